This design comes from an exercise in tuning for small area on the open sky130 flow, not from production work. In this exercise RTL edits were held to simulation tests only and were not proved equivalent to the original. The runs stand in the order in which they began. Some may have run side by side, so a run need not build on the results above it, and the first need not be the original design. Some runs may be left out. An edit can pass the tests and still lose a function that they never use. The flow treats the clock pin as an ideal source, which a real chip does not have.

### design/flow/run.sh
#!/bin/bash
# synth_recipe.tcl (not shown) runs the flow's synth.tcl, then flattens the netlist and writes it again
# the make line also repeats each setting of config.mk as NAME=value (left out here)
make -C /OpenROAD-flow-scripts/flow DESIGN_CONFIG=/design/flow/config.mk WORK_HOME=/design/flow/orfs CLKGATE_MAP_FILE= SYNTH_SCRIPT=/design/flow/synth_recipe.tcl finish
### design/flow/config.mk
export PLATFORM = sky130hd
export DESIGN_NAME = wiegand_core
export DESIGN_NICKNAME = wiegand_core
export VERILOG_FILES = /design/flow/design.v
export SDC_FILE = /design/flow/constraint.sdc
export NUM_CORES = 4
export LEC_CHECK = 0
export CAP_MARGIN = 20
export CORE_MARGIN = 2
export CORE_UTILIZATION = 40
export SLEW_MARGIN = 20
### design/flow/constraint.sdc
create_clock -name core_clock -period 16.0 [get_ports {clk}]
set_input_delay 3.2000 -clock core_clock [delete_from_list [all_inputs] [get_ports {clk}]]
set_output_delay 3.2000 -clock core_clock [all_outputs]
set_load 0.01 [all_outputs]
### design/flow/design.v
module wiegand_core (
    input  wire        clk,
    input  wire        rst,
    input  wire [2:0]  cfg,          
    input  wire        op_valid,
    input  wire [2:0]  op,
    input  wire        lineA,        
    input  wire        lineB,
    input  wire [31:0] now,          
    output reg         digit_valid,
    output reg  [3:0]  digit,
    output reg         code_valid,
    output reg  [23:0] code,
    output reg         data_valid,
    output reg  [23:0] data,
    output reg         state_valid,
    output reg  [7:0]  state
);
    localparam [2:0] OP_INIT  = 3'd0;
    localparam [2:0] OP_BIT   = 3'd1;
    localparam [2:0] OP_TICK  = 3'd2;
    localparam [2:0] OP_QUERY = 3'd3;
    localparam [2:0] OP_RESET = 3'd4;
    localparam [31:0] FRAME_GAP_MS = 32'd20;
    localparam [31:0] KEY_IDLE_MS  = 32'd5000;
    localparam [31:0] CODE_MAX     = 32'h00FF_FFFF;
    localparam F_INITIALIZED  = 0;
    localparam F_DATA_SENT    = 1;
    localparam F_CONNECTION   = 2;
    localparam F_LOGIC_FAULT  = 3;
    localparam F_RX_TIMEOUT   = 4;
    localparam F_BITS_FAULT   = 5;
    localparam F_PARITY1      = 6;
    localparam F_PARITY2      = 7;
    reg [25:0] frame;             
    reg [4:0]  bit_count;         
    reg [3:0]  key_bit_count;     
    reg [31:0] acc_code;          
    reg [7:0]  flags;             
    reg [7:0]  snapshot;          
    reg        first_pending;     
    reg [31:0] last_ts;           
    reg        always_send;       
    reg        byte_reorder;      
    reg        keypad_en;         
    wire is_init  = rst | (op_valid & (op == OP_INIT));
    wire is_bit   = ~rst & op_valid & (op == OP_BIT);
    wire is_tick  = ~rst & op_valid & (op == OP_TICK);
    wire is_query = ~rst & op_valid & (op == OP_QUERY);
    wire is_reset = ~rst & op_valid & (op == OP_RESET);
    wire line_a_asserted = ~lineA;
    wire line_b_asserted = ~lineB;
    wire [7:0] flags_after_reset;
    assign flags_after_reset = (8'd1 << F_INITIALIZED)
                             | ((lineA & lineB) ? (8'd1 << F_CONNECTION) : 8'd0);
    wire [31:0] elapsed   = now - last_ts;
    wire        key_idle  = (is_bit | is_tick) & (elapsed > KEY_IDLE_MS);
    wire        frame_gap = (is_bit | is_tick) & (elapsed > FRAME_GAP_MS) & (bit_count != 5'd0);
    wire [25:0] frame1   = frame_gap ? 26'd0 : frame;
    wire [4:0]  bc1      = frame_gap ? 5'd0  : bit_count;
    wire [3:0]  kbc1     = frame_gap ? 4'd0  : key_bit_count;
    wire [7:0]  flags1   = frame_gap ? flags_after_reset : flags;
    wire        logic_fault = (line_a_asserted == line_b_asserted);
    wire        bit_value   = ~logic_fault & line_b_asserted;
    reg [25:0] frame2;
    always @* begin
        frame2 = frame1;
        if (bit_value)
            frame2[bc1] = 1'b1;
    end
    wire [7:0] flags2 = flags1 | (logic_fault ? (8'd1 << F_LOGIC_FAULT) : 8'd0);
    wire [4:0] bc2    = bc1 + 5'd1;
    wire [3:0] kbc2   = keypad_en ? kbc1 + 4'd1 : kbc1;
    wire       key_step   = is_bit & keypad_en & (kbc2 == 4'd8);
    wire [3:0] key_n1     = frame2[3:0];
    wire [3:0] key_n2     = frame2[7:4];
    wire       key_agree  = (key_n1 == key_n2);
    wire       key_digit  = key_step & key_agree & (key_n1 <= 4'd9);
    wire       key_submit = key_step & key_agree & (key_n1 == 4'd11);
    wire        full_frame = is_bit & (bc2 == 5'd26);
    wire        run_emit   = frame_gap | full_frame;
    wire [25:0] ep_frame   = frame_gap ? frame : frame2;
    wire        parity1    = ^ep_frame[12:0];
    wire        parity2    = ^ep_frame[25:13];
    wire        parity_ok  = ~parity1 & parity2;
    wire        emit_data  = run_emit & parity_ok;
    wire [7:0] ep_flags;
    assign ep_flags = (frame_gap  ? (8'd1 << F_RX_TIMEOUT) : 8'd0)
                    | (frame_gap  ? (8'd1 << F_BITS_FAULT) : 8'd0)    
                    | (parity1    ? (8'd1 << F_PARITY1)    : 8'd0)
                    | (~parity2   ? (8'd1 << F_PARITY2)    : 8'd0)
                    | (parity_ok  ? (8'd1 << F_DATA_SENT)  : 8'd0);
    wire [23:0] payload = ep_frame[24:1];
    wire [23:0] aligned = byte_reorder ? {payload[7:0], payload[15:8], payload[23:16]}
                                       : payload;
    wire [31:0] acc1 = key_idle ? 32'd0 : acc_code;
    wire [31:0] acc2 = (frame_gap & parity_ok) ? 32'd0 : acc1;
    wire [31:0] acc_digit = acc2 * 32'd10 + {28'd0, key_n1};
    wire        submit_send = key_submit & (acc2 != 32'd0) & (acc2 <= CODE_MAX);
    wire key_action = key_digit | key_submit;
    wire run_reset_proc = frame_gap | key_action | full_frame | is_reset;
    reg [7:0] notify_flags;
    always @* begin
        if (frame_gap)
            notify_flags = flags | ep_flags;
        else if (full_frame)
            notify_flags = flags2 | ep_flags;
        else if (key_digit | submit_send)
            notify_flags = flags2 | (8'd1 << F_DATA_SENT);
        else if (key_submit)
            notify_flags = flags2;
        else
            notify_flags = flags;
    end
    wire notify_fire = run_reset_proc
                     & (first_pending | (notify_flags != snapshot) | always_send);
    always @(posedge clk) begin
        if (is_init) begin
            always_send   <= cfg[0];
            byte_reorder  <= cfg[1];
            keypad_en     <= cfg[2];
            acc_code      <= 32'd0;
            snapshot      <= 8'h00;
            first_pending <= 1'b1;
            last_ts       <= 32'd0;
            frame         <= 26'd0;
            bit_count     <= 5'd0;
            key_bit_count <= 4'd0;
            flags         <= flags_after_reset;
        end else begin
            if (notify_fire) begin
                snapshot      <= notify_flags;
                first_pending <= 1'b0;
            end
            if (is_bit) begin
                last_ts <= now;
                if (key_action | full_frame) begin
                    frame         <= 26'd0;
                    bit_count     <= 5'd0;
                    key_bit_count <= 4'd0;
                    flags         <= flags_after_reset;
                end else begin
                    frame         <= frame2;
                    bit_count     <= bc2;
                    key_bit_count <= key_step ? 4'd0 : kbc2;
                    flags         <= flags2;
                end
            end else if (frame_gap | is_reset) begin
                frame         <= 26'd0;
                bit_count     <= 5'd0;
                key_bit_count <= 4'd0;
                flags         <= flags_after_reset;
            end
            if (is_bit | is_tick) begin
                if (full_frame & parity_ok)
                    acc_code <= 32'd0;
                else if (key_digit)
                    acc_code <= acc_digit;
                else if (key_submit)
                    acc_code <= 32'd0;
                else
                    acc_code <= acc2;
            end
        end
    end
    always @(posedge clk) begin
        if (rst) begin
            digit_valid <= 1'b0;
            code_valid  <= 1'b0;
            data_valid  <= 1'b0;
            state_valid <= 1'b0;
        end else begin
            digit_valid <= key_digit;
            code_valid  <= submit_send;
            data_valid  <= emit_data;
            state_valid <= notify_fire | is_query;
        end
        digit <= key_n1;
        code  <= acc2[23:0];
        data  <= aligned;
        state <= is_query ? flags : notify_flags;
    end
endmodule
==> results.cfg, run 1 <==
[place]
place_ws_ns = 1.13
post-place-cells = 2046
portBuffers = 106
hpwlAfterDp_mm = 27.7
gp_congestion = 0.930

[detailed_routing]
dr.first_iter.drc_count = 699
ant_nets = 0
drc = 0
routed_wl_mm = 36.9
dr.pass1.iters = 5
vias = 11800
viasPerCell = 5.67
wl_per_cell_um = 17.7

[floorplan]
start_util_pct = 40.5
core_area_um2 = 31400
rows = 65
die_h_um = 182
pin_count = 107
die_w_um = 182
dieArea_um2 = 33200

[timing]
slew_headroom_pct = 30.7
layout_min_cycle_time_ns = 14.49
final.setup.tns_ns = 0
rsz0062_at_grt = no
fin_ws_ns = 1.51
final-hold-violation-count = 0
finalClockSkew_ns = 0.0175
fmax_ghz = 0.0690
setup_violations = 0
maxSlewViolCount = 0
min_period_over_period_pct = 90.5
worst_pin_slew_ns = 1.03

[finish]
multi_input_area_um2 = 8320
seq_area_um2 = 3760
synthToLayoutAreaGrowth_pct = 15.7
layout-drive-gt1-share_pct = 6.50
final_cells = 2079
final_cell_mix = nand2_1 (179), dfxtp_1 (173), nor2_1 (125), a21oi_1 (120), clkdlybuf4s50_1 (106)
fillCellCount = 3125
finalNetCount = 1783
final_common_cell = nand2_1

[setup_path]
crit_path_start_kind = primary input
crit_arrival_ns = 14.84
slowest_delay_ns = 0.66
cp_max_fo = 20
worstPathRequired_ns = 16.36
critPathSlowestCell = o41ai_1
r2r_cells = 47
critical_path_class = primary input to flip-flop
cp-end-kind = flip-flop

[logic_synthesis]
synth_comb_area_leader = compound AO/OA/AOI/OAI gates
yosys.area_share.simple_pct = 23.2
synthTopCellsByArea = dfxtp_1 (27%), ha_1 (7.3%), xnor2_1 (5.3%)
yosys.area_share.adder_pct = 7.75
synth_edf_count = 10
synth_warnings = 1
syn-instance-count = 1599
synth_compound_area_share_pct = 23.4
synth-xor-area-share_pct = 8.50
synth.cell_area_um2 = 12700
syn_avg_cell_area_um2 = 7.95
ys_seq_area_share_pct = 29.6
synth_cell_types = 92
netlist.area_leader.share_pct = 27.2
synthArstFlopShare_pct = 0
yosys.area.top_type = dfxtp_1
synth_fp_nets = 1719
synth-seq-cells = 183
yosys_most_used_dff = dfxtp_1
synthMuxAreaShare_pct = 2.42

[clocking]
clk_pin_slew_ns = 0.08
cts_resized = 0
cts_tree = built
cts_made_buffers = 17
cts_buffer_depth = 2
htree_levels = 4
clk_latency_ns = 0.46
root_buffer = clkbuf_16
cts_hold_buf = 0
cts.sinks = 183
post_cts_buffers = 0

[global_routing]
grt_pass1_wl_mm = 59.1
grt_max_degree = 65
grt_overflow_total = 0
antenna_found_initial = 0
grt_pass1_vias = 11400
grt_use_total_pct = 22.3

[min_path]
whs_path_depth = 0
worstHoldPathType = flip-flop to flip-flop

[outcome]
status = no timing/DRC/antenna violations

[job]
maxCapViolCount = 0
[routing by layer]
| metal | track usage [%] | part of all wire (%) | vias up |
|---|---|---|---|
| met1 | 28.6 | 46 | 5522 |
| met5 | 0 | 0 | - |
| met4 | 10.4 | 3.8 | 0 |
| li1 | - | - | 5892 |
| met2 | 36.9 | 46 | 305 |
| met3 | 3.33 | 4.5 | 75 |
[cell type report]
type | instances | share of cell area [%]
flip-flops and latches | 183 | 25.6
inverters | 83 | 2.12
diodes | 1 | 0.0170
multi-input cells | 1251 | 56.6
well taps | 402 | 3.42
clock inverters | 15 | 1.11
clock buffers | 17 | 2.89
repair buffers | 127 | 8.28
[registers in the layout (all words and copies together), names as in the netlist, 4 cells and up]
signal,flops
acc_code,32
bit_count,5
code,24
data,24
digit,4
flags,8
frame,26
key_bit_count,4
last_ts,32
snapshot,8
state,8
[logic make-up (layout without fill, tap and decap cells)]
group / Yosys count / count (layout)
xor gates and xnor gates: 117 / 117
adders and majority gates: 77 / 77
muxes: 30 / 30
DFF: 183 / 183
other: 0 / 1
AOI/OAI and AO/OA: 431 / 431
and+or+nand+nor: 596 / 596
buffers and inverters: 165 / 242
[critical path, delay by kind of cell]
| family | cells | cell delay [ns] |
|---|---|---|
| compound gates | 17 | 3.75 |
| simple gates | 15 | 3.02 |
| fa+ha+maj | 6 | 1.84 |
| xor+xnor | 6 | 1.39 |
| buf+inv | 4 | 1.03 |
| mux | 1 | 0.60 |
[synthesized netlist by cell type, drive strengths merged (5+ instances only)]
cell type,n
o211ai,13
nand2b,17
a31oi,17
or3,14
xnor2,77
a21oi,123
or4,6
o21a,16
nor2,126
o22ai,7
o2111ai,9
edfxtp,10
o21bai,8
inv,83
nand3,42
a21o,20
a211oi,22
or2,20
o41ai,5
nor4,18
and2,36
nor2b,9
nand2,180
and4,5
xor2,36
a22oi,15
mux2i,27
a32oi,6
buf,23
o31ai,7
and3,55
nand4,17
dfxtp,173
ha,74
o21ai,77
a31o,5
nor3,37
clkbuf,59
a22o,32
[worst paths after layout]
path,startpoint,to,slack [ns]
max reg2reg,last_ts[1],acc_code[31],4.48
max,now[0],acc_code[31],1.51
min reg2reg,flags[0],state[0],0.41
min,flags[0],state[0],0.41
[through the flow]
step / util [%] / hold slack (ns) / instance area, µm²
2_1_floorplan: - / 0.419 / 12700
4_1_cts: 46.9 / 0.413 / 14700
5_1_grt: 46.9 / 0.415 / 14700
6_report: 46.9 / 0.409 / 14700
3_5_place_dp: 45.0 / 0.400 / 14100
3_3_place_gp: 45.0 / 0.394 / 14100
Power of run 1 is not shown: the default activity estimate is doubtful for this run.
==> run 2, diff against run 1 <==
==> design/flow/design.v (replaced) <==
module wiegand_core (
    input  wire        clk,
    input  wire        rst,
    input  wire [2:0]  cfg,          
    input  wire        op_valid,
    input  wire [2:0]  op,
    input  wire        lineA,        
    input  wire        lineB,
    input  wire [31:0] now,          
    output reg         digit_valid,
    output wire [3:0]  digit,
    output reg         code_valid,
    output wire [23:0] code,
    output reg         data_valid,
    output wire [23:0] data,
    output reg         state_valid,
    output wire [7:0]  state
);
    localparam [2:0] OP_INIT  = 3'd0;
    localparam [2:0] OP_BIT   = 3'd1;
    localparam [2:0] OP_TICK  = 3'd2;
    localparam [2:0] OP_QUERY = 3'd3;
    localparam [2:0] OP_RESET = 3'd4;
    reg [25:0] frame;             
    reg [4:0]  bit_count;
    reg        par1;              
    reg        par2;              
    reg [31:0] acc_code;
    reg        acc_zero;          
    reg        f_conn;            
    reg        f_logic;           
    reg [7:1]  snapshot;          
    reg        first_pending;     
    reg [31:0] last_ts;
    reg        always_send;
    reg        byte_reorder;
    reg        keypad_en;
    reg        was_query;
    wire is_init  = rst | (op_valid & (op == OP_INIT));
    wire is_bit   = ~rst & op_valid & (op == OP_BIT);
    wire is_tick  = ~rst & op_valid & (op == OP_TICK);
    wire is_query = ~rst & op_valid & (op == OP_QUERY);
    wire is_reset = ~rst & op_valid & (op == OP_RESET);
    wire conn_now = lineA & lineB;
    wire [31:0] elapsed   = now - last_ts;
    wire        timed     = is_bit | is_tick;
    wire        key_idle  = timed & (elapsed > 32'd5000);
    wire        frame_gap = timed & (elapsed > 32'd20) & (bit_count != 5'd0);
    wire       logic_fault = (lineA == lineB);
    wire       bit_value   = ~logic_fault & ~lineB;
    wire [4:0] wpos        = frame_gap ? 5'd0 : bit_count;
    wire       first_half  = (wpos < 5'd13);
    wire       key_pos   = (wpos == 5'd7);
    wire       last_pos  = (wpos == 5'd25);
    wire [3:0] key_n1     = frame[3:0];
    wire [3:0] key_n2     = {bit_value, frame[6:4]};
    wire       key_step   = is_bit & keypad_en & key_pos;
    wire       key_agree  = (key_n1 == key_n2);
    wire       key_digit  = key_step & key_agree & (key_n1 <= 4'd9);
    wire       key_submit = key_step & key_agree & (key_n1 == 4'd11);
    wire full_frame = is_bit & last_pos;
    wire run_emit   = frame_gap | full_frame;
    wire ep_p1      = par1;
    wire ep_p2      = frame_gap ? par2 : (par2 ^ bit_value);
    wire parity_ok  = ~ep_p1 & ep_p2;
    wire emit_data  = run_emit & parity_ok;
    wire        acc_is0     = acc_zero | key_idle;    
    wire [31:0] acc_digit   = acc_is0 ? {28'd0, key_n1} : acc_code * 32'd10 + {28'd0, key_n1};
    wire        submit_send = key_submit & ~acc_is0 & (acc_code != 32'd0) & (acc_code[31:24] == 8'd0);
    wire key_action     = key_digit | key_submit;
    wire run_reset_proc = frame_gap | key_action | full_frame | is_reset;
    wire in_op_flags    = is_bit & ~frame_gap;    
    wire [7:1] notify_flags;
    assign notify_flags[1] = emit_data | key_digit | submit_send;
    assign notify_flags[2] = f_conn;
    assign notify_flags[3] = f_logic | (in_op_flags & logic_fault);
    assign notify_flags[4] = frame_gap;
    assign notify_flags[5] = frame_gap;
    assign notify_flags[6] = run_emit & ep_p1;
    assign notify_flags[7] = run_emit & ~ep_p2;
    wire notify_fire = run_reset_proc
                     & (first_pending | (notify_flags != snapshot) | always_send);
    always @(posedge clk) begin
        if (is_init) begin
            always_send   <= cfg[0];
            byte_reorder  <= cfg[1];
            keypad_en     <= cfg[2];
            acc_zero      <= 1'b1;
            first_pending <= 1'b1;
            last_ts       <= 32'd0;
            bit_count     <= 5'd0;
            f_conn        <= conn_now;
            f_logic       <= 1'b0;
        end else begin
            if (notify_fire) begin
                snapshot      <= notify_flags;
                first_pending <= 1'b0;
            end
            if (is_bit)
                last_ts <= now;
            if (key_action | full_frame | (frame_gap & ~is_bit) | is_reset) begin
                bit_count <= 5'd0;
                f_conn    <= conn_now;
                f_logic   <= 1'b0;
            end else if (is_bit) begin
                bit_count <= wpos + 5'd1;
                if (frame_gap) begin
                    f_conn  <= conn_now;
                    f_logic <= logic_fault;
                end else begin
                    f_logic <= f_logic | logic_fault;
                end
            end
            if (key_digit) begin
                acc_code <= acc_digit;
                acc_zero <= 1'b0;
            end else if (key_idle | emit_data | key_submit) begin
                acc_zero <= 1'b1;
            end
        end
        if (is_bit) begin
            frame[wpos] <= bit_value;
            if (wpos == 5'd1)
                frame[25:2] <= 24'd0;
            if (wpos == 5'd0) begin
                par1 <= bit_value;
                par2 <= 1'b0;
            end else if (first_half)
                par1 <= par1 ^ bit_value;
            else
                par2 <= par2 ^ bit_value;
        end
        digit_valid <= key_digit;
        code_valid  <= submit_send;
        data_valid  <= emit_data;
        state_valid <= notify_fire | is_query;
        was_query   <= is_query;
    end
    assign digit = frame[3:0];
    assign code  = acc_code[23:0];
    assign data  = byte_reorder ? {frame[8:1], frame[16:9], frame[24:17]} : frame[24:1];
    assign state = was_query ? {4'd0, f_logic, f_conn, 2'b01} : {snapshot, 1'b1};
endmodule
==> results.cfg, run 2 <==
[global_routing]
grt_pass1_wl_mm = 41.4
grt_overflow_total = 0
grt_max_degree = 47
antenna_found_initial = 0
grt_pass1_vias = 8126
grt_use_total_pct = 19.5

[timing]
finalClockSkew_ns = 0.0156
rsz0062_at_grt = no
worst_pin_slew_ns = 0.930
maxSlewViolCount = 0
setup_violations = 0
fmax_ghz = 0.114
final.setup.tns_ns = 0
slew_headroom_pct = 38.0
layout_min_cycle_time_ns = 8.74
final-hold-violation-count = 0
min_period_over_period_pct = 54.6

[setup_path]
r2r-start = last_ts[0]
slowest_delay_ns = 0.58
rrSetupSlack_ns = 10.26
critPathLaunch = now[0]
critical_path_class = primary input to flip-flop
crit_chain = clkdlybuf4s50_1, inv_1, ha_1, fa_1, nand2b_1, a211oi_2, o21a_1, o21ai_0, o41ai_2, o21ai_1, or4b_4, nor4_4, a21o_1, and2_2, inv_1, ha_1, inv_1, nor2_1, ha_1, nand2_1, nor3_1, mux2_2
rr_endpoint = frame[1]
cp_max_fo = 14
critical-path-top-delay-family = simple AND/OR/NAND/NOR gates
critPathSlowestCell = or4b_4
crit_path_start_kind = primary input
cp-end-kind = flip-flop
crit_buf_inv = 4
crit_arrival_ns = 8.92
r2r_cells = 20
worstPathRequired_ns = 16.18

[finish]
final_common_cell = nand2_1
finalNetCount = 1391
layout-drive-gt1-share_pct = 6.49
fillCellCount = 2481
reg_top3 = acc_code x32, last_ts x32, frame x25
synthToLayoutAreaGrowth_pct = 16.0
antenna_cells = 0
final_cell_mix = nand2_1 (135), nor2_1 (115), clkdlybuf4s50_1 (105), a21oi_1 (96), ha_1 (95)

[logic_synthesis]
synth.cell_area_um2 = 10100
syn_avg_cell_area_um2 = 8.39
synthArstFlopShare_pct = 0
synth_cell_types = 79
synth_common_cells = nand2_1 (135), nor2_1 (115), a21oi_1 (96), ha_1 (95), edfxtp_1 (69)
synth_edf_count = 69
yosys_most_used_dff = edfxtp_1
ys_seq_area_share_pct = 29.5
syn-instance-count = 1202
synth_fp_nets = 1343
synth.most_common_cell = nand2_1
yosys.area.top_type = edfxtp_1
netlist.area_leader.share_pct = 20.6
synthTopCellsByArea = edfxtp_1 (21%), ha_1 (12%), dfxtp_1 (8.9%)
synth_warnings = 1
synth-seq-cells = 114

[detailed_routing]
wl_per_cell_um = 15.8
routed_wl_mm = 25.2
dr.first_iter.drc_count = 502
vias = 8631
viasPerCell = 5.42
ant_nets = 0
dr.pass1.iters = 5
drc = 0

[clocking]
htree_levels = 4
cts_resized = 0
clk_latency_ns = 0.43
cts_made_buffers = 17
clk_pin_slew_ns = 0.06
cts_tree = built
post_cts_buffers = 0
cts_hold_buf = 0
cts.sinks = 114
cts_buffer_depth = 2
root_buffer = clkbuf_16

[outcome]
status = no timing/DRC/antenna violations

[floorplan]
rows = 58
start_util_pct = 40.4
pin_count = 107
dieArea_um2 = 26500
core_area_um2 = 25000
die_w_um = 163
die_h_um = 163

[min_path]
holdPathEnd = last_ts[28]
min-delay-start = last_ts[28]
worstHoldPathType = flip-flop to flip-flop
whs_path_depth = 2

[place]
hpwlAfterDp_mm = 18.8
portBuffers = 105
gp_congestion = 0.905

[job]
maxCapViolCount = 0
==> run 2: final cells by class <==
| type | instances | area, µm² | area share, % |
|---|---|---|---|
| Clock buffer | 17 | 425 | 3.64 |
| Sequential cell | 114 | 2970 | 25.4 |
| Timing Repair Buffer | 110 | 1090 | 9.31 |
| Inverter | 66 | 250 | 2.14 |
| Multi-Input combinational cell | 941 | 6410 | 54.8 |
| Tap cell | 330 | 413 | 3.53 |
| Clock inverter | 15 | 128 | 1.09 |
==> run 2: worst reg2reg max path, cell delays in order, from the launching register on <==
cell and delay (ns):
dfxtp_1 0.31, ha_1 0.21, fa_1 0.40, nand2b_1 0.19, a211oi_2 0.35, o21a_1 0.23, o21ai_0 0.14, o41ai_2 0.21
o21ai_1 0.12, or4b_4 0.58, nor4_4 0.40, a21o_1 0.33, and2_2 0.24, inv_1 0.05, ha_1 0.25, inv_1 0.11
nor2_1 0.05, ha_1 0.57, nand2_1 0.18, nor3_1 0.20, mux2_2 0.35
==> run 2: routing by layer <==
metal / track usage (%) / up-vias / wire, µm
met5: 0 / - / 0
met4: 7.24 / 0 / 590
met3: 3.21 / 34 / 931
met2: 30.9 / 191 / 11200
met1: 26.7 / 4015 / 12500
li1: - / 4391 / -
==> run 2: logic make-up (layout without fill, tap and decap cells) <==
kind of cell	after synthesis	count (layout)	share of synthesized area [%]
fa+ha+maj	98	98	12.4
simple gates	438	438	21.1
other cells	1	1	0.0372
xor+xnor	82	82	7.26
buf+inv	147	208	6.96
compound gates	273	273	17.6
flops	114	114	29.5
mux	49	49	5.16
==> run 2: worst max-delay path by stage <==
| stage | end | slack, ns | depth (start not counted) |
|---|---|---|---|
| after floorplan | acc_code[0] | 6.60 | 18 |
| after global placement | frame[13] | 6.94 | 23 |
| after detailed placement | frame[0] | 6.84 | 23 |
| after CTS | frame[0] | 7.28 | 23 |
| after global routing | frame[4] | 6.76 | 21 |
| final | frame[1] | 7.26 | 22 |
==> run 2: metrics by stage <==
stage / hold WS [ns] / util, % / setup WS, ns / cell area (µm²) / cells
final: 0.452 / 46.8 / 7.26 / 11700 / 1593
after global routing: 0.471 / 46.8 / 6.76 / 11700 / 1593
after CTS: 0.455 / 46.8 / 7.28 / 11700 / 1593
after detailed placement: 0.446 / 44.6 / 6.84 / 11100 / 1561
after global placement: 0.442 / 44.6 / 6.94 / 11100 / 1561
after floorplan: 0.436 / - / 6.60 / 10100 / 1202
Power of run 2 is not shown: the default activity estimate is doubtful for this run.
==> run 3, diff against run 2 <==
--- a/design/flow/design.v
+++ b/design/flow/design.v
@@ -42,7 +42,15 @@
     wire is_query = ~rst & op_valid & (op == OP_QUERY);
     wire is_reset = ~rst & op_valid & (op == OP_RESET);
     wire conn_now = lineA & lineB;
-    wire [31:0] elapsed   = now - last_ts;
+    wire [31:0] nlast = ~last_ts;
+    wire [32:0] ec;
+    wire [31:0] elapsed;
+    assign ec[0] = 1'b1;
+    genvar ei;
+    generate for (ei = 0; ei < 32; ei = ei + 1) begin : sub
+        assign elapsed[ei] = now[ei] ^ nlast[ei] ^ ec[ei];
+        assign ec[ei+1]    = (now[ei] & nlast[ei]) | (ec[ei] & (now[ei] ^ nlast[ei]));
+    end endgenerate
     wire        timed     = is_bit | is_tick;
     wire        key_idle  = timed & (elapsed > 32'd5000);
     wire        frame_gap = timed & (elapsed > 32'd20) & (bit_count != 5'd0);
@@ -65,7 +73,18 @@
     wire parity_ok  = ~ep_p1 & ep_p2;
     wire emit_data  = run_emit & parity_ok;
     wire        acc_is0     = acc_zero | key_idle;    
-    wire [31:0] acc_digit   = acc_is0 ? {28'd0, key_n1} : acc_code * 32'd10 + {28'd0, key_n1};
+    wire [31:0] acc_m = acc_is0 ? 32'd0 : acc_code;
+    wire        n8    = key_n1[3];
+    wire [31:0] mA    = {acc_m[28:0], {3{n8}} | key_n1[2:0]};
+    wire [31:0] mB    = {acc_m[30:0], n8};
+    wire [32:0] mc;
+    wire [31:0] acc_digit;
+    assign mc[0] = n8 & key_n1[0];
+    genvar gi;
+    generate for (gi = 0; gi < 32; gi = gi + 1) begin : mul10
+        assign acc_digit[gi] = mA[gi] ^ mB[gi] ^ mc[gi];
+        assign mc[gi+1]      = (mA[gi] & mB[gi]) | (mc[gi] & (mA[gi] ^ mB[gi]));
+    end endgenerate
     wire        submit_send = key_submit & ~acc_is0 & (acc_code != 32'd0) & (acc_code[31:24] == 8'd0);
     wire key_action     = key_digit | key_submit;
     wire run_reset_proc = frame_gap | key_action | full_frame | is_reset;
==> results.cfg, run 3 <==
[clocking]
cts.sinks = 114
root_buffer = clkbuf_16
clk_latency_ns = 0.42
cts_tree = built
clk_pin_slew_ns = 0.06
cts_hold_buf = 0
htree_levels = 4
cts_made_buffers = 17
cts_buffer_depth = 2

[timing]
slew_headroom_pct = 47.7
min_period_over_period_pct = 149
fin_ws_ns = -7.87
layout_min_cycle_time_ns = 23.87
maxSlewViolCount = 0
rsz0062_at_grt = yes
setup_violations = 24
worst_pin_slew_ns = 0.785
finalClockSkew_ns = 0.0110
final-hold-violation-count = 0
fmax_ghz = 0.0419

[floorplan]
core_area_um2 = 18600
pin_count = 107
rows = 50
die_w_um = 142
start_util_pct = 40.6
dieArea_um2 = 20100
die_h_um = 142

[logic_synthesis]
synthArstFlopShare_pct = 0
syn_avg_cell_area_um2 = 10.2
yosys_most_used_dff = edfxtp_1
synthTopCellsByArea = edfxtp_1 (27%), fa_1 (16%), dfxtp_1 (12%)
ys_seq_area_share_pct = 39.2
syn-instance-count = 745
synth.most_common_cell = nand2_1
synth_warnings = 1
synth.cell_area_um2 = 7570
synth_cell_types = 77
yosys.area.top_type = edfxtp_1
netlist.area_leader.share_pct = 27.4
synth_fp_nets = 856
synth_common_cells = nand2_1 (112), inv_1 (73), edfxtp_1 (69), fa_1 (60), a21oi_1 (48)
synth-seq-cells = 114
synth_edf_count = 69

[finish]
final_common_cell = nand2_1
synthToLayoutAreaGrowth_pct = 31.5
antenna_cells = 0
layout-drive-gt1-share_pct = 27.8
reg_top3 = acc_code x32, last_ts x32, frame x25
postLayoutCellArea_um2 = 9960
finalNetCount = 991
post-route-util_pct = 53.4
final_cell_mix = nand2_1 (112), clkdlybuf4s50_1 (102), buf_4 (78), edfxtp_1 (69), fa_2 (59)

[setup_path]
cp-end-kind = flip-flop
crit_arrival_ns = 24.04
slowest_delay_ns = 0.41
critPathSlowestCell = fa_1
critical_path_class = primary input to flip-flop
worstPathRequired_ns = 16.17
cp_max_fo = 2
crit_path_start_kind = primary input
cp_common_cell = fa_2

[place]
hpwlAfterDp_mm = 13.2
place_ws_ns = -8.84
gp_congestion = 0.896
dpl_cell_area_um2 = 9300
portBuffers = 105

[detailed_routing]
drc = 0
ant_nets = 0
routed_wl_mm = 17.6
dr.pass1.iters = 5
vias = 5680
dr.first_iter.drc_count = 234
wl_per_cell_um = 15.6
viasPerCell = 5.04

[outcome]
failed_checks = negative setup slack
status = failed layout checks

[global_routing]
grt_use_total_pct = 18.8
grt_max_degree = 42
grt_pass1_vias = 6052
antenna_found_initial = 0
grt_pass1_wl_mm = 29.7
grt_overflow_total = 0

[min_path]
worstHoldPathType = flip-flop to flip-flop

[job]
maxCapViolCount = 0
-- run 3: cell types whose count changed after synthesis, moves of 17 or more --
cell / change
a21oi_1: -48
ha_1: -87
mux2i_1: -17
o21ai_0: -33
a21o_1: -23
fa_1: +57
nor2_1: -80
nor3_1: -27
xnor2_1: -30
and2_1: +21
nand2_1: -23
xor2_1: -36
-- run 3: path summary, 6_finish.rpt --
kind	start	end	slack, ns	cells after the start
worst max-delay path	now[0]	acc_code[31]	-7.87	93
worst min-delay path	first_pending	first_pending	0.44	1
worst max register to register	last_ts[0]	acc_code[31]	-5.32	91
worst min register to register	first_pending	first_pending	0.44	1
-- run 3: cells by family after synthesis --
| logic type | share of synthesized area, % |
|---|---|
| buf+inv | 9.13 |
| xor+xnor | 1.73 |
| fa+ha+maj | 17.2 |
| flops | 39.2 |
| simple gates | 19.5 |
| compound gates | 8.87 |
| mux | 4.29 |
| other cells | 0.0495 |
-- run 3: timing repair --
action / 4_1_cts / 5_1_grt
setup endpoints to repair: 33 / 32
pin swaps: 2 / 2
gates resized for setup: 14 / 3
setup buffers: 1 / 2
-- run 3: metal layers --
metal	track usage, %	vias up	part of all wire, %
li1	-	2742	-
met1	23.3	2754	43
met2	32.4	152	50
met3	3.68	32	4.3
met4	7.89	0	2.8
met5	0	-	0
-- run 3: worst max-delay path, delay by kind of cell --
family	cells	cell delay, ns
adders and majority gates	61	18.67
buffers and inverters	26	1.36
and+or+nand+nor	4	0.45
AOI/OAI and AO/OA	1	0.23
xor gates and xnor gates	1	0.14
-- run 3: layout make-up --
cell class	instances	area, µm²
Timing Repair Buffer	186	1700
Tap cell	234	293
Fill cell	1662	8680
Multi-Input combinational cell	488	4090
Clock inverter	13	190
Sequential cell	114	2970
Clock buffer	19	433
Inverter	73	287
-- run 3: per-stage QoR --
step	std cells	setup TNS, ns	hold slack (ns)
floorplan	745	-92.15	0.420
global placement	1092	-123.65	0.428
detailed placement	1092	-134.45	0.434
CTS	1125	-99.09	0.447
global route	1127	-111.63	0.477
finish	1127	-99.23	0.443
Power of run 3 is not shown: the default activity estimate is doubtful for this run.
==> run 4, diff against run 3 <==
--- a/design/flow/design.v
+++ b/design/flow/design.v
@@ -26,6 +26,10 @@
     reg        par1;              
     reg        par2;              
     reg [31:0] acc_code;
+    reg [2:0]  mul_cnt;           
+    reg        mul_zero;          
+    reg [3:1]  mul_prev;          
+    reg        mul_carry;
     reg        acc_zero;          
     reg        f_conn;            
     reg        f_logic;           
@@ -43,17 +47,22 @@
     wire is_reset = ~rst & op_valid & (op == OP_RESET);
     wire conn_now = lineA & lineB;
     wire [31:0] nlast = ~last_ts;
-    wire [32:0] ec;
-    wire [31:0] elapsed;
+    wire [13:0] ec;
+    wire [12:0] elo;
     assign ec[0] = 1'b1;
     genvar ei;
-    generate for (ei = 0; ei < 32; ei = ei + 1) begin : sub
-        assign elapsed[ei] = now[ei] ^ nlast[ei] ^ ec[ei];
-        assign ec[ei+1]    = (now[ei] & nlast[ei]) | (ec[ei] & (now[ei] ^ nlast[ei]));
+    generate for (ei = 0; ei < 13; ei = ei + 1) begin : sub
+        assign elo[ei]  = now[ei] ^ nlast[ei] ^ ec[ei];
+        assign ec[ei+1] = (now[ei] & nlast[ei]) | (ec[ei] & (now[ei] ^ nlast[ei]));
     end endgenerate
+    wire [31:13] hx = now[31:13] ^ nlast[31:13];
+    wire [31:13] hc = {now[30:13] | nlast[30:13], ec[13]};
+    wire         hi_zero = (hx == hc);
+    wire         gt5000  = ~hi_zero | (elo > 13'd5000);
+    wire         gt20    = ~hi_zero | (elo > 13'd20);
     wire        timed     = is_bit | is_tick;
-    wire        key_idle  = timed & (elapsed > 32'd5000);
-    wire        frame_gap = timed & (elapsed > 32'd20) & (bit_count != 5'd0);
+    wire        key_idle  = timed & gt5000;
+    wire        frame_gap = timed & gt20 & (bit_count != 5'd0);
     wire       logic_fault = (lineA == lineB);
     wire       bit_value   = ~logic_fault & ~lineB;
     wire [4:0] wpos        = frame_gap ? 5'd0 : bit_count;
@@ -72,19 +81,16 @@
     wire ep_p2      = frame_gap ? par2 : (par2 ^ bit_value);
     wire parity_ok  = ~ep_p1 & ep_p2;
     wire emit_data  = run_emit & parity_ok;
-    wire        acc_is0     = acc_zero | key_idle;    
-    wire [31:0] acc_m = acc_is0 ? 32'd0 : acc_code;
-    wire        n8    = key_n1[3];
-    wire [31:0] mA    = {acc_m[28:0], {3{n8}} | key_n1[2:0]};
-    wire [31:0] mB    = {acc_m[30:0], n8};
-    wire [32:0] mc;
-    wire [31:0] acc_digit;
-    assign mc[0] = n8 & key_n1[0];
-    genvar gi;
-    generate for (gi = 0; gi < 32; gi = gi + 1) begin : mul10
-        assign acc_digit[gi] = mA[gi] ^ mB[gi] ^ mc[gi];
-        assign mc[gi+1]      = (mA[gi] & mB[gi]) | (mc[gi] & (mA[gi] ^ mB[gi]));
-    end endgenerate
+    wire        acc_is0     = acc_zero;
+    wire        step0  = key_digit;
+    wire        busy   = (mul_cnt != 3'd0);
+    wire        mzero  = step0 ? acc_is0 : mul_zero;
+    wire [3:0]  cur    = acc_code[3:0] & {4{~mzero}};
+    wire        n8     = key_n1[3];
+    wire        mx     = step0 ? n8 : mul_prev[3];
+    wire [2:0]  my     = step0 ? ({3{n8}} | key_n1[2:0]) : mul_prev;
+    wire        mci    = step0 ? (n8 & key_n1[0]) : mul_carry;
+    wire [4:0]  msum   = {1'b0, cur[2:0], mx} + {1'b0, cur[0], my} + {4'd0, mci};
     wire        submit_send = key_submit & ~acc_is0 & (acc_code != 32'd0) & (acc_code[31:24] == 8'd0);
     wire key_action     = key_digit | key_submit;
     wire run_reset_proc = frame_gap | key_action | full_frame | is_reset;
@@ -131,7 +137,6 @@
                 end
             end
             if (key_digit) begin
-                acc_code <= acc_digit;
                 acc_zero <= 1'b0;
             end else if (key_idle | emit_data | key_submit) begin
                 acc_zero <= 1'b1;
@@ -149,6 +154,14 @@
             else
                 par2 <= par2 ^ bit_value;
         end
+        if (step0 | busy) begin
+            acc_code <= {msum[3:0], acc_code[31:4]};
+            mul_cnt  <= mul_cnt + 3'd1;
+        end
+        if (step0)
+            mul_zero <= acc_is0;
+        mul_prev  <= cur[3:1];
+        mul_carry <= msum[4];
         digit_valid <= key_digit;
         code_valid  <= submit_send;
         data_valid  <= emit_data;
==> design/flow/flow/run.sh (new file) <==
#!/bin/bash
# The standard layout (standard.sh, unchanged synthesis and steps), with the
# port buffers that placement inserts made sky130_fd_sc_hd__buf_1 instead of
# the buffer buffer_ports picks by default. Every port still gets a buffer.
set -euo pipefail
export BUFFER_PORTS_ARGS="-buffer_cell sky130_fd_sc_hd__buf_1"
bash standard.sh > standard.log 2>&1
==> design/flow/standard.sh (new file) <==
#!/bin/bash
# synth_recipe.tcl (not shown) runs the flow's synth.tcl, then flattens the netlist and writes it again
# the make line also repeats each setting of config.mk as NAME=value (left out here)
make -C /OpenROAD-flow-scripts/flow DESIGN_CONFIG=/design/flow/config.mk WORK_HOME=/design/flow/orfs CLKGATE_MAP_FILE= SYNTH_SCRIPT=/design/flow/synth_recipe.tcl "${@:-finish}"
--- a/design/flow/config.mk
+++ b/design/flow/config.mk
@@ -8,4 +8,5 @@
 export CAP_MARGIN = 20
 export CORE_MARGIN = 2
 export CORE_UTILIZATION = 40
+export CTS_BUF_LIST = sky130_fd_sc_hd__clkbuf_4
 export SLEW_MARGIN = 20
removed: design/flow/run.sh
==> results.cfg, run 4 <==
[timing]
worst_pin_slew_ns = 1.08
min_period_over_period_pct = 71.4
maxSlewViolCount = 0
finalClockSkew_ns = 0.0155
slew_headroom_pct = 27.7
final-hold-violation-count = 0
fmax_ghz = 0.0875
setup_violations = 0
final.setup.tns_ns = 0
layout_min_cycle_time_ns = 11.42
rsz0062_at_grt = no

[detailed_routing]
drc = 0
vias = 5124
dr.pass1.iters = 5
wl_per_cell_um = 14.9
dr.first_iter.drc_count = 292
viasPerCell = 4.99
ant_nets = 0
routed_wl_mm = 15.3

[setup_path]
r2r-start = last_ts[0]
cp_max_fo = 23
cp-end-kind = flip-flop
crit_path_start_kind = primary input
rrSetupSlack_ns = 7.05
worstPathRequired_ns = 16.29
cp_common_cell = fa_1
slowest_delay_ns = 0.55
critPathSlowestCell = nor4bb_1
critical_path_class = primary input to flip-flop
rr_endpoint = acc_code[31]
crit_arrival_ns = 11.72
r2r_cells = 35

[min_path]
min-delay-start = last_ts[6]
whs_path_depth = 2
holdPathEnd = last_ts[6]
worstHoldPathType = flip-flop to flip-flop

[global_routing]
grt_use_total_pct = 16.8
grt_pass1_vias = 4838
grt_pass1_wl_mm = 24.3
grt_max_degree = 62
grt_overflow_total = 0
antenna_found_initial = 1

[floorplan]
dieArea_um2 = 18700
die_w_um = 137
core_area_um2 = 17200
start_util_pct = 40.8
die_h_um = 137
pin_count = 107
rows = 48

[place]
hpwlAfterDp_mm = 11.1
gp_congestion = 0.809
portBuffers = 105

[logic_synthesis]
synthTopCellsByArea = edfxtp_1 (31%), dfxtp_1 (14%), nand2_1 (6.0%)
synth_cell_types = 59
synthArstFlopShare_pct = 0
synth_edf_count = 72
yosys.area.top_type = edfxtp_1
synth.cell_area_um2 = 7030
synth_warnings = 1
yosys_most_used_dff = edfxtp_1
synth_fp_nets = 817
synth_common_cells = nand2_1 (113), edfxtp_1 (72), nor2_1 (53), a21oi_1 (52)
netlist.area_leader.share_pct = 30.7
synth.most_common_cell = nand2_1
synth-seq-cells = 122
syn-instance-count = 728
ys_seq_area_share_pct = 45.0
syn_avg_cell_area_um2 = 9.66

[clocking]
clk_pin_slew_ns = 0.11
cts_buffer_depth = 2
cts_tree = built
cts_made_buffers = 17
root_buffer = clkbuf_4
htree_levels = 4
post_cts_buffers = 0
clk_latency_ns = 0.53
cts_resized = 0
cts_hold_buf = 0
cts.sinks = 122

[job]
maxCapViolCount = 0

[finish]
layout-drive-gt1-share_pct = 8.74
multi_input_area_um2 = 3290
final_common_cell = nand2_1
fillCellCount = 1710
seq_area_um2 = 3160
finalNetCount = 877
reg_top3 = acc_code x32, last_ts x32, frame x25
final_cell_mix = nand2_1 (113), buf_1 (105), edfxtp_1 (72), nor2_1 (53), a21oi_1 (51)
synthToLayoutAreaGrowth_pct = 8.80

[outcome]
status = no timing/DRC/antenna violations
-- run 4: changes by cell type after synthesis, moves of 6 or more --
cell     change
fa_1        -46
ha_1        +24
inv_1       -23
and2_1      -20
xnor2_1     +20
nor2_1      +18
a22oi_1     +14
a32o_1      -11
o21ai_0     +10
mux2i_1      -8
nor4_1       +7
nand3_1      -6
-- run 4: area by class of cell --
cell class / instances / share of cell area [%]
diodes: 1 / 0.0327
clock buffers: 17 / 1.67
clock inverters: 15 / 2.31
inverters: 50 / 2.45
multi-input cells: 488 / 43.0
flip-flops and latches: 122 / 41.3
well taps: 225 / 3.68
repair buffers: 109 / 5.54
-- run 4: per-layer routing --
metal / wire (µm) / GRT usage, % / up-vias / part of all wire, %
li1: - / - / 2604 / -
met1: 7220 / 22.1 / 2398 / 47
met2: 7050 / 26.8 / 114 / 46
met3: 869 / 5.48 / 8 / 5.7
met4: 139 / 4.11 / 0 / 0.91
met5: 0 / 0 / - / 0
-- run 4: worst max-delay path by stage --
stage / from / end / slack [ns] / depth (start not counted)
2_1_floorplan: now[0] / acc_code[31] / 5.22 / 38
3_3_place_gp: now[0] / acc_code[31] / 4.25 / 37
3_5_place_dp: now[0] / acc_code[31] / 3.99 / 37
4_1_cts: now[0] / acc_code[31] / 4.58 / 37
5_1_grt: now[0] / acc_code[31] / 3.91 / 37
6_report: now[0] / acc_code[31] / 4.58 / 37
-- run 4: kinds of logic after synthesis --
| group | synth area share, % |
|---|---|
| simple gates | 18.3 |
| flops | 45.0 |
| buf+inv | 8.36 |
| other cells | 0.0533 |
| compound gates | 10.8 |
| mux | 3.17 |
| fa+ha+maj | 9.68 |
| xor+xnor | 4.61 |
-- run 4: per-stage QoR --
step	setup slack (ns)	cell area [µm²]	hold WS [ns]	utilization [%]	std cells
floorplan	5.22	7030	0.418	-	728
global route	3.91	7650	0.483	44.4	1027
CTS	4.58	7650	0.465	44.4	1026
global placement	4.25	7350	0.433	42.6	994
finish	4.58	7650	0.462	44.4	1027
detailed placement	3.99	7350	0.435	42.6	994
-- run 4: worst max-delay path: cells and delay by family --
family                   cells  cell delay (ns)
AO/OA/AOI/OAI                4             0.94
XOR/XNOR                     1             0.08
adder cells (fa/ha/maj)     15             4.16
buffers and inverters        6             0.38
multiplexers                 1             0.37
AND/OR/NAND/NOR             10             2.59
Power of run 4 is not shown: the default activity estimate is doubtful for this run.
==> run 5, diff against run 4 <==
--- a/design/flow/design.v
+++ b/design/flow/design.v
@@ -21,8 +21,9 @@
     localparam [2:0] OP_TICK  = 3'd2;
     localparam [2:0] OP_QUERY = 3'd3;
     localparam [2:0] OP_RESET = 3'd4;
-    reg [25:0] frame;             
-    reg [4:0]  bit_count;
+    reg [24:0] frame;
+    integer    fj;
+    reg [4:0]  pos;               
     reg        par1;              
     reg        par2;              
     reg [31:0] acc_code;
@@ -35,7 +36,7 @@
     reg        f_logic;           
     reg [7:1]  snapshot;          
     reg        first_pending;     
-    reg [31:0] last_ts;
+    reg [31:0] nlast;             
     reg        always_send;
     reg        byte_reorder;
     reg        keypad_en;
@@ -46,7 +47,6 @@
     wire is_query = ~rst & op_valid & (op == OP_QUERY);
     wire is_reset = ~rst & op_valid & (op == OP_RESET);
     wire conn_now = lineA & lineB;
-    wire [31:0] nlast = ~last_ts;
     wire [13:0] ec;
     wire [12:0] elo;
     assign ec[0] = 1'b1;
@@ -55,22 +55,25 @@
         assign elo[ei]  = now[ei] ^ nlast[ei] ^ ec[ei];
         assign ec[ei+1] = (now[ei] & nlast[ei]) | (ec[ei] & (now[ei] ^ nlast[ei]));
     end endgenerate
-    wire [31:13] hx = now[31:13] ^ nlast[31:13];
     wire [31:13] hc = {now[30:13] | nlast[30:13], ec[13]};
-    wire         hi_zero = (hx == hc);
+    wire [31:13] hx = (now[31:13] ^ hc) ^ nlast[31:13];
+    wire         hi_zero = ~|hx;
     wire         gt5000  = ~hi_zero | (elo > 13'd5000);
     wire         gt20    = ~hi_zero | (elo > 13'd20);
     wire        timed     = is_bit | is_tick;
     wire        key_idle  = timed & gt5000;
-    wire        frame_gap = timed & gt20 & (bit_count != 5'd0);
+    wire        frame_gap = timed & gt20 & (pos != 5'd31);
     wire       logic_fault = (lineA == lineB);
     wire       bit_value   = ~logic_fault & ~lineB;
-    wire [4:0] wpos        = frame_gap ? 5'd0 : bit_count;
-    wire       first_half  = (wpos < 5'd13);
-    wire       key_pos   = (wpos == 5'd7);
-    wire       last_pos  = (wpos == 5'd25);
-    wire [3:0] key_n1     = frame[3:0];
-    wire [3:0] key_n2     = {bit_value, frame[6:4]};
+    wire [4:0] wp          = frame_gap ? 5'd31 : pos;
+    wire       first_half  = (wp == 5'd31) | (wp < 5'd12);
+    wire       slot_d      = bit_value & (wp != 5'd0);
+    wire [1:0] grp         = (byte_reorder & ~wp[3]) ? {~wp[4], 1'b0} : wp[4:3];
+    wire       key_pos   = (wp == 5'd6);
+    wire       last_pos  = (wp == 5'd24);
+    wire [6:1] low_bits   = byte_reorder ? frame[22:17] : frame[6:1];
+    wire [3:0] key_n1     = {low_bits[3:1], frame[0]};
+    wire [3:0] key_n2     = {bit_value, low_bits[6:4]};
     wire       key_step   = is_bit & keypad_en & key_pos;
     wire       key_agree  = (key_n1 == key_n2);
     wire       key_digit  = key_step & key_agree & (key_n1 <= 4'd9);
@@ -104,7 +107,7 @@
     assign notify_flags[6] = run_emit & ep_p1;
     assign notify_flags[7] = run_emit & ~ep_p2;
     wire notify_fire = run_reset_proc
-                     & (first_pending | (notify_flags != snapshot) | always_send);
+                     & (first_pending | (notify_flags != {snapshot[7:6], snapshot[4], snapshot[4:1]}) | always_send);
     always @(posedge clk) begin
         if (is_init) begin
             always_send   <= cfg[0];
@@ -112,23 +115,23 @@
             keypad_en     <= cfg[2];
             acc_zero      <= 1'b1;
             first_pending <= 1'b1;
-            last_ts       <= 32'd0;
-            bit_count     <= 5'd0;
+            nlast         <= 32'hFFFF_FFFF;
+            pos           <= 5'd31;
             f_conn        <= conn_now;
             f_logic       <= 1'b0;
         end else begin
             if (notify_fire) begin
-                snapshot      <= notify_flags;
+                snapshot      <= {notify_flags[7:6], 1'b0, notify_flags[4:1]};
                 first_pending <= 1'b0;
             end
             if (is_bit)
-                last_ts <= now;
+                nlast   <= ~now;
             if (key_action | full_frame | (frame_gap & ~is_bit) | is_reset) begin
-                bit_count <= 5'd0;
+                pos       <= 5'd31;
                 f_conn    <= conn_now;
                 f_logic   <= 1'b0;
             end else if (is_bit) begin
-                bit_count <= wpos + 5'd1;
+                pos       <= wp + 5'd1;
                 if (frame_gap) begin
                     f_conn  <= conn_now;
                     f_logic <= logic_fault;
@@ -143,10 +146,7 @@
             end
         end
         if (is_bit) begin
-            frame[wpos] <= bit_value;
-            if (wpos == 5'd1)
-                frame[25:2] <= 24'd0;
-            if (wpos == 5'd0) begin
+            if (wp == 5'd31) begin
                 par1 <= bit_value;
                 par2 <= 1'b0;
             end else if (first_half)
@@ -154,6 +154,12 @@
             else
                 par2 <= par2 ^ bit_value;
         end
+        if (is_bit & (wp == 5'd31))
+            frame[0] <= bit_value;
+        for (fj = 0; fj < 24; fj = fj + 1)
+            if (is_bit & (((grp == fj[4:3]) & (wp[2:0] == fj[2:0]) & (wp != 5'd24)) | (wp == 5'd0)))
+                frame[fj + 1] <= (fj == 0)  ? (bit_value & ((wp != 5'd0) | ~byte_reorder)) :
+                                 (fj == 16) ? (bit_value & ((wp != 5'd0) |  byte_reorder)) : slot_d;
         if (step0 | busy) begin
             acc_code <= {msum[3:0], acc_code[31:4]};
             mul_cnt  <= mul_cnt + 3'd1;
@@ -168,8 +174,9 @@
         state_valid <= notify_fire | is_query;
         was_query   <= is_query;
     end
-    assign digit = frame[3:0];
+    assign digit = key_n1;
     assign code  = acc_code[23:0];
-    assign data  = byte_reorder ? {frame[8:1], frame[16:9], frame[24:17]} : frame[24:1];
-    assign state = was_query ? {4'd0, f_logic, f_conn, 2'b01} : {snapshot, 1'b1};
+    assign data  = frame[24:1];
+    assign state = was_query ? {4'd0, f_logic, f_conn, 2'b01}
+                           : {snapshot[7:6], snapshot[4], snapshot[4:1], 1'b1};
 endmodule
==> design/flow/flow/run.sh (replaced) <==
#!/bin/bash
# The standard layout (standard.sh, unchanged synthesis and steps), with
# - the port buffers that placement inserts made sky130_fd_sc_hd__buf_1
#   instead of the buffer buffer_ports picks by default (every port still
#   gets a buffer);
# - clock tree synthesis without dummy loads on the clock tree's leaves.
set -euo pipefail
export BUFFER_PORTS_ARGS="-buffer_cell sky130_fd_sc_hd__buf_1"
export CTS_ARGS="-sink_clustering_enable -repair_clock_nets -buf_list {sky130_fd_sc_hd__clkbuf_4 sky130_fd_sc_hd__clkbuf_8} -dont_use_dummy_load"
bash standard.sh > standard.log 2>&1
--- a/design/flow/config.mk
+++ b/design/flow/config.mk
@@ -8,5 +8,4 @@
 export CAP_MARGIN = 20
 export CORE_MARGIN = 2
 export CORE_UTILIZATION = 40
-export CTS_BUF_LIST = sky130_fd_sc_hd__clkbuf_4
 export SLEW_MARGIN = 20
==> results.cfg, run 5 <==
[min_path]
worstHoldPathType = flip-flop to flip-flop
min-delay-start = first_pending

[timing]
layout_min_cycle_time_ns = 11.59
rsz0062_at_grt = no
worst_pin_slew_ns = 0.985
final-hold-violation-count = 0
final.setup.tns_ns = 0
finalClockSkew_ns = 0.0326
slew_headroom_pct = 34.3
holdWs_ns = 0.440
setup_violations = 0
fmax_ghz = 0.0863
min_period_over_period_pct = 72.4
maxSlewViolCount = 0

[clocking]
cts_hold_buf = 0
cts_buffer_depth = 2
root_buffer = clkbuf_8
cts.sinks = 122
clk_pin_slew_ns = 0.07
post_cts_buffers = 0
cts_resized = 0
htree_levels = 4
cts_made_buffers = 17
clk_latency_ns = 0.44
cts_tree = built

[logic_synthesis]
yosys.area.top_type = edfxtp_1
synth-seq-cells = 122
syn_avg_cell_area_um2 = 10.5
synthArstFlopShare_pct = 0
synth_fp_nets = 695
synth-xor-area-share_pct = 3.89
synth.most_common_cell = edfxtp_1
yosys.area_share.adder_pct = 7.17
synth_warnings = 1
syn-instance-count = 623
synth_compound_area_share_pct = 14.8
synth_cell_types = 77
synth_common_cells = edfxtp_1 (72), nand2_1 (65), dfxtp_1 (50), inv_1 (41), o211ai_1 (36)
yosys_most_used_dff = edfxtp_1
synth_comb_area_leader = simple AND/OR/NAND/NOR gates
synth.cell_area_um2 = 6530
ys_seq_area_share_pct = 48.5
netlist.area_leader.share_pct = 33.1
yosys.area_share.simple_pct = 16.8
synthTopCellsByArea = edfxtp_1 (33%), dfxtp_1 (15%), fa_1 (4.3%)
synth_edf_count = 72
synthMuxAreaShare_pct = 1.46

[setup_path]
critPathLaunch = now[0]
critical_path_class = primary input to flip-flop
crit_arrival_ns = 11.78
cp_max_fo = 21
cp_common_cell = fa_1
worstPathRequired_ns = 16.20
crit_path_start_kind = primary input
cp-end-kind = flip-flop
r2r-start = nlast[0]
critPathSlowestCell = fa_1
slowest_delay_ns = 0.43

[global_routing]
grt_overflow_total = 0
grt_pass1_vias = 4711
antenna_found_initial = 0
grt_pass1_wl_mm = 23.3
grt_use_total_pct = 16.7
grt_max_degree = 95

[detailed_routing]
viasPerCell = 5.26
ant_nets = 0
vias = 4805
drc = 0
wl_per_cell_um = 15.4
dr.first_iter.drc_count = 404
routed_wl_mm = 14.1
dr.pass1.iters = 5

[floorplan]
pin_count = 107
core_area_um2 = 15900
start_util_pct = 40.9
die_w_um = 132
dieArea_um2 = 17400
die_h_um = 132
rows = 46

[job]
maxCapViolCount = 0

[finish]
finalNetCount = 771
final_cell_mix = buf_1 (105), edfxtp_1 (72), nand2_1 (65), dfxtp_1 (50), inv_1 (41)
synthToLayoutAreaGrowth_pct = 9.34
final_common_cell = buf_1
reg_top3 = acc_code x32, nlast x32, frame x25
antenna_cells = 0
final_cells = 913
layout-drive-gt1-share_pct = 7.03

[place]
portBuffers = 105
post-place-cells = 896
hpwlAfterDp_mm = 10.5
gp_congestion = 0.869

[outcome]
status = no timing/DRC/antenna violations
[run 5: changes by cell type after synthesis, moves of 17 or more]
cell and change:
ha_1 -17, a21oi_1 -21, nor2_1 -24, nand2_1 -48, o211ai_1 +30
[run 5: metal layers]
metal | track usage (%) | vias to the layer above | part of all wire [%]
met2 | 25.6 | 153 | 45
met1 | 22.2 | 2258 | 46
met4 | 6.46 | 0 | 2.0
li1 | - | 2370 | -
met3 | 5.40 | 24 | 6.6
met5 | 0 | - | 0
[run 5: kinds of logic after synthesis]
family,after synthesis
adders and majority gates,29
muxes,9
and+or+nand+nor,201
buffers and inverters,94
xor gates and xnor gates,29
AOI/OAI and AO/OA,138
DFF,122
other,1
[run 5: worst paths after layout]
| path | end | slack, ns | cells past startpoint |
|---|---|---|---|
| max reg2reg | acc_code[31] | 6.98 | 37 |
| max | acc_code[31] | 4.41 | 38 |
| min | first_pending | 0.44 | 2 |
| min reg2reg | first_pending | 0.44 | 2 |
[run 5: per-stage QoR]
stage               utilization [%]  setup WS (ns)  cell area (µm²)
finish                         44.7           4.41             7130
global route                   44.7           3.74             7130
CTS                            44.7           4.54             7130
detailed placement             43.3           4.07             6900
global placement               43.3           4.40             6900
floorplan                         -           4.89             6530
[run 5: layout make-up]
| class | instances | area [µm²] |
|---|---|---|
| inverter | 43 | 164 |
| multi-input combinational | 407 | 2890 |
| tap | 216 | 270 |
| fill | 1599 | 8810 |
| clock buffer | 17 | 234 |
| timing repair buffer | 108 | 417 |
| sequential | 122 | 3160 |
[run 5: critical path: cells and delay by family]
kind,cells,cell delay [ns]
adders and majority gates,15,4.36
and+or+nand+nor,10,2.50
AOI/OAI and AO/OA,3,0.67
buffers and inverters,8,0.56
muxes,1,0.41
xor gates and xnor gates,1,0.08
Power of run 5 is not shown: the default activity estimate is doubtful for this run.
==> run 6, diff against run 5 <==
--- a/design/flow/flow/run.sh
+++ b/design/flow/flow/run.sh
@@ -6,5 +6,5 @@
 # - clock tree synthesis without dummy loads on the clock tree's leaves.
 set -euo pipefail
 export BUFFER_PORTS_ARGS="-buffer_cell sky130_fd_sc_hd__buf_1"
-export CTS_ARGS="-sink_clustering_enable -repair_clock_nets -buf_list {sky130_fd_sc_hd__clkbuf_4 sky130_fd_sc_hd__clkbuf_8} -dont_use_dummy_load"
+export CTS_ARGS="-sink_clustering_enable -repair_clock_nets -buf_list sky130_fd_sc_hd__clkbuf_4 -dont_use_dummy_load"
 bash standard.sh > standard.log 2>&1
--- a/design/flow/config.mk
+++ b/design/flow/config.mk
@@ -7,5 +7,5 @@
 export LEC_CHECK = 0
 export CAP_MARGIN = 20
 export CORE_MARGIN = 2
-export CORE_UTILIZATION = 40
+export CORE_UTILIZATION = 65
 export SLEW_MARGIN = 20
==> results.cfg, run 6 <==
[clocking]
cts_resized = 0
cts_hold_buf = 0
post_cts_buffers = 0
cts_tree = built
htree_levels = 4
root_buffer = clkbuf_4
clk_pin_slew_ns = 0.09
cts.sinks = 122
clk_latency_ns = 0.54
cts_made_buffers = 17
cts_buffer_depth = 2

[logic_synthesis]
synth_warnings = 1
synth_edf_count = 72
synthArstFlopShare_pct = 0
syn_avg_cell_area_um2 = 10.5
yosys.area.top_type = edfxtp_1
synth_fp_nets = 695
ys_seq_area_share_pct = 48.5
synth_common_cells = edfxtp_1 (72), nand2_1 (65), dfxtp_1 (50), inv_1 (41), o211ai_1 (36)
syn-instance-count = 623
synthTopCellsByArea = edfxtp_1 (33%), dfxtp_1 (15%), fa_1 (4.3%)
synth-seq-cells = 122
yosys_most_used_dff = edfxtp_1
synth.most_common_cell = edfxtp_1
synth.cell_area_um2 = 6530
netlist.area_leader.share_pct = 33.1
synth_cell_types = 77

[finish]
reg_top3 = acc_code x32, nlast x32, frame x25
finalNetCount = 771
final_common_cell = buf_1
synthToLayoutAreaGrowth_pct = 6.12
layout-drive-gt1-share_pct = 7.03
antenna_cells = 0
final_cell_mix = buf_1 (105), edfxtp_1 (72), nand2_1 (65), dfxtp_1 (50), inv_1 (41)
postLayoutCellArea_um2 = 6920

[detailed_routing]
vias = 4806
dr.pass1.iters = 5
dr.first_iter.drc_count = 291
drc = 0
ant_nets = 0
routed_wl_mm = 13.2
wl_per_cell_um = 15.9
viasPerCell = 5.79

[timing]
rsz0062_at_grt = no
final-hold-violation-count = 0
setup_violations = 0
layout_min_cycle_time_ns = 11.50
finalClockSkew_ns = 0.0276
fin_ws_ns = 4.50
maxSlewViolCount = 0
final.setup.tns_ns = 0
fmax_ghz = 0.0870
worst_pin_slew_ns = 0.911
slew_headroom_pct = 39.3
min_period_over_period_pct = 71.9

[floorplan]
core_area_um2 = 9770
start_util_pct = 66.8
die_w_um = 104
die_h_um = 104
rows = 36
pin_count = 107
dieArea_um2 = 10900

[place]
dpl_cell_area_um2 = 6800
place_ws_ns = 4.05
hpwlAfterDp_mm = 9.88
portBuffers = 105
gp_congestion = 0.883

[setup_path]
critical-path-top-delay-family = adder cells
slowest_delay_ns = 0.43
crit_buf_inv = 8
critical_path_class = primary input to flip-flop
cp_common_cell = fa_1
cp_max_fo = 21
worstPathRequired_ns = 16.28
critPathSlowestCell = fa_1
crit_path_start_kind = primary input
cp-end-kind = flip-flop
crit_arrival_ns = 11.78

[global_routing]
gr-usage-met2_pct = 38.8
antenna_found_initial = 0
grt_use_total_pct = 25.3
met1_usage_pct = 34.6
grt_overflow_total = 0
grt_max_degree = 95
grt_pass1_vias = 4530
busiest_layer = met2
grt_use_met3_pct = 6.64
grt_pass1_wl_mm = 21.5

[outcome]
status = no timing/DRC/antenna violations

[job]
maxCapViolCount = 0

[min_path]
worstHoldPathType = flip-flop to flip-flop
[run 6: stage by stage]
stage	std cells	hold slack, ns	util [%]
after floorplan	623	0.417	-
final	830	0.459	70.8
after CTS	830	0.461	70.8
after detailed placement	813	0.451	69.5
after global placement	813	0.430	69.5
after global routing	830	0.484	70.8
[run 6: worst paths after layout]
path / from / end / slack [ns] / cells after the start
hold reg to reg: acc_code[24] / acc_code[20] / 0.46 / 0
setup reg to reg: nlast[0] / acc_code[31] / 6.99 / 36
setup / recovery: now[0] / acc_code[31] / 4.50 / 37
hold / removal: acc_code[24] / acc_code[20] / 0.46 / 0
[run 6: logic make-up after synthesis]
group           share of synthesized area, %
simple gates                            16.8
compound gates                          14.8
flops                                   48.5
buf+inv                                 7.34
fa+ha+maj                               7.17
xor+xnor                                3.89
mux                                     1.46
other cells                           0.0575
[run 6: layout make-up]
type                            instances  area [µm²]
Sequential cell                       122        3160
Multi-Input combinational cell        407        2890
Fill cell                             770        2850
Timing Repair Buffer                  108         417
Tap cell                              133         166
Inverter                               43         164
Clock buffer                           17         128
[run 6: layer usage]
metal  share of wire, %  vias up  routed length [µm]
met3                5.5       17                 721
met2                 47      145                6160
met4                1.5        0                 199
met1                 46     2270                6100
li1                   -     2374                   -
met5                  0        -                   0
[run 6: worst reg2reg max path: cells and delay by family (launching register included)]
| kind | cells | cell delay [ns] |
|---|---|---|
| fa+ha+maj | 14 | 4.11 |
| simple gates | 9 | 2.58 |
| compound gates | 4 | 0.76 |
| buf+inv | 7 | 0.46 |
| mux | 1 | 0.43 |
| flops | 1 | 0.34 |
| xor+xnor | 1 | 0.08 |
Power of run 6 is not shown: the default activity estimate is doubtful for this run.
==> run 7, diff against run 6 <==
==> design/flow/flow/run.sh (replaced) <==
#!/bin/bash
# The standard layout (standard.sh, unchanged synthesis and steps), with
# - the port buffers that placement inserts made sky130_fd_sc_hd__buf_1
#   instead of the buffer buffer_ports picks by default (every port still
#   gets a buffer);
# - clock tree synthesis with clkbuf_4 buffers and no dummy loads on the
#   clock tree's leaves;
# - after floorplanning, each combinational cell at its family's smallest
#   drive strength (flow/downsize.tcl); later repair steps upsize as needed.
set -euo pipefail
export BUFFER_PORTS_ARGS="-buffer_cell sky130_fd_sc_hd__buf_1"
export CTS_ARGS="-sink_clustering_enable -repair_clock_nets -buf_list sky130_fd_sc_hd__clkbuf_4 -dont_use_dummy_load"
export POST_FLOORPLAN_TCL="$PWD/flow/downsize.tcl"
bash standard.sh > standard.log 2>&1
==> design/flow/flow/downsize.tcl (new file) <==
# Give every combinational cell the smallest drive strength of its family.
# Runs at the end of floorplanning, before placement; the later repair steps
# (repair_design, repair_timing) upsize again wherever slew, capacitance or
# timing need it. Flip-flops, buffers and tie cells keep their cells.
set db [ord::get_db]
set block [ord::get_db_block]
set dont_use $::env(DONT_USE_CELLS)
set n 0
set saved 0.0
foreach inst [$block getInsts] {
  set master [$inst getMaster]
  set name [$master getName]
  if {![regexp {^(sky130_fd_sc_hd__[a-z0-9]+)_([0-9]+)$} $name -> base drive]} { continue }
  if {[regexp {__(s?e?df|dl|conb|tap|fill|decap|diode|buf|clkbuf|clkdly|dlygate|probe|lpflow)} $base]} { continue }
  set area [expr {double([$master getWidth]) * [$master getHeight]}]
  set best ""
  set best_area $area
  foreach d {0 1 2 4} {
    set cand "${base}_$d"
    if {$cand eq $name || [lsearch -exact $dont_use $cand] >= 0} { continue }
    set m [$db findMaster $cand]
    if {$m eq "NULL" || $m eq ""} { continue }
    set a [expr {double([$m getWidth]) * [$m getHeight]}]
    if {$a < $best_area} { set best $cand; set best_area $a }
  }
  if {$best ne ""} {
    replace_cell [$inst getName] $best
    incr n
    set saved [expr {$saved + ($area - $best_area) / 1e6}]
  }
}
puts "downsize: $n cells made smaller, [format %.1f $saved] um2 less"
==> results.cfg, run 7 <==
[timing]
final.setup.tns_ns = 0
layout_min_cycle_time_ns = 11.73
worst_pin_slew_ns = 0.865
setup_violations = 0
rsz0062_at_grt = no
min_period_over_period_pct = 73.3
slew_headroom_pct = 42.3
final-hold-violation-count = 0
maxSlewViolCount = 0
finalClockSkew_ns = 0.0222
fmax_ghz = 0.0852

[finish]
reg_top3 = acc_code x32, nlast x32, frame x25
final_cell_mix = buf_1 (105), edfxtp_1 (72), nand2_1 (65), dfxtp_1 (50), inv_1 (42)
antenna_cells = 0
final_common_cell = buf_1
finalNetCount = 772
synthToLayoutAreaGrowth_pct = 4.77
layout-drive-gt1-share_pct = 5.30

[logic_synthesis]
synth_common_cells = edfxtp_1 (72), nand2_1 (65), dfxtp_1 (50), inv_1 (41), o211ai_1 (36)
synth.most_common_cell = edfxtp_1
synth_fp_nets = 695
syn-instance-count = 623
synth_compound_area_share_pct = 14.8
netlist.area_leader.share_pct = 33.1
yosys_most_used_dff = edfxtp_1
synth.cell_area_um2 = 6530
synth_comb_area_leader = simple AND/OR/NAND/NOR gates
synthTopCellsByArea = edfxtp_1 (33%), dfxtp_1 (15%), fa_1 (4.3%)
ys_seq_area_share_pct = 48.5
yosys.area_share.adder_pct = 7.17
synth-seq-cells = 122
synth_cell_types = 77
synth-xor-area-share_pct = 3.89
synth_edf_count = 72
yosys.area_share.simple_pct = 16.8
syn_avg_cell_area_um2 = 10.5
yosys.area.top_type = edfxtp_1
synth_warnings = 1
synthArstFlopShare_pct = 0
synthMuxAreaShare_pct = 1.46

[setup_path]
slowest_delay_ns = 0.61
endpoint = acc_code[30]
r2r_cells = 35
cp_max_fo = 21
worstPathRequired_ns = 16.30
critPathSlowestCell = nor2_1
cp-end-kind = flip-flop
r2r-start = nlast[0]
crit_arrival_ns = 12.03
rrSetupSlack_ns = 6.69
cp_common_cell = fa_1
critPathLaunch = now[0]
rr_endpoint = acc_code[30]
crit_path_start_kind = primary input
critical_path_class = primary input to flip-flop

[place]
gp_congestion = 0.881
portBuffers = 105
hpwlAfterDp_mm = 9.79

[clocking]
clk_latency_ns = 0.55
cts_resized = 0
cts_tree = built
post_cts_buffers = 0
cts.sinks = 122
root_buffer = clkbuf_4
cts_hold_buf = 0
htree_levels = 4
clk_pin_slew_ns = 0.09
cts_buffer_depth = 2
cts_made_buffers = 17

[detailed_routing]
wl_per_cell_um = 15.7
routed_wl_mm = 13.1
dr.pass1.iters = 5
dr.first_iter.drc_count = 360
viasPerCell = 5.82
drc = 0
ant_nets = 0
vias = 4834

[floorplan]
core_area_um2 = 9770
start_util_pct = 66.8
pin_count = 107
rows = 36
dieArea_um2 = 10900
die_h_um = 104
die_w_um = 104

[global_routing]
grt_pass1_wl_mm = 21.7
grt_use_total_pct = 25.5
grt_max_degree = 95
grt_overflow_total = 0
antenna_found_initial = 0
grt_pass1_vias = 4467

[outcome]
status = no timing/DRC/antenna violations

[min_path]
worstHoldPathType = flip-flop to flip-flop

[job]
maxCapViolCount = 0
## run 7: cell counts after synthesis
No cell type changed its count.
## run 7: kinds of logic after synthesis
logic type,after synthesis
and+or+nand+nor,201
other,1
DFF,122
adders and majority gates,29
buffers and inverters,94
muxes,9
AOI/OAI and AO/OA,138
xor gates and xnor gates,29
## run 7: area by class of cell
| type | count | area, µm² |
|---|---|---|
| inverter | 43 | 161 |
| fill | 821 | 2940 |
| timing repair buffer | 109 | 424 |
| sequential | 122 | 3160 |
| clock buffer | 17 | 128 |
| multi-input combinational | 407 | 2790 |
| tap | 133 | 166 |
## run 7: layer usage
layer | global-route usage [%] | vias to the layer above | wire length (µm)
li1 | - | 2373 | -
met1 | 35.2 | 2257 | 5800
met2 | 38.3 | 180 | 6050
met3 | 7.96 | 24 | 978
met4 | 8.78 | 0 | 217
met5 | 0 | - | 0
## run 7: worst min-delay path by stage
stage,startpoint,to,slack (ns),cells past startpoint
after floorplan,first_pending,first_pending,0.42,2
after global placement,first_pending,first_pending,0.43,2
after detailed placement,first_pending,first_pending,0.44,2
after CTS,first_pending,first_pending,0.45,2
after global routing,acc_code[26],acc_code[22],0.48,0
final,first_pending,first_pending,0.45,2
## run 7: metrics by stage
step / util (%) / area (µm²) / cells / hold WS, ns / setup slack, ns
after global placement: 68.6 / 6700 / 814 / 0.429 / 4.03
final: 69.9 / 6840 / 831 / 0.448 / 4.27
after floorplan: - / 6530 / 623 / 0.417 / 4.89
after CTS: 69.9 / 6830 / 831 / 0.451 / 4.14
after detailed placement: 68.6 / 6700 / 814 / 0.438 / 3.56
after global routing: 69.9 / 6840 / 831 / 0.478 / 3.71
## run 7: worst max-delay path, delay by kind of cell
kind,cells,cell delay [ns]
xor+xnor,1,0.14
simple gates,8,2.53
fa+ha+maj,15,4.79
compound gates,3,0.56
buf+inv,9,0.79
Power of run 7 is not shown: the default activity estimate is doubtful for this run.
==> run 8, diff against run 7 <==
--- a/design/flow/flow/run.sh
+++ b/design/flow/flow/run.sh
@@ -9,6 +9,6 @@
 #   drive strength (flow/downsize.tcl); later repair steps upsize as needed.
 set -euo pipefail
 export BUFFER_PORTS_ARGS="-buffer_cell sky130_fd_sc_hd__buf_1"
-export CTS_ARGS="-sink_clustering_enable -repair_clock_nets -buf_list sky130_fd_sc_hd__clkbuf_4 -dont_use_dummy_load"
+export CTS_ARGS="-sink_clustering_enable -repair_clock_nets -buf_list sky130_fd_sc_hd__clkbuf_16 -sink_clustering_size 64 -sink_clustering_max_diameter 300 -dont_use_dummy_load"
 export POST_FLOORPLAN_TCL="$PWD/flow/downsize.tcl"
 bash standard.sh > standard.log 2>&1
==> results.cfg, run 8 <==
[detailed_routing]
dr.pass1.iters = 5
viasPerCell = 5.82
drc = 0
vias = 4835
ant_nets = 0
wl_per_cell_um = 16.1
dr.first_iter.drc_count = 325
routed_wl_mm = 13.4

[timing]
setup_violations = 0
slew_headroom_pct = 42.2
layout_min_cycle_time_ns = 11.88
rsz0062_at_grt = no
fmax_ghz = 0.0842
final.setup.tns_ns = 0
fin_ws_ns = 4.12
worst_pin_slew_ns = 0.867
finalClockSkew_ns = 0.00991
min_period_over_period_pct = 74.2
maxSlewViolCount = 0
final-hold-violation-count = 0

[clocking]
cts_buffer_depth = 2
cts_made_buffers = 17
htree_levels = 4
post_cts_buffers = 0
cts_tree = built
cts_hold_buf = 0
cts_resized = 0
clk_pin_slew_ns = 0.05
cts.sinks = 122
clk_latency_ns = 0.41
root_buffer = clkbuf_16

[setup_path]
cp-end-kind = flip-flop
crit_arrival_ns = 12.04
cp_common_cell = fa_1
slowest_delay_ns = 0.62
cp_max_fo = 21
critPathSlowestCell = nor2_1
critical-path-top-delay-family = adder cells
crit_buf_inv = 9
crit_path_start_kind = primary input
worstPathRequired_ns = 16.16
critical_path_class = primary input to flip-flop
rrSetupSlack_ns = 6.69

[logic_synthesis]
synthTopCellsByArea = edfxtp_1 (33%), dfxtp_1 (15%), fa_1 (4.3%)
ys_seq_area_share_pct = 48.5
synth_warnings = 1
syn-instance-count = 623
syn_avg_cell_area_um2 = 10.5
netlist.area_leader.share_pct = 33.1
synthArstFlopShare_pct = 0
synth_cell_types = 77
synth_common_cells = edfxtp_1 (72), nand2_1 (65), dfxtp_1 (50), inv_1 (41), o211ai_1 (36)
synth.most_common_cell = edfxtp_1
yosys_most_used_dff = edfxtp_1
yosys.area.top_type = edfxtp_1
synth_edf_count = 72
synth.cell_area_um2 = 6530
synth_fp_nets = 695
synth-seq-cells = 122

[global_routing]
grt_pass1_wl_mm = 22.0
grt_use_total_pct = 25.8
antenna_found_initial = 0
grt_max_degree = 95
grt_pass1_vias = 4547
grt_overflow_total = 0

[floorplan]
dieArea_um2 = 10900
core_area_um2 = 9770
die_h_um = 104
start_util_pct = 66.8
rows = 36
die_w_um = 104
pin_count = 107

[finish]
reg_top3 = acc_code x32, nlast x32, frame x25
final_cell_mix = buf_1 (105), edfxtp_1 (72), nand2_1 (65), dfxtp_1 (50), inv_1 (42)
final_common_cell = buf_1
finalNetCount = 772
antenna_cells = 0
synthToLayoutAreaGrowth_pct = 9.34
layout-drive-gt1-share_pct = 5.30

[place]
place_ws_ns = 3.56
hpwlAfterDp_mm = 9.79
portBuffers = 105
gp_congestion = 0.881

[min_path]
worstHoldPathType = flip-flop to flip-flop

[outcome]
status = no timing/DRC/antenna violations

[job]
maxCapViolCount = 0
run 8: cell counts after synthesis:
No cell type changed its count.
run 8: cells by family after synthesis:
family | after synthesis | synth area share [%]
other cells | 1 | 0.0575
mux | 9 | 1.46
simple gates | 201 | 16.8
xor+xnor | 29 | 3.89
fa+ha+maj | 29 | 7.17
flops | 122 | 48.5
buf+inv | 94 | 7.34
compound gates | 138 | 14.8
run 8: layout make-up:
| cell class | instances | area, µm² |
|---|---|---|
| inverters | 43 | 161 |
| well taps | 133 | 166 |
| multi-input cells | 407 | 2790 |
| repair buffers | 109 | 424 |
| fillers | 765 | 2640 |
| clock buffers | 17 | 425 |
| flip-flops and latches | 122 | 3160 |
run 8: metrics by stage:
step / utilization (%) / hold slack [ns] / cell area [µm²] / cells
2_1_floorplan: - / 0.417 / 6530 / 623
3_3_place_gp: 68.6 / 0.429 / 6700 / 814
3_5_place_dp: 68.6 / 0.438 / 6700 / 814
4_1_cts: 72.9 / 0.446 / 7130 / 831
5_1_grt: 73.0 / 0.470 / 7130 / 831
6_report: 73.0 / 0.443 / 7130 / 831
run 8: worst paths after layout:
| check | start | end | cells after the start |
|---|---|---|---|
| min | first_pending | first_pending | 2 |
| max | now[0] | acc_code[30] | 36 |
| min reg2reg | first_pending | first_pending | 2 |
| max reg2reg | nlast[0] | acc_code[30] | 35 |
run 8: layer usage:
metal / routed length, µm / GRT usage, % / up-vias
li1: - / - / 2374
met1: 5980 / 35.3 / 2269
met2: 6360 / 39.8 / 173
met3: 860 / 6.89 / 19
met4: 214 / 9.65 / 0
met5: 0 / 0 / -
run 8: worst min-delay path, cell delays in order, from the launching register on:
cell     delay, ns
dfxtp_1       0.30
nand2_1       0.05
nand2_1       0.04
Power of run 8 is not shown: the default activity estimate is doubtful for this run.
==> run 9, diff against run 8 <==
--- a/design/flow/flow/run.sh
+++ b/design/flow/flow/run.sh
@@ -9,6 +9,6 @@
 #   drive strength (flow/downsize.tcl); later repair steps upsize as needed.
 set -euo pipefail
 export BUFFER_PORTS_ARGS="-buffer_cell sky130_fd_sc_hd__buf_1"
-export CTS_ARGS="-sink_clustering_enable -repair_clock_nets -buf_list sky130_fd_sc_hd__clkbuf_16 -sink_clustering_size 64 -sink_clustering_max_diameter 300 -dont_use_dummy_load"
+export CTS_ARGS="-sink_clustering_enable -repair_clock_nets -buf_list sky130_fd_sc_hd__clkbuf_8 -sink_clustering_size 30 -sink_clustering_max_diameter 300 -dont_use_dummy_load"
 export POST_FLOORPLAN_TCL="$PWD/flow/downsize.tcl"
 bash standard.sh > standard.log 2>&1
==> results.cfg, run 9 <==
[logic_synthesis]
synth_comb_area_leader = simple AND/OR/NAND/NOR gates
synthArstFlopShare_pct = 0
yosys.area_share.simple_pct = 16.8
yosys.area.top_type = edfxtp_1
synth_edf_count = 72
synth_warnings = 1
syn-instance-count = 623
yosys.area_share.adder_pct = 7.17
ys_seq_area_share_pct = 48.5
synth-seq-cells = 122
synthTopCellsByArea = edfxtp_1 (33%), dfxtp_1 (15%), fa_1 (4.3%)
synth.cell_area_um2 = 6530
synth_common_cells = edfxtp_1 (72), nand2_1 (65), dfxtp_1 (50), inv_1 (41), o211ai_1 (36)
syn_avg_cell_area_um2 = 10.5
synthMuxAreaShare_pct = 1.46
netlist.area_leader.share_pct = 33.1
yosys_most_used_dff = edfxtp_1
synth-xor-area-share_pct = 3.89
synth.most_common_cell = edfxtp_1
synth_fp_nets = 695
synth_cell_types = 77
synth_compound_area_share_pct = 14.8

[finish]
fillCellCount = 805
reg_top3 = acc_code x32, nlast x32, frame x25
finalNetCount = 772
layout-drive-gt1-share_pct = 5.30
final_common_cell = buf_1
final_cells = 831
final_cell_mix = buf_1 (105), edfxtp_1 (72), nand2_1 (65), dfxtp_1 (50), inv_1 (42)
synthToLayoutAreaGrowth_pct = 6.40
postLayoutCellArea_um2 = 6940
antenna_cells = 0

[clocking]
htree_levels = 4
clk_pin_slew_ns = 0.06
root_buffer = clkbuf_8
cts_made_buffers = 17
cts.sinks = 122
cts_resized = 0
post_cts_buffers = 0
cts_buffer_depth = 2
cts_hold_buf = 0
cts_tree = built
clk_latency_ns = 0.43

[place]
gp_congestion = 0.881
post-place-cells = 814
place_ws_ns = 3.56
hpwlAfterDp_mm = 9.79
dpl_cell_area_um2 = 6700
portBuffers = 105

[timing]
final-hold-violation-count = 0
final.setup.tns_ns = 0
min_period_over_period_pct = 74.0
rsz0062_at_grt = no
slew_headroom_pct = 42.0
maxSlewViolCount = 0
setup_violations = 0
finalClockSkew_ns = 0.0140
fmax_ghz = 0.0844
layout_min_cycle_time_ns = 11.84
fin_ws_ns = 4.16
worst_pin_slew_ns = 0.869

[setup_path]
cp-end-kind = flip-flop
worstPathRequired_ns = 16.18
cp_max_fo = 21
rr_endpoint = acc_code[30]
rrSetupSlack_ns = 6.71
slowest_delay_ns = 0.60
crit_path_start_kind = primary input
crit_arrival_ns = 12.02
critPathSlowestCell = nor2_1
r2r_cells = 35
critical_path_class = primary input to flip-flop
r2r-start = nlast[0]
cp_common_cell = fa_1

[floorplan]
die_w_um = 104
dieArea_um2 = 10900
start_util_pct = 66.8
pin_count = 107
die_h_um = 104
rows = 36
core_area_um2 = 9770

[outcome]
status = no timing/DRC/antenna violations

[detailed_routing]
ant_nets = 0
dr.first_iter.drc_count = 301
vias = 4822
viasPerCell = 5.80
routed_wl_mm = 13.1
drc = 0
dr.pass1.iters = 5
wl_per_cell_um = 15.8

[min_path]
worstHoldPathType = flip-flop to flip-flop
whs_path_depth = 2
min-delay-start = first_pending
holdPathEnd = first_pending

[job]
maxCapViolCount = 0

[global_routing]
grt_pass1_wl_mm = 21.6
antenna_found_initial = 0
grt_max_degree = 95
grt_overflow_total = 0
grt_pass1_vias = 4448
grt_use_total_pct = 25.3
[run 9: cell counts after synthesis]
Identical to the previous run, type by type.
[run 9: worst max-delay path, delay by kind of cell]
kind                       cells  cell delay (ns)
AOI/OAI and AO/OA              3             0.56
xor gates and xnor gates       1             0.14
adders and majority gates     15             4.79
buffers and inverters          9             0.78
and+or+nand+nor                8             2.52
[run 9: final cells by class]
cell class                      instances  area, µm²  share of cell area, %
Sequential cell                       122       3160                   45.6
Multi-Input combinational cell        407       2790                   40.2
Timing Repair Buffer                  109        424                   6.11
Clock buffer                           17        234                   3.37
Tap cell                              133        166                   2.40
Inverter                               43        161                   2.32
[run 9: metrics by stage]
| step | util, % | hold WS, ns |
|---|---|---|
| floorplan | - | 0.417 |
| global placement | 68.6 | 0.429 |
| detailed placement | 68.6 | 0.438 |
| CTS | 71.0 | 0.447 |
| global route | 71.0 | 0.474 |
| finish | 71.0 | 0.444 |
[run 9: logic make-up (layout without fill, tap and decap cells)]
family,after synthesis,count (layout)
fa+ha+maj,29,29
compound gates,138,138
other cells,1,1
xor+xnor,29,29
mux,9,9
simple gates,201,201
flops,122,122
buf+inv,94,169
[run 9: metal layers]
layer	GRT usage, %	up-vias	part of all wire, %
met3	7.02	19	6.1
met1	35.2	2272	46
met5	0	-	0
met2	38.9	161	47
met4	7.82	0	1.1
li1	-	2370	-
[run 9: worst max-delay path by stage]
stage                      start            to  slack, ns  cells after the start
final                     now[0]  acc_code[30]       4.16                     36
after CTS                 now[0]  acc_code[30]       4.01                     37
after global placement    now[0]  acc_code[30]       4.03                     37
after detailed placement  now[0]  acc_code[30]       3.56                     37
after global routing      now[0]  acc_code[30]       3.57                     37
after floorplan           now[0]  acc_code[30]       4.89                     37
Power of run 9 is not shown: the default activity estimate is doubtful for this run.
==> run 10, diff against run 9 <==
--- a/design/flow/flow/run.sh
+++ b/design/flow/flow/run.sh
@@ -9,6 +9,6 @@
 #   drive strength (flow/downsize.tcl); later repair steps upsize as needed.
 set -euo pipefail
 export BUFFER_PORTS_ARGS="-buffer_cell sky130_fd_sc_hd__buf_1"
-export CTS_ARGS="-sink_clustering_enable -repair_clock_nets -buf_list sky130_fd_sc_hd__clkbuf_8 -sink_clustering_size 30 -sink_clustering_max_diameter 300 -dont_use_dummy_load"
+export CTS_ARGS="-sink_clustering_enable -repair_clock_nets -buf_list sky130_fd_sc_hd__clkbuf_4 -sink_clustering_levels 1 -dont_use_dummy_load"
 export POST_FLOORPLAN_TCL="$PWD/flow/downsize.tcl"
 bash standard.sh > standard.log 2>&1
==> results.cfg, run 10 <==
[outcome]
status = no timing/DRC/antenna violations

[detailed_routing]
dr.first_iter.drc_count = 360
wl_per_cell_um = 15.7
ant_nets = 0
dr.pass1.iters = 5
vias = 4834
viasPerCell = 5.82
drc = 0
routed_wl_mm = 13.1

[finish]
antenna_cells = 0
layout-drive-gt1-share_pct = 5.30
reg_top3 = acc_code x32, nlast x32, frame x25
post-route-util_pct = 69.9
fillCellCount = 821
synthToLayoutAreaGrowth_pct = 4.77
final_common_cell = buf_1
final_cell_mix = buf_1 (105), edfxtp_1 (72), nand2_1 (65), dfxtp_1 (50), inv_1 (42)
finalNetCount = 772

[global_routing]
grt_max_degree = 95
grt_use_total_pct = 25.5
grt_pass1_vias = 4467
grt_pass1_wl_mm = 21.7
antenna_found_initial = 0
grt_overflow_total = 0

[clocking]
clk_pin_slew_ns = 0.09
post_cts_buffers = 0
htree_levels = 4
cts_made_buffers = 17
root_buffer = clkbuf_4
cts.sinks = 122
clk_latency_ns = 0.55
cts_resized = 0
cts_hold_buf = 0
cts_buffer_depth = 2
cts_tree = built

[logic_synthesis]
synth_warnings = 1
synth.most_common_cell = edfxtp_1
synth_fp_nets = 695
syn-instance-count = 623
ys_seq_area_share_pct = 48.5
synth_edf_count = 72
yosys.area.top_type = edfxtp_1
synth_cell_types = 77
netlist.area_leader.share_pct = 33.1
synthTopCellsByArea = edfxtp_1 (33%), dfxtp_1 (15%), fa_1 (4.3%)
synth_common_cells = edfxtp_1 (72), nand2_1 (65), dfxtp_1 (50), inv_1 (41), o211ai_1 (36)
yosys_most_used_dff = edfxtp_1
synth-seq-cells = 122
synth.cell_area_um2 = 6530
synthArstFlopShare_pct = 0
syn_avg_cell_area_um2 = 10.5

[min_path]
worstHoldPathType = flip-flop to flip-flop
whs_path_depth = 2
min-delay-start = first_pending
holdPathEnd = first_pending

[setup_path]
crit_path_start_kind = primary input
critical_path_class = primary input to flip-flop
cp_max_fo = 21
crit_buf_inv = 9
crit_arrival_ns = 12.03
cp_common_cell = fa_1
rr_endpoint = acc_code[30]
slowest_delay_ns = 0.61
worstPathRequired_ns = 16.30
r2r_cells = 35
r2r-start = nlast[0]
critPathSlowestCell = nor2_1
cp-end-kind = flip-flop
critical-path-top-delay-family = adder cells
rrSetupSlack_ns = 6.69

[floorplan]
dieArea_um2 = 10900
start_util_pct = 66.8
pin_count = 107
rows = 36
die_w_um = 104
core_area_um2 = 9770
die_h_um = 104

[timing]
rsz0062_at_grt = no
finalClockSkew_ns = 0.0222
fmax_ghz = 0.0852
min_period_over_period_pct = 73.3
worst_pin_slew_ns = 0.865
final-hold-violation-count = 0
setup_violations = 0
final.setup.tns_ns = 0
maxSlewViolCount = 0
layout_min_cycle_time_ns = 11.73
slew_headroom_pct = 42.3

[job]
maxCapViolCount = 0

[place]
hpwlAfterDp_mm = 9.79
portBuffers = 105
gp_congestion = 0.881
==> run 10: routing by layer <==
layer  up-vias  GRT usage [%]  wire, µm
met4         0           8.78       217
met5         -              0         0
met2       180           38.3      6050
li1       2373              -         -
met1      2257           35.2      5800
met3        24           7.96       978
==> run 10: worst max path at each step <==
stage / startpoint / endpoint / slack (ns) / cells after the start
6_report: now[0] / acc_code[30] / 4.27 / 36
5_1_grt: now[0] / acc_code[30] / 3.71 / 37
4_1_cts: now[0] / acc_code[30] / 4.14 / 37
3_5_place_dp: now[0] / acc_code[30] / 3.56 / 37
3_3_place_gp: now[0] / acc_code[30] / 4.03 / 37
2_1_floorplan: now[0] / acc_code[30] / 4.89 / 37
==> run 10: cell type report <==
cell class                      instances  area [µm²]  share of cell area, %
Clock buffer                           17         128                   1.87
Inverter                               43         161                   2.36
Multi-Input combinational cell        407        2790                   40.9
Sequential cell                       122        3160                   46.3
Tap cell                              133         166                   2.43
Timing Repair Buffer                  109         424                   6.20
==> run 10: logic make-up (layout without fill, tap and decap cells) <==
kind of cell / Yosys count / in the layout / share of synthesized area (%)
other: 1 / 1 / 0.0575
buffers and inverters: 94 / 169 / 7.34
multiplexers: 9 / 9 / 1.46
AND/OR/NAND/NOR: 201 / 201 / 16.8
AO/OA/AOI/OAI: 138 / 138 / 14.8
adder cells (fa/ha/maj): 29 / 29 / 7.17
flip-flops: 122 / 122 / 48.5
XOR/XNOR: 29 / 29 / 3.89
==> run 10: worst min-delay path, stage by stage (launching register included) <==
cell and delay [ns]:
dfxtp_1 0.31, nand2_1 0.05, nand2_1 0.04
==> run 10: through the flow <==
step / instances / setup slack (ns) / area, µm² / hold WS, ns
finish: 831 / 4.27 / 6840 / 0.448
global route: 831 / 3.71 / 6840 / 0.478
CTS: 831 / 4.14 / 6830 / 0.451
detailed placement: 814 / 3.56 / 6700 / 0.438
global placement: 814 / 4.03 / 6700 / 0.429
floorplan: 623 / 4.89 / 6530 / 0.417
Power of run 10 is not shown: the default activity estimate is doubtful for this run.
==> run 11, diff against run 10 <==
--- a/design/flow/flow/run.sh
+++ b/design/flow/flow/run.sh
@@ -9,6 +9,6 @@
 #   drive strength (flow/downsize.tcl); later repair steps upsize as needed.
 set -euo pipefail
 export BUFFER_PORTS_ARGS="-buffer_cell sky130_fd_sc_hd__buf_1"
-export CTS_ARGS="-sink_clustering_enable -repair_clock_nets -buf_list sky130_fd_sc_hd__clkbuf_4 -sink_clustering_levels 1 -dont_use_dummy_load"
+export CTS_ARGS="-repair_clock_nets -buf_list sky130_fd_sc_hd__clkbuf_4 -dont_use_dummy_load"
 export POST_FLOORPLAN_TCL="$PWD/flow/downsize.tcl"
 bash standard.sh > standard.log 2>&1
==> results.cfg, run 11 <==
[outcome]
status = no timing/DRC/antenna violations

[place]
portBuffers = 105
gp_congestion = 0.881
hpwlAfterDp_mm = 9.79

[min_path]
worstHoldPathType = flip-flop to flip-flop

[logic_synthesis]
yosys_most_used_dff = edfxtp_1
synth_cell_types = 77
syn_avg_cell_area_um2 = 10.5
synth.cell_area_um2 = 6530
synthArstFlopShare_pct = 0
synthTopCellsByArea = edfxtp_1 (33%), dfxtp_1 (15%), fa_1 (4.3%)
syn-instance-count = 623
synth.most_common_cell = edfxtp_1
synth_common_cells = edfxtp_1 (72), nand2_1 (65), dfxtp_1 (50), inv_1 (41), o211ai_1 (36)
synth_fp_nets = 695
synth_warnings = 1
ys_seq_area_share_pct = 48.5
synth_edf_count = 72
yosys.area.top_type = edfxtp_1
netlist.area_leader.share_pct = 33.1
synth-seq-cells = 122

[finish]
final_common_cell = buf_1
finalNetCount = 772
antenna_cells = 0
final_cell_mix = buf_1 (105), edfxtp_1 (72), nand2_1 (65), dfxtp_1 (50), inv_1 (42)
synthToLayoutAreaGrowth_pct = 4.77
post-route-util_pct = 69.9
layout-drive-gt1-share_pct = 5.30
reg_top3 = acc_code x32, nlast x32, frame x25

[setup_path]
crit_path_start_kind = primary input
cp-end-kind = flip-flop
cp_max_fo = 21
slowest_delay_ns = 0.61
cp_common_cell = fa_1
critical_path_class = primary input to flip-flop
worstPathRequired_ns = 16.30
critPathSlowestCell = nor2_1
crit_arrival_ns = 12.03

[detailed_routing]
dr.first_iter.drc_count = 360
wl_per_cell_um = 15.7
drc = 0
ant_nets = 0
dr.pass1.iters = 5
viasPerCell = 5.82
routed_wl_mm = 13.1
vias = 4834

[floorplan]
dieArea_um2 = 10900
rows = 36
start_util_pct = 66.8
core_area_um2 = 9770
die_w_um = 104
die_h_um = 104
pin_count = 107

[clocking]
cts_resized = 0
cts_hold_buf = 0
post_cts_buffers = 0
cts.sinks = 122
cts_buffer_depth = 2
htree_levels = 4
cts_tree = built
clk_latency_ns = 0.55
root_buffer = clkbuf_4
cts_made_buffers = 17
clk_pin_slew_ns = 0.09

[timing]
min_period_over_period_pct = 73.3
slew_headroom_pct = 42.3
setup_violations = 0
worst_pin_slew_ns = 0.865
final-hold-violation-count = 0
finalClockSkew_ns = 0.0222
layout_min_cycle_time_ns = 11.73
maxSlewViolCount = 0
final.setup.tns_ns = 0
fmax_ghz = 0.0852
rsz0062_at_grt = no

[global_routing]
grt_max_degree = 95
grt_overflow_total = 0
grt_use_total_pct = 25.5
grt_pass1_vias = 4467
grt_pass1_wl_mm = 21.7
antenna_found_initial = 0

[job]
maxCapViolCount = 0
run 11: cell counts after synthesis:
No cell type changed its count.
run 11: cell type report:
| class | count | area (µm²) |
|---|---|---|
| Sequential cell | 122 | 3160 |
| Fill cell | 821 | 2940 |
| Multi-Input combinational cell | 407 | 2790 |
| Timing Repair Buffer | 109 | 424 |
| Tap cell | 133 | 166 |
| Inverter | 43 | 161 |
| Clock buffer | 17 | 128 |
run 11: cell families (layout without fill, tap and decap cells):
kind of cell | count (synthesis) | in the layout | synth area share [%]
simple gates | 201 | 201 | 16.8
compound gates | 138 | 138 | 14.8
flops | 122 | 122 | 48.5
buf+inv | 94 | 169 | 7.34
fa+ha+maj | 29 | 29 | 7.17
xor+xnor | 29 | 29 | 3.89
mux | 9 | 9 | 1.46
other cells | 1 | 1 | 0.0575
run 11: critical path: cells and delay by family:
kind	cells	cell delay, ns
buffers and inverters	9	0.79
xor gates and xnor gates	1	0.14
and+or+nand+nor	8	2.53
adders and majority gates	15	4.79
AOI/OAI and AO/OA	3	0.56
run 11: final timing paths:
check                              startpoint  depth (start not counted)             to  slack [ns]
worst max-delay path                   now[0]                         36   acc_code[30]        4.27
worst min-delay path            first_pending                          2  first_pending        0.45
worst max register to register       nlast[0]                         35   acc_code[30]        6.69
worst min register to register  first_pending                          2  first_pending        0.45
run 11: layer usage:
layer	vias to the layer above	global-route usage (%)	wire, µm
met2	180	38.3	6050
met3	24	7.96	978
met1	2257	35.2	5800
li1	2373	-	-
met5	-	0	0
met4	0	8.78	217
run 11: through the flow:
step	hold WS [ns]	setup slack [ns]	instances	instance area (µm²)
after global placement	0.429	4.03	814	6700
final	0.448	4.27	831	6840
after CTS	0.451	4.14	831	6830
after floorplan	0.417	4.89	623	6530
after global routing	0.478	3.71	831	6840
after detailed placement	0.438	3.56	814	6700
Power of run 11 is not shown: the default activity estimate is doubtful for this run.
==> run 12, diff against run 11 <==
--- a/design/flow/design.v
+++ b/design/flow/design.v
@@ -58,8 +58,11 @@
     wire [31:13] hc = {now[30:13] | nlast[30:13], ec[13]};
     wire [31:13] hx = (now[31:13] ^ hc) ^ nlast[31:13];
     wire         hi_zero = ~|hx;
-    wire         gt5000  = ~hi_zero | (elo > 13'd5000);
-    wire         gt20    = ~hi_zero | (elo > 13'd20);
+    wire ge5001 = elo[12] & (elo[11] | elo[10] | (elo[9] & elo[8] & elo[7] &
+                  (elo[6] | elo[5] | elo[4] | (elo[3] & (elo[2] | elo[1] | elo[0])))));
+    wire ge21   = (|elo[12:5]) | (elo[4] & (elo[3] | (elo[2] & (elo[1] | elo[0]))));
+    wire         gt5000  = ~hi_zero | ge5001;
+    wire         gt20    = ~hi_zero | ge21;
     wire        timed     = is_bit | is_tick;
     wire        key_idle  = timed & gt5000;
     wire        frame_gap = timed & gt20 & (pos != 5'd31);
--- a/design/flow/flow/run.sh
+++ b/design/flow/flow/run.sh
@@ -9,6 +9,6 @@
 #   drive strength (flow/downsize.tcl); later repair steps upsize as needed.
 set -euo pipefail
 export BUFFER_PORTS_ARGS="-buffer_cell sky130_fd_sc_hd__buf_1"
-export CTS_ARGS="-repair_clock_nets -buf_list sky130_fd_sc_hd__clkbuf_4 -dont_use_dummy_load"
+export CTS_ARGS="-sink_clustering_enable -repair_clock_nets -buf_list sky130_fd_sc_hd__clkbuf_4 -dont_use_dummy_load"
 export POST_FLOORPLAN_TCL="$PWD/flow/downsize.tcl"
 bash standard.sh > standard.log 2>&1
==> results.cfg, run 12 <==
[outcome]
status = no timing/DRC/antenna violations

[clocking]
clk_pin_slew_ns = 0.11
cts_tree = built
root_buffer = clkbuf_4
cts.sinks = 122
cts_buffer_depth = 2
post_cts_buffers = 0
cts_hold_buf = 0
cts_resized = 0
cts_made_buffers = 17
htree_levels = 4
clk_latency_ns = 0.54

[timing]
min_period_over_period_pct = 74.8
final-hold-violation-count = 0
rsz0062_at_grt = no
fmax_ghz = 0.0835
slew_headroom_pct = 39.8
final.setup.tns_ns = 0
maxSlewViolCount = 0
setup_violations = 0
layout_min_cycle_time_ns = 11.97
fin_ws_ns = 4.03
finalClockSkew_ns = 0.0365
worst_pin_slew_ns = 0.900

[place]
portBuffers = 105
post-place-cells = 808
place_ws_ns = 3.54
dpl_cell_area_um2 = 6670
gp_congestion = 0.883
hpwlAfterDp_mm = 9.67

[logic_synthesis]
synth_common_cells = edfxtp_1 (72), nand2_1 (62), dfxtp_1 (50), inv_1 (47)
netlist.area_leader.share_pct = 33.6
synth_edf_count = 72
synth_cell_types = 62
synth_warnings = 1
synth_fp_nets = 689
synth.cell_area_um2 = 6430
yosys.area.top_type = edfxtp_1
ys_seq_area_share_pct = 49.2
yosys_most_used_dff = edfxtp_1
syn_avg_cell_area_um2 = 10.4
synthTopCellsByArea = edfxtp_1 (34%), dfxtp_1 (16%), fa_1 (4.4%)
synthArstFlopShare_pct = 0
synth-seq-cells = 122
synth.most_common_cell = edfxtp_1
syn-instance-count = 617

[setup_path]
critPathSlowestCell = nor3_1
critical-path-top-delay-family = adder cells
crit_path_start_kind = primary input
cp-end-kind = flip-flop
cp_max_fo = 14
rrSetupSlack_ns = 6.47
crit_arrival_ns = 12.23
worstPathRequired_ns = 16.26
cp_common_cell = fa_1
critical_path_class = primary input to flip-flop
slowest_delay_ns = 0.68
crit_buf_inv = 12

[global_routing]
antenna_found_initial = 0
grt_pass1_vias = 4437
grt_use_total_pct = 25.9
grt_max_degree = 67
grt_overflow_total = 0
grt_pass1_wl_mm = 20.8

[floorplan]
rows = 36
dieArea_um2 = 10700
die_h_um = 103
pin_count = 107
die_w_um = 103
core_area_um2 = 9680
start_util_pct = 66.4

[job]
maxCapViolCount = 0

[finish]
final_cell_mix = buf_1 (105), edfxtp_1 (72), nand2_1 (62), dfxtp_1 (50), inv_1 (47)
layout-drive-gt1-share_pct = 4.77
antenna_cells = 0
fillCellCount = 773
finalNetCount = 766
final_cells = 825
final_common_cell = buf_1
synthToLayoutAreaGrowth_pct = 5.72
postLayoutCellArea_um2 = 6800
reg_top3 = acc_code x32, nlast x32, frame x25

[detailed_routing]
dr.first_iter.drc_count = 222
drc = 0
viasPerCell = 5.86
dr.pass1.iters = 4
routed_wl_mm = 13.0
wl_per_cell_um = 15.8
vias = 4834
ant_nets = 0

[min_path]
worstHoldPathType = flip-flop to flip-flop
==> run 12: final timing paths <==
| path | startpoint | end | cells past startpoint |
|---|---|---|---|
| setup / recovery | now[0] | acc_code[30] | 39 |
| hold / removal | acc_code[30] | acc_code[26] | 0 |
| setup reg to reg | nlast[0] | acc_code[30] | 38 |
| hold reg to reg | acc_code[30] | acc_code[26] | 0 |
==> run 12: final cells by class <==
class	instances	area [µm²]	area share [%]
repair buffers	108	417	6.13
well taps	133	166	2.45
multi-input cells	396	2740	40.3
flip-flops and latches	122	3160	46.5
clock buffers	17	128	1.88
inverters	49	184	2.71
==> run 12: kinds of logic after synthesis <==
family          synth area share [%]
simple gates                    15.0
buf+inv                         7.42
other cells                   0.0583
xor+xnor                        4.22
fa+ha+maj                       7.28
compound gates                  14.3
mux                             2.43
flops                           49.2
==> run 12: per-layer routing <==
layer  up-vias  share of wire (%)  track usage [%]
met3        21                7.1             7.80
met5         -                  0                0
met4         0                1.8             10.0
met2       169                 48             40.6
met1      2294                 44             33.8
li1       2350                  -                -
==> run 12: metrics by stage <==
step / hold slack, ns / util [%]
floorplan: 0.417 / -
global placement: 0.433 / 68.9
detailed placement: 0.436 / 68.9
CTS: 0.423 / 70.2
global route: 0.425 / 70.2
finish: 0.414 / 70.2
Power of run 12 is not shown: the default activity estimate is doubtful for this run.
==> run 13, diff against run 12 <==
--- a/design/flow/design.v
+++ b/design/flow/design.v
@@ -70,7 +70,10 @@
     wire       bit_value   = ~logic_fault & ~lineB;
     wire [4:0] wp          = frame_gap ? 5'd31 : pos;
     wire       first_half  = (wp == 5'd31) | (wp < 5'd12);
-    wire       slot_d      = bit_value & (wp != 5'd0);
+    wire       slot_clr    = is_bit & (wp == 5'd0);
+    wire       slot_set    = is_bit & bit_value;
+    wire [2:0] set_grp     = {3{slot_set}} & {grp == 2'd2, grp == 2'd1, grp == 2'd0};
+    wire [7:0] sel_bit     = 8'd1 << wp[2:0];
     wire [1:0] grp         = (byte_reorder & ~wp[3]) ? {~wp[4], 1'b0} : wp[4:3];
     wire       key_pos   = (wp == 5'd6);
     wire       last_pos  = (wp == 5'd24);
@@ -160,9 +163,7 @@
         if (is_bit & (wp == 5'd31))
             frame[0] <= bit_value;
         for (fj = 0; fj < 24; fj = fj + 1)
-            if (is_bit & (((grp == fj[4:3]) & (wp[2:0] == fj[2:0]) & (wp != 5'd24)) | (wp == 5'd0)))
-                frame[fj + 1] <= (fj == 0)  ? (bit_value & ((wp != 5'd0) | ~byte_reorder)) :
-                                 (fj == 16) ? (bit_value & ((wp != 5'd0) |  byte_reorder)) : slot_d;
+            frame[fj + 1] <= (frame[fj + 1] & ~slot_clr) | (set_grp[fj / 8] & sel_bit[fj % 8]);
         if (step0 | busy) begin
             acc_code <= {msum[3:0], acc_code[31:4]};
             mul_cnt  <= mul_cnt + 3'd1;
--- a/design/flow/flow/run.sh
+++ b/design/flow/flow/run.sh
@@ -6,9 +6,12 @@
 # - clock tree synthesis with clkbuf_4 buffers and no dummy loads on the
 #   clock tree's leaves;
 # - after floorplanning, each combinational cell at its family's smallest
-#   drive strength (flow/downsize.tcl); later repair steps upsize as needed.
+#   drive strength (flow/downsize.tcl); later repair steps upsize as needed;
+# - after clock tree synthesis, leaf clock buffers with slow clock-pin slews
+#   made clkbuf_8 (flow/clkfix.tcl).
 set -euo pipefail
 export BUFFER_PORTS_ARGS="-buffer_cell sky130_fd_sc_hd__buf_1"
 export CTS_ARGS="-sink_clustering_enable -repair_clock_nets -buf_list sky130_fd_sc_hd__clkbuf_4 -dont_use_dummy_load"
 export POST_FLOORPLAN_TCL="$PWD/flow/downsize.tcl"
+export POST_CTS_TCL="$PWD/flow/clkfix.tcl"
 bash standard.sh > standard.log 2>&1
==> design/flow/flow/clkfix.tcl (new file) <==
estimate_parasitics -placement
set limit 0.090
set n 0
foreach inst [get_cells clkbuf_*] {
  if {[get_property $inst ref_name] ne "sky130_fd_sc_hd__clkbuf_4"} { continue }
  set out [get_pins -of_objects $inst -filter "direction==output"]
  set worst 0.0
  set fanout 0
  foreach p [get_pins -of_objects [get_nets -of_objects $out] -filter "direction==input"] {
    if {![get_property [get_cells -of_objects $p] is_sequential]} { continue }
    incr fanout
    foreach e {rise fall} {
      set s [get_property $p slew_max_$e]
      if {$s > $worst} { set worst $s }
    }
  }
  puts "clkfix: [get_full_name $inst] fanout $fanout slew [format %.4f $worst]"
  if {$fanout > 0 && $worst > $limit} {
    replace_cell [get_full_name $inst] sky130_fd_sc_hd__clkbuf_8
    incr n
  }
}
puts "clkfix: $n clock buffers made clkbuf_8"
if {$n > 0} {
  detailed_placement
  check_placement -verbose
  estimate_parasitics -placement
}
==> results.cfg, run 13 <==
[place]
portBuffers = 105
gp_congestion = 0.877
hpwlAfterDp_mm = 9.43

[logic_synthesis]
synth-seq-cells = 122
yosys.area.top_type = dfxtp_1
ys_seq_area_share_pct = 47.2
syn_avg_cell_area_um2 = 10.4
synthTopCellsByArea = dfxtp_1 (24%), edfxtp_1 (23%), fa_1 (4.5%)
synth.most_common_cell = dfxtp_1
synth_common_cells = dfxtp_1 (74), nand2_1 (50), edfxtp_1 (48), inv_1 (41), o211ai_1 (34)
syn-instance-count = 596
synth_edf_count = 48
netlist.area_leader.share_pct = 23.9
synth_cell_types = 68
synth_warnings = 1
yosys_most_used_dff = dfxtp_1
synth_fp_nets = 668
synth.cell_area_um2 = 6200
synthArstFlopShare_pct = 0

[floorplan]
rows = 35
die_h_um = 102
start_util_pct = 67.1
pin_count = 107
die_w_um = 102

[clocking]
cts.sinks = 122

[outcome]
error = Error: cts.tcl, 90 instance objects do not have a is_sequential property.
failing_step = 4_1_cts
status = stopped before the end
run 13: cell families after synthesis:
family | share of synthesized area [%]
XOR/XNOR | 3.96
other | 0.0605
adder cells (fa/ha/maj) | 7.55
flip-flops | 47.2
AND/OR/NAND/NOR | 14.8
multiplexers | 1.72
buffers and inverters | 7.45
AO/OA/AOI/OAI | 17.3
run 13: how the worst max path moves through the flow:
stage	cells past startpoint	slack, ns	to
after global placement	39	4.02	acc_code[31]
after detailed placement	39	3.56	acc_code[31]
after floorplan	37	4.83	acc_code[29]
run 13: metrics by stage:
step / setup WS (ns) / hold slack, ns / util, % / cells / area [µm²]
after detailed placement: 3.56 / 0.436 / 69.5 / 784 / 6420
after global placement: 4.02 / 0.439 / 69.5 / 784 / 6420
after floorplan: 4.83 / 0.427 / - / 596 / 6200
==> run 14, diff against run 13 <==
==> design/flow/flow/run.sh (replaced) <==
#!/bin/bash
# The standard layout (standard.sh, unchanged synthesis and steps), with
# - the port buffers that placement inserts made sky130_fd_sc_hd__buf_1
#   instead of the buffer buffer_ports picks by default (every port still
#   gets a buffer);
# - clock tree synthesis with clkbuf_8 buffers and no dummy loads on the
#   clock tree's leaves;
# - after floorplanning, each combinational cell at its family's smallest
#   drive strength (flow/downsize.tcl); later repair steps upsize as needed.
set -euo pipefail
export BUFFER_PORTS_ARGS="-buffer_cell sky130_fd_sc_hd__buf_1"
export CTS_ARGS="-sink_clustering_enable -repair_clock_nets -buf_list sky130_fd_sc_hd__clkbuf_8 -dont_use_dummy_load"
export POST_FLOORPLAN_TCL="$PWD/flow/downsize.tcl"
bash standard.sh > standard.log 2>&1
removed: design/flow/flow/clkfix.tcl
==> results.cfg, run 14 <==
[outcome]
status = no timing/DRC/antenna violations

[setup_path]
crit_path_start_kind = primary input
cp_max_fo = 8
slowest_delay_ns = 0.86
crit_arrival_ns = 12.32
critPathSlowestCell = nor4_1
cp-end-kind = flip-flop
critical_path_class = primary input to flip-flop
cp_common_cell = fa_1
worstPathRequired_ns = 16.16
rrSetupSlack_ns = 6.41

[timing]
min_period_over_period_pct = 76.0
setup_violations = 0
worst_pin_slew_ns = 0.973
layout_min_cycle_time_ns = 12.16
fmax_ghz = 0.0822
finalClockSkew_ns = 0.0369
rsz0062_at_grt = no
slew_headroom_pct = 34.5
final.setup.tns_ns = 0
maxSlewViolCount = 0
final-hold-violation-count = 0

[clocking]
cts_resized = 0
clk_pin_slew_ns = 0.06
cts_tree = built
htree_levels = 4
cts_hold_buf = 0
root_buffer = clkbuf_8
cts.sinks = 122
clk_latency_ns = 0.43
cts_made_buffers = 17
cts_buffer_depth = 2
post_cts_buffers = 0

[global_routing]
grt_pass1_vias = 4373
grt_pass1_wl_mm = 20.4
grt_use_total_pct = 25.3
grt_max_degree = 74
grt_overflow_total = 0
antenna_found_initial = 0

[min_path]
worstHoldPathType = flip-flop to flip-flop

[detailed_routing]
dr.first_iter.drc_count = 227
routed_wl_mm = 12.7
dr.pass1.iters = 5
drc = 0
wl_per_cell_um = 15.8
viasPerCell = 5.80
vias = 4642
ant_nets = 0

[place]
portBuffers = 105
hpwlAfterDp_mm = 9.43
gp_congestion = 0.877

[logic_synthesis]
syn_avg_cell_area_um2 = 10.4
synth_warnings = 1
synth_comb_area_leader = compound AO/OA/AOI/OAI gates
yosys.area_share.simple_pct = 14.8
synthMuxAreaShare_pct = 1.72
synth.most_common_cell = dfxtp_1
synthArstFlopShare_pct = 0
synth-seq-cells = 122
synth_edf_count = 48
synth-xor-area-share_pct = 3.96
yosys.area.top_type = dfxtp_1
synth_common_cells = dfxtp_1 (74), nand2_1 (50), edfxtp_1 (48), inv_1 (41), o211ai_1 (34)
synthTopCellsByArea = dfxtp_1 (24%), edfxtp_1 (23%), fa_1 (4.5%)
synth_fp_nets = 668
syn-instance-count = 596
yosys_most_used_dff = dfxtp_1
synth_compound_area_share_pct = 17.3
synth_cell_types = 68
synth.cell_area_um2 = 6200
netlist.area_leader.share_pct = 23.9
yosys.area_share.adder_pct = 7.55
ys_seq_area_share_pct = 47.2

[job]
maxCapViolCount = 0

[floorplan]
start_util_pct = 67.1
die_w_um = 102
die_h_um = 102
pin_count = 107
dieArea_um2 = 10300
rows = 35
core_area_um2 = 9240

[finish]
layout-drive-gt1-share_pct = 4.91
synthToLayoutAreaGrowth_pct = 7.39
multi_input_area_um2 = 2750
reg_top3 = acc_code x32, nlast x32, frame x25
final_cell_mix = buf_1 (105), dfxtp_1 (74), nand2_1 (50), edfxtp_1 (48), inv_1 (41)
finalNetCount = 746
seq_area_um2 = 2920
antenna_cells = 0
fillCellCount = 699
final_common_cell = buf_1
run 14: cell counts after synthesis:
No cell type changed its count.
run 14: worst max-delay path, delay by kind of cell:
| kind | cells | cell delay (ns) |
|---|---|---|
| fa+ha+maj | 15 | 4.28 |
| simple gates | 8 | 2.83 |
| compound gates | 4 | 0.86 |
| buf+inv | 10 | 0.71 |
| mux | 1 | 0.34 |
| xor+xnor | 1 | 0.09 |
run 14: final cells by class:
| class | instances | share of cell area, % |
|---|---|---|
| timing repair buffer | 109 | 6.37 |
| clock buffer | 17 | 3.52 |
| multi-input combinational | 381 | 41.3 |
| inverter | 43 | 2.43 |
| sequential | 122 | 43.9 |
| tap | 129 | 2.43 |
run 14: per-layer routing:
layer	part of all wire (%)	GRT usage, %
met5	0	0
met4	1.8	8.63
met3	4.8	5.18
met2	47	40.9
met1	46	34.0
run 14: cells by family after synthesis:
kind of cell | after synthesis
adder cells (fa/ha/maj) | 29
buffers and inverters | 93
flip-flops | 122
AO/OA/AOI/OAI | 144
XOR/XNOR | 28
multiplexers | 10
AND/OR/NAND/NOR | 169
other | 1
run 14: metrics by stage:
step / hold WS [ns] / area [µm²] / util [%] / std cells / setup slack [ns]
4_1_cts: 0.457 / 6660 / 72.0 / 801 / 3.96
2_1_floorplan: 0.427 / 6200 / - / 596 / 4.83
5_1_grt: 0.479 / 6660 / 72.0 / 801 / 3.24
3_5_place_dp: 0.436 / 6420 / 69.5 / 784 / 3.56
3_3_place_gp: 0.439 / 6420 / 69.5 / 784 / 4.02
6_report: 0.457 / 6660 / 72.0 / 801 / 3.84
run 14: worst paths after layout:
path / from / to / cells after the start
worst min register to register: acc_code[28] / acc_code[24] / 0
worst min-delay path: acc_code[28] / acc_code[24] / 0
worst max register to register: nlast[0] / acc_code[31] / 38
worst max-delay path: now[0] / acc_code[31] / 39
Power of run 14 is not shown: the default activity estimate is doubtful for this run.
==> run 15, diff against run 14 <==
==> design/flow/flow/run.sh (replaced) <==
#!/bin/bash
# The standard layout (standard.sh, unchanged synthesis and steps), with
# - the port buffers that placement inserts made sky130_fd_sc_hd__buf_1
#   instead of the buffer buffer_ports picks by default (every port still
#   gets a buffer);
# - clock tree synthesis with clkbuf_4 buffers and no dummy loads on the
#   clock tree's leaves;
# - after floorplanning, each combinational cell at its family's smallest
#   drive strength (flow/downsize.tcl); later repair steps upsize as needed;
# - after clock tree synthesis, leaf clock buffers with slow clock-pin slews
#   made clkbuf_8 (flow/clkfix.tcl).
set -euo pipefail
export BUFFER_PORTS_ARGS="-buffer_cell sky130_fd_sc_hd__buf_1"
export CTS_ARGS="-sink_clustering_enable -repair_clock_nets -buf_list sky130_fd_sc_hd__clkbuf_4 -dont_use_dummy_load"
export POST_FLOORPLAN_TCL="$PWD/flow/downsize.tcl"
export POST_CTS_TCL="$PWD/flow/clkfix.tcl"
bash standard.sh > standard.log 2>&1
==> design/flow/flow/clkfix.tcl (new file) <==
estimate_parasitics -placement
set limit 0.105
set n 0
foreach inst [get_cells clkbuf_*] {
  if {[get_property $inst ref_name] ne "sky130_fd_sc_hd__clkbuf_4"} { continue }
  set out [get_pins -of_objects $inst -filter "direction==output"]
  set worst 0.0
  set fanout 0
  foreach p [get_pins -of_objects [get_nets -of_objects $out] -filter "direction==input"] {
    if {![string match */CLK [get_full_name $p]]} { continue }
    incr fanout
    foreach e {rise fall} {
      set s [get_property $p slew_max_$e]
      if {$s > $worst} { set worst $s }
    }
  }
  puts "clkfix: [get_full_name $inst] fanout $fanout slew [format %.4f $worst]"
  if {$fanout > 0 && $worst > $limit} {
    replace_cell [get_full_name $inst] sky130_fd_sc_hd__clkbuf_8
    incr n
  }
}
puts "clkfix: $n clock buffers made clkbuf_8"
if {$n > 0} {
  detailed_placement
  check_placement -verbose
  estimate_parasitics -placement
}
--- a/design/flow/config.mk
+++ b/design/flow/config.mk
@@ -7,5 +7,5 @@
 export LEC_CHECK = 0
 export CAP_MARGIN = 20
 export CORE_MARGIN = 2
-export CORE_UTILIZATION = 65
+export CORE_UTILIZATION = 75
 export SLEW_MARGIN = 20
==> results.cfg, run 15 <==
[setup_path]
crit_buf_inv = 10
rr_endpoint = acc_code[31]
critPathLaunch = now[0]
cp_common_cell = fa_1
r2r_cells = 38
cp-end-kind = flip-flop
crit_arrival_ns = 12.30
slowest_delay_ns = 0.82
crit_path_start_kind = primary input
r2r-start = nlast[0]
critical-path-top-delay-family = adder cells
critPathSlowestCell = nor4_1
worstPathRequired_ns = 16.28
rrSetupSlack_ns = 6.44
cp_max_fo = 8
critical_path_class = primary input to flip-flop

[floorplan]
die_w_um = 94.9
core_area_um2 = 8090
die_h_um = 94.9
rows = 33
pin_count = 107
start_util_pct = 76.6
dieArea_um2 = 9010

[timing]
worst_pin_slew_ns = 0.915
slew_headroom_pct = 38.5
min_period_over_period_pct = 75.1
holdWs_ns = 0.443
fmax_ghz = 0.0832
rsz0062_at_grt = no
finalClockSkew_ns = 0.0445
final.setup.tns_ns = 0
maxSlewViolCount = 0
final-hold-violation-count = 0
layout_min_cycle_time_ns = 12.02
setup_violations = 0

[finish]
antenna_cells = 0
synthToLayoutAreaGrowth_pct = 5.39
final_cell_mix = buf_1 (105), dfxtp_1 (74), nand2_1 (50), edfxtp_1 (48), inv_1 (41)
finalNetCount = 746
layout-drive-gt1-share_pct = 4.91
postLayoutCellArea_um2 = 6530
final_cells = 777
reg_top3 = acc_code x32, nlast x32, frame x25
fillCellCount = 524
final_common_cell = buf_1

[clocking]
cts.sinks = 122
clk_pin_slew_ns = 0.10
clk_latency_ns = 0.52
cts_tree = built

[place]
portBuffers = 105
gp_congestion = 0.905
dpl_cell_area_um2 = 6390
hpwlAfterDp_mm = 9.97
post-place-cells = 760

[detailed_routing]
dr.pass1.iters = 5
dr.first_iter.drc_count = 258
ant_nets = 0
drc = 0
vias = 4853
viasPerCell = 6.25
routed_wl_mm = 13.4
wl_per_cell_um = 17.3

[global_routing]
grt_overflow_total = 0
grt_max_degree = 66
grt_pass1_wl_mm = 21.2
antenna_found_initial = 0
grt_use_total_pct = 30.9
grt_pass1_vias = 4422

[min_path]
min-delay-start = acc_code[26]
holdPathEnd = acc_code[22]
worstHoldPathType = flip-flop to flip-flop
whs_path_depth = 0

[logic_synthesis]
synth_edf_count = 48
netlist.area_leader.share_pct = 23.9
ys_seq_area_share_pct = 47.2
synthTopCellsByArea = dfxtp_1 (24%), edfxtp_1 (23%), fa_1 (4.5%)
synth.most_common_cell = dfxtp_1
syn_avg_cell_area_um2 = 10.4
synth_cell_types = 68
synth_warnings = 1
syn-instance-count = 596
synth_fp_nets = 668
synth-seq-cells = 122
yosys_most_used_dff = dfxtp_1
synth_common_cells = dfxtp_1 (74), nand2_1 (50), edfxtp_1 (48), inv_1 (41), o211ai_1 (34)
synth.cell_area_um2 = 6200
yosys.area.top_type = dfxtp_1
synthArstFlopShare_pct = 0

[outcome]
status = no timing/DRC/antenna violations

[job]
maxCapViolCount = 0
run 15: cell count changes in the layout (fill, tap and decap cells not counted):
cell | previous run | this run
clkbuf_8 | 17 | 2
clkbuf_4 | 0 | 15
run 15: how the worst max path moves through the flow:
stage,end,slack (ns),cells after the start
2_1_floorplan,acc_code[29],4.83,37
3_3_place_gp,acc_code[31],4.04,39
3_5_place_dp,acc_code[31],3.52,39
5_1_grt,acc_code[31],3.28,39
6_report,acc_code[31],3.98,39
run 15: cell families (layout without fill, tap and decap cells):
family,count (synthesis),in the layout,synth area share [%]
DFF,122,122,47.2
buffers and inverters,93,169,7.45
other,1,1,0.0605
xor gates and xnor gates,28,28,3.96
and+or+nand+nor,169,169,14.8
adders and majority gates,29,29,7.55
muxes,10,10,1.72
AOI/OAI and AO/OA,144,144,17.3
run 15: final cells by class:
type | count | area (µm²) | area share [%]
Clock buffer | 17 | 140 | 2.15
Inverter | 43 | 161 | 2.47
Multi-Input combinational cell | 381 | 2750 | 42.1
Sequential cell | 122 | 2920 | 44.8
Tap cell | 105 | 131 | 2.01
Timing Repair Buffer | 109 | 424 | 6.49
run 15: per-stage QoR:
step | utilization [%] | worst slack [ns]
floorplan | - | 4.83
global placement | 79.0 | 4.04
detailed placement | 79.0 | 3.52
global route | 80.7 | 3.28
finish | 80.7 | 3.98
run 15: layer usage:
layer / share of wire [%] / global-route usage (%) / vias to the layer above
met5: 0 / 0 / -
met4: 1.8 / 10.6 / 0
met3: 8.3 / 7.26 / 34
met2: 50 / 51.0 / 241
met1: 40 / 40.1 / 2285
li1: - / - / 2293
Power of run 15 is not shown: the default activity estimate is doubtful for this run.
==> run 16, diff against run 15 <==
--- a/design/flow/config.mk
+++ b/design/flow/config.mk
@@ -7,5 +7,5 @@
 export LEC_CHECK = 0
 export CAP_MARGIN = 20
 export CORE_MARGIN = 2
-export CORE_UTILIZATION = 75
+export CORE_UTILIZATION = 65
 export SLEW_MARGIN = 20
==> results.cfg, run 16 <==
[logic_synthesis]
syn_avg_cell_area_um2 = 10.4
synth-xor-area-share_pct = 3.96
synth_compound_area_share_pct = 17.3
synthTopCellsByArea = dfxtp_1 (24%), edfxtp_1 (23%), fa_1 (4.5%)
yosys.area_share.simple_pct = 14.8
synthArstFlopShare_pct = 0
synth_comb_area_leader = compound AO/OA/AOI/OAI gates
synth.cell_area_um2 = 6200
syn-instance-count = 596
yosys.area_share.adder_pct = 7.55
ys_seq_area_share_pct = 47.2
synth_cell_types = 68
synth_fp_nets = 668
synth_warnings = 1
yosys_most_used_dff = dfxtp_1
synth_edf_count = 48
synthMuxAreaShare_pct = 1.72
synth-seq-cells = 122
yosys.area.top_type = dfxtp_1
netlist.area_leader.share_pct = 23.9
synth_common_cells = dfxtp_1 (74), nand2_1 (50), edfxtp_1 (48), inv_1 (41), o211ai_1 (34)
synth.most_common_cell = dfxtp_1

[detailed_routing]
wl_per_cell_um = 15.8
drc = 0
dr.pass1.iters = 5
viasPerCell = 5.82
routed_wl_mm = 12.7
ant_nets = 0
vias = 4659
dr.first_iter.drc_count = 222

[floorplan]
rows = 35
pin_count = 107
core_area_um2 = 9240
dieArea_um2 = 10300
die_h_um = 102
start_util_pct = 67.1
die_w_um = 102

[timing]
worst_pin_slew_ns = 1.01
final-hold-violation-count = 0
layout_min_cycle_time_ns = 12.13
slew_headroom_pct = 32.0
fmax_ghz = 0.0824
holdWs_ns = 0.463
maxSlewViolCount = 0
setup_violations = 0
min_period_over_period_pct = 75.8
rsz0062_at_grt = no
final.setup.tns_ns = 0
finalClockSkew_ns = 0.0273

[finish]
synthToLayoutAreaGrowth_pct = 5.88
final_common_cell = buf_1
post-route-util_pct = 71.0
finalNetCount = 746
final_cell_mix = buf_1 (105), dfxtp_1 (74), nand2_1 (50), edfxtp_1 (48), inv_1 (41)
antenna_cells = 0
fillCellCount = 716
reg_top3 = acc_code x32, nlast x32, frame x25
seq_area_um2 = 2920
layout-drive-gt1-share_pct = 4.91
postLayoutCellArea_um2 = 6560
multi_input_area_um2 = 2750

[setup_path]
slowest_delay_ns = 0.89
crit_arrival_ns = 12.36
critPathSlowestCell = nor4_1
endpoint = acc_code[31]
cp-end-kind = flip-flop
cp_common_cell = fa_1
crit_path_start_kind = primary input
rrSetupSlack_ns = 6.37
rr_endpoint = acc_code[31]
critical_path_class = primary input to flip-flop
r2r_cells = 38
cp_max_fo = 8
r2r-start = nlast[0]
worstPathRequired_ns = 16.23
critPathLaunch = now[0]

[global_routing]
grt_pass1_vias = 4393
grt_use_total_pct = 25.2
antenna_found_initial = 0
grt_max_degree = 74
grt_overflow_total = 0
grt_pass1_wl_mm = 20.5

[min_path]
worstHoldPathType = flip-flop to flip-flop
whs_path_depth = 0

[place]
portBuffers = 105
hpwlAfterDp_mm = 9.43
gp_congestion = 0.877
dpl_cell_area_um2 = 6420

[outcome]
status = no timing/DRC/antenna violations

[clocking]
clk_pin_slew_ns = 0.10
clk_latency_ns = 0.48
cts.sinks = 122
cts_tree = built

[job]
maxCapViolCount = 0
[run 16: cell counts in the layout (fill, tap and decap cells not counted)]
Identical to the previous run, type by type.
[run 16: cells by family (layout without fill, tap and decap cells)]
family	after synthesis	in the layout
AO/OA/AOI/OAI	144	144
XOR/XNOR	28	28
adder cells (fa/ha/maj)	29	29
buffers and inverters	93	169
flip-flops	122	122
multiplexers	10	10
other	1	1
AND/OR/NAND/NOR	169	169
[run 16: cell type report]
type,count,area share (%)
flip-flops and latches,122,44.5
multi-input cells,381,41.9
repair buffers,109,6.46
inverters,43,2.46
well taps,129,2.46
clock buffers,17,2.14
[run 16: how the worst min path moves through the flow]
stage | start | end | slack [ns]
5_1_grt | acc_code[25] | acc_code[21] | 0.49
6_report | acc_code[28] | acc_code[24] | 0.46
3_5_place_dp | acc_code[28] | acc_code[24] | 0.44
2_1_floorplan | first_pending | first_pending | 0.43
3_3_place_gp | first_pending | first_pending | 0.44
[run 16: per-stage QoR]
step	setup WS [ns]	instances
floorplan	4.83	596
global placement	4.02	784
detailed placement	3.56	784
global route	3.35	801
finish	3.87	801
[run 16: critical path, delay by kind of cell]
kind	cells	cell delay (ns)
simple gates	8	2.88
compound gates	4	0.87
xor+xnor	1	0.08
fa+ha+maj	15	4.27
buf+inv	10	0.71
mux	1	0.34
[run 16: metal layers]
metal	vias up	share of wire, %	track usage, %
met5	-	0	0
met4	0	1.4	6.76
met3	14	5.0	5.45
met2	152	48	41.0
met1	2194	46	34.2
li1	2299	-	-
Power of run 16 is not shown: the default activity estimate is doubtful for this run.
==> run 17, diff against run 16 <==
--- a/design/flow/design.v
+++ b/design/flow/design.v
@@ -36,7 +36,8 @@
     reg        f_logic;           
     reg [7:1]  snapshot;          
     reg        first_pending;     
-    reg [31:0] nlast;             
+    reg [31:0] last_ts;           
+    wire [31:0] nlast = ~last_ts;      
     reg        always_send;
     reg        byte_reorder;
     reg        keypad_en;
@@ -121,7 +122,6 @@
             keypad_en     <= cfg[2];
             acc_zero      <= 1'b1;
             first_pending <= 1'b1;
-            nlast         <= 32'hFFFF_FFFF;
             pos           <= 5'd31;
             f_conn        <= conn_now;
             f_logic       <= 1'b0;
@@ -130,8 +130,6 @@
                 snapshot      <= {notify_flags[7:6], 1'b0, notify_flags[4:1]};
                 first_pending <= 1'b0;
             end
-            if (is_bit)
-                nlast   <= ~now;
             if (key_action | full_frame | (frame_gap & ~is_bit) | is_reset) begin
                 pos       <= 5'd31;
                 f_conn    <= conn_now;
@@ -164,6 +162,8 @@
             frame[0] <= bit_value;
         for (fj = 0; fj < 24; fj = fj + 1)
             frame[fj + 1] <= (frame[fj + 1] & ~slot_clr) | (set_grp[fj / 8] & sel_bit[fj % 8]);
+        if (is_bit)
+            last_ts <= now;
         if (step0 | busy) begin
             acc_code <= {msum[3:0], acc_code[31:4]};
             mul_cnt  <= mul_cnt + 3'd1;
==> results.cfg, run 17 <==
[timing]
final.setup.tns_ns = 0
holdWs_ns = 0.419
layout_min_cycle_time_ns = 10.86
fmax_ghz = 0.0921
worst_pin_slew_ns = 0.878
maxSlewViolCount = 0
slew_headroom_pct = 41.3
finalClockSkew_ns = 0.0358
rsz0062_at_grt = no
final-hold-violation-count = 0
min_period_over_period_pct = 67.8
setup_violations = 0

[floorplan]
core_area_um2 = 9240
rows = 35
dieArea_um2 = 10400
start_util_pct = 67.3
die_h_um = 102
pin_count = 107
die_w_um = 102

[logic_synthesis]
synth_compound_area_share_pct = 10.8
synth_cell_types = 69
synth.most_common_cell = edfxtp_1
yosys_most_used_dff = edfxtp_1
synth_fp_nets = 636
syn-instance-count = 564
synthArstFlopShare_pct = 0
synth_warnings = 1
synth_common_cells = edfxtp_1 (80), nand2_1 (53), inv_1 (47), dfxtp_1 (42), o21ai_0 (29)
synth_comb_area_leader = simple AND/OR/NAND/NOR gates
synthTopCellsByArea = edfxtp_1 (39%), dfxtp_1 (14%), fa_1 (4.5%)
yosys.area_share.simple_pct = 16.6
synth.cell_area_um2 = 6220
synth-xor-area-share_pct = 3.80
syn_avg_cell_area_um2 = 11.0
synthMuxAreaShare_pct = 2.17
netlist.area_leader.share_pct = 38.6
yosys.area_share.adder_pct = 7.53
ys_seq_area_share_pct = 52.2
synth-seq-cells = 122
synth_edf_count = 80
yosys.area.top_type = edfxtp_1

[global_routing]
grt_overflow_total = 0
grt_use_total_pct = 25.5
grt_pass1_wl_mm = 20.1
antenna_found_initial = 0
grt_pass1_vias = 4279
grt_max_degree = 47

[place]
hpwlAfterDp_mm = 9.25
portBuffers = 105
gp_congestion = 0.886

[detailed_routing]
dr.first_iter.drc_count = 169
routed_wl_mm = 12.3
drc = 0
dr.pass1.iters = 5
viasPerCell = 5.62
wl_per_cell_um = 15.8
vias = 4381
ant_nets = 0

[clocking]
clk_pin_slew_ns = 0.10
cts.sinks = 122
cts_tree = built
clk_latency_ns = 0.52

[finish]
synthToLayoutAreaGrowth_pct = 6.42
finalNetCount = 725
layout-drive-gt1-share_pct = 4.45
antenna_cells = 0
final_cell_mix = buf_1 (105), edfxtp_1 (80), nand2_1 (53), inv_1 (47), dfxtp_1 (42)
final_common_cell = buf_1
fillCellCount = 715
post-route-util_pct = 71.6
reg_top3 = acc_code x32, last_ts x32, frame x25

[outcome]
status = no timing/DRC/antenna violations

[setup_path]
cp_common_cell = fa_1
crit_path_start_kind = primary input
slowest_delay_ns = 0.50
cp-end-kind = flip-flop
cp_max_fo = 7
worstPathRequired_ns = 16.12
critical_path_class = primary input to flip-flop
critPathSlowestCell = fa_1
crit_arrival_ns = 10.98

[job]
maxCapViolCount = 0

[min_path]
worstHoldPathType = flip-flop to flip-flop
## run 17: final cells by class
class,instances,area [µm²],share of cell area (%)
clock buffer,17,146,2.21
inverter,48,180,2.72
multi-input combinational,357,2480,37.4
sequential,122,3240,49.0
tap,129,161,2.44
timing repair buffer,107,409,6.18
## run 17: path summary, 6_finish.rpt
kind | to | slack [ns] | cells after the start | startpoint
min reg2reg | acc_code[26] | 0.42 | 0 | acc_code[30]
max reg2reg | snapshot[3] | 7.63 | 35 | last_ts[0]
max | snapshot[3] | 5.14 | 37 | now[0]
min | acc_code[26] | 0.42 | 0 | acc_code[30]
## run 17: worst max-delay path: cells and delay by family
| family | cells | cell delay (ns) |
|---|---|---|
| buffers and inverters | 9 | 0.63 |
| AO/OA/AOI/OAI | 2 | 0.97 |
| adder cells (fa/ha/maj) | 14 | 3.76 |
| multiplexers | 1 | 0.17 |
| AND/OR/NAND/NOR | 11 | 2.24 |
## run 17: logic make-up after synthesis
family	Yosys count
AO/OA/AOI/OAI	98
AND/OR/NAND/NOR	189
other	1
buffers and inverters	85
flip-flops	122
multiplexers	13
adder cells (fa/ha/maj)	29
XOR/XNOR	27
## run 17: routing by layer
metal	track usage (%)	vias to the layer above	share of wire, %	wire (µm)
li1	-	2132	-	-
met1	33.9	2085	45	5540
met2	40.6	145	48	5860
met3	6.97	19	5.7	702
met4	8.94	0	1.9	232
met5	0	-	0	0
## run 17: per-stage QoR
step | setup slack, ns | cells | area (µm²)
2_1_floorplan | 5.63 | 564 | 6220
3_3_place_gp | 5.13 | 763 | 6470
3_5_place_dp | 4.71 | 763 | 6470
5_1_grt | 4.43 | 780 | 6620
6_report | 5.14 | 780 | 6620
Power of run 17 is not shown: the default activity estimate is doubtful for this run.
==> run 18, diff against run 17 <==
--- a/design/flow/design.v
+++ b/design/flow/design.v
@@ -126,7 +126,7 @@
             f_conn        <= conn_now;
             f_logic       <= 1'b0;
         end else begin
-            if (notify_fire) begin
+            if (run_reset_proc) begin
                 snapshot      <= {notify_flags[7:6], 1'b0, notify_flags[4:1]};
                 first_pending <= 1'b0;
             end
@@ -164,10 +164,12 @@
             frame[fj + 1] <= (frame[fj + 1] & ~slot_clr) | (set_grp[fj / 8] & sel_bit[fj % 8]);
         if (is_bit)
             last_ts <= now;
-        if (step0 | busy) begin
+        if (step0 | busy)
             acc_code <= {msum[3:0], acc_code[31:4]};
-            mul_cnt  <= mul_cnt + 3'd1;
-        end
+        if (is_init)
+            mul_cnt <= 3'd0;
+        else if (step0 | busy)
+            mul_cnt <= mul_cnt + 3'd1;
         if (step0)
             mul_zero <= acc_is0;
         mul_prev  <= cur[3:1];
==> results.cfg, run 18 <==
[place]
hpwlAfterDp_mm = 8.93
gp_congestion = 0.890
portBuffers = 105

[detailed_routing]
routed_wl_mm = 11.5
viasPerCell = 5.72
drc = 0
dr.first_iter.drc_count = 137
wl_per_cell_um = 15.7
dr.pass1.iters = 4
ant_nets = 0
vias = 4190

[setup_path]
slowest_delay_ns = 0.65
crit_path_start_kind = primary input
crit_buf_inv = 9
critical-path-top-delay-family = adder cells
cp_max_fo = 11
cp-end-kind = flip-flop
cp_common_cell = fa_1
critical_path_class = primary input to flip-flop
crit_arrival_ns = 11.76
r2r-start = last_ts[0]
critPathSlowestCell = or4_1
critPathLaunch = now[0]
worstPathRequired_ns = 16.23

[finish]
layout-drive-gt1-share_pct = 5.31
final_cell_mix = buf_1 (105), edfxtp_1 (77), nand2_1 (45), dfxtp_1 (45), inv_1 (39)
reg_top3 = acc_code x32, last_ts x32, frame x25
finalNetCount = 696
synthToLayoutAreaGrowth_pct = 6.60
final_common_cell = buf_1
antenna_cells = 0

[global_routing]
grt_overflow_total = 0
grt_pass1_vias = 4033
antenna_found_initial = 0
grt_max_degree = 35
grt_pass1_wl_mm = 18.8
grt_use_total_pct = 24.0

[floorplan]
rows = 35
dieArea_um2 = 10200
pin_count = 107
core_area_um2 = 9150
die_w_um = 101
start_util_pct = 66.7
die_h_um = 101

[clocking]
cts_tree = built
cts.sinks = 122
clk_latency_ns = 0.49
clk_pin_slew_ns = 0.10

[logic_synthesis]
synth.most_common_cell = edfxtp_1
yosys_most_used_dff = edfxtp_1
synth-seq-cells = 122
synth_warnings = 1
syn-instance-count = 534
synth_fp_nets = 606
synth.cell_area_um2 = 6100
synth_edf_count = 77
yosys.area.top_type = edfxtp_1
netlist.area_leader.share_pct = 37.9
synthTopCellsByArea = edfxtp_1 (38%), dfxtp_1 (15%), fa_1 (4.6%)
ys_seq_area_share_pct = 52.7
synthArstFlopShare_pct = 0
syn_avg_cell_area_um2 = 11.4
synth_common_cells = edfxtp_1 (77), dfxtp_1 (45), nand2_1 (45), inv_1 (40), buf_4 (27)
synth_cell_types = 70

[outcome]
status = no timing/DRC/antenna violations

[timing]
finalClockSkew_ns = 0.0441
setup_violations = 0
final.setup.tns_ns = 0
min_period_over_period_pct = 72.1
rsz0062_at_grt = no
maxSlewViolCount = 0
layout_min_cycle_time_ns = 11.53
worst_pin_slew_ns = 1.01
final-hold-violation-count = 0
fmax_ghz = 0.0867
slew_headroom_pct = 32.3

[job]
maxCapViolCount = 0

[min_path]
min-delay-start = acc_code[31]
worstHoldPathType = flip-flop to flip-flop
run 18: cell types whose count changed after synthesis, sizes merged, moves of 7 or more:
cell | before | now
a21oi | 18 | 10
nand2 | 53 | 45
o21ai | 38 | 19
nor3 | 16 | 9
xnor2 | 14 | 22
run 18: routing by layer:
metal | GRT usage (%) | up-vias | routed length (µm)
met5 | 0 | - | 0
met4 | 6.64 | 0 | 71
met3 | 5.34 | 6 | 515
met2 | 40.3 | 120 | 5740
met1 | 31.5 | 2012 | 5190
li1 | - | 2052 | -
run 18: final timing paths:
check                           slack [ns]  cells past startpoint           end
worst max-delay path                  4.47                     38  acc_code[31]
worst min-delay path                  0.45                      0  acc_code[27]
worst max register to register        6.90                     36  acc_code[31]
worst min register to register        0.45                      0  acc_code[27]
run 18: kinds of logic after synthesis:
logic type / synth area share (%)
simple gates: 14.8
flops: 52.7
compound gates: 10.6
buf+inv: 6.89
xor+xnor: 4.88
fa+ha+maj: 7.67
mux: 2.36
other cells: 0.0615
run 18: through the flow:
step	cells	util, %	worst slack (ns)	hold WS, ns	instance area, µm²
finish	733	71.1	4.47	0.449	6500
global route	733	71.1	3.79	0.467	6500
detailed placement	715	69.4	3.96	0.439	6350
global placement	715	69.4	4.28	0.437	6350
floorplan	534	-	4.88	0.427	6100
run 18: final cells by class:
class                   instances  area [µm²]
flip-flops and latches        122        3210
well taps                     111         139
multi-input cells             332        2430
repair buffers                107         413
fillers                       715        2650
clock buffers                  17         140
inverters                      44         165
Power of run 18 is not shown: the default activity estimate is doubtful for this run.
==> run 19, diff against run 18 <==
--- a/design/flow/config.mk
+++ b/design/flow/config.mk
@@ -5,7 +5,7 @@
 export SDC_FILE = /design/flow/constraint.sdc
 export NUM_CORES = 4
 export LEC_CHECK = 0
-export CAP_MARGIN = 20
+export CAP_MARGIN = 0
 export CORE_MARGIN = 2
 export CORE_UTILIZATION = 65
-export SLEW_MARGIN = 20
+export SLEW_MARGIN = 0
==> results.cfg, run 19 <==
[logic_synthesis]
ys_seq_area_share_pct = 52.7
synth_cell_types = 70
syn_avg_cell_area_um2 = 11.4
netlist.area_leader.share_pct = 37.9
synthArstFlopShare_pct = 0
syn-instance-count = 534
yosys.area.top_type = edfxtp_1
synth_common_cells = edfxtp_1 (77), dfxtp_1 (45), nand2_1 (45), inv_1 (40), buf_4 (27)
synth_fp_nets = 606
synth-seq-cells = 122
synth_warnings = 1
synth.cell_area_um2 = 6100
synthTopCellsByArea = edfxtp_1 (38%), dfxtp_1 (15%), fa_1 (4.6%)
yosys_most_used_dff = edfxtp_1
synth.most_common_cell = edfxtp_1
synth_edf_count = 77

[clocking]
cts.sinks = 122
clk_pin_slew_ns = 0.10
cts_tree = built
clk_latency_ns = 0.50

[setup_path]
cp_common_cell = fa_1
crit_arrival_ns = 11.76
cp-end-kind = flip-flop
slowest_delay_ns = 0.65
worstPathRequired_ns = 16.23
cp_max_fo = 11
critPathSlowestCell = or4_1
critical_path_class = primary input to flip-flop
crit_path_start_kind = primary input

[timing]
worst_pin_slew_ns = 1.11
final-hold-violation-count = 0
maxSlewViolCount = 0
holdWs_ns = 0.448
layout_min_cycle_time_ns = 11.53
finalClockSkew_ns = 0.0445
fmax_ghz = 0.0867
setup_violations = 0
final.setup.tns_ns = 0
rsz0062_at_grt = no
slew_headroom_pct = 26.0
min_period_over_period_pct = 72.1
fin_ws_ns = 4.47

[finish]
postLayoutCellArea_um2 = 6490
seq_area_um2 = 3210
layout-drive-gt1-share_pct = 4.99
antenna_cells = 0
synthToLayoutAreaGrowth_pct = 6.42
finalNetCount = 695
final_common_cell = buf_1
reg_top3 = acc_code x32, last_ts x32, frame x25
final_cell_mix = buf_1 (105), edfxtp_1 (77), nand2_1 (45), dfxtp_1 (45), inv_1 (40)
fillCellCount = 715
multi_input_area_um2 = 2430

[min_path]
worstHoldPathType = flip-flop to flip-flop

[detailed_routing]
ant_nets = 0
dr.first_iter.drc_count = 153
vias = 4162
routed_wl_mm = 11.5
wl_per_cell_um = 15.7
viasPerCell = 5.69
dr.pass1.iters = 5
drc = 0

[floorplan]
die_h_um = 101
start_util_pct = 66.7
pin_count = 107
core_area_um2 = 9150
rows = 35
die_w_um = 101
dieArea_um2 = 10200

[job]
maxCapViolCount = 0

[place]
gp_congestion = 0.890
dpl_cell_area_um2 = 6350
hpwlAfterDp_mm = 8.93
portBuffers = 105
place_ws_ns = 3.96

[global_routing]
grt_pass1_vias = 4033
grt_use_total_pct = 24.0
antenna_found_initial = 0
grt_pass1_wl_mm = 18.8
grt_overflow_total = 0
grt_max_degree = 35

[outcome]
status = no timing/DRC/antenna violations
[run 19: cell counts after synthesis]
Identical to the previous run, type by type.
[run 19: layout make-up]
cell class | instances | share of cell area [%]
inverters | 44 | 2.54
well taps | 111 | 2.14
repair buffers | 106 | 6.19
clock buffers | 17 | 2.16
multi-input cells | 332 | 37.5
flip-flops and latches | 122 | 49.5
[run 19: final timing paths]
path | cells after the start | start | end | slack, ns
max | 38 | now[0] | acc_code[31] | 4.47
min reg2reg | 0 | acc_code[31] | acc_code[27] | 0.45
max reg2reg | 36 | last_ts[0] | acc_code[31] | 6.89
min | 0 | acc_code[31] | acc_code[27] | 0.45
[run 19: worst max-delay path: cells and delay by family]
| kind | cells | cell delay [ns] |
|---|---|---|
| and+or+nand+nor | 8 | 2.53 |
| AOI/OAI and AO/OA | 4 | 0.88 |
| buffers and inverters | 9 | 0.60 |
| xor gates and xnor gates | 1 | 0.09 |
| adders and majority gates | 15 | 4.04 |
| muxes | 1 | 0.37 |
[run 19: layer usage]
metal / up-vias / track usage (%) / part of all wire, %
met3: 6 / 5.34 / 4.9
met1: 1982 / 31.5 / 45
met5: - / 0 / 0
met2: 128 / 40.3 / 50
met4: 0 / 6.64 / 0.59
li1: 2046 / - / -
[run 19: cells by family after synthesis]
family | Yosys count | share of synthesized area (%)
compound gates | 87 | 10.6
xor+xnor | 34 | 4.88
fa+ha+maj | 29 | 7.67
buf+inv | 80 | 6.89
flops | 122 | 52.7
mux | 14 | 2.36
other cells | 1 | 0.0615
simple gates | 167 | 14.8
[run 19: stage by stage]
| stage | util (%) | instances |
|---|---|---|
| final | 70.9 | 732 |
| after global placement | 69.4 | 715 |
| after global routing | 70.9 | 732 |
| after floorplan | - | 534 |
| after detailed placement | 69.4 | 715 |
Power of run 19 is not shown: the default activity estimate is doubtful for this run.

-- what the ideal ports hide --
The flow's constraints put no driver on any port. The routed layouts listed below were extracted and timed again, unchanged, in two steps.
Step 1 sets driving cells, clkbuf_16 on the clock port and buf_2 on the other inputs (assumed; they add their load-dependent delay and slew).
Step 2, shift: input delay + t, output delay - t, t = (earliest + latest rising clock arrival at the registers) / 2. This alone moves slack from input paths to output paths.
Slacks: ideal ports / drivers / drivers and shift; pairs: ideal ports / drivers.
run	shift t [ns]	slack for setup (ns)	worst hold slack (ns)	cell pins on the clock port's net
run 1	0.497	1.514 / 1.538 / 1.041	0.409 / 0.409 / 0.409	1
run 2	0.471	7.257 / 7.270 / 6.799	0.452 / 0.452 / 0.452	1
run 3	0.460	-7.874 / -7.873 / -8.332	0.443 / 0.443 / 0.443	1
run 4	0.564	4.575 / 4.590 / 4.026	0.462 / 0.462 / 0.462	1
run 5	0.460	4.412 / 4.426 / 3.966	0.440 / 0.440 / 0.440	1
run 6	0.559	4.503 / 4.515 / 3.956	0.459 / 0.459 / 0.459	1
run 7	0.569	4.267 / 4.278 / 3.709	0.448 / 0.448 / 0.448	1
run 8	0.446	4.120 / 4.136 / 3.690	0.443 / 0.443 / 0.443	1
run 9	0.461	4.158 / 4.170 / 3.709	0.444 / 0.444 / 0.444	1
run 10	0.569	4.267 / 4.278 / 3.709	0.448 / 0.448 / 0.448	1
run 11	0.569	4.267 / 4.278 / 3.709	0.448 / 0.448 / 0.448	1
run 12	0.553	4.030 / 4.043 / 3.490	0.414 / 0.414 / 0.414	1
run 14	0.448	3.840 / 3.839 / 3.391	0.457 / 0.457 / 0.457	1
run 15	0.532	3.981 / 3.991 / 3.459	0.443 / 0.443 / 0.443	1
run 16	0.502	3.867 / 3.865 / 3.363	0.463 / 0.463 / 0.463	1
run 17	0.533	5.144 / 5.149 / 4.616	0.419 / 0.419 / 0.419	1
run 18	0.498	4.472 / 4.477 / 3.979	0.449 / 0.449 / 0.449	1
run 19	0.504	4.468 / 4.474 / 3.970	0.448 / 0.448 / 0.448	1
